Context: an optimization exercise on an open-source flow, tuned for small area. The choices shown serve that exercise and are no tape-out recipe.
Only simulation tests tie the RTL to the original design; equivalence was not proved.
Runs are listed by start time; runs that overlapped did not see each other's results, and the first one shown may already differ from the original design.
The series may have gaps, and a smaller design here may also do less where the tests do not look.
No driver is modelled on the clock port, so clocking that relies on it looks cheaper here than on a real chip.

===== flow/run.sh =====
#!/bin/bash
# synth_recipe.tcl (not shown) runs the flow's synth.tcl, then flattens the netlist and writes it again
# the make line also repeats each setting of config.mk as NAME=value (left out here)
make -C /OpenROAD-flow-scripts/flow DESIGN_CONFIG=/design/flow/config.mk WORK_HOME=/design/flow/orfs CLKGATE_MAP_FILE= SYNTH_SCRIPT=/design/flow/synth_recipe.tcl finish

===== flow/config.mk =====
export PLATFORM = sky130hd
export DESIGN_NAME = ref8_core
export DESIGN_NICKNAME = ref8_core
export VERILOG_FILES = /design/flow/design.v
export SDC_FILE = /design/flow/constraint.sdc
export NUM_CORES = 4
export LEC_CHECK = 0
export CAP_MARGIN = 20
export CORE_MARGIN = 2
export CORE_UTILIZATION = 40
export PLACE_DENSITY = 0.6
export SLEW_MARGIN = 20

===== flow/constraint.sdc =====
create_clock -name core_clock -period 8.0 [get_ports {clk}]
set_input_delay 1.6000 -clock core_clock [delete_from_list [all_inputs] [get_ports {clk}]]
set_output_delay 1.6000 -clock core_clock [all_outputs]
set_load 0.01 [all_outputs]

===== flow/design.v =====
module ref8_core (
    input  wire        clk,
    input  wire        rst,           
    input  wire        cmd_valid,
    input  wire        cmd_op,        
    output wire        cmd_ready,
    output reg         mem_req,
    output reg         mem_we,
    output reg  [15:0] mem_addr,
    output reg  [7:0]  mem_wdata,
    input  wire        mem_ready,
    input  wire [7:0]  mem_rdata,
    output reg  [1:0]  phase,
    output reg         halted,
    output reg  [1:0]  halt_cause,
    output reg  [63:0] cycle_count,
    output reg  [15:0] pc,
    output reg  [15:0] sp,
    output wire [7:0]  flags,
    output wire [7:0]  r0,
    output wire [7:0]  r1,
    output wire [7:0]  r2,
    output wire [7:0]  r3
);
    localparam PH_UNINIT  = 2'd0;
    localparam PH_RESET   = 2'd1;
    localparam PH_RUNNING = 2'd2;
    localparam PH_HALTED  = 2'd3;
    localparam HC_NONE    = 2'd0;
    localparam HC_HALT    = 2'd1;
    localparam HC_ILLEGAL = 2'd2;
    localparam S_IDLE   = 4'd0;
    localparam S_F0     = 4'd1;    
    localparam S_F0W    = 4'd2;    
    localparam S_F1     = 4'd3;
    localparam S_F1W    = 4'd4;
    localparam S_F2     = 4'd5;
    localparam S_F2W    = 4'd6;
    localparam S_EXEC   = 4'd7;
    localparam S_RD     = 4'd8;    
    localparam S_RDW    = 4'd9;    
    localparam S_WR     = 4'd10;   
    reg [3:0]  state;
    reg [7:0]  ir, b1, b2;
    reg [7:0]  regs [0:3];
    reg        fc, fz, fv, fn;
    reg        second;             
    assign cmd_ready = (state == S_IDLE);
    assign flags = {4'b0000, fn, fv, fz, fc};
    assign r0 = regs[0];
    assign r1 = regs[1];
    assign r2 = regs[2];
    assign r3 = regs[3];
    wire illegal = (ir >= 8'h12 && ir <= 8'h17) || (ir >= 8'h5C && ir <= 8'h5F);
    reg [1:0] ilen;
    always @(*) begin
        if (ir <= 8'h06)                       ilen = 2'd1;
        else if (ir <= 8'h0F)                  ilen = 2'd2;
        else if (ir <= 8'h11)                  ilen = 2'd3;
        else if (ir <= 8'h17)                  ilen = 2'd1;    
        else if (ir <= 8'h1F)                  ilen = 2'd3;
        else if (ir <= 8'h3F)                  ilen = 2'd2;
        else if (ir <= 8'h4F)                  ilen = 2'd1;
        else if (ir <= 8'h53)                  ilen = 2'd2;
        else if (ir <= 8'h5B)                  ilen = 2'd3;
        else                                   ilen = 2'd1;
    end
    wire is_nop   = (ir == 8'h00);
    wire is_halt  = (ir == 8'h01);
    wire is_ret   = (ir == 8'h02);
    wire is_clc   = (ir == 8'h03);
    wire is_sec   = (ir == 8'h04);
    wire is_pushf = (ir == 8'h05);
    wire is_popf  = (ir == 8'h06);
    wire is_bra   = (ir == 8'h07);
    wire is_bcc   = (ir[7:3] == 5'b00001);
    wire is_jmp   = (ir == 8'h10);
    wire is_call  = (ir == 8'h11);
    wire is_ldx   = (ir[7:2] == 6'b000110);
    wire is_stx   = (ir[7:2] == 6'b000111);
    wire is_alui  = (ir[7:5] == 3'b001);
    wire is_mov   = (ir[7:4] == 4'b0100);
    wire is_ldi   = (ir[7:2] == 6'b010100);
    wire is_ld    = (ir[7:2] == 6'b010101);
    wire is_st    = (ir[7:2] == 6'b010110);
    wire is_unary = (ir[7:5] == 3'b011) && (ir[4:3] != 2'b11);
    wire is_push  = (ir[7:2] == 6'b011110);
    wire is_pop   = (ir[7:2] == 6'b011111);
    wire is_alur  = ir[7];
    wire [15:0] abs16  = {b2, b1};
    wire [15:0] pc_len = pc + {14'd0, ilen};
    wire [1:0] alu_rd  = is_alur ? ir[3:2] : ir[1:0];
    wire [2:0] alu_op  = is_alur ? ir[6:4] : ir[4:2];
    wire [7:0] alu_a   = regs[alu_rd];
    wire [7:0] alu_b   = is_alur ? regs[ir[1:0]] : b1;
    reg  [7:0] alu_r;
    reg        alu_c, alu_v, alu_z, alu_n;
    reg        alu_wr;             
    reg        alu_wc;             
    reg  [8:0] t9;
    always @(*) begin
        t9 = 9'd0;
        alu_r = 8'd0;
        alu_c = fc;
        alu_v = 1'b0;
        alu_wr = 1'b1;
        alu_wc = 1'b1;
        case (alu_op)
            3'd0: t9 = {1'b0, alu_a} + {1'b0, alu_b};
            3'd1: t9 = {1'b0, alu_a} + {1'b0, alu_b} + {8'd0, fc};
            3'd2: t9 = {1'b0, alu_a} - {1'b0, alu_b};
            3'd3: t9 = {1'b0, alu_a} - {1'b0, alu_b} - {8'd0, fc};
            3'd7: t9 = {1'b0, alu_a} - {1'b0, alu_b};
            default: t9 = 9'd0;
        endcase
        case (alu_op)
            3'd0, 3'd1: begin
                alu_r = t9[7:0];
                alu_c = t9[8];
                alu_v = (alu_a[7] == alu_b[7]) && (alu_r[7] != alu_a[7]);
            end
            3'd2, 3'd3, 3'd7: begin
                alu_r = t9[7:0];
                alu_c = t9[8];
                alu_v = (alu_a[7] != alu_b[7]) && (alu_r[7] != alu_a[7]);
                alu_wr = (alu_op != 3'd7);
            end
            3'd4: begin alu_r = alu_a & alu_b; alu_wc = 1'b0; end
            3'd5: begin alu_r = alu_a | alu_b; alu_wc = 1'b0; end
            default: begin alu_r = alu_a ^ alu_b; alu_wc = 1'b0; end
        endcase
        alu_z = (alu_r == 8'd0);
        alu_n = alu_r[7];
    end
    wire [7:0] un_a = regs[ir[1:0]];
    reg  [7:0] un_r;
    reg        un_c, un_v;
    always @(*) begin
        un_r = un_a;
        un_c = fc;
        un_v = 1'b0;
        case (ir[4:2])
            3'd0: begin un_r = un_a + 8'd1; un_v = (un_a == 8'h7F); end
            3'd1: begin un_r = un_a - 8'd1; un_v = (un_a == 8'h80); end
            3'd2: begin un_r = {un_a[6:0], 1'b0}; un_c = un_a[7]; end
            3'd3: begin un_r = {1'b0, un_a[7:1]}; un_c = un_a[0]; end
            3'd4: begin un_r = {un_a[6:0], fc};   un_c = un_a[7]; end
            3'd5: begin un_r = {fc, un_a[7:1]};   un_c = un_a[0]; end
            default: ;
        endcase
    end
    reg cond;
    always @(*) begin
        case (ir[2:1])
            2'd0: cond = fz;
            2'd1: cond = fc;
            2'd2: cond = fn;
            default: cond = fv;
        endcase
        if (ir[0]) cond = ~cond;
    end
    wire [15:0] br_target = pc + 16'd2 + {{8{b1[7]}}, b1};
    wire [15:0] idx_addr  = abs16 + {8'd0, regs[3]};
    integer i;
    task complete;
        begin
            cycle_count <= cycle_count + 64'd1;
            phase <= PH_RUNNING;
            state <= S_IDLE;
        end
    endtask
    always @(posedge clk) begin
        if (rst) begin
            state <= S_IDLE;
            phase <= PH_UNINIT;
            halted <= 1'b0;
            halt_cause <= HC_NONE;
            cycle_count <= 64'd0;
            pc <= 16'd0;
            sp <= 16'd0;
            {fn, fv, fz, fc} <= 4'd0;
            for (i = 0; i < 4; i = i + 1) regs[i] <= 8'd0;
            mem_req <= 1'b0;
            mem_we <= 1'b0;
            mem_addr <= 16'd0;
            mem_wdata <= 8'd0;
            second <= 1'b0;
        end else begin
            case (state)
                S_IDLE: begin
                    if (cmd_valid) begin
                        if (cmd_op) begin
                            phase <= PH_RESET;
                            halted <= 1'b0;
                            halt_cause <= HC_NONE;
                            cycle_count <= 64'd0;
                            pc <= 16'd0;
                            sp <= 16'd0;
                            {fn, fv, fz, fc} <= 4'd0;
                            for (i = 0; i < 4; i = i + 1) regs[i] <= 8'd0;
                        end else if (phase == PH_RESET || phase == PH_RUNNING) begin
                            state <= S_F0;
                            mem_req <= 1'b1;
                            mem_we <= 1'b0;
                            mem_addr <= pc;
                        end
                    end
                end
                S_F0: if (mem_ready) begin
                    mem_req <= 1'b0;
                    state <= S_F0W;
                end
                S_F0W: begin
                    ir <= mem_rdata;
                    state <= S_F1;
                end
                S_F1: begin
                    if (illegal) begin
                        halted <= 1'b1;
                        halt_cause <= HC_ILLEGAL;
                        phase <= PH_HALTED;
                        cycle_count <= cycle_count + 64'd1;
                        state <= S_IDLE;
                    end else if (ilen == 2'd1) begin
                        state <= S_EXEC;
                    end else if (!mem_req) begin
                        mem_req <= 1'b1;
                        mem_we <= 1'b0;
                        mem_addr <= pc + 16'd1;
                    end else if (mem_ready) begin
                        mem_req <= 1'b0;
                        state <= S_F1W;
                    end
                end
                S_F1W: begin
                    b1 <= mem_rdata;
                    if (ilen == 2'd3) begin
                        state <= S_F2;
                        mem_req <= 1'b1;
                        mem_we <= 1'b0;
                        mem_addr <= pc + 16'd2;
                    end else begin
                        state <= S_EXEC;
                    end
                end
                S_F2: if (mem_ready) begin
                    mem_req <= 1'b0;
                    state <= S_F2W;
                end
                S_F2W: begin
                    b2 <= mem_rdata;
                    state <= S_EXEC;
                end
                S_EXEC: begin
                    second <= 1'b0;
                    if (is_nop) begin
                        pc <= pc_len;
                        complete();
                    end else if (is_halt) begin
                        pc <= pc_len;
                        halted <= 1'b1;
                        halt_cause <= HC_HALT;
                        cycle_count <= cycle_count + 64'd1;
                        phase <= PH_HALTED;
                        state <= S_IDLE;
                    end else if (is_clc) begin
                        fc <= 1'b0;
                        pc <= pc_len;
                        complete();
                    end else if (is_sec) begin
                        fc <= 1'b1;
                        pc <= pc_len;
                        complete();
                    end else if (is_bra || is_bcc) begin
                        if (is_bra || cond) pc <= br_target;
                        else pc <= pc_len;
                        complete();
                    end else if (is_jmp) begin
                        pc <= abs16;
                        complete();
                    end else if (is_alui || is_alur) begin
                        if (alu_wr) regs[alu_rd] <= alu_r;
                        if (alu_wc) fc <= alu_c;
                        fv <= alu_v;
                        fz <= alu_z;
                        fn <= alu_n;
                        pc <= pc_len;
                        complete();
                    end else if (is_mov) begin
                        regs[ir[3:2]] <= regs[ir[1:0]];
                        pc <= pc_len;
                        complete();
                    end else if (is_ldi) begin
                        regs[ir[1:0]] <= b1;
                        pc <= pc_len;
                        complete();
                    end else if (is_unary) begin
                        regs[ir[1:0]] <= un_r;
                        fc <= un_c;
                        fv <= un_v;
                        fz <= (un_r == 8'd0);
                        fn <= un_r[7];
                        pc <= pc_len;
                        complete();
                    end else if (is_ld || is_ldx || is_pop || is_popf || is_ret) begin
                        mem_req <= 1'b1;
                        mem_we <= 1'b0;
                        if (is_ld)       mem_addr <= abs16;
                        else if (is_ldx) mem_addr <= idx_addr;
                        else             mem_addr <= sp;
                        state <= S_RD;
                    end else begin
                        mem_req <= 1'b1;
                        mem_we <= 1'b1;
                        if (is_st) begin
                            mem_addr <= abs16;
                            mem_wdata <= regs[ir[1:0]];
                        end else if (is_stx) begin
                            mem_addr <= idx_addr;
                            mem_wdata <= regs[ir[1:0]];
                        end else if (is_pushf) begin
                            mem_addr <= sp - 16'd1;
                            mem_wdata <= flags;
                        end else if (is_push) begin
                            mem_addr <= sp - 16'd1;
                            mem_wdata <= regs[ir[1:0]];
                        end else begin
                            mem_addr <= sp - 16'd1;
                            mem_wdata <= pc_len[15:8];
                        end
                        state <= S_WR;
                    end
                end
                S_RD: if (mem_ready) begin
                    mem_req <= 1'b0;
                    state <= S_RDW;
                end
                S_RDW: begin
                    if (is_ld || is_ldx || is_pop) begin
                        regs[ir[1:0]] <= mem_rdata;
                        if (is_pop) sp <= sp + 16'd1;
                        pc <= pc_len;
                        complete();
                    end else if (is_popf) begin
                        {fn, fv, fz, fc} <= mem_rdata[3:0];
                        sp <= sp + 16'd1;
                        pc <= pc_len;
                        complete();
                    end else if (!second) begin
                        pc[7:0] <= mem_rdata;
                        second <= 1'b1;
                        mem_req <= 1'b1;
                        mem_we <= 1'b0;
                        mem_addr <= sp + 16'd1;
                        state <= S_RD;
                    end else begin
                        pc[15:8] <= mem_rdata;
                        sp <= sp + 16'd2;
                        complete();
                    end
                end
                S_WR: if (mem_ready) begin
                    mem_req <= 1'b0;
                    mem_we <= 1'b0;
                    if (is_call && !second) begin
                        second <= 1'b1;
                        mem_req <= 1'b1;
                        mem_we <= 1'b1;
                        mem_addr <= sp - 16'd2;
                        mem_wdata <= pc_len[7:0];
                    end else if (is_call) begin
                        sp <= sp - 16'd2;
                        pc <= abs16;
                        complete();
                    end else begin
                        if (is_push || is_pushf) sp <= sp - 16'd1;
                        pc <= pc_len;
                        complete();
                    end
                end
                default: state <= S_IDLE;
            endcase
        end
    end
endmodule

==> results of run 1 <==
==> worst min-delay path: cells and delay by family (launching register included) <==
family | cells | cell delay [ns]
flip-flops | 1 | 0.32
AO/OA/AOI/OAI | 1 | 0.05
buffers and inverters | 1 | 0.05
==> metal layers <==
metal	GRT usage [%]	vias up	wire (um)
met4	13.4	2	3090
met2	46.8	1200	31800
li1	-	8697	-
met1	44.3	9329	32500
met3	9.71	186	8820
met5	0	-	12
==> cell usage after synthesis, types with 25 or more instances <==
master,count,area share [%]
sky130_fd_sc_hd__nor3_1,64,1.8
sky130_fd_sc_hd__xor2_1,61,3.0
sky130_fd_sc_hd__clkbuf_1,98,2.1
sky130_fd_sc_hd__buf_2,33,0.93
sky130_fd_sc_hd__nand2_1,201,4.2
sky130_fd_sc_hd__a31oi_1,25,0.88
sky130_fd_sc_hd__nand2b_1,26,0.91
sky130_fd_sc_hd__inv_1,76,1.6
sky130_fd_sc_hd__o211ai_1,29,1.2
sky130_fd_sc_hd__o21ai_0,124,3.5
sky130_fd_sc_hd__xnor2_1,61,3.0
sky130_fd_sc_hd__nor2_1,274,5.8
sky130_fd_sc_hd__a21oi_1,189,5.3
sky130_fd_sc_hd__o221ai_1,37,1.8
sky130_fd_sc_hd__nand3_1,74,2.1
sky130_fd_sc_hd__ha_1,73,5.1
sky130_fd_sc_hd__and2_1,27,0.95
sky130_fd_sc_hd__and3_1,37,1.3
sky130_fd_sc_hd__mux2i_1,32,1.8
sky130_fd_sc_hd__edfxtp_1,56,9.4
sky130_fd_sc_hd__or3_1,27,0.95
sky130_fd_sc_hd__nand4_1,32,1.1
sky130_fd_sc_hd__dfxtp_1,138,16
==> cell families after synthesis <==
kind of cell | after synthesis | share of synthesized area [%]
buffers and inverters | 251 | 6.33
other | 1 | 0.0210
AO/OA/AOI/OAI | 711 | 27.0
XOR/XNOR | 124 | 6.21
AND/OR/NAND/NOR | 894 | 25.3
adder cells (fa/ha/maj) | 80 | 5.86
flip-flops | 194 | 24.9
multiplexers | 56 | 4.40
==> path summary, 6_finish.rpt <==
path / slack [ns] / end
max: 2.26 / regs[3][7]
min: 0.46 / halted
max reg2reg: 2.26 / regs[3][7]
min reg2reg: 0.46 / halted
==> final cells by class <==
class | count | area, um^2
inverter | 78 | 293
clock inverter | 14 | 129
sequential | 194 | 4440
clock buffer | 18 | 429
tap | 592 | 741
timing repair buffer | 206 | 1980
fill | 4495 | 23800
antenna | 1 | 2.50
multi-input combinational | 1869 | 12300
==> registers in the layout (all words and copies together) (netlist names), 2 cells and up, named ones only <==
signal       flops
b1               8
b2               8
cycle_count     64
halt_cause       2
ir               8
mem_addr        16
mem_wdata        8
pc              16
phase            2
regs            32
sp              16
state            4
==> through the flow <==
| step | cells | hold slack [ns] | area (um^2) | util [%] | setup slack, ns |
|---|---|---|---|---|---|
| floorplan | 2314 | 0.470 | 17800 | - | 3.31 |
| global placement | 2939 | 0.446 | 19700 | 44.7 | 2.41 |
| detailed placement | 2939 | 0.453 | 19700 | 44.7 | 2.36 |
| CTS | 2971 | 0.466 | 20300 | 46.0 | 2.31 |
| global route | 2971 | 0.485 | 20300 | 46.0 | 1.94 |
| finish | 2972 | 0.465 | 20300 | 46.0 | 2.26 |
==> summary.txt, run 1 <==
Synthesis inferred 194 register bits. The slew at the pin closest to its max-slew limit is 1.05 ns. The capturing element type of the critical path is a flop. The post-route antenna net violation count came out at 0.

The average instance area after synthesis came out at 7.71 um^2. For this configuration, the core starts out at a cell density of 40.4%. The top cell types in the final layout, fill and taps aside, are 274 x sky130_fd_sc_hd__nor2_1, 201 x sky130_fd_sc_hd__nand2_1, 189 x sky130_fd_sc_hd__a21oi_1. From bottom edge to top edge, the die measures 215 um. The final number of max-transition violations is 0.

For the final database, setup skew stands at 0.0155 ns. In this run the worst hold path is classified as flop to flop. The later pin in the worst-skew pair is clocked with a latency of 0.51 ns. The number of CTS-inserted buffers is 17. The final layout contains routed wiring with a total length of 76200 um. The worst path buffer plus inverter count came out at 0. The cell depth of the worst min-delay path came out at 2. The total standard cell area after synthesis came out at 0.0178 mm^2. Data arrives at the worst endpoint at 5.99 ns. The area of the placeable core is 0.0441 mm^2. In this run the clock root is driven by a sky130_fd_sc_hd__clkbuf_16. After floorplanning, the core was divided into 77 placement rows. The H-tree was split into 4 levels. Setup violations remaining at the end of the flow were counted as 0. The maximum buffer depth of the clock tree came out at 2. The highest clock rate came out at 174 MHz. In this design, the stage delay of the slowest critical-path cell is 0.83 ns. The headroom to the max-slew limit came out at 29.5%.

The most frequently used flop master after synthesis is sky130_fd_sc_hd__dfxtp_1. The number of buffers inserted to repair setup after CTS is 0. Among all stages on the critical path, the largest delay is contributed by sky130_fd_sc_hd__mux2i_2. In this run the most critical hold path is launched from halted. The number of vias after detailed routing came out at 19400. The area of the die came out at 0.0463 mm^2. After synthesis, flip-flops and latches occupy 24.9% of the total area. The cts-stage hold buffer count came out at 0.

The total of cells resized after clock tree synthesis came out at 0. Walking the worst path, the cells encountered are mux2i_2 > mux4_2 > ha_1 > nor2b_1 > a2111oi_0 > o22ai_1 > xnor2_1 > or3_1 > a31oi_1 > a21boi_1 > a21oi_1 > nor3_1. The number of enable flip-flop cells after synthesis is 56. The required time of the critical path came out at 8.25 ns. The floorplan die width came out at 215 um. The count of cell types in the netlist is 118. The largest net degree at the start of global routing is 77.

The number of iterations in the first detailed-routing pass came out at 6. The number of hold violations in the final report came to 0. The count of input and output buffers came out at 176. The first global-routing pass estimated 115000 um of wire. Across every metal layer, demand over resource in global routing totals 32.3%.

At the end of routability-driven placement, the weighted congestion stood at 0.974. Setup repair after global routing left no endpoint under its margin. The initial antenna violation count came out at 2. Of the cells placed in the final design, the portion with a size suffix greater than 1 is 6.18%.

The CTS tree is built. The maximum fanout count along the critical path is 28. The critical path runs through a total of 12 cells. The remaining global-route overflow is 0. The warning count from the yosys run is 1. Compared with the post-synthesis result, the final layout area differs by 13.9%. The async set-reset flop share out of synthesis came out at 0%. The number of vias per cell came out at 6.53. The net count of the finished layout is 2458. The clock edge transition at the registers on the reported setup and hold paths is 0.08 ns. The first-iteration detailed-routing DRC count came out at 2482. After detailed routing, the average wire length per cell comes to 25.6 um. The clock period minus final worst setup slack came out at 5.74 ns. The number of cells traversed by the worst register-to-register path came out at 12. The total negative setup slack came out at 0 ns. In this run the worst setup path begins at ir[2].

The number of placed I/O pins came out at 181. The commonest non-fill, non-tap cell in the layout is sky130_fd_sc_hd__nor2_1. The critical path is of the flop to flop type. In this design, the largest share of critical-path delay is due to compound AO/OA/AOI/OAI gates. The startpoint of the lowest-slack register-to-register path is ir[2]. The tool flagged a number of max-cap violations equal to 0. The flow ran to the end and the layout has no timing, DRC or antenna violations. The worst setup path is launched from a flop. After layout, the worst path uses 71.8% of the clock period. The clock sink count came out at 194. Detailed placement ended at an HPWL of 56500 um. The number of global-route vias before repair is 18100. The instance count of the mapped netlist is 2311. The remaining routing DRC violations came out at 0.
Power of run 1 is not shown: the default activity estimate is doubtful for this run.
==> run 2: changes to the inputs <==
==> flow/design.v (replaced) <==
module ref8_core (
    input  wire        clk,
    input  wire        rst,           
    input  wire        cmd_valid,
    input  wire        cmd_op,        
    output wire        cmd_ready,
    output wire        mem_req,
    output wire        mem_we,
    output wire [15:0] mem_addr,
    output wire [7:0]  mem_wdata,
    input  wire        mem_ready,
    input  wire [7:0]  mem_rdata,
    output wire [1:0]  phase,
    output wire        halted,
    output wire [1:0]  halt_cause,
    output wire [63:0] cycle_count,
    output wire [15:0] pc,
    output wire [15:0] sp,
    output wire [7:0]  flags,
    output wire [7:0]  r0,
    output wire [7:0]  r1,
    output wire [7:0]  r2,
    output wire [7:0]  r3
);
    localparam S_IDLE = 4'd0;
    localparam S_CLR  = 4'd1;     
    localparam S_PCT  = 4'd2;     
    localparam S_RD   = 4'd3;     
    localparam S_WR   = 4'd4;     
    localparam S_TAB  = 4'd5;     
    localparam S_WRS  = 4'd6;     
    localparam S_SPD  = 4'd7;     
    localparam S_SPI  = 4'd8;     
    localparam S_XPC  = 4'd9;     
    localparam S_FIN  = 4'd10;    
    reg [5:0]  t;
    reg [63:0] cc;
    reg [31:0] rl;
    reg [31:0] ps;
    reg [7:0]  bq;
    reg [15:0] ta;
    reg [7:0]  w;
    reg [7:0]  ir;
    reg        fc, fz, fv, fn;
    reg [1:0]  ph;
    reg        ill;
    reg [3:0]  st;
    reg [1:0]  n;
    reg        go, ex, cap;
    reg        cy, c2, ccy;
    wire [4:0] f  = t[4:0];
    wire [2:0] k8 = t[2:0];
    assign cmd_ready   = (st == S_IDLE) && (t == 6'd0);
    assign mem_req     = (st == S_RD) || (st == S_WR);
    assign mem_we      = (st == S_WR);
    assign mem_addr    = ta;
    assign mem_wdata   = w;
    assign phase       = ph;
    assign halted      = ph[1] & ph[0];
    assign halt_cause  = {halted & ill, halted & ~ill};
    assign cycle_count = cc;
    assign pc          = ps[15:0];
    assign sp          = ps[31:16];
    assign flags       = {4'b0000, fn, fv, fz, fc};
    assign r3          = rl[7:0];
    assign r0          = rl[15:8];
    assign r1          = rl[23:16];
    assign r2          = rl[31:24];
    wire illegal = (ir[7:3] == 5'b00010 && ir[2:0] >= 3'd2) || (ir[7:2] == 6'b010111);
    reg [1:0] ilen;
    always @(*) begin
        if (ir <= 8'h06)                       ilen = 2'd1;
        else if (ir <= 8'h0F)                  ilen = 2'd2;
        else if (ir <= 8'h11)                  ilen = 2'd3;
        else if (ir <= 8'h17)                  ilen = 2'd1;
        else if (ir <= 8'h1F)                  ilen = 2'd3;
        else if (ir <= 8'h3F)                  ilen = 2'd2;
        else if (ir <= 8'h4F)                  ilen = 2'd1;
        else if (ir <= 8'h53)                  ilen = 2'd2;
        else if (ir <= 8'h5B)                  ilen = 2'd3;
        else                                   ilen = 2'd1;
    end
    wire is_halt  = (ir == 8'h01);
    wire is_ret   = (ir == 8'h02);
    wire is_clsc  = (ir == 8'h03) || (ir == 8'h04);
    wire is_pushf = (ir == 8'h05);
    wire is_popf  = (ir == 8'h06);
    wire is_bra   = (ir == 8'h07);
    wire is_bcc   = (ir[7:3] == 5'b00001);
    wire is_jmp   = (ir == 8'h10);
    wire is_call  = (ir == 8'h11);
    wire is_ldx   = (ir[7:2] == 6'b000110);
    wire is_stx   = (ir[7:2] == 6'b000111);
    wire is_alui  = (ir[7:5] == 3'b001);
    wire is_mov   = (ir[7:4] == 4'b0100);
    wire is_ldi   = (ir[7:2] == 6'b010100);
    wire is_ld    = (ir[7:2] == 6'b010101);
    wire is_st    = (ir[7:2] == 6'b010110);
    wire is_unary = (ir[7:5] == 3'b011) && (ir[4:3] != 2'b11);
    wire is_push  = (ir[7:2] == 6'b011110);
    wire is_pop   = (ir[7:2] == 6'b011111);
    wire is_alur  = ir[7];
    wire is_br    = is_bra || is_bcc;
    wire is_alu   = is_alur || is_alui;
    wire use_tap  = is_alur || is_mov;
    wire use_b    = is_alui || is_ldi;
    wire use_w    = is_ld || is_ldx || is_pop;
    wire is_exe   = is_alu || is_unary || is_mov || is_ldi || use_w;
    wire is_store = is_st || is_stx;
    wire is_jr    = is_jmp || is_ret;
    wire [1:0] rd = use_tap ? ir[3:2] : ir[1:0];
    wire [1:0] rs = ir[1:0];
    wire rd_win = (f[4:3] == rd + 2'd1);
    wire rs_win = (f[4:3] == rs + 2'd1);
    reg cond;
    always @(*) begin
        case (ir[2:1])
            2'd0: cond = fz;
            2'd1: cond = fc;
            2'd2: cond = fn;
            default: cond = fv;
        endcase
    end
    wire taken = is_bra || (is_bcc && (cond ^ ir[0]));
    wire is_long = (st == S_CLR) || (st == S_FIN);
    wire fend    = (f == 5'd31) && (!is_long || t[5]);
    wire fdone   = (n != 2'd0) && (illegal || (n == ilen));
    reg [3:0] nxt;
    always @(*) begin
        case (st)
            S_PCT: begin
                if (!fdone)                         nxt = S_RD;
                else if (illegal)                   nxt = S_FIN;
                else if (is_call)                   nxt = S_XPC;
                else if (is_ret || is_pop || is_popf) nxt = S_SPI;
                else if (is_push || is_pushf)       nxt = S_SPD;
                else if (is_ld || is_ldx || is_store) nxt = S_TAB;
                else                                nxt = S_FIN;
            end
            S_TAB:   nxt = is_store ? S_WRS : S_RD;
            S_WRS:   nxt = S_WR;
            S_SPD:   nxt = S_WR;
            S_SPI:   nxt = S_RD;
            S_XPC:   nxt = S_SPD;
            S_RD:    nxt = !ex ? S_PCT : (is_ret && n == 2'd3) ? S_SPI : S_FIN;
            S_WR:    nxt = (is_call && n == 2'd1) ? S_SPD : S_FIN;
            default: nxt = S_IDLE;
        endcase
    end
    wire nxt_long = (nxt == S_FIN);
    wire a_pct = go && (st == S_PCT);
    wire a_tab = go && (st == S_TAB);
    wire a_wrs = go && (st == S_WRS);
    wire a_spd = go && (st == S_SPD);
    wire a_spi = go && (st == S_SPI);
    wire a_xpc = go && (st == S_XPC);
    wire a_fin = go && (st == S_FIN) && !t[5];
    wire a_clr = go && (st == S_CLR);
    wire fin_jr  = a_fin && is_jr;
    wire fin_br  = a_fin && is_br;
    wire sel_bw  = a_tab || a_xpc || fin_jr;
    wire on_pc  = !f[4] && (a_pct || a_xpc || fin_jr || fin_br);
    wire on_sp  =  f[4] && (a_spd || a_spi);
    wire on_t   = (!f[4] && (a_pct || a_tab)) || on_sp;
    wire x      = sel_bw ? (f[3] ? w[0] : bq[0]) : ps[0];
    wire y      = (st == S_SPD) ||
                  (a_tab && !f[3] && (is_ldx || is_stx) && rl[0]) ||
                  (fin_br && taken && (f[3] ? cy : bq[0]));
    wire cin    = (st == S_PCT) ? (n != 2'd0 && !illegal) : (st == S_SPI);
    wire c2e    = (f[3:0] == 4'd0) ? cin : c2;
    wire sum    = x ^ y ^ c2e;
    wire c2n    = (x & y) | (x & c2e) | (y & c2e);
    wire a_exe  = a_fin && is_exe && rd_win;
    wire [1:0] sd = rs - ir[3:2];
    wire tap    = (sd == 2'd0) ? rl[0] : (sd == 2'd1) ? rl[8] : (sd == 2'd2) ? rl[16] : rl[24];
    wire a      = rl[0];
    wire b      = use_tap ? tap : use_b ? bq[0] : w[0];
    wire [2:0] aop = ir[7] ? ir[6:4] : ir[4:2];
    wire [2:0] uop = ir[4:2];
    wire u_inc  = is_unary && (uop == 3'd0);
    wire u_dec  = is_unary && (uop == 3'd1);
    wire u_shl  = is_unary && (uop == 3'd2 || uop == 3'd4);
    wire u_shr  = is_unary && (uop == 3'd3 || uop == 3'd5);
    wire u_rot  = uop[2];
    wire arith  = (is_alu && (!aop[2] || aop == 3'd7)) || u_inc || u_dec;
    wire sub    = (is_alu && (aop == 3'd2 || aop == 3'd3 || aop == 3'd7)) || u_dec;
    wire bb     = (is_alu & b) ^ sub;
    wire cin0   = is_alu ? (aop == 3'd0 ? 1'b0 : aop == 3'd1 ? fc : aop == 3'd3 ? ~fc : 1'b1) : u_inc;
    wire cye    = (k8 == 3'd0) ? cin0 : cy;
    wire asum   = a ^ bb ^ cye;
    wire acout  = (a & bb) | (a & cye) | (bb & cye);
    reg res;
    always @(*) begin
        if (arith)                 res = asum;
        else if (u_shl)            res = (k8 == 3'd0) ? (u_rot & fc) : cy;
        else if (u_shr)            res = (k8 == 3'd7) ? (u_rot & fc) : rl[1];
        else if (!is_alu)          res = b;
        else if (aop == 3'd4)      res = a & b;
        else if (aop == 3'd5)      res = a | b;
        else                       res = a ^ b;
    end
    wire wr_rd  = !(is_alu && aop == 3'd7);
    wire fl_wr  = is_alu || is_unary;
    always @(posedge clk) begin
        t <= t + 6'd1;
        cc <= {a_clr ? 1'b0 : (cc[0] ^ ((t == 6'd0) ? (go && st == S_FIN) : ccy)), cc[63:1]};
        ccy <= ((t == 6'd0) ? (go && st == S_FIN) : ccy) & cc[0];
        rl <= {a_clr ? 1'b0 : (a_exe && wr_rd) ? res : rl[0], rl[31:1]};
        ps <= {a_clr ? 1'b0 : ((on_pc || on_sp) && !a_tab) ? sum : ps[0], ps[31:1]};
        if ((a_xpc || fin_jr) && !f[4] && !f[3])
            bq <= {ps[0], bq[7:1]};
        else if ((a_pct && n == 2'd2 && f[4:3] == 2'd2) || (a_spi && n == 2'd3 && f[4:3] == 2'd0))
            bq <= {w[0], bq[7:1]};
        else
            bq <= {bq[0], bq[7:1]};
        if (on_t)
            ta <= {a_spi ? x : sum, ta[15:1]};
        c2 <= c2n;
        if (cap) begin
            if (!ex && n == 2'd1) ir <= mem_rdata;
            else                  w  <= mem_rdata;
        end else if ((a_tab || a_xpc || fin_jr) && !f[4] && f[3])
            w <= {ps[0], w[7:1]};
        else if ((a_pct && n == 2'd2 && f[4:3] == 2'd2) || (a_spi && n == 2'd3 && f[4:3] == 2'd0)
                 || (a_fin && use_w && rd_win))
            w <= {w[0], w[7:1]};
        else if ((a_spd && is_push && rs_win) || (a_wrs && rs_win))
            w <= {rl[0], w[7:1]};
        else if (a_spd && is_pushf && f[4:3] == 2'd0)
            w <= {(k8 == 3'd0) ? fc : (k8 == 3'd1) ? fz : (k8 == 3'd2) ? fv : (k8 == 3'd3) ? fn : 1'b0, w[7:1]};
        else if (a_spd && is_call && n == 2'd1 && f[4:3] == 2'd0)
            w <= {bq[0], w[7:1]};
        if (a_exe) begin
            if (arith)      cy <= acout;
            else if (u_shl) cy <= a;
            else if (u_shr) cy <= (k8 == 3'd0) ? a : cy;
        end else if (k8 == 3'd7)
            cy <= bq[0];
        if (a_clr) begin
            {fn, fv, fz, fc} <= 4'd0;
        end else if (a_exe && fl_wr) begin
            fn <= res;
            fz <= ((k8 == 3'd0) | fz) & ~res;
            fv <= arith & (cye ^ acout);
            if (k8 == 3'd7) begin
                if (is_alu && arith) fc <= acout ^ sub;
                else if (u_shl)      fc <= a;
                else if (u_shr)      fc <= cy;
            end
        end else if (a_fin && is_popf) begin
            {fn, fv, fz, fc} <= w[3:0];
        end else if (a_fin && is_clsc) begin
            fc <= ir[2];
        end
        cap <= (st == S_RD) && mem_ready;
        if (rst) begin
            t   <= 6'd0;
            st  <= S_CLR;
            go  <= 1'b0;
            ph  <= 2'd0;
            cap <= 1'b0;
        end else begin
            case (st)
                S_IDLE: begin
                    if (cmd_valid && t == 6'd0) begin
                        n  <= 2'd0;
                        ex <= 1'b0;
                        go <= 1'b0;
                        if (cmd_op) begin
                            st <= S_CLR;
                            ph <= 2'd1;
                        end else if (ph == 2'd1 || ph == 2'd2) begin
                            st <= S_PCT;
                        end
                    end
                end
                S_RD: if (mem_ready) begin
                    st <= nxt;
                    go <= 1'b0;
                end
                S_WR: if (mem_ready) begin
                    st <= nxt;
                    go <= 1'b0;
                end
                default: begin
                    if (fend) begin
                        if (go) begin
                            st <= nxt;
                            go <= (nxt != S_IDLE) && (!nxt_long || t[5]);
                            if (st == S_PCT || st == S_SPD || st == S_SPI) n <= n + 2'd1;
                            if (st == S_PCT && fdone) ex <= 1'b1;
                            if (st == S_FIN) begin
                                ph  <= (illegal || is_halt) ? 2'd3 : 2'd2;
                                ill <= illegal;
                            end
                        end else begin
                            go <= 1'b1;
                        end
                    end
                end
            endcase
        end
    end
endmodule
==> summary.txt, run 2 <==
The flow ran to the end and the layout has no timing, DRC or antenna violations. In this run the worst hold path is classified as flop to flop. The area of the placeable core is 0.0179 mm^2. The remaining routing DRC violations came out at 0. The number of global-route vias before repair is 5698. The placed wire-length estimate is 13800 um. The commonest cells after synthesis are 156 x sky130_fd_sc_hd__dfxtp_1, 49 x sky130_fd_sc_hd__nor2_1, 43 x sky130_fd_sc_hd__nand2_1, 40 x sky130_fd_sc_hd__a21oi_1, 37 x sky130_fd_sc_hd__edfxtp_1.

The average instance area after synthesis came out at 11.0 um^2. Input and output buffers added on the ports amount to 176. The warning count from the yosys run came out at 1.

The required time of the critical path is 6.40 ns. In the synthesized netlist the dominant register cell turns out to be sky130_fd_sc_hd__dfxtp_1. The worst setup slack for register-to-register paths came out at 4.29 ns. The number of placed cells counting well taps came out at 1029. Across the routed clock network, the largest skew measured is 0.0137 ns. The maximum fanout count along the critical path is 6. The number of hold violations in the final report came out at 0. Leaving out fill and tap cells, the most frequent cells in the layout are 176 x sky130_fd_sc_hd__clkdlybuf4s50_1, 156 x sky130_fd_sc_hd__dfxtp_1, 49 x sky130_fd_sc_hd__nor2_1. The max capacitance violation total came out at 0.

The initial core utilization came out at 40.5%. The remaining global-route overflow came out at 0. The final number of max-transition violations is 0. More flip-flops sit in one register than any other, and that register is cc. The commonest non-fill, non-tap cell in the layout is sky130_fd_sc_hd__clkdlybuf4s50_1.

The total negative setup slack is 0 ns. STA classifies the critical path endpoint as a primary output. 0 antenna diodes ended up in the layout.

The dominant cell type by area after synthesis is sky130_fd_sc_hd__dfxtp_1. The maximum single-stage delay on the critical path is 0.54 ns. The area of the die came out at 0.0192 mm^2. The floorplan has 49 rows.

The cts-stage hold buffer count came out at 0. Summed over all layers, the routed wires come to 19000 um. The reg-to-reg critical path endpoint is fn. Hold is met by 0.327 ns. After detailed routing, the number of vias per cell comes to 5.25. The sequential cell area fraction in the yosys report came out at 58.4%. In this run the cell area of the synthesized design comes to 0.00725 mm^2. In this run, post-CTS repair resized a total of 0 instances. The number of flip-flops under the largest register name came out at 64.

The number of enable flip-flop cells after synthesis is 37. The synthesized design contains 193 register bits. On the critical path, the stage with the largest delay is an instance of sky130_fd_sc_hd__clkdlybuf4s50_1. The clock sink count came out at 193. In this run the biggest area consumer among cell types represents 43.0% of the synthesized area. The final route contains 5572 vias.

The setup path with the least slack is of type flop to primary output. From bottom edge to top edge, the die measures 139 um. The synthesized-area fraction occupied by and/or/nand/nor cells came out at 14.6%. In this run the most critical hold path is launched from bq[2].

The clock latency of the later-clocked register in the worst-skew pair is 0.44 ns. The count of H-tree levels built during CTS came out at 4. The worst setup path is launched from a flop. In the final layout, the registers with the most flip-flops are cc x64, ps x32, rl x32. The worst pin sits at a relative slew slack of 32.2%. The clock period minus final worst setup slack came out at 4.21 ns. The number of endpoints failing setup at the final stage came out at 0. Across all setup checks in the final design, the least slack found is 3.79 ns. The floorplan die width came out at 139 um. The number of CTS-inserted buffers is 17. The first-iteration detailed-routing DRC count is 407.

The total number of nets in the final design came out at 854. The overall track demand over capacity in global routing is 19.8%. The layout cell share with drive strength beyond 1 came out at 8.17%. The first global-routing pass estimated 30300 um of wire. The worst hold path passes through 0 cells. The area fraction in compound gates after synthesis is 12.6%. After technology mapping, the gate count stands at 657.

The number of cells traversed by the worst register-to-register path came out at 11. At the placement stage, the worst setup path has a slack of 4.22 ns. The count of cell types in the netlist came out at 81. The number of placed I/O pins came out at 181. At the pin with the least slew margin, the transition time is 1.01 ns.

Ranked by total cell area, the synthesized netlist is headed by sky130_fd_sc_hd__dfxtp_1 43%, sky130_fd_sc_hd__edfxtp_1 15%, sky130_fd_sc_hd__ha_1 3.4%. The maximum buffer depth of the clock tree came out at 2. The clock edge transition at the registers on the reported setup and hold paths came out at 0.08 ns. Measured against the total synthesized area, the mux share comes to 4.55%. The async set-reset flop share out of synthesis is 0%. By area, the combinational part of the netlist is dominated by simple AND/OR/NAND/NOR gates. The count of nets left with antenna violations once routing finished came out at 0.

The cell sitting at the root of the clock tree is a sky130_fd_sc_hd__clkbuf_16. The data arrival time of the critical path is 2.61 ns. The wire length per cell after detailed routing is 17.9 um.

The number of iterations in the first detailed-routing pass came out at 6. Setup repair after global routing left no endpoint under its margin. In the post-synthesis netlist, the cell with the most instances is sky130_fd_sc_hd__dfxtp_1. The global placement routability congestion came out at 0.884. The critical path goes through inv_1 > ha_1 > nor2b_1 > and3_1 > and2_1 > clkdlybuf4s50_1. The number of fill cells is 1554. The largest net degree at the start of global routing came out at 33.

TritonCTS built the clock tree. The sink of the worst hold path is bq[1]. The number of non-filler instances in the completed layout is 1061. Summing the areas of all fa, ha and maj instances in the mapped netlist gives 4.00% of the synthesized area. The number of buffers inserted to repair setup after CTS came out at 0. Derived from the worst setup path, the maximum achievable clock frequency is 237 MHz. The fraction of the cycle the final worst path needs came out at 52.7%. The initial antenna violation count is 0. Of the total synthesized cell area, the portion taken by XOR and XNOR cells is 1.88%. The layout overhead on the synthesized area is 34.8%.

The startpoint identified for the worst register-to-register timing path is ir[4].
==> run 2: kinds of logic (layout without fill, tap and decap cells) <==
kind of cell,count (synthesis),after routing
AO/OA/AOI/OAI,138,138
buffers and inverters,60,232
XOR/XNOR,14,14
AND/OR/NAND/NOR,200,200
flip-flops,193,193
other,1,4
multiplexers,29,29
adder cells (fa/ha/maj),22,22
==> run 2: final cells by class <==
class / instances / area [um^2] / share of cell area (%)
sequential: 193 / 4230 / 43.3
multi-input combinational: 407 / 2750 / 28.1
timing repair buffer: 178 / 1780 / 18.2
clock buffer: 17 / 425 / 4.35
tap: 229 / 287 / 2.93
clock inverter: 15 / 231 / 2.37
inverter: 22 / 82.6 / 0.844
==> run 2: worst max-delay path by stage <==
stage          startpoint   endpoint  slack, ns
2_1_floorplan       ir[0]         fn       5.09
3_3_place_gp         t[0]  cmd_ready       4.34
3_5_place_dp         t[0]  cmd_ready       4.22
5_1_grt              t[0]  cmd_ready       3.64
6_report             t[0]  cmd_ready       3.79
4_1_cts              t[0]  cmd_ready       3.75
==> run 2: critical path, delay by kind of cell, from the launching register on <==
| family | cells | cell delay [ns] |
|---|---|---|
| adders and majority gates | 1 | 0.21 |
| buffers and inverters | 2 | 0.65 |
| DFF | 1 | 0.35 |
| and+or+nand+nor | 3 | 0.98 |
==> run 2: per-layer routing <==
| layer | vias up | wire length (um) | global-route usage [%] |
|---|---|---|---|
| met1 | 2667 | 8100 | 24.2 |
| met4 | 0 | 328 | 6.22 |
| met2 | 228 | 8850 | 31.8 |
| met5 | - | 0 | 0 |
| li1 | 2647 | - | - |
| met3 | 30 | 1760 | 8.49 |
==> run 2: metrics by stage <==
stage	util, %	area, um^2
CTS	54.6	9780
global route	54.6	9780
detailed placement	51.0	9130
global placement	51.0	9130
floorplan	-	7270
finish	54.6	9780
Power of run 2 is not shown: the default activity estimate is doubtful for this run.
==> run 3: changes to the inputs <==
--- a/flow/design.v
+++ b/flow/design.v
@@ -68,16 +68,6 @@
     assign r2          = rl[31:24];
-    wire illegal = (ir[7:3] == 5'b00010 && ir[2:0] >= 3'd2) || (ir[7:2] == 6'b010111);
-    reg [1:0] ilen;
-    always @(*) begin
-        if (ir <= 8'h06)                       ilen = 2'd1;
-        else if (ir <= 8'h0F)                  ilen = 2'd2;
-        else if (ir <= 8'h11)                  ilen = 2'd3;
-        else if (ir <= 8'h17)                  ilen = 2'd1;
-        else if (ir <= 8'h1F)                  ilen = 2'd3;
-        else if (ir <= 8'h3F)                  ilen = 2'd2;
-        else if (ir <= 8'h4F)                  ilen = 2'd1;
-        else if (ir <= 8'h53)                  ilen = 2'd2;
-        else if (ir <= 8'h5B)                  ilen = 2'd3;
-        else                                   ilen = 2'd1;
-    end
+    wire illegal = (ir[7:3] == 5'b00010 && (ir[2] || ir[1])) || (ir[7:2] == 6'b010111);
+    wire len2 = (ir[7:3] == 5'b00001) || (ir == 8'h07) || (ir[7:5] == 3'b001) || (ir[7:2] == 6'b010100);
+    wire len3 = (ir[7:1] == 7'b0001000) || (ir[7:3] == 5'b00011) || (ir[7:2] == 6'b010101) || (ir[7:2] == 6'b010110);
+    wire len1 = !len2 && !len3;
     wire is_halt  = (ir == 8'h01);
@@ -112,4 +102,4 @@
     wire [1:0] rs = ir[1:0];
-    wire rd_win = (f[4:3] == rd + 2'd1);
-    wire rs_win = (f[4:3] == rs + 2'd1);
+    wire rd_win = (f[4:3] == {rd[1] ^ rd[0], ~rd[0]});
+    wire rs_win = (f[4:3] == {rs[1] ^ rs[0], ~rs[0]});
     reg cond;
@@ -126,3 +116,3 @@
     wire fend    = (f == 5'd31) && (!is_long || t[5]);
-    wire fdone   = (n != 2'd0) && (illegal || (n == ilen));
+    wire fdone   = illegal ? (n != 2'd0) : (n == 2'd1) ? len1 : (n == 2'd2) ? len2 : (n == 2'd3) && len3;
     reg [3:0] nxt;
@@ -173,3 +163,3 @@
     wire a_exe  = a_fin && is_exe && rd_win;
-    wire [1:0] sd = rs - ir[3:2];
+    wire [1:0] sd = {rs[1] ^ ir[3] ^ (~rs[0] & ir[2]), rs[0] ^ ir[2]};
     wire tap    = (sd == 2'd0) ? rl[0] : (sd == 2'd1) ? rl[8] : (sd == 2'd2) ? rl[16] : rl[24];
==> flow/flow/run.sh (new file) <==
#!/bin/bash
# Own layout flow: the standard flow, with the port buffers made of the
# smallest buffer cell and a clock tree built from small clock buffers
# without dummy loads.  Each tool's output goes to a log file of its own.
set -euo pipefail
export BUFFER_PORTS_ARGS="-buffer_cell sky130_fd_sc_hd__buf_1"
export CTS_ARGS="-sink_clustering_enable -repair_clock_nets -dont_use_dummy_load -buf_list sky130_fd_sc_hd__clkbuf_8"
bash standard.sh > flow_make.log 2>&1
==> flow/standard.sh (new file) <==
#!/bin/bash
# synth_recipe.tcl (not shown) runs the flow's synth.tcl, then flattens the netlist and writes it again
# the make line also repeats each setting of config.mk as NAME=value (left out here)
make -C /OpenROAD-flow-scripts/flow DESIGN_CONFIG=/design/flow/config.mk WORK_HOME=/design/flow/orfs CLKGATE_MAP_FILE= SYNTH_SCRIPT=/design/flow/synth_recipe.tcl "${@:-finish}"
--- a/flow/config.mk
+++ b/flow/config.mk
@@ -7,2 +7,3 @@
 export LEC_CHECK = 0
+export ABC_AREA = 1
 export CAP_MARGIN = 20
removed: flow/run.sh
==> summary.txt, run 3 <==
In the layout the commonest cells are 176 x sky130_fd_sc_hd__buf_1, 156 x sky130_fd_sc_hd__dfxtp_1, 130 x sky130_fd_sc_hd__nand2_1. The layout cell share with drive strength beyond 1 is 8.74%. The total negative setup slack came out at 0 ns. The number of CTS-inserted buffers is 17.

The async set-reset flop share out of synthesis is 0%. The synthesized-area fraction occupied by and/or/nand/nor cells came out at 18.1%. The start point of the critical path is t[0]. The fraction of the cycle the final worst path needs came out at 44.6%. In this run the critical register-to-register path is launched from ir[4].

The total of cells resized after clock tree synthesis is 0. The floorplan die width came out at 136 um. The path class of the tightest hold or removal check is flop to flop. The total number of nets in the final design is 929.

In the synthesized netlist, mux cells make up 0.466% of the area. After legalization and detailed placement, the total HPWL measured 12700 um. The fraction of synthesized cell area taken by the top area cell type came out at 44.7%. The count of input and output buffers came out at 176.

Global routing finished with a remaining overflow of 0. STA classifies the critical path startpoint as a flop. The largest registers in the layout are cc x64, ps x32, rl x32. The number of flip-flops under the largest register name came out at 64.

The number of endpoints failing setup at the final stage came out at 0. In this run the standard cell core region covers 0.0172 mm^2. The clock sink count is 193. The number of placed I/O pins is 181.

The antenna cell count is 0. The count of cell types in the netlist is 55. cc holds more flip-flops than any other register.

The initial antenna violation count came out at 0. The final number of max-transition violations came to 0. After synthesis, the cell types taking the most area are sky130_fd_sc_hd__dfxtp_1 45%, sky130_fd_sc_hd__edfxtp_1 16%, sky130_fd_sc_hd__nand2_1 7.0%.

At the worst endpoint, the required time is 6.40 ns. The count of H-tree levels built during CTS came out at 4. The wire length per cell after detailed routing came out at 14.7 um. The first-iteration detailed-routing DRC count came out at 307. The maximum buffer depth of the clock tree came out at 2. The number of setup buffers added after CTS is 0.

The flow ran to the end and the layout has no timing, DRC or antenna violations. The total standard cell area after synthesis is 0.00698 mm^2. The global placement routability congestion is 1.02.

By count the netlist is led by 156 x sky130_fd_sc_hd__dfxtp_1, 130 x sky130_fd_sc_hd__nand2_1, 66 x sky130_fd_sc_hd__nor2_1, 65 x sky130_fd_sc_hd__inv_1, 37 x sky130_fd_sc_hd__edfxtp_1. The post-synthesis xor/xnor area fraction is 0.860%. The number of enable flip-flop cells after synthesis came out at 37.

The final route contains 5390 vias. The sequential cell area fraction in the yosys report is 60.6%. The number of global-route vias before repair came out at 5088. The remaining routing DRC violations came out at 0.

The dominant combinational cell family by area after synthesis is simple AND/OR/NAND/NOR gates. The first-pass GRT wire length came out at 25800 um. The initial core utilization came out at 40.7%. The maximum fanout count along the critical path came out at 6.

The synthesized netlist devotes 8.99% of its cell area to compound gates. The worst setup slack for register-to-register paths is 5.00 ns. The clock edge transition at the registers on the reported setup and hold paths is 0.09 ns. The headroom to the max-slew limit is 38.0%. The post-route antenna net violation count came out at 0. The library cell with the highest instance count after synthesis is sky130_fd_sc_hd__dfxtp_1. Global routing consumed, over all layers together, 18.0% of the routing resources.

Setup repair after global routing left no endpoint under its margin. The height of the die came out at 136 um. The total of flip-flops plus latches after synthesis came out at 193. The number of iterations in the first detailed-routing pass came out at 7. In this run the mean area of a mapped cell was 9.81 um^2.

The largest net degree at the start of global routing is 25. The data arrival time of the critical path is 1.97 ns. The cell at the root of the clock tree is sky130_fd_sc_hd__clkbuf_8. The clock arrives with 0.0515 ns of skew. After Yosys synthesis, full adders, half adders and majority gates account for 4.16% of the synthesized area. In the synthesized netlist the dominant register cell turns out to be sky130_fd_sc_hd__dfxtp_1. The total wirelength of the detailed-routed design is 16400 um. The dominant cell type by area after synthesis is sky130_fd_sc_hd__dfxtp_1.

The number of hold violations in the final report came out at 0. The layout overhead on the synthesized area came out at 15.5%. The number of fill cells is 1726. The tool flagged a number of max-cap violations equal to 0. In the synthesized netlist, the number of instances is 712. The CTS tree is built. The cell row count came out at 48. The clock period minus final worst setup slack is 3.57 ns. STA classifies the critical path endpoint as a primary output. The classification of the worst setup path is flop to primary output.

The warning count from the yosys run is 1. The area of the die is 0.0185 mm^2. The library cell used most frequently in the layout, excluding fill and tap cells, is sky130_fd_sc_hd__buf_1. At the pin with the least slew margin, the transition time is 0.926 ns. The clock latency of the later-clocked register in the worst-skew pair came out at 0.47 ns. The highest clock rate came out at 280 MHz. The number of vias per cell is 4.83. In this run the most critical hold path is launched from bq[3].

The cts-stage hold buffer count is 0.
-- run 3: changes by cell type after synthesis, moves of 15 or more --
cell                      change
sky130_fd_sc_hd__buf_2       -15
sky130_fd_sc_hd__inv_1       +46
sky130_fd_sc_hd__inv_2       +17
sky130_fd_sc_hd__nand2_1     +87
sky130_fd_sc_hd__nand3_1     +18
sky130_fd_sc_hd__nor2_1      +17
sky130_fd_sc_hd__nor2b_1     -19
-- run 3: final timing paths --
kind | to | cells after the start
worst max-delay path | cmd_ready | 9
worst min-delay path | bq[2] | 0
worst max register to register | ta[15] | 12
worst min register to register | bq[2] | 0
-- run 3: layout make-up --
class	instances	area [um^2]	share of cell area [%]
clock buffers	17	234	2.90
multi-input cells	415	2300	28.6
repair buffers	176	661	8.19
flip-flops and latches	193	4230	52.5
inverters	91	352	4.36
well taps	225	282	3.49
-- run 3: kinds of logic (layout without fill, tap and decap cells) --
kind of cell / after synthesis / after routing
mux: 3 / 3
compound gates: 102 / 102
buf+inv: 107 / 284
flops: 193 / 193
other cells: 1 / 4
fa+ha+maj: 22 / 22
xor+xnor: 6 / 6
simple gates: 278 / 278
-- run 3: through the flow --
stage	worst slack (ns)	instances	cell area [um^2]	util [%]	hold slack, ns
6_report	4.43	1117	8070	47.0	0.326
5_1_grt	4.17	1117	8070	47.0	0.331
4_1_cts	4.37	1117	8070	47.0	0.328
3_5_place_dp	4.90	1100	7830	45.6	0.313
3_3_place_gp	4.97	1100	7830	45.6	0.312
2_1_floorplan	5.19	715	7000	-	0.310
-- run 3: routing by layer --
metal | track usage (%) | vias up | wire [um]
li1 | - | 2662 | -
met1 | 23.3 | 2470 | 7370
met2 | 28.0 | 235 | 7160
met3 | 6.56 | 23 | 1620
met4 | 5.84 | 0 | 273
met5 | 0 | - | 0
-- run 3: worst max-delay path: stages, from the launching register on --
cell and delay (ns):
sky130_fd_sc_hd__dfxtp_1 0.35, sky130_fd_sc_hd__inv_1 0.11, sky130_fd_sc_hd__ha_1 0.15, sky130_fd_sc_hd__nand2_1 0.10, sky130_fd_sc_hd__inv_2 0.13, sky130_fd_sc_hd__nand2_1 0.11
sky130_fd_sc_hd__nor3_1 0.21, sky130_fd_sc_hd__inv_1 0.10, sky130_fd_sc_hd__nor2_1 0.09, sky130_fd_sc_hd__buf_1 0.18
Power of run 3 is not shown: the default activity estimate is doubtful for this run.
==> run 4: changes to the inputs <==
--- a/flow/flow/run.sh
+++ b/flow/flow/run.sh
@@ -6,3 +6,3 @@
 export BUFFER_PORTS_ARGS="-buffer_cell sky130_fd_sc_hd__buf_1"
-export CTS_ARGS="-sink_clustering_enable -repair_clock_nets -dont_use_dummy_load -buf_list sky130_fd_sc_hd__clkbuf_8"
+export CTS_ARGS="-sink_clustering_enable -repair_clock_nets -dont_use_dummy_load -buf_list {sky130_fd_sc_hd__clkbuf_4 sky130_fd_sc_hd__clkbuf_8} -sink_clustering_size 10 -sink_clustering_max_diameter 60"
 bash standard.sh > flow_make.log 2>&1
--- a/flow/config.mk
+++ b/flow/config.mk
@@ -10,4 +10,4 @@
 export CORE_MARGIN = 2
-export CORE_UTILIZATION = 40
-export PLACE_DENSITY = 0.6
+export CORE_UTILIZATION = 60
+export PLACE_DENSITY = 0.75
 export SLEW_MARGIN = 20
==> summary.txt, run 4 <==
After detailed routing, the number of remaining DRC violations is 0. The antenna cell count came out at 0. The number of buffers inserted to repair setup after CTS is 0.

The number of endpoints failing setup at the final stage came out at 0. The fraction of synthesized cell area taken by the top area cell type is 44.7%. In the synthesized netlist the dominant register cell turns out to be sky130_fd_sc_hd__dfxtp_1. The number of flip-flops under the largest register name came out at 64. The library cell used most frequently in the layout, excluding fill and tap cells, is sky130_fd_sc_hd__buf_1. The instance count of the mapped netlist came out at 712. The maximum single-stage delay on the critical path is 0.34 ns. Using the TritonRoute via totals, the vias-per-cell ratio works out to 5.36. Data on the critical path is required at its endpoint by 6.40 ns.

For this run, the number of Yosys warnings is 1. The initial core utilization came out at 61.4%. The cts-stage hold buffer count is 0. The number of enable flip-flop cells after synthesis came out at 37. Across all layers, the routed design uses 5552 vias. The fraction of the cycle the final worst path needs is 44.4%. The async set-reset flop share out of synthesis came out at 0%. The area growth from synthesis to layout is 14.1%. The first detailed-routing pass took 6 iterations. The biggest area contributor in the post-synthesis netlist is sky130_fd_sc_hd__dfxtp_1. The later pin in the worst-skew pair is clocked with a latency of 0.46 ns.

Yosys instantiated no cell more often than sky130_fd_sc_hd__dfxtp_1. Dividing the detail-routed wire length by the instance count gives 16.4 um. The maximum fanout count along the critical path came out at 6. Summed over all layers, the global routing overflow is 0. The met2 routed wirelength came out at 7950 um. A synthesized cell averages 9.81 um^2.

In the final timing run, aggregate negative setup slack is 0 ns. By area the synthesized netlist is led by sky130_fd_sc_hd__dfxtp_1 45%, sky130_fd_sc_hd__edfxtp_1 16%, sky130_fd_sc_hd__nand2_1 7.0%. The tightest min-delay check is of the flop to flop type.

The number of cells traversed by the worst register-to-register path came out at 17. Clock-pin slew was measured on the worst setup and hold paths at 0.08 ns. The final number of max-transition violations came out at 0. The cell depth of the worst min-delay path is 0.

The commonest cells after synthesis are 156 x sky130_fd_sc_hd__dfxtp_1, 130 x sky130_fd_sc_hd__nand2_1, 66 x sky130_fd_sc_hd__nor2_1, 65 x sky130_fd_sc_hd__inv_1, 37 x sky130_fd_sc_hd__edfxtp_1. The count of input and output buffers came out at 176. The number of CTS-inserted buffers came out at 17. The largest net degree at the start of global routing is 18. The first-iteration detailed-routing DRC count is 391.

Setup repair after global routing left no endpoint under its margin. The wire-length estimate of the detail-placed layout is 13100 um. The tree is rooted in a sky130_fd_sc_hd__clkbuf_8. The count of cell types in the netlist is 55. For this block, the routed nets add up to 16900 um of wire.

From bottom edge to top edge, the die measures 112 um. The number of hold violations in the final report is 0. The die covers 0.0125 mm^2. In this run the deepest clock path goes through 2 buffers. The signal on the critical path passes through inv_1 > ha_1 > nand2_1 > inv_2 > nand2_1 > nor3_1 > inv_1 > nor2_1 > buf_1.

In the final layout, the registers with the most flip-flops are cc x64, ps x32, rl x32. The post-route antenna net violation count came out at 0. The clock net in this run drives a total of 193 sinks. The headroom to the max-slew limit came out at 34.4%. The worst setup path is launched from a flop. The total standard cell area after synthesis came out at 0.00698 mm^2. The data arrival time of the critical path is 1.95 ns. Across the routed clock network, the largest skew measured is 0.0389 ns. TritonCTS built the clock tree. The register cell area after layout came out at 0.00423 mm^2. The area occupied by multi-input gates is 0.00230 mm^2. The initial antenna violation count is 0. The slowest cell on the critical path is sky130_fd_sc_hd__dfxtp_1. The area of the placeable core came out at 0.0114 mm^2. More flip-flops sit in one register than any other, and that register is cc.

The detailed-routing wirelength on met1 came out at 7010 um. The layout cell share with drive strength beyond 1 came out at 8.73%. The number of global-route vias before repair is 5408. The cell row count came out at 39. The number of fill cells is 906. In the layout the commonest cells are 176 x sky130_fd_sc_hd__buf_1, 156 x sky130_fd_sc_hd__dfxtp_1, 130 x sky130_fd_sc_hd__nand2_1.

The overall track demand over capacity in global routing came out at 27.4%. The first-pass GRT wire length came out at 26800 um. The global placement routability congestion is 0.989.

The capturing element type of the critical path is a primary output. The total number of nets in the final design came out at 930. The routed length on met3 is 1620 um.

After detailed routing, no signal wire sits above met4. The count of H-tree levels built during CTS came out at 4. The slew at the pin closest to its max-slew limit came out at 0.980 ns. The floorplan die width is 112 um. The total of cells resized after clock tree synthesis is 0. Excluding fillers, the count of instances in the completed layout stands at 1036. The routed design could run at a clock period as short as 3.55 ns. The number of placed cells counting well taps came out at 1019. The max capacitance violation total is 0.

The classification of the worst setup path is flop to primary output. The flow ran to the end and the layout has no timing, DRC or antenna violations. The total of flip-flops plus latches after synthesis is 193. Static timing analysis puts the maximum clock frequency at 281 MHz. The number of placed I/O pins is 181.

The sequential cell area fraction in the yosys report came out at 60.6%.
-- run 4: cell type report --
cell class,instances,area share (%)
inverters,91,4.41
multi-input cells,415,28.9
flip-flops and latches,193,53.1
repair buffers,177,8.39
clock buffers,17,2.94
well taps,143,2.25
-- run 4: worst max-delay path, delay by kind of cell (launching register included) --
kind          cells  cell delay [ns]
simple gates      4             0.53
flops             1             0.34
fa+ha+maj         1             0.15
buf+inv           4             0.53
-- run 4: per-stage QoR --
step / util (%) / setup slack (ns) / cell area [um^2] / hold WS [ns]
finish: 70.1 / 4.45 / 7970 / 0.328
global route: 70.1 / 4.26 / 7970 / 0.337
CTS: 70.1 / 4.41 / 7970 / 0.330
detailed placement: 68.0 / 4.90 / 7730 / 0.312
global placement: 68.0 / 4.95 / 7730 / 0.310
floorplan: - / 5.19 / 7000 / 0.310
-- run 4: per-layer routing --
| layer | vias to the layer above | track usage (%) |
|---|---|---|
| met5 | - | 0 |
| met4 | 0 | 10.9 |
| met3 | 35 | 9.36 |
| met2 | 246 | 44.4 |
| met1 | 2608 | 33.9 |
| li1 | 2663 | - |
-- run 4: path summary, 6_finish.rpt --
kind | start | endpoint | slack (ns)
min reg2reg | bq[7] | bq[6] | 0.33
max | t[1] | cmd_ready | 4.45
min | bq[7] | bq[6] | 0.33
max reg2reg | ir[2] | fc | 4.99
-- run 4: cells by family after synthesis --
logic type	share of synthesized area, %
simple gates	18.1
flops	60.6
buf+inv	6.70
compound gates	8.99
fa+ha+maj	4.16
xor+xnor	0.860
mux	0.466
other cells	0.0537
Power of run 4 is not shown: the default activity estimate is doubtful for this run.
==> run 5: changes to the inputs <==
==> flow/flow/run.sh (replaced) <==
#!/bin/bash
# Own layout flow: the standard flow, with the port buffers made of the
# smallest buffer cell and a clock tree built from small clock buffers
# without dummy loads.  Each tool's output goes to a log file of its own.
set -euo pipefail
export BUFFER_PORTS_ARGS="-buffer_cell sky130_fd_sc_hd__buf_1"
export CTS_ARGS="-sink_clustering_enable -repair_clock_nets -dont_use_dummy_load -buf_list sky130_fd_sc_hd__clkbuf_16 -sink_clustering_size 30 -sink_clustering_max_diameter 80"
bash standard.sh > flow_make.log 2>&1
==> summary.txt, run 5 <==
The maximum single-stage delay on the critical path came out at 0.33 ns. The number of global-route vias before repair is 5598. The top cell type by area accounts for 44.7% of the synthesized area. The maximum fanout count along the critical path is 6. The global placement routability congestion is 0.989. Ranked by total cell area, the synthesized netlist is headed by sky130_fd_sc_hd__dfxtp_1 45%, sky130_fd_sc_hd__edfxtp_1 16%, sky130_fd_sc_hd__nand2_1 7.0%.

The slowest cell on the critical path is sky130_fd_sc_hd__dfxtp_1. The headroom to the max-slew limit is 34.4%. The first-pass GRT wire length came out at 28400 um.

Summed over all instances, the cell type with the most area after synthesis is sky130_fd_sc_hd__dfxtp_1. The flow ran to the end and the layout has no timing, DRC or antenna violations. The count of H-tree levels built during CTS is 4. The largest registers in the layout are cc x64, ps x32, rl x32. CTS saw 193 sinks. The layout cell share with drive strength beyond 1 came out at 8.73%. The cell sitting at the root of the clock tree is a sky130_fd_sc_hd__clkbuf_16.

The count of input and output buffers came out at 176. The area growth from synthesis to layout is 16.8%. Timing would allow up to 282 MHz. Data on the critical path is required at its endpoint by 6.40 ns.

The area of placed instances came out at 0.00773 mm^2. The total of cells resized after clock tree synthesis is 0. The wire length per cell after detailed routing is 17.3 um. The clock edge transition at the registers on the reported setup and hold paths is 0.06 ns. Setup repair after global routing left no endpoint under its margin.

The area of the placeable core came out at 0.0114 mm^2. The worst setup path is captured at a primary output. The number of enable flip-flop cells after synthesis came out at 37. The total standard cell area after synthesis is 0.00698 mm^2. The clock latency of the later-clocked register in the worst-skew pair came out at 0.43 ns. The post-route antenna net violation count came out at 0.

Ranked by flip-flop count, first place goes to cc. The total wirelength of the detailed-routed design came out at 17900 um. After detailed routing, the number of remaining DRC violations is 0. In this run the deepest clock path goes through 2 buffers. The wire-length estimate of the detail-placed layout is 13100 um. The remaining global-route overflow came out at 0.

The max capacitance violation total is 0. The detailed router finished its first iteration with 500 violations. The slew at the pin closest to its max-slew limit came out at 0.982 ns.

The worst path uses 44.3% of the clock period. The clock tree skew after final layout is 0.0361 ns. The total of flip-flops plus latches after synthesis came out at 193.

The final number of max-transition violations is 0. The worst path in the final design needs a cycle of 3.55 ns, including I/O delays and setup. The commonest non-fill, non-tap cell in the layout is sky130_fd_sc_hd__buf_1.

The number of iterations in the first detailed-routing pass is 8. The number of hold violations in the final report is 0. The netlist uses 55 different library cells.

The worst setup path is launched from a flop. The overall track demand over capacity in global routing is 29.1%. The register with the most flip-flops in the layout has 64 of them. In this run the mean area of a mapped cell was 9.81 um^2. Traced cell by cell, the critical path runs through inv_1 > ha_1 > nand2_1 > inv_2 > nand2_1 > nor3_1 > inv_1 > nor2_1 > buf_1. For this configuration, the core starts out at a cell density of 61.4%. The area of the die is 0.0125 mm^2.

The floorplan die width came out at 112 um. The number of buffers inserted to repair setup after CTS is 0. The data arrival time of the critical path came out at 1.95 ns.

The repair_antennas step left the layout with diodes totalling 0. The cts-stage hold buffer count came out at 0. The post-layout instance area is 0.00816 mm^2. TritonCTS built the clock tree. The height of the die is 112 um. The async set-reset flop share out of synthesis came out at 0%. The cell row count came out at 39.

The number of vias per cell came out at 5.46. By count the netlist is led by 156 x sky130_fd_sc_hd__dfxtp_1, 130 x sky130_fd_sc_hd__nand2_1, 66 x sky130_fd_sc_hd__nor2_1, 65 x sky130_fd_sc_hd__inv_1, 37 x sky130_fd_sc_hd__edfxtp_1. For this run, the number of Yosys warnings is 1.

The largest net degree at the start of global routing came out at 18. The most used flip-flop cell after synthesis is sky130_fd_sc_hd__dfxtp_1. The total number of nets in the final design came out at 930. In the post-synthesis netlist, the cell with the most instances is sky130_fd_sc_hd__dfxtp_1. Synthesis handed over a netlist of 712 instances. The critical path is of the flop to primary output type. The number of CTS-inserted buffers is 17.

The number of endpoints failing setup at the final stage came out at 0. The total negative setup slack is 0 ns. The core occupancy in the finished layout came out at 71.8%. Leaving out fill and tap cells, the most frequent cells in the layout are 176 x sky130_fd_sc_hd__buf_1, 156 x sky130_fd_sc_hd__dfxtp_1, 130 x sky130_fd_sc_hd__nand2_1. For this run, the register share of the synthesized area comes to 60.6%. The initial antenna violation count came to 1.

The number of vias after detailed routing is 5658. The number of placed I/O pins came out at 181. The min-delay analysis places its worst path in the category flop to flop.
run 5: area by class of cell:
class                      instances  area (um^2)
sequential                       193         4230
fill                             855         3210
multi-input combinational        415         2300
timing repair buffer             177          668
clock buffer                      17          425
inverter                          91          352
tap                              143          179
run 5: metrics by stage:
step | hold slack, ns | worst slack, ns | instances
finish | 0.321 | 4.45 | 1036
floorplan | 0.310 | 5.19 | 715
global placement | 0.310 | 4.95 | 1019
CTS | 0.327 | 4.46 | 1036
detailed placement | 0.312 | 4.90 | 1019
global route | 0.335 | 4.30 | 1036
run 5: critical path: cells and delay by family, from the launching register on:
family,cells,cell delay (ns)
buf+inv,4,0.53
simple gates,4,0.53
flops,1,0.33
fa+ha+maj,1,0.15
run 5: cells by family (layout without fill, tap and decap cells):
family,Yosys count,count (layout),share of synthesized area [%]
buffers and inverters,107,285,6.70
adders and majority gates,22,22,4.16
xor gates and xnor gates,6,6,0.860
DFF,193,193,60.6
and+or+nand+nor,278,278,18.1
AOI/OAI and AO/OA,102,102,8.99
other,1,4,0.0537
muxes,3,3,0.466
run 5: worst paths after layout:
path | slack, ns | start | to | depth (start not counted)
setup / recovery | 4.45 | t[1] | cmd_ready | 9
hold / removal | 0.32 | bq[7] | bq[6] | 0
setup reg to reg | 4.99 | ir[2] | fc | 17
hold reg to reg | 0.32 | bq[7] | bq[6] | 0
run 5: per-layer routing:
metal	wire (um)	share of wire, %	up-vias	global-route usage, %
met4	481	2.7	2	11.8
met1	6990	39	2673	34.8
met3	1590	8.9	42	9.15
met5	13	0.073	-	0
li1	-	-	2668	-
met2	8820	49	273	49.1
Power of run 5 is not shown: the default activity estimate is doubtful for this run.
==> run 6: changes to the inputs <==
--- a/flow/design.v
+++ b/flow/design.v
@@ -26,13 +26,11 @@
     localparam S_CLR  = 4'd1;     
-    localparam S_PCT  = 4'd2;     
-    localparam S_RD   = 4'd3;     
-    localparam S_WR   = 4'd4;     
+    localparam S_FIN  = 4'd3;     
+    localparam S_PCT  = 4'd4;     
     localparam S_TAB  = 4'd5;     
-    localparam S_WRS  = 4'd6;     
-    localparam S_SPD  = 4'd7;     
-    localparam S_SPI  = 4'd8;     
-    localparam S_XPC  = 4'd9;     
-    localparam S_FIN  = 4'd10;    
-    reg [5:0]  t;
-    reg [63:0] cc;
+    localparam S_SPX  = 4'd6;     
+    localparam S_RDF  = 4'd8;     
+    localparam S_RDX  = 4'd9;     
+    localparam S_WR   = 4'd10;    
+    reg [4:0]  t;
+    reg [31:0] ce, co;    
     reg [31:0] rl;
@@ -48,8 +46,8 @@
     reg [1:0]  n;
-    reg        go, ex, cap;
+    reg        go, cap;
     reg        cy, c2, ccy;
-    wire [4:0] f  = t[4:0];
+    wire [4:0] f  = t;
     wire [2:0] k8 = t[2:0];
-    assign cmd_ready   = (st == S_IDLE) && (t == 6'd0);
-    assign mem_req     = (st == S_RD) || (st == S_WR);
+    assign cmd_ready   = (st == S_IDLE) && (t == 5'd0);
+    assign mem_req     = (st == S_RDF) || (st == S_RDX) || (st == S_WR);
     assign mem_we      = (st == S_WR);
@@ -60,3 +58,9 @@
     assign halt_cause  = {halted & ill, halted & ~ill};
-    assign cycle_count = cc;
+    genvar gi;
+    generate
+        for (gi = 0; gi < 32; gi = gi + 1) begin : g_cc
+            assign cycle_count[2*gi]   = ce[gi];
+            assign cycle_count[2*gi+1] = co[gi];
+        end
+    endgenerate
     assign pc          = ps[15:0];
@@ -100,2 +104,5 @@
     wire is_jr    = is_jmp || is_ret;
+    wire sp_inc   = is_ret || is_pop || is_popf;
+    wire is_stk   = sp_inc || is_push || is_pushf || is_call;
+    wire is_mem   = is_stk || is_ld || is_ldx || is_store;
     wire [1:0] rd = use_tap ? ir[3:2] : ir[1:0];
@@ -114,4 +121,3 @@
     wire taken = is_bra || (is_bcc && (cond ^ ir[0]));
-    wire is_long = (st == S_CLR) || (st == S_FIN);
-    wire fend    = (f == 5'd31) && (!is_long || t[5]);
+    wire fend    = (f == 5'd31);
     wire fdone   = illegal ? (n != 2'd0) : (n == 2'd1) ? len1 : (n == 2'd2) ? len2 : (n == 2'd3) && len3;
@@ -120,18 +126,8 @@
         case (st)
-            S_PCT: begin
-                if (!fdone)                         nxt = S_RD;
-                else if (illegal)                   nxt = S_FIN;
-                else if (is_call)                   nxt = S_XPC;
-                else if (is_ret || is_pop || is_popf) nxt = S_SPI;
-                else if (is_push || is_pushf)       nxt = S_SPD;
-                else if (is_ld || is_ldx || is_store) nxt = S_TAB;
-                else                                nxt = S_FIN;
-            end
-            S_TAB:   nxt = is_store ? S_WRS : S_RD;
-            S_WRS:   nxt = S_WR;
-            S_SPD:   nxt = S_WR;
-            S_SPI:   nxt = S_RD;
-            S_XPC:   nxt = S_SPD;
-            S_RD:    nxt = !ex ? S_PCT : (is_ret && n == 2'd3) ? S_SPI : S_FIN;
-            S_WR:    nxt = (is_call && n == 2'd1) ? S_SPD : S_FIN;
+            S_PCT:   nxt = !fdone ? S_RDF : is_mem ? S_TAB : S_FIN;
+            S_TAB:   nxt = (is_ld || is_ldx) ? S_RDX : S_SPX;
+            S_SPX:   nxt = sp_inc ? S_RDX : S_WR;
+            S_RDF:   nxt = S_PCT;
+            S_RDX:   nxt = (is_ret && n == 2'd3) ? S_SPX : S_FIN;
+            S_WR:    nxt = (is_call && n == 2'd1) ? S_SPX : S_FIN;
             default: nxt = S_IDLE;
@@ -139,10 +135,6 @@
     end
-    wire nxt_long = (nxt == S_FIN);
     wire a_pct = go && (st == S_PCT);
     wire a_tab = go && (st == S_TAB);
-    wire a_wrs = go && (st == S_WRS);
-    wire a_spd = go && (st == S_SPD);
-    wire a_spi = go && (st == S_SPI);
-    wire a_xpc = go && (st == S_XPC);
-    wire a_fin = go && (st == S_FIN) && !t[5];
+    wire a_spx = go && (st == S_SPX);
+    wire a_fin = go && (st == S_FIN);
     wire a_clr = go && (st == S_CLR);
@@ -150,11 +142,12 @@
     wire fin_br  = a_fin && is_br;
-    wire sel_bw  = a_tab || a_xpc || fin_jr;
-    wire on_pc  = !f[4] && (a_pct || a_xpc || fin_jr || fin_br);
-    wire on_sp  =  f[4] && (a_spd || a_spi);
+    wire sel_bw  = a_tab || fin_jr;
+    wire win1    = (f[4:3] == 2'd1);
+    wire on_pc  = !f[4] && (a_pct || (a_tab && is_call) || fin_jr || fin_br);
+    wire on_sp  =  f[4] && a_spx && is_stk;
     wire on_t   = (!f[4] && (a_pct || a_tab)) || on_sp;
     wire x      = sel_bw ? (f[3] ? w[0] : bq[0]) : ps[0];
-    wire y      = (st == S_SPD) ||
+    wire y      = (a_spx && !sp_inc) ||
                   (a_tab && !f[3] && (is_ldx || is_stx) && rl[0]) ||
                   (fin_br && taken && (f[3] ? cy : bq[0]));
-    wire cin    = (st == S_PCT) ? (n != 2'd0 && !illegal) : (st == S_SPI);
+    wire cin    = (st == S_PCT) ? (n != 2'd0 && !illegal) : (st == S_SPX) && sp_inc;
     wire c2e    = (f[3:0] == 4'd0) ? cin : c2;
@@ -193,11 +186,19 @@
     wire fl_wr  = is_alu || is_unary;
+    wire ccy_e = (t == 5'd0) ? (go && st == S_FIN) : ccy;
+    wire b_ld = win1 && ((a_pct && n == 2'd2) || (a_spx && is_ret && n == 2'd3));
+    wire w_sh = (win1 && (a_tab || fin_jr || b_ld || (a_spx && (is_pushf || (is_call && n == 2'd1))))) ||
+                (a_fin && use_w && rd_win) ||
+                (a_spx && (is_push || is_store) && rs_win);
+    wire flagbit = !k8[2] && ((k8[1:0] == 2'd0) ? fc : (k8[1:0] == 2'd1) ? fz : (k8[1:0] == 2'd2) ? fv : fn);
+    wire w_in = is_pushf ? flagbit : is_call ? (a_tab ? ps[0] : bq[0]) : rl[0];
     always @(posedge clk) begin
-        t <= t + 6'd1;
-        cc <= {a_clr ? 1'b0 : (cc[0] ^ ((t == 6'd0) ? (go && st == S_FIN) : ccy)), cc[63:1]};
-        ccy <= ((t == 6'd0) ? (go && st == S_FIN) : ccy) & cc[0];
+        t <= t + 5'd1;
+        ce <= {a_clr ? 1'b0 : (ce[0] ^ ccy_e), ce[31:1]};
+        co <= {a_clr ? 1'b0 : (co[0] ^ (ccy_e & ce[0])), co[31:1]};
+        ccy <= ccy_e & ce[0] & co[0];
         rl <= {a_clr ? 1'b0 : (a_exe && wr_rd) ? res : rl[0], rl[31:1]};
-        ps <= {a_clr ? 1'b0 : ((on_pc || on_sp) && !a_tab) ? sum : ps[0], ps[31:1]};
-        if ((a_xpc || fin_jr) && !f[4] && !f[3])
+        ps <= {a_clr ? 1'b0 : (on_pc || on_sp) ? sum : ps[0], ps[31:1]};
+        if (sel_bw && f[4:3] == 2'd0)
             bq <= {ps[0], bq[7:1]};
-        else if ((a_pct && n == 2'd2 && f[4:3] == 2'd2) || (a_spi && n == 2'd3 && f[4:3] == 2'd0))
+        else if (b_ld)
             bq <= {w[0], bq[7:1]};
@@ -206,18 +207,9 @@
         if (on_t)
-            ta <= {a_spi ? x : sum, ta[15:1]};
+            ta <= {(a_spx && sp_inc) ? x : sum, ta[15:1]};
         c2 <= c2n;
         if (cap) begin
-            if (!ex && n == 2'd1) ir <= mem_rdata;
-            else                  w  <= mem_rdata;
-        end else if ((a_tab || a_xpc || fin_jr) && !f[4] && f[3])
-            w <= {ps[0], w[7:1]};
-        else if ((a_pct && n == 2'd2 && f[4:3] == 2'd2) || (a_spi && n == 2'd3 && f[4:3] == 2'd0)
-                 || (a_fin && use_w && rd_win))
-            w <= {w[0], w[7:1]};
-        else if ((a_spd && is_push && rs_win) || (a_wrs && rs_win))
-            w <= {rl[0], w[7:1]};
-        else if (a_spd && is_pushf && f[4:3] == 2'd0)
-            w <= {(k8 == 3'd0) ? fc : (k8 == 3'd1) ? fz : (k8 == 3'd2) ? fv : (k8 == 3'd3) ? fn : 1'b0, w[7:1]};
-        else if (a_spd && is_call && n == 2'd1 && f[4:3] == 2'd0)
-            w <= {bq[0], w[7:1]};
+            if (st == S_PCT && n == 2'd1) ir <= mem_rdata;
+            else                          w  <= mem_rdata;
+        end else if (w_sh)
+            w <= {w_in, w[7:1]};
         if (a_exe) begin
@@ -244,5 +236,5 @@
         end
-        cap <= (st == S_RD) && mem_ready;
+        cap <= (st == S_RDF || st == S_RDX) && mem_ready;
         if (rst) begin
-            t   <= 6'd0;
+            t   <= 5'd0;
             st  <= S_CLR;
@@ -254,5 +246,4 @@
                 S_IDLE: begin
-                    if (cmd_valid && t == 6'd0) begin
+                    if (cmd_valid && t == 5'd0) begin
                         n  <= 2'd0;
-                        ex <= 1'b0;
                         go <= 1'b0;
@@ -266,7 +257,3 @@
                 end
-                S_RD: if (mem_ready) begin
-                    st <= nxt;
-                    go <= 1'b0;
-                end
-                S_WR: if (mem_ready) begin
+                S_RDF, S_RDX, S_WR: if (mem_ready) begin
                     st <= nxt;
@@ -276,7 +263,6 @@
                     if (fend) begin
+                        go <= 1'b1;
                         if (go) begin
                             st <= nxt;
-                            go <= (nxt != S_IDLE) && (!nxt_long || t[5]);
-                            if (st == S_PCT || st == S_SPD || st == S_SPI) n <= n + 2'd1;
-                            if (st == S_PCT && fdone) ex <= 1'b1;
+                            if (st == S_PCT || st == S_SPX) n <= n + 2'd1;
                             if (st == S_FIN) begin
@@ -285,4 +271,2 @@
                             end
-                        end else begin
-                            go <= 1'b1;
                         end
--- a/flow/flow/run.sh
+++ b/flow/flow/run.sh
@@ -6,3 +6,3 @@
 export BUFFER_PORTS_ARGS="-buffer_cell sky130_fd_sc_hd__buf_1"
-export CTS_ARGS="-sink_clustering_enable -repair_clock_nets -dont_use_dummy_load -buf_list sky130_fd_sc_hd__clkbuf_16 -sink_clustering_size 30 -sink_clustering_max_diameter 80"
+export CTS_ARGS="-sink_clustering_enable -repair_clock_nets -dont_use_dummy_load -buf_list {sky130_fd_sc_hd__clkbuf_4 sky130_fd_sc_hd__clkbuf_8} -sink_clustering_size 10 -sink_clustering_max_diameter 60"
 bash standard.sh > flow_make.log 2>&1
==> summary.txt, run 6 <==
The flow ran to the end and the layout has no timing, DRC or antenna violations. The clock tree skew after final layout is 0.0248 ns. A synthesized cell averages 9.68 um^2. Sorting the synthesized cells by how often they occur yields 157 x sky130_fd_sc_hd__nand2_1, 155 x sky130_fd_sc_hd__dfxtp_1, 75 x sky130_fd_sc_hd__inv_1, 58 x sky130_fd_sc_hd__nor2_1, 46 x sky130_fd_sc_hd__nand3_1. The path class of the tightest hold or removal check is flop to flop. The first-pass GRT wire length is 24900 um.

Across the run, the number of max-cap violations was 0. The area of placed instances is 0.00750 mm^2. After synthesis, the cell types taking the most area are sky130_fd_sc_hd__dfxtp_1 46%, sky130_fd_sc_hd__edfxtp_1 16%, sky130_fd_sc_hd__nand2_1 8.7%. The total of cells resized after clock tree synthesis is 0.

After layout, the worst path uses 46.0% of the clock period. In this run, post-CTS hold repair placed 0 buffers. The final number of max-transition violations is 0. The count of H-tree levels built during CTS came out at 4. The CTS tree is built.

OpenSTA, run right after detailed placement, puts the worst setup slack at 4.80 ns. Data arrives at the worst endpoint at 2.08 ns. The most used flip-flop cell after synthesis is sky130_fd_sc_hd__dfxtp_1.

The maximum buffer depth of the clock tree came out at 2. The total number of nets in the final design came out at 915. Fill cells in the final layout number 844.

The number of buffers inserted to repair setup after CTS came out at 0. Compared with the post-synthesis result, the final layout area differs by 14.1%. The global placement routability congestion came out at 1.00. The required time of the critical path came out at 6.40 ns.

The repair_antennas step left the layout with diodes totalling 0. The maximum fanout count along the critical path is 6. The number of endpoints failing setup at the final stage came out at 0. The number of global-route vias before repair came out at 5115. The placed wire-length estimate is 12400 um. The cell at the root of the clock tree is sky130_fd_sc_hd__clkbuf_8. The slack of the critical path came out at 4.32 ns. The warning count from the yosys run is 1. The initial antenna violation count came out at 0. The number of CTS-inserted buffers came out at 17. The first-iteration detailed-routing DRC count came out at 376. Leaving out fill and tap cells, the most frequent cell in the layout is sky130_fd_sc_hd__buf_1. Row generation in the floorplan step produced 38 rows. The overall track demand over capacity in global routing is 27.3%. The region available for standard cell placement spans 0.0109 mm^2. For met2 alone, demand over resource in global routing was 42.5%. The number of placed I/O pins is 181.

The finished cells cover 0.00773 mm^2. The post-route antenna net violation count came out at 0. The number of vias after detailed routing came out at 5380. The total negative setup slack is 0 ns. The height of the die is 110 um.

Setup repair after global routing left no endpoint under its margin. The clock period minus final worst setup slack is 3.68 ns. The floorplan die width is 110 um.

The maximum single-stage delay on the critical path is 0.35 ns. The number of vias per cell came out at 5.28. The wire length per cell after detailed routing came out at 15.9 um. The headroom to the max-slew limit came out at 41.7%. Leaving out fill and tap cells, the most frequent cells in the layout are 176 x sky130_fd_sc_hd__buf_1, 157 x sky130_fd_sc_hd__nand2_1, 155 x sky130_fd_sc_hd__dfxtp_1. The remaining global-route overflow came out at 0. The largest net degree at the start of global routing came out at 20. The library cell with the highest instance count after synthesis is sky130_fd_sc_hd__nand2_1. The total standard cell area after synthesis came out at 0.00678 mm^2. The area occupied by multi-input gates is 0.00217 mm^2.

The register cell area after layout is 0.00418 mm^2. The fraction of synthesized cell area taken by the top area cell type came out at 45.8%. The highest clock rate came out at 272 MHz. The synthesized design contains 191 register bits. Synthesis handed over a netlist of 700 instances. For the worst-skew pair, the clock arrives at the later sink with an insertion delay of 0.46 ns.

For this run, the detailed router's first-pass iteration total came to 5. The number of hold violations in the final report is 0. The total wirelength of the detailed-routed design is 16200 um. The slew at the pin closest to its max-slew limit is 0.867 ns. The count of input and output buffers is 176. The post-route netlist has 5.13% of its cells at a drive strength greater than 1.

STA classifies the critical path startpoint as a flop. The most prevalent standard cell on the critical path is sky130_fd_sc_hd__inv_1. The clock edge transition at the registers on the reported setup and hold paths came out at 0.10 ns. The classification of the worst setup path is flop to primary output. Counting flops with an async set or reset pin after synthesis yields a share of 0%. The capturing element type of the critical path is a primary output.

The count of cell types in the netlist is 49. The global routing usage on met1 is 36.1%. Of all cell types, the one taking the most synthesized area is sky130_fd_sc_hd__dfxtp_1.

The clock sink count came out at 191. The signal on the critical path passes through inv_1 > ha_1 > inv_1 > nor2_2 > nand2_1 > nor2_1 > inv_1 > nor2_1 > buf_1. Counting flops with a built-in enable in the synthesized netlist gives 36. The met3 layer usage reported by global route is 8.82%.

The slowest cell on the critical path is sky130_fd_sc_hd__dfxtp_1. For this configuration, the core starts out at a cell density of 62.0%. The sequential cell area fraction in the yosys report is 61.8%. The area of the die came out at 0.0122 mm^2. The remaining routing DRC violations is 0.

After global routing, the most crowded layer is met2.
-- run 6: cell type report --
cell class | count | share of cell area (%)
sequential | 191 | 54.1
timing repair buffer | 176 | 8.55
clock buffer | 17 | 3.03
multi-input combinational | 413 | 28.0
inverter | 81 | 4.01
tap | 140 | 2.27
-- run 6: cell families after synthesis --
group           Yosys count  synth area share, %
mux                       2                0.314
simple gates            295                 18.8
fa+ha+maj                22                 4.28
xor+xnor                  2                0.259
compound gates           88                 8.09
flops                   191                 61.8
other cells               1               0.0553
buf+inv                  99                 6.44
-- run 6: critical path: cells and delay by family, from the launching register on --
family / cells / cell delay (ns)
adder cells (fa/ha/maj): 1 / 0.14
buffers and inverters: 4 / 0.42
flip-flops: 1 / 0.35
AND/OR/NAND/NOR: 4 / 0.72
-- run 6: routing by layer --
layer / vias up / wire [um]
li1: 2622 / -
met3: 25 / 1360
met4: 0 / 296
met5: - / 0
met2: 236 / 7540
met1: 2497 / 6980
-- run 6: metrics by stage --
stage,hold slack (ns),cells,util [%]
final,0.329,1018,70.7
after global routing,0.338,1018,70.7
after CTS,0.327,1018,70.7
after detailed placement,0.314,1001,68.5
after global placement,0.312,1001,68.5
after floorplan,0.310,703,-
-- run 6: worst paths after layout --
check | endpoint | depth (start not counted) | start | slack, ns
worst max-delay path | cmd_ready | 9 | t[0] | 4.32
worst min-delay path | ps[18] | 0 | ps[19] | 0.33
worst max register to register | ta[15] | 9 | ir[3] | 5.09
worst min register to register | ps[18] | 0 | ps[19] | 0.33
Power of run 6 is not shown: the default activity estimate is doubtful for this run.
==> run 7: changes to the inputs <==
--- a/flow/design.v
+++ b/flow/design.v
@@ -43,3 +43,2 @@
     reg [1:0]  ph;
-    reg        ill;
     reg [3:0]  st;
@@ -57,3 +56,3 @@
     assign halted      = ph[1] & ph[0];
-    assign halt_cause  = {halted & ill, halted & ~ill};
+    assign halt_cause  = {halted & ~is_halt, halted & is_halt};
     genvar gi;
@@ -122,3 +121,3 @@
     wire fend    = (f == 5'd31);
-    wire fdone   = illegal ? (n != 2'd0) : (n == 2'd1) ? len1 : (n == 2'd2) ? len2 : (n == 2'd3) && len3;
+    wire fdone   = (n == 2'd1) ? len1 : (n == 2'd2) ? len2 : (n == 2'd3) && len3;    
     reg [3:0] nxt;
@@ -238,3 +237,2 @@
         if (rst) begin
-            t   <= 5'd0;
             st  <= S_CLR;
@@ -242,3 +240,2 @@
             ph  <= 2'd0;
-            cap <= 1'b0;
         end else begin
@@ -269,3 +266,2 @@
                                 ph  <= (illegal || is_halt) ? 2'd3 : 2'd2;
-                                ill <= illegal;
                             end
==> summary.txt, run 7 <==
In the final timing run, aggregate negative setup slack is 0 ns. 181 I/O pins were placed. The required time of the critical path is 6.40 ns. The cell depth of the worst min-delay path came out at 0. The number of buffers inserted to repair setup after CTS came out at 0. The first global-routing pass estimated 24200 um of wire.

The detailed-routing wirelength on met1 is 6670 um. The first-iteration detailed-routing DRC count came out at 446. The total of flip-flops plus latches after synthesis is 190. The count of input and output buffers came out at 176. The met2 routed wirelength is 7560 um. The post-synthesis xor/xnor area fraction is 0.793%. CTS placed an instance of sky130_fd_sc_hd__clkbuf_8 at the clock tree root. The clock edge transition at the registers on the reported setup and hold paths is 0.08 ns. The async set-reset flop share out of synthesis came out at 0%. The dominant combinational cell family by area after synthesis is simple AND/OR/NAND/NOR gates. The area of the placeable core came out at 0.0108 mm^2. The count of H-tree levels built during CTS came out at 4. At the pin with the least slew margin, the transition time is 0.683 ns. The routed length on met3 is 1270 um. STA classifies the critical path startpoint as a flop. After detailed placement, the total cell area comes to 0.00740 mm^2. The height of the die is 109 um. Of the total synthesized cell area, the portion taken by AND, OR, NAND and NOR gates is 18.7%. The floorplan die width is 109 um. The data arrival time of the critical path is 1.93 ns. The library cell with the highest instance count after synthesis is sky130_fd_sc_hd__dfxtp_1. The total of cells resized after clock tree synthesis came out at 0. The largest net degree at the start of global routing came out at 18. The number of vias per cell came out at 5.21. The number of vias after detailed routing is 5208. The highest clock rate is 283 MHz.

The number of cells traversed by the worst register-to-register path is 15. The commonest cells after synthesis are 155 x sky130_fd_sc_hd__dfxtp_1, 142 x sky130_fd_sc_hd__nand2_1, 72 x sky130_fd_sc_hd__inv_1, 48 x sky130_fd_sc_hd__nor2_1, 42 x sky130_fd_sc_hd__nand3_1. The placed wire-length estimate came out at 12400 um. The post-layout instance area is 0.00763 mm^2. The commonest non-fill, non-tap cell in the layout is sky130_fd_sc_hd__buf_1. For this run, the total global-route usage over all layers was measured as 27.2%. The highest metal layer used by the detailed router is met4. The number of iterations in the first detailed-routing pass came out at 5. The number of global-route vias before repair is 4953. The worst setup path is captured at a primary output. The maximum fanout count along the critical path came out at 8. Measured against its own limit, the worst slew margin works out to 54.4%.

The number of hold violations in the final report came out at 0. In this run the remaining antenna-violating nets after routing total 0. The worst hold path belongs to the class flop to flop. The initial antenna violation count is 0. The clock latency of the later-clocked register in the worst-skew pair is 0.46 ns. The number of CTS-inserted buffers is 17. The multiplexer share of the synthesized area came out at 0%.

The final number of max-transition violations came out at 0. The max capacitance violation total is 0. The count of cell types in the netlist is 45.

Of the cells placed in the final design, the portion with a size suffix greater than 1 is 6.40%. The worst path in the final design needs a cycle of 3.53 ns, including I/O delays and setup. Setup repair after global routing left no endpoint under its margin. The area of the die came out at 0.0119 mm^2. The critical path is of the flop to primary output type. The average instance area after synthesis came out at 9.82 um^2. For this run, the number of Yosys warnings is 1.

The maximum buffer depth of the clock tree came out at 2. Setup violations remaining at the end of the flow were counted as 0. The most used flip-flop cell after synthesis is sky130_fd_sc_hd__dfxtp_1. The cts-stage hold buffer count is 0.

The antenna cell count came out at 0. The total wirelength of the detailed-routed design came out at 15800 um. The global placement routability congestion came out at 1.01. After Yosys synthesis, full adders, half adders and majority gates account for 4.38% of the synthesized area.

The instance count of the mapped netlist came out at 675. The remaining routing DRC violations came out at 0. The initial core utilization came out at 61.4%. The fraction of the cycle the final worst path needs came out at 44.1%. In the final layout, flip-flops and latches occupy 0.00415 mm^2. Summed over all layers, the global routing overflow is 0. The wire length per cell after detailed routing is 15.8 um. The number of fill cells came out at 865. Summing all multi-input logic gate instances after layout gives 0.00207 mm^2. The clock tree skew after final layout came out at 0.0272 ns. The layout overhead on the synthesized area is 15.1%.

The area fraction in compound gates after synthesis is 7.17%. The clock sink count came out at 190. The total number of nets in the final design is 896. The total standard cell area after synthesis is 0.00663 mm^2. The sequential cell area fraction in the yosys report is 62.7%. The number of enable flip-flop cells after synthesis came out at 35.

Summed over all instances, the cell type with the most area after synthesis is sky130_fd_sc_hd__dfxtp_1. The top cell types in the final layout, fill and taps aside, are 176 x sky130_fd_sc_hd__buf_1, 155 x sky130_fd_sc_hd__dfxtp_1, 142 x sky130_fd_sc_hd__nand2_1. The flow ran to the end and the layout has no timing, DRC or antenna violations. After synthesis, the cell types taking the most area are sky130_fd_sc_hd__dfxtp_1 47%, sky130_fd_sc_hd__edfxtp_1 16%, sky130_fd_sc_hd__nand2_1 8.0%.

The CTS tree is built. The cell row count is 38. The top cell type by area accounts for 46.8% of the synthesized area.
==> run 7: metrics by stage <==
step                std cells  setup WS [ns]  hold slack (ns)  util, %
floorplan                 678           5.09            0.310        -
global placement          982           5.00            0.313     68.5
detailed placement        982           4.97            0.314     68.5
CTS                       999           4.44            0.314     70.7
global route              999           4.27            0.329     70.7
finish                    999           4.47            0.315     70.7
==> run 7: final timing paths <==
check / startpoint / end / slack [ns]
max reg2reg: ir[2] / fc / 5.08
min: bq[7] / bq[6] / 0.32
max: ir[7] / halt_cause[1] / 4.47
min reg2reg: bq[7] / bq[6] / 0.32
==> run 7: per-layer routing <==
layer | GRT usage, % | up-vias
li1 | - | 2540
met1 | 34.4 | 2421
met2 | 45.3 | 225
met3 | 6.52 | 22
met4 | 9.71 | 0
met5 | 0 | -
==> run 7: area by class of cell <==
type	instances	share of cell area, %
clock buffers	17	3.07
flip-flops and latches	190	54.4
well taps	140	2.30
repair buffers	177	8.76
inverters	87	4.31
multi-input cells	388	27.1
==> run 7: cells by family (layout without fill, tap and decap cells) <==
kind of cell    Yosys count  count (layout)
compound gates           80              80
xor+xnor                  6               6
fa+ha+maj                22              22
buf+inv                 100             281
flops                   190             190
other cells               1               4
simple gates            276             276
==> run 7: critical path, cell delays in order (launching register included) <==
cell and delay (ns):
sky130_fd_sc_hd__edfxtp_1 0.53, sky130_fd_sc_hd__inv_4 0.16, sky130_fd_sc_hd__nand3_4 0.12, sky130_fd_sc_hd__nor2_4 0.17, sky130_fd_sc_hd__inv_1 0.07, sky130_fd_sc_hd__nor3_1 0.19
sky130_fd_sc_hd__nor2_1 0.08, sky130_fd_sc_hd__buf_1 0.15
Power of run 7 is not shown: the default activity estimate is doubtful for this run.
==> run 8: changes to the inputs <==
==> flow/flow/run.sh (replaced) <==
#!/bin/bash
# Own layout flow: the standard flow, with the port buffers made of the
# smallest buffer cell, and a clock tree built from clkbuf_4 without dummy
# loads, whose heavily loaded buffers are then upsized (flow/post_cts.tcl).
# Each tool's output goes to a log file of its own.
set -euo pipefail
export BUFFER_PORTS_ARGS="-buffer_cell sky130_fd_sc_hd__buf_1"
export CTS_ARGS="-sink_clustering_enable -repair_clock_nets -dont_use_dummy_load -buf_list sky130_fd_sc_hd__clkbuf_4"
export POST_CTS_TCL="$(pwd)/flow/post_cts.tcl"
bash standard.sh > flow_make.log 2>&1
==> flow/flow/post_cts.tcl (new file) <==
# After clock tree synthesis: the tree is built from clkbuf_4; give each
# clock buffer that drives more than 11 pins a clkbuf_8, so that every
# flip-flop clock pin sees a fast edge, then legalize the placement again.
set upsized 0
foreach inst [get_cells *] {
  if {[get_property $inst ref_name] ne "sky130_fd_sc_hd__clkbuf_4"} { continue }
  set op [get_pins -of_objects $inst -filter "direction==output"]
  set loads [get_pins -of_objects [get_nets -of_objects $op] -filter "direction==input"]
  if {[llength $loads] > 11} {
    replace_cell $inst sky130_fd_sc_hd__clkbuf_8
    incr upsized
  }
}
puts "post_cts: upsized $upsized clock buffers"
detailed_placement
check_placement -verbose
estimate_parasitics -placement
==> summary.txt, run 8 <==
Sorting the synthesized cells by how often they occur yields 155 x sky130_fd_sc_hd__dfxtp_1, 142 x sky130_fd_sc_hd__nand2_1, 72 x sky130_fd_sc_hd__inv_1, 48 x sky130_fd_sc_hd__nor2_1, 42 x sky130_fd_sc_hd__nand3_1. The number of iterations in the first detailed-routing pass is 5. Routability-driven placement finished with a final weighted congestion of 1.01. The area growth from synthesis to layout is 14.4%. The initial antenna violation count is 0. The fraction of the cycle the final worst path needs is 44.2%.

The average instance area after synthesis is 9.82 um^2. Clock skew on the completed layout was measured at 0.0350 ns. The type of the tightest min-delay check is flop to flop. The library cell used most frequently in the layout, excluding fill and tap cells, is sky130_fd_sc_hd__buf_1. The remaining global-route overflow is 0. Counting flops with a built-in enable in the synthesized netlist gives 35.

The tool flagged a number of max-cap violations equal to 0. The count of cell types in the netlist is 45. The cell row count is 38. The first-pass GRT wire length came out at 24300 um. The clock edge transition at the registers on the reported setup and hold paths is 0.11 ns. The capturing element type of the critical path is a primary output. For this design, the slowest cell found on the critical path is sky130_fd_sc_hd__edfxtp_1. Summing every instance area after synthesis gives 0.00663 mm^2. The number of endpoints failing setup at the final stage is 0. Using the TritonRoute via totals, the vias-per-cell ratio works out to 5.24. The area of the placeable core is 0.0108 mm^2. The total negative setup slack came out at 0 ns. The number of hold violations in the final report came to 0.

CTS saw 190 sinks. The dominant cell type by area after synthesis is sky130_fd_sc_hd__dfxtp_1. The headroom to the max-slew limit is 53.4%. Along the worst path, the maximum fanout reaches 15. The initial core utilization is 61.4%.

After synthesis the netlist holds a flip-flop and latch count of 190. The final number of max-transition violations is 0. The classification of the worst setup path is flop to primary output.

The largest net degree at the start of global routing came out at 18. The number of vias after detailed routing is 5233. The signal on the critical path passes through nor2_2 > inv_1 > nor3_1 > nor2_1 > buf_1. The area of the die came out at 0.0119 mm^2. The highest clock rate is 283 MHz. The most common cell in the synthesized netlist is sky130_fd_sc_hd__dfxtp_1. The count of input and output buffers is 176. The post-route netlist has 6.40% of its cells at a drive strength greater than 1. Sorting the synthesized cells by area gives the leading types as sky130_fd_sc_hd__dfxtp_1 47%, sky130_fd_sc_hd__edfxtp_1 16%, sky130_fd_sc_hd__nand2_1 8.0%. The number of fill cells is 875. The warning count from the yosys run came out at 1.

The launching element type of the critical path is a flop. The clock period minus final worst setup slack is 3.54 ns. The first-iteration detailed-routing DRC count is 488. For the pin with the worst max-slew slack, the measured transition is 0.698 ns. The wire length per cell after detailed routing is 15.8 um.

Measured along the y axis, the die boundary spans 109 um. The total number of nets in the final design is 896. Setup repair after global routing left no endpoint under its margin. The clock reaches the later pin of the worst-skew pair after 0.45 ns.

In the routed design, unresolved DRC markers number 0. The largest single stage delay on the critical path is 0.63 ns. The number of global-route vias before repair is 5011. The overall track demand over capacity in global routing is 27.3%.

In the layout the commonest cells are 176 x sky130_fd_sc_hd__buf_1, 155 x sky130_fd_sc_hd__dfxtp_1, 142 x sky130_fd_sc_hd__nand2_1. The floorplan die width came out at 109 um. TritonCTS built the clock tree. The instance count of the mapped netlist came out at 675. Data on the critical path arrives at its endpoint at 1.94 ns.

Hold is met by 0.296 ns. The placed wire-length estimate is 12400 um. The total wirelength of the detailed-routed design came out at 15800 um. The antenna cell count came out at 0.

In the synthesized netlist the dominant register cell turns out to be sky130_fd_sc_hd__dfxtp_1. The flow ran to the end and the layout has no timing, DRC or antenna violations. During I/O placement, the number of pins put on the boundary was 181. The post-route antenna net violation count came out at 0. For this run, the register share of the synthesized area comes to 62.7%. Of all flip-flops after synthesis, the portion carrying an async set or reset was 0%. The fraction of synthesized cell area taken by the top area cell type came out at 46.8%. At the worst endpoint, the required time is 6.40 ns.
## run 8: cell counts after synthesis
No cell type changed its count.
## run 8: cell families after synthesis
logic type / synth area share [%]
xor gates and xnor gates: 0.793
DFF: 62.7
buffers and inverters: 6.25
adders and majority gates: 4.38
other: 0.0566
and+or+nand+nor: 18.7
AOI/OAI and AO/OA: 7.17
## run 8: final cells by class
class	instances	area, um^2	share of cell area, %
Tap cell	140	175	2.31
Timing Repair Buffer	177	668	8.81
Multi-Input combinational cell	388	2070	27.3
Sequential cell	190	4150	54.8
Inverter	87	329	4.34
Clock buffer	17	184	2.43
## run 8: metal layers
layer | part of all wire [%] | vias up | GRT usage, %
li1 | - | 2545 | -
met1 | 43 | 2423 | 34.3
met2 | 48 | 239 | 45.7
met3 | 8.0 | 26 | 6.10
met4 | 1.8 | 0 | 10.5
met5 | 0 | - | 0
## run 8: worst max-delay path, delay by kind of cell (launching register included)
family,cells,cell delay [ns]
flip-flops,1,0.63
buffers and inverters,2,0.26
AND/OR/NAND/NOR,3,0.60
## run 8: worst paths after layout
check,slack [ns],start,endpoint,cells past startpoint
max,4.46,ir[2],halt_cause[1],5
min,0.30,bq[6],bq[5],0
max reg2reg,5.05,ir[2],fc,15
min reg2reg,0.30,bq[6],bq[5],0
## run 8: stage by stage
step / instance area [um^2] / setup slack [ns] / instances / util, %
2_1_floorplan: 6640 / 5.09 / 678 / -
3_3_place_gp: 7400 / 5.00 / 982 / 68.5
3_5_place_dp: 7400 / 4.97 / 982 / 68.5
5_1_grt: 7580 / 4.28 / 999 / 70.2
6_report: 7580 / 4.46 / 999 / 70.2
Power of run 8 is not shown: the default activity estimate is doubtful for this run.
==> run 9: changes to the inputs <==
--- a/flow/config.mk
+++ b/flow/config.mk
@@ -10,4 +10,4 @@
 export CORE_MARGIN = 2
-export CORE_UTILIZATION = 60
-export PLACE_DENSITY = 0.75
+export CORE_UTILIZATION = 66
+export PLACE_DENSITY = 0.78
 export SLEW_MARGIN = 20
==> summary.txt, run 9 <==
The number of buffers and inverters on the critical path is 2. The flow ran to the end and the layout has no timing, DRC or antenna violations. The top cell types in the final layout, fill and taps aside, are 176 x sky130_fd_sc_hd__buf_1, 155 x sky130_fd_sc_hd__dfxtp_1, 142 x sky130_fd_sc_hd__nand2_1. The clock latency of the later-clocked register in the worst-skew pair is 0.46 ns. After routing the design area is 0.00758 mm^2. The routed design has 18300 um of wire.

The slew at the pin closest to its max-slew limit came out at 0.689 ns. For this run, the leading register cell type out of synthesis is sky130_fd_sc_hd__dfxtp_1. Of the available clock period, the critical path in the final layout requires 44.2%. The maximum fanout count along the critical path came out at 15. Clock-pin slew was measured on the worst setup and hold paths at 0.09 ns.

In the post-synthesis netlist, the cell with the most instances is sky130_fd_sc_hd__dfxtp_1. The layout overhead on the synthesized area came out at 14.3%. The area occupied by multi-input gates is 0.00207 mm^2. The clock period minus final worst setup slack is 3.53 ns. The synthesized design contains 190 register bits.

The final number of max-transition violations is 0. Max-cap violations in this run came to 0. The dominant cell type by area after synthesis is sky130_fd_sc_hd__dfxtp_1. The wire length per cell after detailed routing is 18.4 um. For this block, the initial DRC count from the detailed router was 581. The count of cell types in the netlist came out at 45. The count of input and output buffers came out at 176. For this block, the via count after detailed routing is 5499. The remaining routing DRC violations is 0. The start point of the critical path is ir[2]. The highest metal layer carrying signal wires in the routed design is met4. Global routing used 33.7% of the available tracks.

The worst setup path is of the flop to primary output kind. The first-pass GRT wire length is 28100 um. The area of the placeable core is 0.00977 mm^2.

The global placement routability congestion is 0.949. The met2 routed wirelength came out at 8820 um. Setup repair after global routing left no endpoint under its margin. Summed over all nets, wire length on met3 after detailed routing comes to 1940 um.

The number of fill cells is 674. The number of iterations in the first detailed-routing pass came out at 5. The layout cell share with drive strength beyond 1 is 6.40%. The startpoint identified for the worst register-to-register timing path is ir[2]. The placed wire-length estimate is 13600 um. The total negative setup slack came out at 0 ns. Summing the sequential cell areas from Yosys gives 62.7% of the chip area.

The post-route antenna net violation count came out at 0. The clock tree skew after final layout came out at 0.0448 ns. The total number of nets in the final design is 896. The tightest min-delay check is of the flop to flop type. The antenna cell count is 0. The required time of the critical path is 6.40 ns. The highest clock rate came out at 283 MHz. Data arrives at the worst endpoint at 1.93 ns. The worst setup path is launched from a flop. The commonest non-fill, non-tap cell in the layout is sky130_fd_sc_hd__buf_1. The worst hold path begins at bq[4]. For this design, the slowest cell found on the critical path is sky130_fd_sc_hd__edfxtp_1. After synthesis, the share of flip-flops with an asynchronous set or reset is 0%. For this block, wires on met1 add up to 6910 um. The fraction of synthesized cell area taken by the top area cell type came out at 46.8%.

The headroom to the max-slew limit came out at 53.9%. STA classifies the critical path endpoint as a primary output. Traced cell by cell, the critical path runs through nor2_2 > inv_1 > nor4_1 > buf_1. The height of the die came out at 104 um. The average instance area after synthesis came out at 9.82 um^2.

The initial antenna violation count came out at 0. The floorplan step defined a die boundary enclosing 0.0109 mm^2. The number of vias per cell is 5.54. The number of placed I/O pins is 181.

On the critical path the largest part of the delay comes from flip-flops. The register cell area after layout came out at 0.00415 mm^2. The largest net degree at the start of global routing came out at 17. TritonCTS built the clock tree.

The number of enable flip-flop cells after synthesis came out at 35. Global routing finished with a remaining overflow of 0. The maximum single-stage delay on the critical path is 0.62 ns.

The instance count of the mapped netlist came out at 675. The initial core utilization came out at 67.8%. The total standard cell area after synthesis came out at 0.00663 mm^2. Counting every sink on the clock net gives 190. By area the synthesized netlist is led by sky130_fd_sc_hd__dfxtp_1 47%, sky130_fd_sc_hd__edfxtp_1 16%, sky130_fd_sc_hd__nand2_1 8.0%. The number of global-route vias before repair was 5486. The cell row count is 36. The placed instances occupy a cell area of 0.00739 mm^2. The number of hold violations in the final report is 0. Setup violations remaining at the end of the flow were counted as 0. The die is 104 um wide.

In the synthesized netlist, the cells that appear most often are 155 x sky130_fd_sc_hd__dfxtp_1, 142 x sky130_fd_sc_hd__nand2_1, 72 x sky130_fd_sc_hd__inv_1, 48 x sky130_fd_sc_hd__nor2_1, 42 x sky130_fd_sc_hd__nand3_1. The warning count from the yosys run came out at 1.
==> run 9: cell counts after synthesis <==
No cell type changed its count.
==> run 9: area by class of cell <==
class	instances	area share, %
multi-input combinational	388	27.3
tap	133	2.20
sequential	190	54.8
clock buffer	17	2.51
timing repair buffer	177	8.82
inverter	87	4.34
==> run 9: path summary, 6_finish.rpt <==
kind	endpoint	slack (ns)	cells after the start
max	halt_cause[0]	4.47	4
min	bq[3]	0.31	0
max reg2reg	fc	5.02	16
min reg2reg	bq[3]	0.31	0
==> run 9: worst register-to-register path: stages (launching register included) <==
cell,delay (ns)
sky130_fd_sc_hd__edfxtp_1,0.62
sky130_fd_sc_hd__nor2_2,0.34
sky130_fd_sc_hd__nand3_1,0.22
sky130_fd_sc_hd__nand2_1,0.11
sky130_fd_sc_hd__nand2_1,0.05
sky130_fd_sc_hd__nand3_1,0.09
sky130_fd_sc_hd__nand2_1,0.10
sky130_fd_sc_hd__nor2_1,0.14
sky130_fd_sc_hd__xor2_1,0.11
sky130_fd_sc_hd__fa_1,0.46
sky130_fd_sc_hd__or2_1,0.26
sky130_fd_sc_hd__nand3_1,0.07
sky130_fd_sc_hd__nand2_1,0.05
sky130_fd_sc_hd__nand2_1,0.05
sky130_fd_sc_hd__o21ai_1,0.06
sky130_fd_sc_hd__nor2_1,0.11
sky130_fd_sc_hd__nor2_1,0.06
==> run 9: cell families (layout without fill, tap and decap cells) <==
group / Yosys count / count (layout) / synth area share [%]
other: 1 / 4 / 0.0566
adders and majority gates: 22 / 22 / 4.38
DFF: 190 / 190 / 62.7
xor gates and xnor gates: 6 / 6 / 0.793
AOI/OAI and AO/OA: 80 / 80 / 7.17
buffers and inverters: 100 / 281 / 6.25
and+or+nand+nor: 276 / 276 / 18.7
==> run 9: per-stage QoR <==
step	util, %	cells	hold WS (ns)	setup WS [ns]
final	77.5	992	0.310	4.47
after global routing	77.5	992	0.321	4.32
after detailed placement	75.6	975	0.313	4.94
after global placement	75.6	975	0.312	5.02
after floorplan	-	678	0.310	5.09
==> run 9: metal layers <==
layer  track usage (%)  vias up
met1              40.1     2544
met3              11.6       67
met2              56.1      350
met5                 0        -
li1                  -     2538
met4              13.9        0
Power of run 9 is not shown: the default activity estimate is doubtful for this run.
==> run 10: changes to the inputs <==
--- a/flow/flow/post_cts.tcl
+++ b/flow/flow/post_cts.tcl
@@ -2,3 +2,4 @@
 # clock buffer that drives more than 11 pins a clkbuf_8, so that every
-# flip-flop clock pin sees a fast edge, then legalize the placement again.
+# flip-flop clock pin sees a fast edge.  Then size the logic down where the
+# timing allows it, and legalize the placement again.
 set upsized 0
@@ -14,2 +15,6 @@
 puts "post_cts: upsized $upsized clock buffers"
+estimate_parasitics -placement
+report_design_area
+repair_timing -recover_power 100
+report_design_area
 detailed_placement
--- a/flow/config.mk
+++ b/flow/config.mk
@@ -10,4 +10,4 @@
 export CORE_MARGIN = 2
-export CORE_UTILIZATION = 66
-export PLACE_DENSITY = 0.78
+export CORE_UTILIZATION = 60
+export PLACE_DENSITY = 0.75
 export SLEW_MARGIN = 20
==> summary.txt, run 10 <==
The floorplan die width is 109 um. The slowest stage of the critical path belongs to the cell sky130_fd_sc_hd__edfxtp_1. The most frequently used flop master after synthesis is sky130_fd_sc_hd__dfxtp_1. The maximum single-stage delay on the critical path is 0.52 ns. The endpoint identified for the worst register-to-register timing path is ta[15]. The initial core utilization came out at 61.4%.

The number of hold violations in the final report is 0. The overall track demand over capacity in global routing is 27.3%. The largest net degree at the start of global routing came out at 18. The remaining routing DRC violations is 0. The number of endpoints failing setup at the final stage is 0. The top cell type by area accounts for 46.8% of the synthesized area. Yosys instantiated no cell more often than sky130_fd_sc_hd__dfxtp_1.

The data arrival time of the critical path came out at 2.34 ns. In the layout the commonest cells are 176 x sky130_fd_sc_hd__buf_1, 155 x sky130_fd_sc_hd__dfxtp_1, 143 x sky130_fd_sc_hd__nand2_1. Dividing the synthesized area by the synthesized cell count gives 9.82 um^2. The worst register-to-register path begins at ir[7]. The number of vias per cell came out at 5.22. In this run the count of I/O pins placed on the die edge is 181. The clock sink count is 190. The worst setup path is of the flop to primary output kind. The worst setup slack for register-to-register paths came out at 4.93 ns. At the pin with the least slew margin, the transition time is 0.689 ns. The layout has 882 filler cells. Counting instances, the worst hold path has a depth of 0.

The detailed router finished its first iteration with 507 violations. The final number of max-transition violations is 0. The commonest cells after synthesis are 155 x sky130_fd_sc_hd__dfxtp_1, 142 x sky130_fd_sc_hd__nand2_1, 72 x sky130_fd_sc_hd__inv_1, 48 x sky130_fd_sc_hd__nor2_1, 42 x sky130_fd_sc_hd__nand3_1. The warning count from the yosys run came out at 1. The number of enable flip-flop cells after synthesis came out at 35. The number of global-route vias before repair is 5014. The initial antenna violation count is 0. The CTS tree is built. 0 antenna diodes ended up in the layout. The type of the tightest min-delay check is flop to flop. The area of the placeable core came out at 0.0108 mm^2. The run finished with no timing, DRC or antenna violations. Timing would allow up to 254 MHz. The most numerous cell type found on the critical path is sky130_fd_sc_hd__nor2_1.

In the final layout, the multi-input gates occupy 0.00205 mm^2. Relative to the synthesized area, the layout overhead comes to 14.0%. Dividing the detail-routed wire length by the instance count gives 15.8 um.

The layout cell share with drive strength beyond 1 came out at 5.82%. For this run the aggregate overflow at the end of global routing stands at 0. The clock latency of the later-clocked register in the worst-skew pair is 0.46 ns.

The launch point of the worst hold path is bq[6]. The count of cell types in the netlist came out at 45. The maximum fanout count along the critical path is 8. The sink of the worst hold path is bq[5]. The post-route antenna net violation count came out at 0. The fraction of the cycle the final worst path needs came out at 49.2%.

The total wirelength of the detailed-routed design is 15700 um. The area of the die is 0.0119 mm^2. The detailed router placed 5219 vias in this run. Adding up every negative setup slack in the final design gives 0 ns.

Clock-pin slew was measured on the worst setup and hold paths at 0.11 ns. STA classifies the critical path startpoint as a flop. In the post-synthesis netlist, the biggest area contributors are sky130_fd_sc_hd__dfxtp_1 47%, sky130_fd_sc_hd__edfxtp_1 16%, sky130_fd_sc_hd__nand2_1 8.0%. Of all cell types, the one taking the most synthesized area is sky130_fd_sc_hd__dfxtp_1. In this run, synthesis produced a sequential element count of 190.

STA puts the critical path data required time at 6.40 ns. The sequential cell area fraction in the yosys report is 62.7%. Measured against its own limit, the worst slew margin works out to 54.0%. The capturing element type of the critical path is a primary output.

The max capacitance violation total came out at 0. The worst register-to-register path has a depth of 11. The critical path goes through clkinvlp_2 > nand3_1 > nor2_1 > inv_1 > nor3_1 > nor2_1 > buf_1. The instance count of the mapped netlist came out at 675. The global placement routability congestion is 1.01. In this run the tool buffered the top-level ports with 176 buffer cells. Setup repair after global routing left no endpoint under its margin. The clock tree skew after final layout is 0.0351 ns. For this run, the number of standard cells in the final layout without fillers is 999. After synthesis the cells add up to 0.00663 mm^2.

The async set-reset flop share out of synthesis came out at 0%. The clock period minus final worst setup slack came out at 3.94 ns. The height of the die is 109 um. Leaving out fill and tap cells, the most frequent cell in the layout is sky130_fd_sc_hd__buf_1. The floorplan has 38 rows.

Once detailed placement completed, the half-perimeter wirelength came to 12400 um. The first-pass GRT wire length came out at 24300 um. The number of iterations in the first detailed-routing pass came out at 5. The number of placed cells counting well taps came out at 982. The total number of nets in the final design came out at 896. In the final layout, flip-flops and latches occupy 0.00415 mm^2.
==> run 10: layer usage <==
layer / GRT usage (%) / vias up / share of wire (%)
met5: 0 / - / 0
met4: 10.5 / 0 / 1.7
met3: 6.10 / 22 / 7.8
met2: 45.7 / 230 / 48
met1: 34.3 / 2423 / 42
li1: - / 2544 / -
==> run 10: critical path, delay by kind of cell, from the launching register on <==
| family | cells | cell delay [ns] |
|---|---|---|
| buf+inv | 3 | 0.50 |
| flops | 1 | 0.52 |
| simple gates | 4 | 0.89 |
==> run 10: logic make-up after synthesis <==
logic type	share of synthesized area (%)
adders and majority gates	4.38
xor gates and xnor gates	0.793
and+or+nand+nor	18.7
other	0.0566
AOI/OAI and AO/OA	7.17
DFF	62.7
buffers and inverters	6.25
==> run 10: final cells by class <==
class	count	share of cell area [%]
Tap cell	140	2.32
Inverter	87	4.34
Multi-Input combinational cell	388	27.1
Clock buffer	17	2.43
Sequential cell	190	55.0
Timing Repair Buffer	177	8.80
==> run 10: stage by stage <==
stage	hold slack, ns	utilization [%]	area, um^2	worst slack, ns
finish	0.295	70.0	7550	4.06
global route	0.282	70.0	7550	3.79
detailed placement	0.314	68.5	7400	4.97
global placement	0.313	68.5	7400	5.00
floorplan	0.310	-	6640	5.09
==> run 10: worst max-delay path by stage <==
stage | start | end | slack (ns) | depth (start not counted)
final | ir[7] | halt_cause[1] | 4.06 | 7
after global routing | ir[7] | halt_cause[1] | 3.79 | 7
after detailed placement | ir[7] | halt_cause[1] | 4.97 | 7
after global placement | ir[7] | halt_cause[1] | 5.00 | 7
after floorplan | ir[7] | halt_cause[0] | 5.09 | 5
Power of run 10 is not shown: the default activity estimate is doubtful for this run.
==> run 11: changes to the inputs <==
--- a/flow/flow/post_cts.tcl
+++ b/flow/flow/post_cts.tcl
@@ -2,4 +2,5 @@
 # clock buffer that drives more than 11 pins a clkbuf_8, so that every
-# flip-flop clock pin sees a fast edge.  Then size the logic down where the
-# timing allows it, and legalize the placement again.
+# flip-flop clock pin sees a fast edge.  Then give the logic gates their
+# smallest drive strength, let repair_design fix any slew or load the
+# smaller cells cannot take, and legalize the placement again.
 set upsized 0
@@ -15,3 +16,21 @@
 puts "post_cts: upsized $upsized clock buffers"
+report_design_area
+set downsized 0
+foreach inst [get_cells *] {
+  set m [get_property $inst ref_name]
+  if {[string match "*clk*" $m] || [string match "*__df*" $m] || [string match "*__edf*" $m]} { continue }
+  if {[regexp {^(sky130_fd_sc_hd__[a-z0-9]+)_([0-9]+)$} $m -> base drive] && $drive > 1} {
+    foreach d {1 0} {
+      set lc [get_lib_cells -quiet "*/${base}_$d"]
+      if {[llength $lc] > 0} {
+        replace_cell $inst [get_full_name [lindex $lc 0]]
+        incr downsized
+        break
+      }
+    }
+  }
+}
+puts "post_cts: downsized $downsized cells"
 estimate_parasitics -placement
+repair_design
 report_design_area
==> summary.txt, run 11 <==
For this run, the total global-route usage over all layers was measured as 27.3%. Of the available clock period, the critical path in the final layout requires 47.4%. The antenna cell count is 0. In the layout the commonest cells are 176 x sky130_fd_sc_hd__buf_1, 155 x sky130_fd_sc_hd__dfxtp_1, 148 x sky130_fd_sc_hd__nand2_1. Data on the critical path arrives at its endpoint at 2.20 ns. The placed wire-length estimate is 12400 um.

The pre-antenna-repair detailed-routing pass consisted of 5 iterations. Derived from the worst setup path, the maximum achievable clock frequency is 263 MHz. The final-layout worst hold slack is 0.294 ns.

Leaving out fill and tap cells, the most frequent cell in the layout is sky130_fd_sc_hd__buf_1. The library cell with the highest instance count after synthesis is sky130_fd_sc_hd__dfxtp_1. The first-pass GRT wire length came out at 24200 um.

The end point of the critical path is halt_cause[1]. The path class of the tightest hold or removal check is flop to flop. Across all layers, the routed design uses 5198 vias. The number of placed I/O pins is 181. The area of the die came out at 0.0119 mm^2. The max capacitance violation total came out at 0. The area growth from synthesis to layout is 12.7%. The synthesized design contains 35 enable-type register cells.

The routed design could run at a clock period as short as 3.80 ns. TritonCTS built the clock tree. The cell depth of the worst setup path came out at 7. The total negative setup slack is 0 ns. Setup repair after global routing left no endpoint under its margin. The clock latency of the later-clocked register in the worst-skew pair came out at 0.46 ns. The average instance area after synthesis is 9.82 um^2. The warning count from the yosys run is 1.

The detail route stage leaves a number of antenna-violating nets equal to 0. The initial antenna violation count is 0. The total of flip-flops plus latches after synthesis is 190.

The clock tree skew after final layout is 0.0358 ns. The final number of max-transition violations is 0. The worst pin sits at a relative slew slack of 52.1%. The number of vias per cell is 5.20.

The run finished with no timing, DRC or antenna violations. The layout cell share with drive strength beyond 1 is 1.98%. The fraction of synthesized cell area taken by the top area cell type is 46.8%. The wire length per cell after detailed routing is 15.7 um.

The number of endpoints failing setup at the final stage came out at 0. Sorting the synthesized cells by how often they occur yields 155 x sky130_fd_sc_hd__dfxtp_1, 142 x sky130_fd_sc_hd__nand2_1, 72 x sky130_fd_sc_hd__inv_1, 48 x sky130_fd_sc_hd__nor2_1, 42 x sky130_fd_sc_hd__nand3_1. The remaining global-route overflow is 0. The number of hold violations in the final report came out at 0. The post-layout instance area came out at 0.00747 mm^2.

The remaining routing DRC violations is 0. The startpoint of the lowest-slack register-to-register path is ir[2]. STA classifies the critical path startpoint as a flop. In the post-synthesis netlist, the biggest area contributors are sky130_fd_sc_hd__dfxtp_1 47%, sky130_fd_sc_hd__edfxtp_1 16%, sky130_fd_sc_hd__nand2_1 8.0%. The first-iteration detailed-routing DRC count came out at 476. The largest net degree at the start of global routing is 18.

The maximum fanout count along the critical path is 8. The total wirelength of the detailed-routed design is 15700 um. The number of cells traversed by the worst register-to-register path is 16.

The number of fill cells came out at 905. In this design, the stage delay of the slowest critical-path cell is 0.48 ns. The slew at the pin closest to its max-slew limit came out at 0.715 ns. The capturing element type of the critical path is a primary output. The cell row count came out at 38. In the synthesized netlist, the number of instances is 675. The worst path buffer plus inverter count came out at 3.

The required time of the critical path came out at 6.40 ns. The floorplan die width is 109 um. The clock edge transition at the registers on the reported setup and hold paths is 0.11 ns. For this run, the leading register cell type out of synthesis is sky130_fd_sc_hd__dfxtp_1. In this run the worst setup path begins at ir[7].

The total standard cell area after synthesis is 0.00663 mm^2. The number of global-route vias before repair came out at 4998. The slowest cell on the critical path is sky130_fd_sc_hd__edfxtp_1. The count of input and output buffers came out at 176. The dominant cell type by area after synthesis is sky130_fd_sc_hd__dfxtp_1. The number of different library cells used by synthesis comes to 45. The share of the Yosys chip area taken by registers is 62.7%. The initial core utilization is 61.4%. CTS saw 190 sinks. The global placement routability congestion came out at 1.01. The reg-to-reg critical path endpoint is fc.

The setup check on the worst reg-to-reg path leaves a slack of 5.02 ns. In the synthesized netlist the async set-or-reset flop fraction comes to 0%. In the final design database the tool counted 896 nets.

The height of the die is 109 um. The kind of cell with the highest combined delay along the critical path is simple AND/OR/NAND/NOR gates. The area of the placeable core came out at 0.0108 mm^2.

The classification of the worst setup path is flop to primary output. The signal on the critical path passes through inv_1 > nand3_1 > nor2_1 > inv_1 > nor3_1 > nor2_1 > buf_1. Once placement finished, the instance area stood at 0.00740 mm^2.
run 11: per-stage QoR:
step / cells / utilization (%) / worst slack [ns]
global route: 999 / 69.2 / 3.91
finish: 999 / 69.2 / 4.20
detailed placement: 982 / 68.5 / 4.97
floorplan: 678 / - / 5.09
global placement: 982 / 68.5 / 5.00
run 11: worst min path at each step:
stage | startpoint | end | slack (ns) | cells after the start
5_1_grt | bq[6] | bq[5] | 0.28 | 0
3_5_place_dp | bq[7] | bq[6] | 0.31 | 0
6_report | bq[6] | bq[5] | 0.29 | 0
3_3_place_gp | bq[7] | bq[6] | 0.31 | 0
2_1_floorplan | bq[1] | bq[0] | 0.31 | 0
run 11: worst register-to-register path: stages, from the launching register on:
cell and delay, ns:
sky130_fd_sc_hd__edfxtp_1 0.62, sky130_fd_sc_hd__nor2_1 0.39, sky130_fd_sc_hd__nand3_1 0.22, sky130_fd_sc_hd__nand2_1 0.11, sky130_fd_sc_hd__nand2_1 0.05, sky130_fd_sc_hd__nand3_1 0.09, sky130_fd_sc_hd__nand2_1 0.10, sky130_fd_sc_hd__nor2_1 0.13
sky130_fd_sc_hd__xor2_1 0.10, sky130_fd_sc_hd__fa_1 0.46, sky130_fd_sc_hd__or2_1 0.25, sky130_fd_sc_hd__nand3_1 0.07, sky130_fd_sc_hd__nand2_1 0.05, sky130_fd_sc_hd__nand2_1 0.05, sky130_fd_sc_hd__o21ai_0 0.07, sky130_fd_sc_hd__nor2_1 0.09
sky130_fd_sc_hd__nor2_1 0.05
run 11: layer usage:
metal,share of wire (%),GRT usage [%]
met5,0,0
met4,2.1,11.1
met3,7.9,6.10
met2,48,45.5
met1,42,34.3
run 11: final cells by class:
class	instances	area [um^2]	area share, %
clock buffers	17	184	2.46
inverters	87	327	4.37
multi-input cells	388	1960	26.3
flip-flops and latches	190	4150	55.6
well taps	140	175	2.35
repair buffers	177	664	8.90
run 11: logic make-up after synthesis:
family                   synth area share (%)
AO/OA/AOI/OAI                            7.17
XOR/XNOR                                0.793
adder cells (fa/ha/maj)                  4.38
AND/OR/NAND/NOR                          18.7
buffers and inverters                    6.25
flip-flops                               62.7
other                                  0.0566
Power of run 11 is not shown: the default activity estimate is doubtful for this run.
==> run 12: changes to the inputs <==
==> flow/flow/run.sh (replaced) <==
#!/bin/bash
set -euo pipefail
export BUFFER_PORTS_ARGS="-buffer_cell sky130_fd_sc_hd__buf_1"
export CTS_ARGS="-sink_clustering_enable -repair_clock_nets -dont_use_dummy_load -buf_list sky130_fd_sc_hd__clkbuf_4"
export POST_CTS_TCL="$(pwd)/flow/post_cts.tcl"
bash standard.sh > flow_make.log 2>&1
==> summary.txt, run 12 <==
The flow ran to the end and the layout has no timing, DRC or antenna violations. The remaining global-route overflow came out at 0. The count of cell types in the netlist is 45. The wire length per cell after detailed routing came out at 15.7 um. The most common cell in the synthesized netlist is sky130_fd_sc_hd__dfxtp_1. The layout cell share with drive strength beyond 1 came out at 1.98%. The post-layout instance area came out at 0.00747 mm^2.

The library cell used most frequently in the layout, excluding fill and tap cells, is sky130_fd_sc_hd__buf_1. The cell depth of the worst setup path came out at 7. The worst setup slack after placement is 4.97 ns.

TritonCTS built the clock tree. Leaving out fill and tap cells, the most frequent cells in the layout are 176 x sky130_fd_sc_hd__buf_1, 155 x sky130_fd_sc_hd__dfxtp_1, 148 x sky130_fd_sc_hd__nand2_1. The overall track demand over capacity in global routing is 27.3%. The synthesized netlist occupies a cell area of 0.00663 mm^2. Setup violations remaining at the end of the flow were counted as 0. The critical path in this run is classified as flop to primary output.

The total number of nets in the final design is 896. The cell depth of the worst min-delay path is 0. By area the synthesized netlist is led by sky130_fd_sc_hd__dfxtp_1 47%, sky130_fd_sc_hd__edfxtp_1 16%, sky130_fd_sc_hd__nand2_1 8.0%.

The average instance in the mapped netlist occupies 9.82 um^2. The cell row count came out at 38. Static timing analysis puts the maximum clock frequency at 263 MHz.

The fraction of the cycle the final worst path needs is 47.4%. The floorplan die width is 109 um. The total of flip-flops plus latches after synthesis is 190. Synthesis handed over a netlist of 675 instances. Entering global routing, the biggest net connects 18 pins.

The clock sink count came out at 190. The final number of max-transition violations is 0. The signal on the critical path passes through inv_1 > nand3_1 > nor2_1 > inv_1 > nor3_1 > nor2_1 > buf_1. The number of iterations in the first detailed-routing pass is 5. In this design, the stage delay of the slowest critical-path cell is 0.48 ns. The initial antenna violation count is 0.

The headroom to the max-slew limit came out at 52.1%. The number of global-route vias before repair came out at 4998. Setup repair after global routing left no endpoint under its margin. Among all flip-flop cells after synthesis, the most frequent one is sky130_fd_sc_hd__dfxtp_1. The total wirelength of the detailed-routed design is 15700 um.

The total negative setup slack came out at 0 ns. In this run the tool buffered the top-level ports with 176 buffer cells. The count of nets left with antenna violations once routing finished came out at 0. The first-iteration detailed-routing DRC count is 476. The initial core utilization came out at 61.4%.

The commonest cells after synthesis are 155 x sky130_fd_sc_hd__dfxtp_1, 142 x sky130_fd_sc_hd__nand2_1, 72 x sky130_fd_sc_hd__inv_1, 48 x sky130_fd_sc_hd__nor2_1, 42 x sky130_fd_sc_hd__nand3_1. The worst setup path is captured at a primary output. The remaining routing DRC violations came out at 0. STA classifies the critical path startpoint as a flop. The number of cells traversed by the worst register-to-register path came out at 16. The antenna cell count came out at 0.

The number of enable flip-flop cells after synthesis came out at 35. The routed layout has 5198 vias. The maximum fanout count along the critical path is 8. The clock period minus final worst setup slack came out at 3.80 ns.

At the worst endpoint, the required time is 6.40 ns. The clock edge transition at the registers on the reported setup and hold paths is 0.11 ns. The slew at the pin closest to its max-slew limit came out at 0.715 ns. Of all flip-flops after synthesis, the portion carrying an async set or reset was 0%.

The clock tree skew after final layout came out at 0.0358 ns. The synthesized design spends more area on one cell type than any other, namely sky130_fd_sc_hd__dfxtp_1. The number of placed I/O pins is 181. The clock latency of the later-clocked register in the worst-skew pair came out at 0.46 ns. The sequential cell area fraction in the yosys report came out at 62.7%. The worst path buffer plus inverter count is 3.

The number of hold violations in the final report came out at 0. The max capacitance violation total came out at 0. In this run the standard cell core region covers 0.0108 mm^2. Relative to the synthesized area, the layout overhead comes to 12.7%. The slack of the critical path is 4.20 ns.

In this run the worst hold path is classified as flop to flop. The HPWL after detailed placement is 12400 um. The area of the die came out at 0.0119 mm^2.

The area of placed instances came out at 0.00740 mm^2. For this run, the number of Yosys warnings is 1. Using the TritonRoute via totals, the vias-per-cell ratio works out to 5.20. The data arrival time of the critical path came out at 2.20 ns.

The height of the die came out at 109 um. The global placement routability congestion is 1.01. On the critical path, the stage with the largest delay is an instance of sky130_fd_sc_hd__edfxtp_1. The first global-routing pass estimated 24200 um of wire. The family with the most delay on the worst path is simple AND/OR/NAND/NOR gates.

The fraction of synthesized cell area taken by the top area cell type is 46.8%.
run 12: cell counts in the layout (fill, tap and decap cells not counted):
Identical to the previous run, type by type.
run 12: routing by layer:
layer	routed length (um)	track usage, %	vias up
li1	-	-	2538
met1	6640	34.3	2400
met2	7490	45.5	234
met3	1250	6.10	26
met4	329	11.1	0
met5	0	0	-
run 12: layout make-up:
class / count / area [um^2]
multi-input cells: 388 / 1960
inverters: 87 / 327
clock buffers: 17 / 184
flip-flops and latches: 190 / 4150
well taps: 140 / 175
fillers: 905 / 3330
repair buffers: 177 / 664
run 12: final timing paths:
check	startpoint	slack, ns	endpoint
worst min-delay path	bq[6]	0.29	bq[5]
worst min register to register	bq[6]	0.29	bq[5]
worst max register to register	ir[2]	5.02	fc
worst max-delay path	ir[7]	4.20	halt_cause[1]
run 12: worst register-to-register path, delay by kind of cell (launching register included):
family / cells / cell delay [ns]
compound gates: 1 / 0.07
xor+xnor: 1 / 0.10
fa+ha+maj: 1 / 0.46
flops: 1 / 0.62
simple gates: 13 / 1.65
run 12: cell families (layout without fill, tap and decap cells):
| group | count (synthesis) | after routing | synth area share [%] |
|---|---|---|---|
| and+or+nand+nor | 276 | 276 | 18.7 |
| DFF | 190 | 190 | 62.7 |
| buffers and inverters | 100 | 281 | 6.25 |
| AOI/OAI and AO/OA | 80 | 80 | 7.17 |
| adders and majority gates | 22 | 22 | 4.38 |
| xor gates and xnor gates | 6 | 6 | 0.793 |
| other | 1 | 4 | 0.0566 |
run 12: per-stage QoR:
step	util, %	hold WS (ns)	instances
global placement	68.5	0.313	982
finish	69.2	0.294	999
global route	69.2	0.282	999
detailed placement	68.5	0.314	982
floorplan	-	0.310	678
Power of run 12 is not shown: the default activity estimate is doubtful for this run.
==> run 13: changes to the inputs <==
--- a/flow/flow/run.sh
+++ b/flow/flow/run.sh
@@ -4,2 +4,3 @@
 export CTS_ARGS="-sink_clustering_enable -repair_clock_nets -dont_use_dummy_load -buf_list sky130_fd_sc_hd__clkbuf_4"
+export SKIP_REPAIR_TIE_FANOUT=1
 export POST_CTS_TCL="$(pwd)/flow/post_cts.tcl"
==> summary.txt, run 13 <==
The number of vias after detailed routing is 5220. Including well taps, the total number of placed cells is 979. The startpoint identified for the worst register-to-register timing path is ir[2].

In this run the critical register-to-register path is captured at fc. The total of flip-flops plus latches after synthesis came out at 190. After routing, the total negative slack on setup checks comes to 0 ns.

By count the netlist is led by 155 x sky130_fd_sc_hd__dfxtp_1, 142 x sky130_fd_sc_hd__nand2_1, 72 x sky130_fd_sc_hd__inv_1, 48 x sky130_fd_sc_hd__nor2_1, 42 x sky130_fd_sc_hd__nand3_1. The finished layout holds 996 standard cells, fillers aside. The global placement routability congestion came out at 0.914. The clock period could shrink to 4.00 ns. Setup repair after global routing left no endpoint under its margin.

The wire length per cell after detailed routing came out at 15.6 um. The worst setup path is launched from a flop. The number of hold violations in the final report is 0.

The async set-reset flop share out of synthesis came out at 0%. The headroom to the max-slew limit came out at 52.3%. The area of the die is 0.0119 mm^2.

The flow ran to the end and the layout has no timing, DRC or antenna violations. The remaining global-route overflow is 0. After detailed routing, the number of vias per cell comes to 5.24. The count of cell types in the netlist is 45. The total number of nets in the final design came out at 893. The worst hold path begins at rl[25].

Entering global routing, the biggest net connects 19 pins. The remaining routing DRC violations is 0. The required time of the critical path came out at 6.40 ns. The first-pass GRT wire length came out at 24000 um. After the first detailed-routing iteration, the DRC count stood at 415.

The number of cells traversed by the worst register-to-register path is 16. In the synthesized netlist the dominant register cell turns out to be sky130_fd_sc_hd__dfxtp_1. For the pin with the worst max-slew slack, the measured transition is 0.713 ns. For this design the top-level I/O count stands at 181. The core occupancy in the finished layout is 69.1%. Relative to the synthesized area, the layout overhead comes to 12.6%.

The final-layout worst hold slack is 0.323 ns. The max capacitance violation total is 0. The most common cell in the synthesized netlist is sky130_fd_sc_hd__dfxtp_1. After technology mapping, the gate count stands at 675. Clock tree synthesis found a total of 190 sinks. The layout cell share with drive strength beyond 1 came out at 1.99%. The number of endpoints failing setup at the final stage is 0. The worst register-to-register path has a setup slack of 4.95 ns. The total wirelength of the detailed-routed design is 15500 um. TritonCTS built the clock tree. The placed wire-length estimate is 12200 um. The classification of the worst setup path is flop to primary output. After clock tree synthesis, the clock-pin slew on the worst setup and hold paths is 0.10 ns.

The total standard cell area after synthesis is 0.00663 mm^2. The initial core utilization came out at 61.4%. The clock latency of the later-clocked register in the worst-skew pair is 0.45 ns.

The initial antenna violation count came out at 0. The average instance area after synthesis is 9.82 um^2. The clock tree skew after final layout is 0.0320 ns. The synthesized design spends more area on one cell type than any other, namely sky130_fd_sc_hd__dfxtp_1. The number of global-route vias before repair came out at 4845. The end point of the critical path is halt_cause[0]. The tightest min-delay check is of the flop to flop type.

The top cell types in the final layout, fill and taps aside, are 176 x sky130_fd_sc_hd__buf_1, 155 x sky130_fd_sc_hd__dfxtp_1, 148 x sky130_fd_sc_hd__nand2_1. The detail route stage leaves a number of antenna-violating nets equal to 0. The data arrival time of the critical path came out at 2.40 ns. In this run the worst setup path begins at ir[7]. Input and output buffers added on the ports amount to 176.

The floorplan die width came out at 109 um. The overall track demand over capacity in global routing came out at 26.8%. The final number of max-transition violations is 0. STA classifies the critical path endpoint as a primary output. The warning count from the yosys run is 1.

The height of the die came out at 109 um. The worst hold path passes through 0 cells. The number of enable flip-flop cells after synthesis is 35. Dividing the final minimum period by the clock period gives 50.1%. Based on the critical path, the design can be clocked at up to 250 MHz. The floorplan step defined a core boundary enclosing 0.0108 mm^2.

The pre-antenna-repair detailed-routing pass consisted of 5 iterations. Row generation in the floorplan step produced 38 rows. The commonest non-fill, non-tap cell in the layout is sky130_fd_sc_hd__buf_1. Yosys attributes the largest share of cell area to sky130_fd_sc_hd__dfxtp_1 47%, sky130_fd_sc_hd__edfxtp_1 16%, sky130_fd_sc_hd__nand2_1 8.0%. In this run the biggest area consumer among cell types represents 46.8% of the synthesized area.

The share of the Yosys chip area taken by registers is 62.7%. The maximum fanout count along the critical path is 8. 0 antenna diodes ended up in the layout.
[run 13: logic make-up (layout without fill, tap and decap cells)]
family,count (synthesis),in the layout,synth area share [%]
flip-flops,190,190,62.7
AND/OR/NAND/NOR,276,276,18.7
adder cells (fa/ha/maj),22,22,4.38
AO/OA/AOI/OAI,80,80,7.17
other,1,1,0.0566
XOR/XNOR,6,6,0.793
buffers and inverters,100,281,6.25
[run 13: area by class of cell]
| type | count | area, um^2 |
|---|---|---|
| inverter | 87 | 327 |
| multi-input combinational | 385 | 1950 |
| fill | 876 | 3330 |
| timing repair buffer | 177 | 664 |
| sequential | 190 | 4150 |
| clock buffer | 17 | 190 |
| tap | 140 | 175 |
[run 13: layer usage]
layer  GRT usage, %  share of wire [%]  vias up
met5              0                  0        -
met4           8.97                1.9        0
met3           8.13                9.7       28
met2           44.1                 47      239
met1           33.6                 41     2413
li1               -                  -     2540
[run 13: per-stage QoR]
stage / worst slack [ns] / cell area (um^2)
after floorplan: 5.09 / 6630
after global placement: 4.78 / 7390
after detailed placement: 4.79 / 7390
after global routing: 3.80 / 7460
final: 4.00 / 7460
[run 13: critical path: stages, from the launching register on]
cell	delay, ns
sky130_fd_sc_hd__edfxtp_1	0.51
sky130_fd_sc_hd__inv_1	0.26
sky130_fd_sc_hd__nand3_1	0.19
sky130_fd_sc_hd__nor2_1	0.36
sky130_fd_sc_hd__inv_1	0.10
sky130_fd_sc_hd__nor4_1	0.31
sky130_fd_sc_hd__buf_1	0.22
[run 13: worst min path at each step]
stage / endpoint / slack (ns)
final: rl[24] / 0.32
after global routing: rl[24] / 0.32
after detailed placement: bq[5] / 0.31
after global placement: bq[1] / 0.31
after floorplan: bq[0] / 0.31
Power of run 13 is not shown: the default activity estimate is doubtful for this run.
==> run 14: changes to the inputs <==
--- a/flow/flow/post_cts.tcl
+++ b/flow/flow/post_cts.tcl
@@ -1,3 +1,3 @@
 # After clock tree synthesis: the tree is built from clkbuf_4; give each
-# clock buffer that drives more than 11 pins a clkbuf_8, so that every
+# clock buffer that drives more than 12 pins a clkbuf_8, so that every
 # flip-flop clock pin sees a fast edge.  Then give the logic gates their
@@ -10,3 +10,3 @@
   set loads [get_pins -of_objects [get_nets -of_objects $op] -filter "direction==input"]
-  if {[llength $loads] > 11} {
+  if {[llength $loads] > 12} {
     replace_cell $inst sky130_fd_sc_hd__clkbuf_8
==> summary.txt, run 14 <==
The number of enable flip-flop cells after synthesis came out at 35. The number of hold violations in the final report came to 0. The clock tree skew after final layout came out at 0.0391 ns. The run finished with no timing, DRC or antenna violations. The number of endpoints failing setup at the final stage is 0. The first-pass GRT wire length came out at 24000 um. The total of flip-flops plus latches after synthesis is 190. The average instance area after synthesis is 9.82 um^2.

The async set-reset flop share out of synthesis is 0%. The library cell used most frequently in the layout, excluding fill and tap cells, is sky130_fd_sc_hd__buf_1. The layout cell share with drive strength beyond 1 came out at 1.99%. For met3 alone, demand over resource in global routing was 7.95%. The final number of max-transition violations came out at 0. The number of vias per cell is 5.26. After clock tree synthesis, the clock-pin slew on the worst setup and hold paths is 0.12 ns.

From synthesis to final layout, the design area changed by 12.4%. The antenna cell count is 0. The cell row count is 38. Summed over all instances, the cell type with the most area after synthesis is sky130_fd_sc_hd__dfxtp_1. The die is 109 um wide. Counting stages on the worst path, the most repeated cell is sky130_fd_sc_hd__inv_1. Counting instances in the post-synthesis netlist gives the leading cell types as 155 x sky130_fd_sc_hd__dfxtp_1, 142 x sky130_fd_sc_hd__nand2_1, 72 x sky130_fd_sc_hd__inv_1, 48 x sky130_fd_sc_hd__nor2_1, 42 x sky130_fd_sc_hd__nand3_1.

The required time of the critical path came out at 6.40 ns. The floorplan step defined a die boundary enclosing 0.0119 mm^2. The global placement routability congestion is 0.914. The max capacitance violation total is 0.

The most frequently used flop master after synthesis is sky130_fd_sc_hd__dfxtp_1. The maximum fanout count along the critical path is 8. The total number of nets in the final design came out at 893. For the worst-skew pair, the clock arrives at the later sink with an insertion delay of 0.45 ns. Setup repair after global routing left no endpoint under its margin. The signal on the critical path passes through inv_1 > nand3_1 > nor2_1 > inv_1 > nor4_1 > buf_1. The final layout contains routed wiring with a total length of 15500 um. The overall track demand over capacity in global routing came out at 26.7%. The slew at the pin closest to its max-slew limit came out at 0.686 ns.

The sequential cell area fraction in the yosys report is 62.7%. For this run, design rule violations remaining after detail routing come to 0. The launching element type of the critical path is a flop. The number of cells traversed by the worst register-to-register path is 16.

The data arrival time of the critical path came out at 2.39 ns. TritonCTS built the clock tree. sky130_fd_sc_hd__dfxtp_1 is the most common cell in the netlist.

The fraction of synthesized cell area taken by the top area cell type came out at 46.8%. The instance count of the mapped netlist came out at 675. The critical path in this run is classified as flop to primary output. Detailed placement finished with a half-perimeter wire length of 12200 um. The total standard cell area after synthesis is 0.00663 mm^2.

The largest net degree at the start of global routing is 19. In the layout the commonest cells are 176 x sky130_fd_sc_hd__buf_1, 155 x sky130_fd_sc_hd__dfxtp_1, 148 x sky130_fd_sc_hd__nand2_1. In this run the most used layer during global routing was met2. During I/O placement, the number of pins put on the boundary was 181. The maximum single-stage delay on the critical path came out at 0.51 ns.

The post-route antenna net violation count came out at 0. The met2 capacity usage during global routing is 43.9%. The initial core utilization came out at 61.4%. The clock period minus final worst setup slack is 3.99 ns. Among all stages on the critical path, the largest delay is contributed by sky130_fd_sc_hd__edfxtp_1.

The number of iterations in the first detailed-routing pass is 5. Derived from the worst setup path, the maximum achievable clock frequency is 250 MHz. The count of input and output buffers came out at 176. The worst hold path belongs to the class flop to flop.

The number of global-route vias before repair came to 4835. The remaining global-route overflow came out at 0. The warning count from the yosys run came out at 1. After synthesis, the cell types taking the most area are sky130_fd_sc_hd__dfxtp_1 47%, sky130_fd_sc_hd__edfxtp_1 16%, sky130_fd_sc_hd__nand2_1 8.0%. The number of vias after detailed routing came out at 5235. The clock sink count came out at 190. The capturing element type of the critical path is a primary output. The wire length per cell after detailed routing came out at 15.5 um.

For the final routed database, the setup TNS stands at 0 ns. In this run, the number of DRC markers left after iteration 0 of detailed routing was 380. Headroom to the max-slew limit came out at 54.1%. The region available for standard cell placement spans 0.0108 mm^2. The worst hold path was traced through 0 stages.

The height of the die came out at 109 um. The fraction of the cycle the final worst path needs came out at 49.9%. The global routing usage on met1 came out at 33.7%. The initial antenna violation count is 0. In this run, distinct cell masters in the synthesized netlist total 45.
-- run 14: through the flow --
stage	hold slack (ns)	utilization, %	std cells	setup slack [ns]	area [um^2]
final	0.291	69.0	996	4.01	7450
after global routing	0.292	69.0	996	3.81	7450
after detailed placement	0.313	68.4	979	4.79	7390
after global placement	0.314	68.4	979	4.78	7390
after floorplan	0.310	-	675	5.09	6630
-- run 14: area by class of cell --
| class | instances | area (um^2) |
|---|---|---|
| clock buffers | 17 | 178 |
| repair buffers | 177 | 664 |
| fillers | 875 | 3340 |
| inverters | 87 | 327 |
| well taps | 140 | 175 |
| flip-flops and latches | 190 | 4150 |
| multi-input cells | 385 | 1950 |
-- run 14: routing by layer --
layer  wire, um  up-vias  part of all wire [%]
li1           -     2539                     -
met2       7310      271                    47
met1       6320     2395                    41
met5          0        -                     0
met3       1550       30                    10
met4        283        0                   1.8
-- run 14: kinds of logic after synthesis --
logic type	count (synthesis)	share of synthesized area (%)
AO/OA/AOI/OAI	80	7.17
XOR/XNOR	6	0.793
adder cells (fa/ha/maj)	22	4.38
buffers and inverters	100	6.25
flip-flops	190	62.7
other	1	0.0566
AND/OR/NAND/NOR	276	18.7
-- run 14: worst paths after layout --
| path | slack (ns) | end | from |
|---|---|---|---|
| worst max register to register | 4.95 | fc | ir[2] |
| worst min-delay path | 0.29 | bq[5] | bq[6] |
| worst min register to register | 0.29 | bq[5] | bq[6] |
| worst max-delay path | 4.01 | halt_cause[0] | ir[7] |
-- run 14: critical path, delay by kind of cell (launching register included) --
kind	cells	cell delay, ns
flops	1	0.51
buf+inv	3	0.58
simple gates	3	0.86
Power of run 14 is not shown: the default activity estimate is doubtful for this run.

[what the ideal ports hide]
Ports are ideal in the flow. The routed layouts listed here were re-timed in OpenROAD.
Step 1 assumes that a clkbuf_16 drives the clock port and a buf_2 every other input.
Step 2 times the ports against the registers' clock, not the clock port: input delays grow and output delays shrink by t, the midpoint of the rising clock arrivals with the driver on.
a / b / c = ideal / step 1 / step 2; a / b = the first two.
run | t, ns | slack for setup (ns) | worst setup path after step 2 | slew at the worst register clock pin (ns)
run 1 | 0.562 | 2.256 / 2.256 / 2.256 | register to register | 0.08 / 0.08
run 2 | 0.476 | 3.785 / 3.741 / 4.216 | register to output | 0.09 / 0.09
run 3 | 0.479 | 4.430 / 4.394 / 4.873 | register to output | 0.12 / 0.12
run 4 | 0.476 | 4.447 / 4.408 / 4.883 | register to output | 0.11 / 0.11
run 5 | 0.454 | 4.452 / 4.411 / 4.865 | register to output | 0.08 / 0.08
run 6 | 0.479 | 4.319 / 4.284 / 4.762 | register to output | 0.10 / 0.10
run 7 | 0.485 | 4.472 / 4.434 / 4.920 | register to output | 0.09 / 0.09
run 8 | 0.472 | 4.461 / 4.425 / 4.897 | register to output | 0.11 / 0.11
run 9 | 0.474 | 4.466 / 4.428 / 4.902 | register to output | 0.12 / 0.12
run 10 | 0.471 | 4.064 / 4.028 / 4.499 | register to output | 0.11 / 0.11
run 11 | 0.473 | 4.205 / 4.168 / 4.640 | register to output | 0.11 / 0.11
run 12 | 0.473 | 4.205 / 4.168 / 4.640 | register to output | 0.11 / 0.11
run 13 | 0.467 | 3.996 / 3.964 / 4.431 | register to output | 0.10 / 0.10
run 14 | 0.465 | 4.006 / 3.975 / 4.440 | register to output | 0.12 / 0.12
After both steps every run listed still meets setup and hold.
